Background: an optimization exercise with open tools, aiming at small area, a short achievable clock period and few clock cycles. Do not read the settings as production practice.
At most, simulation tests tie the RTL to the original design; equivalence was not proved.
The runs stand in the order in which they began. Some may have run side by side, so a run need not build on the results above it, and the first need not be the original design.
Not every run is shown, and edits may drop behaviour that the tests do not exercise.
Function not checked in run 1: the RTL went through the layout flow alone.

===== flow/design.v =====
module safe64_fwd (
    input  wire [5:0] code,
    output reg  [7:0] sym
);
    always @(*) begin
        if (code == 6'd0)
            sym = 8'h2D;                        
        else if (code <= 6'd10)
            sym = 8'h2F + {2'b00, code};        
        else if (code <= 6'd36)
            sym = 8'h36 + {2'b00, code};        
        else if (code == 6'd37)
            sym = 8'h5F;                        
        else
            sym = 8'h3B + {2'b00, code};        
    end
endmodule
module safe64_rev (
    input  wire [7:0] sym,
    output reg        is_code,
    output reg        is_ws,
    output reg  [5:0] code
);
    always @(*) begin
        is_code = 1'b0;
        is_ws   = 1'b0;
        code    = 6'd0;
        if (sym == 8'h2D) begin
            is_code = 1'b1;
            code    = 6'd0;
        end else if (sym >= 8'h30 && sym <= 8'h39) begin
            is_code = 1'b1;
            code    = sym[5:0] - 6'h2F;
        end else if (sym >= 8'h41 && sym <= 8'h5A) begin
            is_code = 1'b1;
            code    = sym[5:0] - 6'h36;
        end else if (sym == 8'h5F) begin
            is_code = 1'b1;
            code    = 6'd37;
        end else if (sym >= 8'h61 && sym <= 8'h7A) begin
            is_code = 1'b1;
            code    = sym[5:0] - 6'h3B;
        end else if (sym == 8'h09 || sym == 8'h0A || sym == 8'h0D || sym == 8'h20) begin
            is_ws   = 1'b1;
        end
    end
endmodule
module safe64_core (
    input  wire        clk,
    input  wire        rst,
    input  wire        reg_we,
    input  wire [7:0]  reg_addr,
    input  wire [31:0] reg_wdata,
    output reg  [31:0] reg_rdata,
    output reg         mem_req,
    output reg         mem_we,
    output reg  [31:0] mem_addr,
    output reg  [7:0]  mem_wdata,
    input  wire [7:0]  mem_rdata,
    input  wire        mem_ready
);
    localparam [31:0] ST_NOT_ENOUGH_ROOM   = 32'hFFFF_FFFF;   
    localparam [31:0] ST_INVALID_SOURCE    = 32'hFFFF_FFFE;   
    localparam [31:0] ST_UNTERMINATED      = 32'hFFFF_FFFD;   
    localparam [31:0] ST_INVALID_LENGTH    = 32'hFFFF_FFFB;   
    localparam [31:0] ST_INVALID_COMMAND   = 32'hFFFF_FFFA;   
    localparam [2:0] OP_NONE = 3'd0, OP_ENC = 3'd1, OP_DEC = 3'd2,
                     OP_VWR  = 3'd3, OP_VRD = 3'd4;
    localparam [2:0] S_IDLE  = 3'd0,
                     S_START = 3'd1,
                     S_READ  = 3'd2,
                     S_PROC  = 3'd3,
                     S_EMIT  = 3'd4,
                     S_END   = 3'd5,
                     S_WB    = 3'd6;
    reg [31:0] cmd_q;
    reg        busy_q;
    reg [31:0] result_q;
    reg [31:0] src_ptr_q;
    reg [31:0] src_len_q;
    reg [31:0] dst_ptr_q;
    reg [31:0] dst_len_q;
    reg [63:0] value_q;
    reg [2:0]  state_q;
    reg [2:0]  op_q;
    reg        final_q;
    reg [23:0] acc_q;
    reg [2:0]  fill_q;
    reg [31:0] s_q;           
    reg [31:0] d_q;           
    reg [31:0] commit_q;      
    reg [31:0] gstart_q;      
    reg [63:0] v_q;           
    reg [7:0]  byte_q;        
    reg [3:0]  emit_cnt_q;    
    reg        emit_last_q;   
    reg [31:0] res_q;         
    reg [31:0] src_out_q;
    reg [31:0] dst_out_q;
    wire [31:0] cmd_w    = cmd_q;
    reg  [2:0]  dec_op;
    always @(*) begin
        dec_op = OP_NONE;
        if (cmd_w[31:5] == 27'd0) begin
            case (cmd_w[3:0])
                4'h1: dec_op = OP_ENC;
                4'h2: dec_op = OP_DEC;
                4'h3: dec_op = cmd_w[4] ? OP_NONE : OP_VWR;
                4'h4: dec_op = cmd_w[4] ? OP_NONE : OP_VRD;
                default: dec_op = OP_NONE;
            endcase
        end
    end
    wire src_neg = src_len_q[31];
    wire dst_neg = dst_len_q[31];
    reg [3:0] vwr_chunks;
    integer i;
    always @(*) begin
        vwr_chunks = 4'd1;
        for (i = 1; i < 13; i = i + 1)
            if ((value_q >> (5 * i)) != 64'd0)
                vwr_chunks = i[3:0] + 4'd1;
    end
    wire       rev_is_code;
    wire       rev_is_ws;
    wire [5:0] rev_code;
    safe64_rev u_rev (
        .sym     (byte_q),
        .is_code (rev_is_code),
        .is_ws   (rev_is_ws),
        .code    (rev_code)
    );
    wire [3:0]  emit_j    = emit_cnt_q - 4'd1;
    wire [23:0] enc_shift = acc_q >> (6 * emit_j);
    wire [23:0] dec_shift = acc_q >> (8 * emit_j);
    wire [63:0] vwr_shift = value_q >> (5 * emit_j);
    wire [5:0]  vwr_code  = {(emit_cnt_q != 4'd1), vwr_shift[4:0]};
    wire [5:0]  fwd_in    = (op_q == OP_VWR) ? vwr_code : enc_shift[5:0];
    wire [7:0]  fwd_out;
    safe64_fwd u_fwd (
        .code (fwd_in),
        .sym  (fwd_out)
    );
    wire [7:0]  emit_byte = (op_q == OP_DEC) ? dec_shift[7:0] : fwd_out;
    wire [31:0] s_next   = s_q + 32'd1;
    wire [31:0] dst_room = dst_len_q - d_q;
    wire [2:0]  fill_inc = fill_q + 3'd1;
    always @(*) begin
        mem_req   = 1'b0;
        mem_we    = 1'b0;
        mem_addr  = src_ptr_q + s_q;
        mem_wdata = emit_byte;
        if (state_q == S_READ) begin
            mem_req  = 1'b1;
        end else if (state_q == S_EMIT) begin
            mem_req  = 1'b1;
            mem_we   = 1'b1;
            mem_addr = dst_ptr_q + d_q;
        end
    end
    always @(*) begin
        case (reg_addr[7:2])
            6'h00:   reg_rdata = cmd_q;
            6'h01:   reg_rdata = {31'd0, busy_q};
            6'h02:   reg_rdata = result_q;
            6'h03:   reg_rdata = src_ptr_q;
            6'h04:   reg_rdata = src_len_q;
            6'h05:   reg_rdata = dst_ptr_q;
            6'h06:   reg_rdata = dst_len_q;
            6'h07:   reg_rdata = value_q[31:0];
            6'h08:   reg_rdata = value_q[63:32];
            default: reg_rdata = 32'd0;
        endcase
    end
    always @(posedge clk) begin
        if (rst) begin
            cmd_q     <= 32'd0;
            busy_q    <= 1'b0;
            result_q  <= 32'd0;
            src_ptr_q <= 32'd0;
            src_len_q <= 32'd0;
            dst_ptr_q <= 32'd0;
            dst_len_q <= 32'd0;
            value_q   <= 64'd0;
        end else if (state_q == S_IDLE) begin
            if (reg_we) begin
                case (reg_addr[7:2])
                    6'h00: begin
                        cmd_q  <= reg_wdata;
                        busy_q <= 1'b1;
                    end
                    6'h03: src_ptr_q       <= reg_wdata;
                    6'h04: src_len_q       <= reg_wdata;
                    6'h05: dst_ptr_q       <= reg_wdata;
                    6'h06: dst_len_q       <= reg_wdata;
                    6'h07: value_q[31:0]   <= reg_wdata;
                    6'h08: value_q[63:32]  <= reg_wdata;
                    default: ;
                endcase
            end
        end else if (state_q == S_START) begin
            if (dec_op == OP_NONE) begin
                result_q <= ST_INVALID_COMMAND;
                busy_q   <= 1'b0;
            end else if (((dec_op == OP_ENC || dec_op == OP_DEC) && (src_neg || dst_neg)) ||
                         (dec_op == OP_VWR && dst_neg) ||
                         (dec_op == OP_VRD && src_neg)) begin
                result_q <= ST_INVALID_LENGTH;
                busy_q   <= 1'b0;
            end
        end else if (state_q == S_PROC) begin
            if (op_q == OP_VRD && rev_is_code && v_q[63:59] == 5'd0 && !rev_code[5])
                value_q <= {v_q[58:0], rev_code[4:0]};
        end else if (state_q == S_WB) begin
            src_ptr_q <= src_ptr_q + src_out_q;
            src_len_q <= src_len_q - src_out_q;
            dst_ptr_q <= dst_ptr_q + dst_out_q;
            dst_len_q <= dst_len_q - dst_out_q;
            result_q  <= res_q;
            busy_q    <= 1'b0;
        end
    end
    always @(posedge clk) begin
        if (rst) begin
            state_q <= S_IDLE;
        end else begin
            case (state_q)
            S_IDLE: begin
                if (reg_we && reg_addr[7:2] == 6'h00)
                    state_q <= S_START;
            end
            S_START: begin
                op_q        <= dec_op;
                final_q     <= cmd_q[4];
                acc_q       <= 24'd0;
                fill_q      <= 3'd0;
                s_q         <= 32'd0;
                d_q         <= 32'd0;
                commit_q    <= 32'd0;
                gstart_q    <= 32'd0;
                v_q         <= 64'd0;
                emit_last_q <= 1'b0;
                if (dec_op == OP_NONE) begin
                    state_q <= S_IDLE;
                end else if (((dec_op == OP_ENC || dec_op == OP_DEC) && (src_neg || dst_neg)) ||
                             (dec_op == OP_VWR && dst_neg) ||
                             (dec_op == OP_VRD && src_neg)) begin
                    state_q <= S_IDLE;
                end else if (dec_op == OP_VWR) begin
                    if (dst_len_q < {28'd0, vwr_chunks}) begin
                        res_q     <= ST_NOT_ENOUGH_ROOM;
                        src_out_q <= 32'd0;
                        dst_out_q <= 32'd0;
                        state_q   <= S_WB;
                    end else begin
                        emit_cnt_q  <= vwr_chunks;
                        emit_last_q <= 1'b1;
                        state_q     <= S_EMIT;
                    end
                end else if (src_len_q == 32'd0) begin
                    state_q <= S_END;
                end else begin
                    state_q <= S_READ;
                end
            end
            S_READ: begin
                if (mem_ready) begin
                    byte_q  <= mem_rdata;
                    state_q <= S_PROC;
                end
            end
            S_PROC: begin
                state_q <= (s_next < src_len_q) ? S_READ : S_END;
                case (op_q)
                OP_ENC: begin
                    acc_q  <= {acc_q[15:0], byte_q};
                    s_q    <= s_next;
                    fill_q <= fill_inc;
                    if (fill_inc == 3'd3) begin
                        if (dst_room < 32'd4) begin
                            res_q     <= ST_NOT_ENOUGH_ROOM;
                            src_out_q <= commit_q;
                            dst_out_q <= d_q;
                            state_q   <= S_WB;
                        end else begin
                            emit_cnt_q <= 4'd4;
                            state_q    <= S_EMIT;
                        end
                    end
                end
                OP_DEC: begin
                    if (rev_is_ws) begin
                        s_q <= s_next;
                    end else if (!rev_is_code) begin
                        res_q     <= ST_INVALID_SOURCE;
                        src_out_q <= s_q;
                        dst_out_q <= d_q;
                        state_q   <= S_WB;
                    end else begin
                        if (fill_q == 3'd0)
                            gstart_q <= s_q;
                        acc_q  <= {acc_q[17:0], rev_code};
                        s_q    <= s_next;
                        fill_q <= fill_inc;
                        if (fill_inc == 3'd4) begin
                            if (dst_room < 32'd3) begin
                                res_q     <= ST_NOT_ENOUGH_ROOM;
                                src_out_q <= commit_q;
                                dst_out_q <= d_q;
                                state_q   <= S_WB;
                            end else begin
                                emit_cnt_q <= 4'd3;
                                state_q    <= S_EMIT;
                            end
                        end
                    end
                end
                default: begin  
                    if (!rev_is_code) begin
                        res_q     <= ST_INVALID_SOURCE;
                        src_out_q <= s_q;
                        dst_out_q <= 32'd0;
                        state_q   <= S_WB;
                    end else if (v_q[63:59] != 5'd0) begin
                        res_q     <= ST_INVALID_SOURCE;
                        src_out_q <= s_q;
                        dst_out_q <= 32'd0;
                        state_q   <= S_WB;
                    end else begin
                        v_q <= {v_q[58:0], rev_code[4:0]};
                        s_q <= s_next;
                        if (!rev_code[5]) begin
                            res_q     <= s_next;
                            src_out_q <= s_next;
                            dst_out_q <= 32'd0;
                            state_q   <= S_WB;
                        end
                    end
                end
                endcase
            end
            S_EMIT: begin
                if (mem_ready) begin
                    d_q        <= d_q + 32'd1;
                    emit_cnt_q <= emit_cnt_q - 4'd1;
                    if (emit_cnt_q == 4'd1) begin
                        if (emit_last_q) begin
                            res_q     <= d_q + 32'd1;
                            src_out_q <= (op_q == OP_VWR) ? 32'd0 : s_q;
                            dst_out_q <= d_q + 32'd1;
                            state_q   <= S_WB;
                        end else begin
                            acc_q    <= 24'd0;
                            fill_q   <= 3'd0;
                            commit_q <= s_q;
                            state_q  <= (s_q < src_len_q) ? S_READ : S_END;
                        end
                    end
                end
            end
            S_END: begin
                res_q     <= d_q;
                src_out_q <= commit_q;
                dst_out_q <= d_q;
                state_q   <= S_WB;
                case (op_q)
                OP_ENC: begin
                    if (fill_q != 3'd0 && final_q) begin
                        if (dst_room < ((fill_q == 3'd1) ? 32'd2 : 32'd3)) begin
                            res_q <= ST_NOT_ENOUGH_ROOM;
                        end else begin
                            emit_cnt_q  <= (fill_q == 3'd1) ? 4'd2 : 4'd3;
                            emit_last_q <= 1'b1;
                            state_q     <= S_EMIT;
                        end
                    end
                end
                OP_DEC: begin
                    if (fill_q == 3'd0) begin
                        src_out_q <= s_q;
                    end else if (final_q) begin
                        if (fill_q == 3'd1) begin
                            res_q     <= ST_INVALID_SOURCE;
                            src_out_q <= gstart_q;
                        end else if (dst_room < {29'd0, fill_q - 3'd1}) begin
                            res_q <= ST_NOT_ENOUGH_ROOM;
                        end else begin
                            emit_cnt_q  <= {1'b0, fill_q - 3'd1};
                            emit_last_q <= 1'b1;
                            state_q     <= S_EMIT;
                        end
                    end
                end
                default: begin  
                    res_q     <= ST_UNTERMINATED;
                    src_out_q <= 32'd0;
                    dst_out_q <= 32'd0;
                end
                endcase
            end
            S_WB: begin
                state_q <= S_IDLE;
            end
            default: state_q <= S_IDLE;
            endcase
        end
    end
endmodule

===== flow/run.sh =====
#!/bin/bash
# synth_recipe.tcl (not shown) runs the flow's synth.tcl, then flattens the netlist and writes it again
# the make line also repeats each setting of config.mk as NAME=value (left out here)
make -C /OpenROAD-flow-scripts/flow DESIGN_CONFIG=/design/flow/config.mk WORK_HOME=/design/flow/orfs CLKGATE_MAP_FILE= SYNTH_SCRIPT=/design/flow/synth_recipe.tcl finish

===== flow/config.mk =====
export PLATFORM = sky130hd
export DESIGN_NAME = safe64_core
export DESIGN_NICKNAME = safe64_core
export VERILOG_FILES = /design/flow/design.v
export SDC_FILE = /design/flow/constraint.sdc
export NUM_CORES = 4
export LEC_CHECK = 0
export CAP_MARGIN = 20
export CORE_MARGIN = 2
export CORE_UTILIZATION = 40
export SLEW_MARGIN = 20

===== flow/constraint.sdc =====
create_clock -name core_clock -period 9.0 [get_ports {clk}]
set_input_delay 1.8000 -clock core_clock [delete_from_list [all_inputs] [get_ports {clk}]]
set_output_delay 1.8000 -clock core_clock [all_outputs]
set_load 0.01 [all_outputs]

==> flow_metrics.env, run 1 <==
export IMPL_hold_class="flip-flop to flip-flop"
export IMPL_min_period_over_period_pct=87.33
export IMPL_rsz0062_at_grt="false"
export IMPL_cp_data_required_time_ns=7.20
export IMPL_place_gp_congestion=1.024
export IMPL_num_rows=120
export IMPL_slowest_delay_ns=0.89
export IMPL_ys_seq_area_share_pct=35.23
export IMPL_rr_startpoint="value_q[44]$_SDFFE_PP0P_"
export IMPL_drv_cap=0
export IMPL_finalHoldViolCount=0
export IMPL_crit_path_max_fanout=11
export IMPL_slew_viol_final=0
export IMPL_postCtsHoldBufs=0
export IMPL_antenna_found_initial=26
export IMPL_h_tree_depth=3
export IMPL_start_util_pct=40.30
export IMPL_core_um2=106900
export IMPL_finalClockSkew_ns=0.03998
export IMPL_num_vias=42120
export IMPL_firstDrtPassIters=7
export IMPL_port_buffers=123
export IMPL_cp_cell_sequence="ha_1, inv_1, fa_1, nor2b_1, o31ai_1, a211oi_1, o211ai_1, a31oi_1, o41ai_1, o311ai_0, a311oi_1, o21bai_1, xor2_1, nand2_1, o21ai_0, clkdlybuf4s50_1"
export IMPL_viasPerCell=6.506
export IMPL_holdWs_ns=0.4825
export IMPL_ctsResizeCount=0
export IMPL_maxSlewHeadroom_pct=13.35
export IMPL_wl_per_cell_um=31.08
export IMPL_die_area_um2=110300
export IMPL_endpoint_kind="primary output"
export IMPL_cts_tree="done"
export IMPL_worstSkewPairLatency_ns=0.67
export IMPL_top_regs="v_q: 64 flops, value_q: 64 flops"
export IMPL_die_y_um=332.2
export IMPL_wl_um=201200
export IMPL_io_pins=126
export IMPL_ys_types=86
export IMPL_layout_commonest_cell="nand2_1"
export IMPL_clockBufferDepth=3
export IMPL_ys_warn_count=3
export IMPL_grt_max_degree=163
export IMPL_setup_viol=0
export IMPL_die_w_um=332.2
export IMPL_fin_nets=5370
export IMPL_synthFlopType="edfxtp_1"
export IMPL_arrival_ns=6.06
export IMPL_async_flop_share_pct=0
export IMPL_drtIter0Drc=5807
export IMPL_layout_drive_gt1_share_pct=6.638
export IMPL_startpoint_type="flip-flop"
export IMPL_finalSetupTns_ns=0
export IMPL_holdCritStartpoint="cmd_q[26]$_SDFFE_PP0P_"
export IMPL_fmax_mhz=127.2
export IMPL_grt_pass1_vias=38730
export IMPL_synth_seq_cells=592
export IMPL_status="timing/DRC/antenna clean"
export IMPL_place_hpwl_um=149600
export IMPL_grt_ovfl_total=0
export IMPL_layout_common_cells="nand2_1, nor2_1, a21oi_1"
export IMPL_grt_usage_pct=35.29
export IMPL_cp_startpoint="s_q[0]$_SDFFCE_PN0P_"
export IMPL_syn_nets=5424
export IMPL_avgSynthCellArea_um2=8.522
export IMPL_postLayoutCoreUtil_pct=45.04
export IMPL_synth_edf_count=332
export IMPL_min_period_ns=7.860
export IMPL_clk_pin_slew_ns=0.06
export IMPL_cts_sinks=592
export IMPL_syn_area_um2=43080
export IMPL_syn_inst=5055
export IMPL_post_cts_setup_buffers=0
export IMPL_critPathSlowestCell="o41ai_1"
export IMPL_cts_root_buf="clkbuf_16"
export IMPL_cts_made_buffers=74
export IMPL_area_growth_pct=11.76
export IMPL_drc=0
export IMPL_path_class="flip-flop to primary output"
export IMPL_grt_pass1_wl_um=283500
export IMPL_detail_route_antenna_nets=0
export IMPL_tightest_slew_ns=1.300
==> stage by stage <==
step,setup slack [ns],instances,area (um^2)
floorplan,0.2516,5055,43080
global placement,2.056,6328,45590
detailed placement,1.982,6328,45590
CTS,1.235,6465,48120
global route,0.8362,6466,48130
finish,1.140,6474,48150
==> worst max-delay path, delay by kind of cell, from the launching register on <==
| family | cells | cell delay (ns) |
|---|---|---|
| buffers and inverters | 2 | 0.64 |
| xor gates and xnor gates | 1 | 0.15 |
| DFF | 1 | 0.57 |
| AOI/OAI and AO/OA | 9 | 3.40 |
| adders and majority gates | 2 | 0.48 |
| and+or+nand+nor | 2 | 0.14 |
==> cells by family (layout without fill, tap and decap cells) <==
kind of cell	after synthesis	in the layout	synth area share, %
XOR/XNOR	222	222	4.513
flip-flops	592	592	35.23
AO/OA/AOI/OAI	1549	1549	23.43
buffers and inverters	542	549	4.839
multiplexers	109	109	3.526
AND/OR/NAND/NOR	1724	1724	19.13
adder cells (fa/ha/maj)	317	317	9.329
other	0	9	0
==> area by class of cell <==
class | instances | area (um^2)
Timing Repair Buffer | 205 | 1866
Antenna cell | 9 | 22.52
Tap cell | 1403 | 1755
Fill cell | 10460 | 58760
Sequential cell | 592 | 15180
Multi-Input combinational cell | 3921 | 26030
Inverter | 207 | 777.0
Clock inverter | 28 | 344.1
Clock buffer | 109 | 2178
==> path summary, 6_finish.rpt <==
| check | end | slack (ns) | cells after the start |
|---|---|---|---|
| worst min register to register | cmd_q[26]$_SDFFE_PP0P_ | 0.48 | 2 |
| worst max register to register | res_q[25]$_DFFE_PP_ | 2.97 | 16 |
| worst min-delay path | cmd_q[26]$_SDFFE_PP0P_ | 0.48 | 2 |
| worst max-delay path | mem_addr[30] | 1.14 | 16 |
==> layer usage <==
metal / vias to the layer above / track usage [%] / routed length (um)
met5: - / 0 / 120
met1: 20410 / 46.33 / 81170
met4: 18 / 21.07 / 13360
met2: 2481 / 52.44 / 84980
li1: 18680 / - / -
met3: 531 / 8.617 / 21570
==> cells in the mapped netlist (13+ instances only) <==
library cell | instances | area [um^2]
a22oi_1 | 46 | 345.3
a21o_1 | 123 | 923.4
and3_1 | 129 | 807.0
a21oi_1 | 429 | 2147
nor2b_1 | 42 | 262.8
o21ai_0 | 308 | 1541
edfxtp_1 | 332 | 9970
or3_1 | 38 | 237.7
o31ai_1 | 28 | 210.2
mux2i_1 | 46 | 460.4
nand3_1 | 99 | 495.5
a21boi_0 | 14 | 105.1
nand2_1 | 484 | 1817
nand4_1 | 48 | 300.3
xnor2_1 | 156 | 1366
nor2_1 | 449 | 1685
nand3b_1 | 13 | 97.59
mux2_2 | 32 | 360.4
o22ai_1 | 13 | 81.33
a211o_1 | 15 | 131.4
buf_1 | 30 | 112.6
a311oi_1 | 51 | 446.7
a31oi_1 | 59 | 369.1
ha_1 | 310 | 3879
mux4_2 | 31 | 698.2
nand2b_1 | 45 | 281.5
o221ai_1 | 39 | 341.6
a222oi_1 | 50 | 500.5
clkbuf_1 | 280 | 1051
o211ai_1 | 27 | 202.7
o311ai_0 | 13 | 113.9
o21bai_1 | 20 | 150.1
nor3_1 | 176 | 880.8
a221oi_1 | 19 | 166.4
and2_1 | 96 | 600.6
nor4_1 | 35 | 219.0
inv_1 | 207 | 777.0
buf_2 | 21 | 105.1
dfxtp_1 | 260 | 5205
o21a_1 | 40 | 300.3
a211oi_1 | 157 | 1179
xor2_1 | 66 | 578.1
o21ai_1 | 21 | 105.1
Power of run 1 is not shown: the default activity estimate is doubtful for this run.
==> inputs of run 2 (changes only) <==
==> flow/design.v (replaced) <==
module safe64_fwd (
    input  wire [5:0] code,
    output reg  [7:0] sym
);
    always @(*) begin
        if (code == 6'd0)
            sym = 8'h2D;                        
        else if (code <= 6'd10)
            sym = 8'h2F + {2'b00, code};        
        else if (code <= 6'd36)
            sym = 8'h36 + {2'b00, code};        
        else if (code == 6'd37)
            sym = 8'h5F;                        
        else
            sym = 8'h3B + {2'b00, code};        
    end
endmodule
module safe64_rev (
    input  wire [7:0] sym,
    output reg        is_code,
    output reg        is_ws,
    output reg  [5:0] code
);
    always @(*) begin
        is_code = 1'b0;
        is_ws   = 1'b0;
        code    = 6'd0;
        if (sym == 8'h2D) begin
            is_code = 1'b1;
            code    = 6'd0;
        end else if (sym >= 8'h30 && sym <= 8'h39) begin
            is_code = 1'b1;
            code    = sym[5:0] - 6'h2F;
        end else if (sym >= 8'h41 && sym <= 8'h5A) begin
            is_code = 1'b1;
            code    = sym[5:0] - 6'h36;
        end else if (sym == 8'h5F) begin
            is_code = 1'b1;
            code    = 6'd37;
        end else if (sym >= 8'h61 && sym <= 8'h7A) begin
            is_code = 1'b1;
            code    = sym[5:0] - 6'h3B;
        end else if (sym == 8'h09 || sym == 8'h0A || sym == 8'h0D || sym == 8'h20) begin
            is_ws   = 1'b1;
        end
    end
endmodule
module safe64_core (
    input  wire        clk,
    input  wire        rst,
    input  wire        reg_we,
    input  wire [7:0]  reg_addr,
    input  wire [31:0] reg_wdata,
    output reg  [31:0] reg_rdata,
    output reg         mem_req,
    output reg         mem_we,
    output reg  [31:0] mem_addr,
    output reg  [7:0]  mem_wdata,
    input  wire [7:0]  mem_rdata,
    input  wire        mem_ready
);
    localparam [1:0] OP_ENC = 2'd0, OP_DEC = 2'd1, OP_VWR = 2'd2, OP_VRD = 2'd3;
    localparam [2:0] S_IDLE = 3'd0,    
                     S_RD   = 3'd1,    
                     S_WR   = 3'd2,    
                     S_AL   = 3'd3,    
                     S_VW   = 3'd4,    
                     S_SC   = 3'd5,    
                     S_V2   = 3'd6,    
                     S_VF   = 3'd7;    
    reg [31:0] cmd_q;         
    reg [31:0] res_q;         
    reg [31:0] sp_q, sl_q;    
    reg [31:0] dp_q, dl_q;    
    reg [63:0] val_q;         
    reg        pad_q;         
    reg [2:0]  st_q;
    reg [1:0]  op_q;
    reg        f_q;
    reg [31:0] rr_q;          
    reg [23:0] acc_q;         
    reg [1:0]  cnt_q;         
    reg [3:0]  k_q;           
    reg        flag_q;        
    wire busy = (st_q != S_IDLE);
    wire       cmd_wr = (st_q == S_IDLE) && reg_we && (reg_addr[7:2] == 6'h00);
    wire       w_hi0  = (reg_wdata[31:5] == 27'd0);
    wire [3:0] w_op   = reg_wdata[3:0];
    wire       w_enc  = w_hi0 && (w_op == 4'h1);
    wire       w_dec  = w_hi0 && (w_op == 4'h2);
    wire       w_vwr  = w_hi0 && !reg_wdata[4] && (w_op == 4'h3);
    wire       w_vrd  = w_hi0 && !reg_wdata[4] && (w_op == 4'h4);
    wire       w_legal = w_enc || w_dec || w_vwr || w_vrd;
    wire       w_badlen = ((w_enc || w_dec || w_vrd) && sl_q[31]) ||
                          ((w_enc || w_dec || w_vwr) && dl_q[31]);
    wire [1:0] w_opc  = w_dec ? OP_DEC : w_vwr ? OP_VWR : w_vrd ? OP_VRD : OP_ENC;
    wire       r_code_ok, r_ws;
    wire [5:0] r_code;
    safe64_rev u_rev (
        .sym     (mem_rdata),
        .is_code (r_code_ok),
        .is_ws   (r_ws),
        .code    (r_code)
    );
    wire [4:0] v_top  = {pad_q, val_q[63:60]};
    wire       v_last = (k_q == 4'd12);
    wire [5:0] fwd_in = (st_q == S_VW) ? {!v_last, v_top} : acc_q[23:18];
    wire [7:0] fwd_out;
    safe64_fwd u_fwd (
        .code (fwd_in),
        .sym  (fwd_out)
    );
    wire rr_z   = (rr_q == 32'd0);
    wire dl_hi0 = (dl_q[31:4] == 28'd0);
    wire enc    = (op_q == OP_ENC);
    wire       vw_first = !flag_q && ((v_top != 5'd0) || v_last);
    wire       vw_short = dl_hi0 && (dl_q[3:0] < (4'd13 - k_q));
    wire       vw_fail  = res_q[31] || (vw_first && vw_short);
    wire       vw_write = (flag_q || vw_first) && !vw_fail;
    wire       vr_ovf = (k_q == 4'd13) || ((k_q == 4'd12) && flag_q);
    always @(*) begin
        mem_req   = 1'b0;
        mem_we    = 1'b0;
        case (st_q)
            S_RD:        mem_req = !rr_z;
            S_SC, S_V2:  mem_req = 1'b1;
            S_WR:        begin mem_req = 1'b1; mem_we = 1'b1; end
            S_VW:        begin mem_req = vw_write; mem_we = 1'b1; end
            default: ;
        endcase
        mem_addr  = mem_we ? dp_q : cmd_q;
        mem_wdata = (op_q == OP_DEC) ? acc_q[23:16] : fwd_out;
    end
    always @(*) begin
        case (reg_addr[7:2])
            6'h00:   reg_rdata = cmd_q;
            6'h01:   reg_rdata = {31'd0, busy};
            6'h02:   reg_rdata = res_q;
            6'h03:   reg_rdata = sp_q;
            6'h04:   reg_rdata = sl_q;
            6'h05:   reg_rdata = dp_q;
            6'h06:   reg_rdata = dl_q;
            6'h07:   reg_rdata = val_q[31:0];
            6'h08:   reg_rdata = val_q[63:32];
            default: reg_rdata = 32'd0;
        endcase
    end
    wire [31:0] rp_inc = cmd_q + 32'd1;
    wire [31:0] rr_dec = rr_q - 32'd1;
    wire [1:0]  cnt_inc = cnt_q + 2'd1;
    wire [1:0]  cnt_dec = cnt_q - 2'd1;
    wire [23:0] acc_sh  = enc ? {acc_q[17:0], 6'd0} : {acc_q[15:0], 8'd0};
    wire [3:0]  k_inc   = k_q + 4'd1;
    wire [31:0] cmd_fin = {27'd0, f_q, 1'b0,
                           (op_q == OP_VRD), (op_q == OP_VWR) || (op_q == OP_DEC),
                           (op_q == OP_VWR) || (op_q == OP_ENC)};
    always @(posedge clk) begin
        if (rst) begin
            st_q  <= S_IDLE;
            cmd_q <= 32'd0;
            res_q <= 32'd0;
            sp_q  <= 32'd0;
            sl_q  <= 32'd0;
            dp_q  <= 32'd0;
            dl_q  <= 32'd0;
            val_q <= 64'd0;
            pad_q <= 1'b0;
        end else begin
            case (st_q)
            S_IDLE: begin
                if (reg_we) begin
                    case (reg_addr[7:2])
                        6'h00: begin
                            op_q   <= w_opc;
                            f_q    <= reg_wdata[4];
                            rr_q   <= sl_q;
                            acc_q  <= 24'd0;
                            cnt_q  <= 2'd0;
                            k_q    <= 4'd0;
                            flag_q <= 1'b0;
                            if (!w_legal) begin
                                cmd_q <= reg_wdata;
                                res_q <= 32'hFFFF_FFFA;           
                            end else if (w_badlen) begin
                                cmd_q <= reg_wdata;
                                res_q <= 32'hFFFF_FFFB;           
                            end else begin
                                cmd_q <= sp_q;
                                res_q <= 32'd0;
                                st_q  <= w_vwr ? S_VW : S_RD;
                            end
                        end
                        6'h03: sp_q          <= reg_wdata;
                        6'h04: sl_q          <= reg_wdata;
                        6'h05: dp_q          <= reg_wdata;
                        6'h06: dl_q          <= reg_wdata;
                        6'h07: val_q[31:0]   <= reg_wdata;
                        6'h08: val_q[63:32]  <= reg_wdata;
                        default: ;
                    endcase
                end
            end
            S_RD: begin
                if (rr_z) begin
                    case (op_q)
                    OP_ENC: begin
                        if (cnt_q == 2'd0 || !f_q) begin
                            st_q  <= S_IDLE;
                            cmd_q <= cmd_fin;
                        end else if (dl_hi0 && dl_q[3:0] <= {2'b00, cnt_q}) begin
                            res_q <= 32'hFFFF_FFFF;               
                            st_q  <= S_IDLE;
                            cmd_q <= cmd_fin;
                        end else begin
                            acc_q <= acc_sh;
                            cnt_q <= cnt_q;                       
                            st_q  <= cnt_q[1] ? S_WR : S_AL;
                        end
                    end
                    OP_DEC: begin
                        if (cnt_q == 2'd0) begin
                            sp_q  <= cmd_q;
                            sl_q  <= rr_q;
                            st_q  <= S_IDLE;
                            cmd_q <= cmd_fin;
                        end else if (!f_q) begin
                            st_q  <= S_IDLE;
                            cmd_q <= cmd_fin;
                        end else if (cnt_q == 2'd1) begin
                            cmd_q <= sp_q;
                            rr_q  <= sl_q;
                            st_q  <= S_SC;
                        end else if (dl_hi0 && {1'b0, dl_q[3:0]} < {3'b000, cnt_q} - 5'd1) begin
                            res_q <= 32'hFFFF_FFFF;               
                            st_q  <= S_IDLE;
                            cmd_q <= cmd_fin;
                        end else begin
                            acc_q <= acc_sh;
                            cnt_q <= cnt_q - 2'd2;
                            st_q  <= (cnt_q == 2'd3) ? S_WR : S_AL;
                        end
                    end
                    default: begin                                
                        res_q <= 32'hFFFF_FFFD;                   
                        st_q  <= S_IDLE;
                        cmd_q <= cmd_fin;
                    end
                    endcase
                end else if (mem_ready) begin
                    case (op_q)
                    OP_ENC: begin
                        acc_q <= {acc_q[15:0], mem_rdata};
                        cmd_q <= rp_inc;
                        rr_q  <= rr_dec;
                        if (cnt_q == 2'd2) begin
                            cnt_q <= 2'd3;
                            if (dl_hi0 && dl_q[3:2] == 2'b00) begin
                                res_q <= 32'hFFFF_FFFF;           
                                st_q  <= S_IDLE;
                                cmd_q <= cmd_fin;
                            end else begin
                                st_q  <= S_WR;
                            end
                        end else begin
                            cnt_q <= cnt_inc;
                        end
                    end
                    OP_DEC: begin
                        if (r_ws) begin
                            cmd_q <= rp_inc;
                            rr_q  <= rr_dec;
                        end else if (!r_code_ok) begin
                            sp_q  <= cmd_q;
                            sl_q  <= rr_q;
                            res_q <= 32'hFFFF_FFFE;               
                            st_q  <= S_IDLE;
                            cmd_q <= cmd_fin;
                        end else begin
                            acc_q <= {acc_q[17:0], r_code};
                            cmd_q <= rp_inc;
                            rr_q  <= rr_dec;
                            cnt_q <= cnt_inc;
                            if (cnt_q == 2'd3) begin
                                cnt_q <= 2'd2;
                                if (dl_hi0 && dl_q[3:0] < 4'd3) begin
                                    res_q <= 32'hFFFF_FFFF;       
                                    st_q  <= S_IDLE;
                                    cmd_q <= cmd_fin;
                                end else begin
                                    st_q  <= S_WR;
                                end
                            end
                        end
                    end
                    default: begin                                
                        if (!r_code_ok || vr_ovf) begin
                            sp_q  <= cmd_q;
                            sl_q  <= rr_q;
                            res_q <= 32'hFFFF_FFFE;               
                            st_q  <= S_IDLE;
                            cmd_q <= cmd_fin;
                        end else if (!r_code[5]) begin
                            cmd_q <= sp_q;
                            rr_q  <= sl_q;
                            val_q <= 64'd0;
                            st_q  <= S_V2;
                        end else begin
                            cmd_q <= rp_inc;
                            rr_q  <= rr_dec;
                            if (k_q != 4'd0 || r_code[4:0] != 5'd0)
                                k_q <= k_inc;
                            if (k_q == 4'd0)
                                flag_q <= r_code[4];
                        end
                    end
                    endcase
                end
            end
            S_AL: begin
                acc_q <= acc_sh;
                st_q  <= S_WR;
            end
            S_WR: begin
                if (mem_ready) begin
                    acc_q <= acc_sh;
                    dp_q  <= dp_q + 32'd1;
                    dl_q  <= dl_q - 32'd1;
                    res_q <= res_q + 32'd1;
                    sp_q  <= cmd_q;
                    sl_q  <= rr_q;
                    if (cnt_q != 2'd0)
                        cnt_q <= cnt_dec;
                    if (cnt_q == 2'd0) begin
                        if (rr_z) begin
                            st_q  <= S_IDLE;
                            cmd_q <= cmd_fin;
                        end else begin
                            st_q  <= S_RD;
                        end
                    end
                end
            end
            S_SC: begin
                if (mem_ready) begin
                    if (r_ws) begin
                        cmd_q <= rp_inc;
                        rr_q  <= rr_dec;
                    end else begin
                        sp_q  <= cmd_q;
                        sl_q  <= rr_q;
                        res_q <= 32'hFFFF_FFFE;                   
                        st_q  <= S_IDLE;
                        cmd_q <= cmd_fin;
                    end
                end
            end
            S_V2: begin
                if (mem_ready) begin
                    val_q <= {val_q[58:0], r_code[4:0]};
                    res_q <= res_q + 32'd1;
                    cmd_q <= rp_inc;
                    rr_q  <= rr_dec;
                    if (!r_code[5])
                        st_q <= S_VF;
                end
            end
            S_VF: begin
                sp_q  <= cmd_q;
                sl_q  <= rr_q;
                st_q  <= S_IDLE;
                cmd_q <= cmd_fin;
            end
            default: begin                                        
                if (vw_first) begin
                    flag_q <= 1'b1;
                    if (vw_short)
                        res_q <= 32'hFFFF_FFFF;                   
                end
                if (!vw_write || mem_ready) begin
                    {pad_q, val_q} <= {val_q[59:0], pad_q, val_q[63:60]};
                    k_q <= k_inc;
                    if (vw_write) begin
                        dp_q  <= dp_q + 32'd1;
                        dl_q  <= dl_q - 32'd1;
                        res_q <= res_q + 32'd1;
                    end
                    if (v_last) begin
                        st_q  <= S_IDLE;
                        cmd_q <= cmd_fin;
                    end
                end
            end
            endcase
        end
    end
endmodule
==> flow_metrics.env, run 2 <==
export IMPL_status="timing/DRC/antenna clean"
export IMPL_place_gp_congestion=0.9884
export IMPL_hold_depth=2
export IMPL_slowest_delay_ns=0.85
export IMPL_layout_common_cells="nor2_1, a21oi_1, o21ai_0"
export IMPL_worst_r2r_path_depth=12
export IMPL_min_to="dl_q[9]$_SDFFE_PP0P_"
export IMPL_area_growth_pct=13.94
export IMPL_finalClockSkew_ns=0.03725
export IMPL_syn_inst=2885
export IMPL_place_hpwl_um=71390
export IMPL_grt_usage_pct=33.67
export IMPL_grt_max_degree=115
export IMPL_rrSetupSlack_ns=4.38
export IMPL_grt_pass1_wl_um=144900
export IMPL_detail_route_antenna_nets=0
export IMPL_synth_seq_cells=326
export IMPL_drv_cap=0
export IMPL_die_w_um=239.7
export IMPL_firstDrtPassIters=9
export IMPL_h_tree_depth=2
export IMPL_largest_reg_flops=64
export IMPL_num_rows=86
export IMPL_maxSlewHeadroom_pct=27.17
export IMPL_antenna_found_initial=4
export IMPL_viasPerCell=6.533
export IMPL_hold_class="flip-flop to flip-flop"
export IMPL_cp_top_family="buffers and inverters"
export IMPL_path_class="primary input to primary output"
export IMPL_setup_viol=0
export IMPL_holdCritStartpoint="dl_q[9]$_SDFFE_PP0P_"
export IMPL_ys_seq_area_share_pct=32.36
export IMPL_synth_edf_count=66
export IMPL_port_buffers=123
export IMPL_post_cts_setup_buffers=0
export IMPL_ys_types=93
export IMPL_drtIter0Drc=2861
export IMPL_async_flop_share_pct=0
export IMPL_die_y_um=239.7
export IMPL_crit_path_max_fanout=37
export IMPL_fin_nets=2978
export IMPL_yosysMostFrequentCell="nor2_1"
export IMPL_syn_area_um2=22210
export IMPL_cts_made_buffers=42
export IMPL_synth_area_leaders="dfxtp_1, edfxtp_1, a21oi_1"
export IMPL_cp_cell_sequence="clkdlybuf4s50_1, nor3_1, and2_1, buf_4, and3_1, a222oi_1, o21ai_0, clkdlybuf4s50_1"
export IMPL_r2r_end="cmd_q[16]$_SDFFE_PP0P_"
export IMPL_arrival_ns=5.21
export IMPL_startpoint_type="primary input"
export IMPL_io_pins=126
export IMPL_min_period_ns=7.012
export IMPL_yosys_area_top_type="dfxtp_1"
export IMPL_rsz0062_at_grt="false"
export IMPL_path_buf_inv=3
export IMPL_rr_startpoint="rr_q[0]$_DFFE_PP_"
export IMPL_ctsResizeCount=0
export IMPL_tightest_slew_ns=1.092
export IMPL_synthFlopType="dfxtp_1"
export IMPL_wl_per_cell_um=26.82
export IMPL_placed_cells=3588
export IMPL_grt_ovfl_total=0
export IMPL_layout_commonest_cell="nor2_1"
export IMPL_fmax_mhz=142.6
export IMPL_drc=0
export IMPL_regMostFlops="val_q"
export IMPL_clockBufferDepth=3
export IMPL_core_um2=54990
export IMPL_clk_pin_slew_ns=0.06
export IMPL_start_util_pct=40.40
export IMPL_num_vias=23950
export IMPL_cts_sinks=326
export IMPL_layout_drive_gt1_share_pct=8.605
export IMPL_final_cells=3666
export IMPL_avgSynthCellArea_um2=7.699
export IMPL_synth_commonest_cells="nor2_1, a21oi_1, o21ai_0"
export IMPL_die_area_um2=57430
export IMPL_crit_top_cell="clkdlybuf4s50_1"
export IMPL_min_period_over_period_pct=77.91
export IMPL_cp_data_required_time_ns=7.20
export IMPL_grt_pass1_vias=22030
export IMPL_wl_um=98330
export IMPL_slew_viol_final=0
export IMPL_postCtsHoldBufs=0
export IMPL_syn_nets=2979
export IMPL_worstSkewPairLatency_ns=0.60
export IMPL_endpoint_kind="primary output"
export IMPL_finalSetupTns_ns=0
export IMPL_cts_tree="done"
export IMPL_finalHoldViolCount=0
export IMPL_synth_top_cell_area_share_pct=23.43
export IMPL_ys_warn_count=3
export IMPL_cts_root_buf="clkbuf_16"
export IMPL_critPathSlowestCell="and3_1"
## run 2: worst max path at each step
stage	startpoint	endpoint	slack (ns)	cells after the start
after detailed placement	reg_addr[5]	reg_rdata[13]	2.23	8
after global routing	reg_addr[5]	reg_rdata[13]	1.98	8
after global placement	reg_addr[5]	reg_rdata[13]	2.24	8
after CTS	reg_addr[5]	reg_rdata[13]	2.20	8
after floorplan	mem_rdata[2]	rr_q[0]$_DFFE_PP_	3.02	10
final	reg_addr[5]	reg_rdata[13]	1.99	8
## run 2: through the flow
step / util [%] / area (um^2) / hold WS (ns) / setup WS, ns
floorplan: - / 22210 / 0.4538 / 3.020
detailed placement: 43.58 / 23960 / 0.4937 / 2.229
global placement: 43.57 / 23960 / 0.4799 / 2.241
finish: 46.03 / 25310 / 0.4951 / 1.988
CTS: 45.98 / 25280 / 0.4981 / 2.201
global route: 46.03 / 25310 / 0.5359 / 1.985
## run 2: logic make-up (layout without fill, tap and decap cells)
group | Yosys count | in the layout | synth area share (%)
AO/OA/AOI/OAI | 1040 | 1040 | 29.83
AND/OR/NAND/NOR | 1033 | 1033 | 22.19
flip-flops | 326 | 326 | 32.36
buffers and inverters | 272 | 304 | 4.923
multiplexers | 110 | 110 | 5.892
XOR/XNOR | 62 | 62 | 2.445
adder cells (fa/ha/maj) | 42 | 42 | 2.366
other | 0 | 1 | 0
## run 2: cell type report
class	instances	area, um^2
timing repair buffer	182	1670
multi-input combinational	2287	14030
clock inverter	14	98.84
inverter	45	168.9
clock buffer	63	1220
sequential	326	7187
antenna	1	2.502
fill	5505	29680
tap	748	935.9
## run 2: routing by layer
| metal | vias to the layer above | track usage (%) | share of wire [%] |
|---|---|---|---|
| li1 | 10720 | - | - |
| met3 | 295 | 6.604 | 10 |
| met1 | 11530 | 43.23 | 39 |
| met4 | 4 | 22.35 | 7.3 |
| met5 | - | 0 | 0.022 |
| met2 | 1401 | 51.22 | 43 |
## run 2: tightest hold or removal path: stages (launching register included)
cell,delay [ns]
dfxtp_1,0.31
o21ai_0,0.07
a21oi_1,0.06
Testbench counts for the RTL of run 2, summed over its fixed seeds: cycles 108,034.
Power of run 2 is not shown: the default activity estimate is doubtful for this run.
==> inputs of run 3 (changes only) <==
--- a/flow/config.mk
+++ b/flow/config.mk
@@ -6,6 +6,8 @@
 export NUM_CORES = 4
 export LEC_CHECK = 0
+export ABC_CLOCK_PERIOD_IN_PS = 4000
 export CAP_MARGIN = 20
 export CORE_MARGIN = 2
 export CORE_UTILIZATION = 40
+export SETUP_SLACK_MARGIN = 4
 export SLEW_MARGIN = 20
==> flow_metrics.env, run 3 <==
export IMPL_arrival_ns=3.38
export IMPL_ys_types=93
export IMPL_path_class="primary input to primary output"
export IMPL_fin_nets=3055
export IMPL_slew_viol_final=0
export IMPL_placed_cells=3581
export IMPL_ys_seq_area_share_pct=32.36
export IMPL_core_um2=54990
export IMPL_cts_root_buf="clkbuf_16"
export IMPL_cts_tree="done"
export IMPL_die_w_um=239.7
export IMPL_diodes=0
export IMPL_clockBufferDepth=3
export IMPL_start_util_pct=40.40
export IMPL_grt_usage_pct=34.41
export IMPL_setup_viol=0
export IMPL_firstDrtPassIters=7
export IMPL_finalClockSkew_ns=0.06021
export IMPL_yosysMostFrequentCell="nor2_1"
export IMPL_wl_um=103600
export IMPL_grt_pass1_vias=22440
export IMPL_place_gp_congestion=0.9761
export IMPL_detail_route_antenna_nets=0
export IMPL_drtIter0Drc=3756
export IMPL_synth_seq_cells=326
export IMPL_antenna_found_initial=4
export IMPL_drv_cap=0
export IMPL_crit_path_max_fanout=8
export IMPL_die_area_um2=57430
export IMPL_layout_drive_gt1_share_pct=15.55
export IMPL_synth_commonest_cells="nor2_1, a21oi_1, o21ai_0"
export IMPL_cts_made_buffers=40
export IMPL_syn_area_um2=22210
export IMPL_endpoint_kind="primary output"
export IMPL_num_rows=86
export IMPL_hold_class="flip-flop to flip-flop"
export IMPL_io_pins=126
export IMPL_cts_sinks=326
export IMPL_num_vias=24820
export IMPL_grt_ovfl_total=0
export IMPL_wl_per_cell_um=27.71
export IMPL_die_y_um=239.7
export IMPL_synthFlopType="dfxtp_1"
export IMPL_area_growth_pct=20.98
export IMPL_synth_area_leaders="dfxtp_1, edfxtp_1, a21oi_1"
export IMPL_synth_edf_count=66
export IMPL_worst_r2r_path_depth=9
export IMPL_avgSynthCellArea_um2=7.699
export IMPL_async_flop_share_pct=0
export IMPL_layout_common_cells="nor2_1, a21oi_1, dfxtp_1"
export IMPL_startpoint_type="primary input"
export IMPL_yosys_area_top_type="dfxtp_1"
export IMPL_rsz0062_at_grt="true"
export IMPL_grt_pass1_wl_um=148100
export IMPL_place_hpwl_um=70100
export IMPL_final_cells=3739
export IMPL_maxSlewHeadroom_pct=27.80
export IMPL_h_tree_depth=2
export IMPL_syn_nets=2979
export IMPL_drc=0
export IMPL_viasPerCell=6.638
export IMPL_finalHoldViolCount=0
export IMPL_min_period_ns=5.184
export IMPL_cp_data_required_time_ns=7.20
export IMPL_min_period_over_period_pct=57.60
export IMPL_port_buffers=123
export IMPL_worstSkewPairLatency_ns=0.63
export IMPL_synth_top_cell_area_share_pct=23.43
export IMPL_clk_pin_slew_ns=0.06
export IMPL_layout_commonest_cell="nor2_1"
export IMPL_ys_warn_count=3
export IMPL_regMostFlops="val_q"
export IMPL_largest_reg_flops=64
export IMPL_hold_depth=2
export IMPL_syn_inst=2885
export IMPL_grt_max_degree=185
export IMPL_finalSetupTns_ns=0
export IMPL_status="timing/DRC/antenna clean"
export IMPL_tightest_slew_ns=1.073
export IMPL_fmax_mhz=192.9
## run 3: cell count changes in the layout (fill, tap and decap cells not counted), moves of 8 or more
cell and delta:
clkdlybuf4s50_1 -50, o21ai_0 -48, buf_4 +32, buf_2 +31
o21ai_1 +26, o21ai_2 +20, buf_6 +18, buf_12 +14
a21oi_1 -8, a22oi_1 -8, a22oi_2 +8, buf_16 +8
nor3_1 -8
## run 3: cells by family (layout without fill, tap and decap cells)
group / Yosys count / after routing / synth area share (%)
and+or+nand+nor: 1033 / 1033 / 22.19
DFF: 326 / 326 / 32.36
xor gates and xnor gates: 62 / 62 / 2.445
adders and majority gates: 42 / 42 / 2.366
buffers and inverters: 272 / 377 / 4.923
muxes: 110 / 110 / 5.892
AOI/OAI and AO/OA: 1040 / 1041 / 29.83
## run 3: layer usage
layer	GRT usage [%]	part of all wire (%)
met5	0	0.013
met4	22.31	7.4
met3	7.099	12
met2	51.11	42
met1	45.18	39
## run 3: worst paths after layout
path	from	slack, ns	to
setup / recovery	reg_addr[3]	3.82	reg_rdata[27]
hold / removal	sl_q[0]$_SDFFE_PP0P_	0.51	sl_q[0]$_SDFFE_PP0P_
setup reg to reg	rr_q[26]$_DFFE_PP_	4.37	cmd_q[16]$_SDFFE_PP0P_
hold reg to reg	sl_q[0]$_SDFFE_PP0P_	0.51	sl_q[0]$_SDFFE_PP0P_
## run 3: per-stage QoR
| step | setup slack, ns | area [um^2] | hold slack, ns | utilization [%] |
|---|---|---|---|---|
| 6_report | 3.816 | 26870 | 0.5070 | 48.87 |
| 3_5_place_dp | 2.261 | 23920 | 0.5000 | 43.51 |
| 3_3_place_gp | 2.064 | 23920 | 0.4872 | 43.49 |
| 4_1_cts | 3.830 | 26250 | 0.5088 | 47.74 |
| 5_1_grt | 3.793 | 26870 | 0.5236 | 48.87 |
| 2_1_floorplan | 4.004 | 22230 | 0.4538 | - |
## run 3: area by class of cell
class / count / area [um^2]
fillers: 5307 / 28110
multi-input cells: 2288 / 14550
flip-flops and latches: 326 / 7191
repair buffers: 259 / 2671
clock buffers: 57 / 1135
well taps: 748 / 935.9
clock inverters: 15 / 195.2
inverters: 45 / 185.2
repair inverters: 1 / 8.758
## run 3: timing repair
action                                  in CTS  in global routing
endpoints found under the setup margin     293                242
pin swaps                                   36                 29
resized for setup                          332                 91
hold buffers                                 0                  0
cloned                                      11                  6
setup buffers                               36                 33
## run 3: critical path: stages
cell and delay [ns]:
buf_16 0.13, buf_12 0.13, nor2_4 0.04, and3_4 0.21, buf_16 0.17, a222oi_1 0.54, o21ai_1 0.17, buf_2 0.18
Power of run 3 is not shown: the default activity estimate is doubtful for this run.
==> inputs of run 4 (changes only) <==
--- a/flow/config.mk
+++ b/flow/config.mk
@@ -6,5 +6,4 @@
 export NUM_CORES = 4
 export LEC_CHECK = 0
-export ABC_CLOCK_PERIOD_IN_PS = 4000
 export CAP_MARGIN = 20
 export CORE_MARGIN = 2
==> flow_metrics.env, run 4 <==
export IMPL_status="timing/DRC/antenna clean"
export IMPL_wl_um=103600
export IMPL_fin_area_um2=26870
export IMPL_largest_reg_flops=64
export IMPL_cts_tree="done"
export IMPL_drv_cap=0
export IMPL_fin_ws_ns=3.816
export IMPL_synth_area_leaders="dfxtp_1, edfxtp_1, a21oi_1"
export IMPL_num_rows=86
export IMPL_synth_top_cell_area_share_pct=23.43
export IMPL_holdWs_ns=0.5070
export IMPL_cts_root_buf="clkbuf_16"
export IMPL_synthFlopType="dfxtp_1"
export IMPL_place_gp_congestion=0.9761
export IMPL_place_hpwl_um=70100
export IMPL_layout_commonest_cell="nor2_1"
export IMPL_dp_slack_ns=2.261
export IMPL_place_area_um2=23920
export IMPL_drt_met1_wl_um=40110
export IMPL_core_um2=54990
export IMPL_die_w_um=239.7
export IMPL_min_period_ns=5.184
export IMPL_endpoint_kind="primary output"
export IMPL_grt_pass1_vias=22440
export IMPL_fin_nets=3055
export IMPL_cts_made_buffers=40
export IMPL_avgSynthCellArea_um2=7.699
export IMPL_area_growth_pct=20.98
export IMPL_grt_max_degree=185
export IMPL_h_tree_depth=2
export IMPL_cts_sinks=326
export IMPL_finalClockSkew_ns=0.06021
export IMPL_io_pins=126
export IMPL_start_util_pct=40.40
export IMPL_arrival_ns=3.38
export IMPL_worst_r2r_path_depth=9
export IMPL_grt_pass1_wl_um=148100
export IMPL_grt_usage_pct=34.41
export IMPL_viasPerCell=6.638
export IMPL_clockBufferDepth=3
export IMPL_antenna_found_initial=4
export IMPL_syn_inst=2885
export IMPL_setup_viol=0
export IMPL_hold_class="flip-flop to flip-flop"
export IMPL_fmax_mhz=192.9
export IMPL_syn_area_um2=22210
export IMPL_diodes=0
export IMPL_port_buffers=123
export IMPL_highest_layer="met5"
export IMPL_layout_common_cells="nor2_1, a21oi_1, dfxtp_1"
export IMPL_synth_seq_cells=326
export IMPL_wl_met2_um=43440
export IMPL_async_flop_share_pct=0
export IMPL_regMostFlops="val_q"
export IMPL_min_period_over_period_pct=57.60
export IMPL_grt_ovfl_total=0
export IMPL_finalSetupTns_ns=0
export IMPL_finalHoldViolCount=0
export IMPL_die_area_um2=57430
export IMPL_synth_edf_count=66
export IMPL_clk_pin_slew_ns=0.06
export IMPL_rsz0062_at_grt="true"
export IMPL_detail_route_antenna_nets=0
export IMPL_path_class="primary input to primary output"
export IMPL_layout_drive_gt1_share_pct=15.55
export IMPL_synth_commonest_cells="nor2_1, a21oi_1, o21ai_0"
export IMPL_yosysMostFrequentCell="nor2_1"
export IMPL_ys_types=93
export IMPL_slew_viol_final=0
export IMPL_crit_path_max_fanout=8
export IMPL_die_y_um=239.7
export IMPL_maxSlewHeadroom_pct=27.80
export IMPL_cp_data_required_time_ns=7.20
export IMPL_yosys_area_top_type="dfxtp_1"
export IMPL_hold_depth=2
export IMPL_drc=0
export IMPL_wl_per_cell_um=27.71
export IMPL_ys_warn_count=3
export IMPL_firstDrtPassIters=7
export IMPL_tightest_slew_ns=1.073
export IMPL_syn_nets=2979
export IMPL_drtIter0Drc=3756
export IMPL_num_vias=24820
export IMPL_startpoint_type="primary input"
export IMPL_worstSkewPairLatency_ns=0.63
export IMPL_routed_wl_met3_um=12360
export IMPL_ys_seq_area_share_pct=32.36
[run 4: cell counts in the layout (fill, tap and decap cells not counted)]
Identical to the previous run, type by type.
[run 4: area by class of cell]
| class | count | area [um^2] |
|---|---|---|
| Timing Repair Buffer | 259 | 2671 |
| Tap cell | 748 | 935.9 |
| Fill cell | 5307 | 28110 |
| Sequential cell | 326 | 7191 |
| Timing Repair inverter | 1 | 8.758 |
| Clock inverter | 15 | 195.2 |
| Multi-Input combinational cell | 2288 | 14550 |
| Inverter | 45 | 185.2 |
| Clock buffer | 57 | 1135 |
[run 4: final timing paths]
check,slack (ns),startpoint,to
max,3.82,reg_addr[3],reg_rdata[27]
min,0.51,sl_q[0]$_SDFFE_PP0P_,sl_q[0]$_SDFFE_PP0P_
max reg2reg,4.37,rr_q[26]$_DFFE_PP_,cmd_q[16]$_SDFFE_PP0P_
min reg2reg,0.51,sl_q[0]$_SDFFE_PP0P_,sl_q[0]$_SDFFE_PP0P_
[run 4: cells by family (layout without fill, tap and decap cells)]
kind of cell / count (synthesis) / after routing / synth area share [%]
fa+ha+maj: 42 / 42 / 2.366
xor+xnor: 62 / 62 / 2.445
flops: 326 / 326 / 32.36
mux: 110 / 110 / 5.892
buf+inv: 272 / 377 / 4.923
simple gates: 1033 / 1033 / 22.19
compound gates: 1040 / 1041 / 29.83
[run 4: layer usage]
layer | track usage [%] | vias up
li1 | - | 10900
met1 | 45.18 | 11890
met2 | 51.11 | 1678
met3 | 7.099 | 349
met4 | 22.31 | 2
met5 | 0 | -
[run 4: per-stage QoR]
| stage | utilization (%) | std cells |
|---|---|---|
| 2_1_floorplan | - | 2885 |
| 6_report | 48.87 | 3739 |
| 3_5_place_dp | 43.51 | 3581 |
| 4_1_cts | 47.74 | 3700 |
| 5_1_grt | 48.87 | 3739 |
| 3_3_place_gp | 43.49 | 3580 |
[run 4: worst max-delay path, stage by stage]
cell and delay [ns]:
buf_16 0.13, buf_12 0.13, nor2_4 0.04, and3_4 0.21, buf_16 0.17, a222oi_1 0.54, o21ai_1 0.17, buf_2 0.18
[run 4: what timing repair did]
| action | in CTS | in global routing |
|---|---|---|
| setup buffers | 36 | 33 |
| hold buffers | 0 | 0 |
| endpoints found under the setup margin | 293 | 242 |
| gates cloned | 11 | 6 |
| pin swaps | 36 | 29 |
| gates resized for setup | 332 | 91 |
| hold endpoints to repair | 0 | 0 |
Power of run 4 is not shown: the default activity estimate is doubtful for this run.
==> inputs of run 5 (changes only) <==
--- a/flow/design.v
+++ b/flow/design.v
@@ -83,4 +83,5 @@
     reg [3:0]  k_q;           
     reg        flag_q;        
+    reg        run_q;         
     wire busy = (st_q != S_IDLE);
     wire       cmd_wr = (st_q == S_IDLE) && reg_we && (reg_addr[7:2] == 6'h00);
@@ -132,7 +133,10 @@
         mem_wdata = (op_q == OP_DEC) ? acc_q[23:16] : fwd_out;
     end
+    wire [31:0] cmd_fin = {27'd0, f_q, 1'b0,
+                           (op_q == OP_VRD), (op_q == OP_VWR) || (op_q == OP_DEC),
+                           (op_q == OP_VWR) || (op_q == OP_ENC)};
     always @(*) begin
         case (reg_addr[7:2])
-            6'h00:   reg_rdata = cmd_q;
+            6'h00:   reg_rdata = run_q ? cmd_fin : cmd_q;
             6'h01:   reg_rdata = {31'd0, busy};
             6'h02:   reg_rdata = res_q;
@@ -146,5 +150,5 @@
         endcase
     end
-    wire [31:0] rp_inc = cmd_q + 32'd1;
+    wire [31:0] addr_inc = mem_addr + 32'd1;    
     wire [31:0] rr_dec = rr_q - 32'd1;
     wire [1:0]  cnt_inc = cnt_q + 2'd1;
@@ -152,10 +156,8 @@
     wire [23:0] acc_sh  = enc ? {acc_q[17:0], 6'd0} : {acc_q[15:0], 8'd0};
     wire [3:0]  k_inc   = k_q + 4'd1;
-    wire [31:0] cmd_fin = {27'd0, f_q, 1'b0,
-                           (op_q == OP_VRD), (op_q == OP_VWR) || (op_q == OP_DEC),
-                           (op_q == OP_VWR) || (op_q == OP_ENC)};
     always @(posedge clk) begin
         if (rst) begin
             st_q  <= S_IDLE;
+            run_q <= 1'b0;
             cmd_q <= 32'd0;
             res_q <= 32'd0;
@@ -179,4 +181,5 @@
                             k_q    <= 4'd0;
                             flag_q <= 1'b0;
+                            run_q  <= w_legal && !w_badlen;
                             if (!w_legal) begin
                                 cmd_q <= reg_wdata;
@@ -207,9 +210,7 @@
                         if (cnt_q == 2'd0 || !f_q) begin
                             st_q  <= S_IDLE;
-                            cmd_q <= cmd_fin;
                         end else if (dl_hi0 && dl_q[3:0] <= {2'b00, cnt_q}) begin
                             res_q <= 32'hFFFF_FFFF;               
                             st_q  <= S_IDLE;
-                            cmd_q <= cmd_fin;
                         end else begin
                             acc_q <= acc_sh;
@@ -223,8 +224,6 @@
                             sl_q  <= rr_q;
                             st_q  <= S_IDLE;
-                            cmd_q <= cmd_fin;
                         end else if (!f_q) begin
                             st_q  <= S_IDLE;
-                            cmd_q <= cmd_fin;
                         end else if (cnt_q == 2'd1) begin
                             cmd_q <= sp_q;
@@ -234,5 +233,4 @@
                             res_q <= 32'hFFFF_FFFF;               
                             st_q  <= S_IDLE;
-                            cmd_q <= cmd_fin;
                         end else begin
                             acc_q <= acc_sh;
@@ -244,5 +242,4 @@
                         res_q <= 32'hFFFF_FFFD;                   
                         st_q  <= S_IDLE;
-                        cmd_q <= cmd_fin;
                     end
                     endcase
@@ -251,5 +248,5 @@
                     OP_ENC: begin
                         acc_q <= {acc_q[15:0], mem_rdata};
-                        cmd_q <= rp_inc;
+                        cmd_q <= addr_inc;
                         rr_q  <= rr_dec;
                         if (cnt_q == 2'd2) begin
@@ -258,6 +255,5 @@
                                 res_q <= 32'hFFFF_FFFF;           
                                 st_q  <= S_IDLE;
-                                cmd_q <= cmd_fin;
-                            end else begin
+                                end else begin
                                 st_q  <= S_WR;
                             end
@@ -268,5 +264,5 @@
                     OP_DEC: begin
                         if (r_ws) begin
-                            cmd_q <= rp_inc;
+                            cmd_q <= addr_inc;
                             rr_q  <= rr_dec;
                         end else if (!r_code_ok) begin
@@ -275,8 +271,7 @@
                             res_q <= 32'hFFFF_FFFE;               
                             st_q  <= S_IDLE;
-                            cmd_q <= cmd_fin;
                         end else begin
                             acc_q <= {acc_q[17:0], r_code};
-                            cmd_q <= rp_inc;
+                            cmd_q <= addr_inc;
                             rr_q  <= rr_dec;
                             cnt_q <= cnt_inc;
@@ -286,6 +281,5 @@
                                     res_q <= 32'hFFFF_FFFF;       
                                     st_q  <= S_IDLE;
-                                    cmd_q <= cmd_fin;
-                                end else begin
+                                        end else begin
                                     st_q  <= S_WR;
                                 end
@@ -299,5 +293,4 @@
                             res_q <= 32'hFFFF_FFFE;               
                             st_q  <= S_IDLE;
-                            cmd_q <= cmd_fin;
                         end else if (!r_code[5]) begin
                             cmd_q <= sp_q;
@@ -306,5 +299,5 @@
                             st_q  <= S_V2;
                         end else begin
-                            cmd_q <= rp_inc;
+                            cmd_q <= addr_inc;
                             rr_q  <= rr_dec;
                             if (k_q != 4'd0 || r_code[4:0] != 5'd0)
@@ -324,5 +317,5 @@
                 if (mem_ready) begin
                     acc_q <= acc_sh;
-                    dp_q  <= dp_q + 32'd1;
+                    dp_q  <= addr_inc;
                     dl_q  <= dl_q - 32'd1;
                     res_q <= res_q + 32'd1;
@@ -334,5 +327,4 @@
                         if (rr_z) begin
                             st_q  <= S_IDLE;
-                            cmd_q <= cmd_fin;
                         end else begin
                             st_q  <= S_RD;
@@ -344,5 +336,5 @@
                 if (mem_ready) begin
                     if (r_ws) begin
-                        cmd_q <= rp_inc;
+                        cmd_q <= addr_inc;
                         rr_q  <= rr_dec;
                     end else begin
@@ -351,5 +343,4 @@
                         res_q <= 32'hFFFF_FFFE;                   
                         st_q  <= S_IDLE;
-                        cmd_q <= cmd_fin;
                     end
                 end
@@ -359,5 +350,5 @@
                     val_q <= {val_q[58:0], r_code[4:0]};
                     res_q <= res_q + 32'd1;
-                    cmd_q <= rp_inc;
+                    cmd_q <= addr_inc;
                     rr_q  <= rr_dec;
                     if (!r_code[5])
@@ -369,5 +360,4 @@
                 sl_q  <= rr_q;
                 st_q  <= S_IDLE;
-                cmd_q <= cmd_fin;
             end
             default: begin                                        
@@ -381,5 +371,5 @@
                     k_q <= k_inc;
                     if (vw_write) begin
-                        dp_q  <= dp_q + 32'd1;
+                        dp_q  <= addr_inc;
                         dl_q  <= dl_q - 32'd1;
                         res_q <= res_q + 32'd1;
@@ -387,5 +377,4 @@
                     if (v_last) begin
                         st_q  <= S_IDLE;
-                        cmd_q <= cmd_fin;
                     end
                 end
==> flow_metrics.env, run 5 <==
export IMPL_status="timing/DRC/antenna clean"
export IMPL_endpoint_kind="primary output"
export IMPL_cp_data_required_time_ns=7.20
export IMPL_setup_viol=0
export IMPL_die_y_um=233.7
export IMPL_firstDrtPassIters=8
export IMPL_synthFlopType="dfxtp_1"
export IMPL_fin_nets=2936
export IMPL_clockBufferDepth=3
export IMPL_yosys_area_top_type="dfxtp_1"
export IMPL_grt_pass1_wl_um=147300
export IMPL_drc=0
export IMPL_slowest_delay_ns=0.64
export IMPL_die_area_um2=54620
export IMPL_regMostFlops="val_q"
export IMPL_cts_tree="done"
export IMPL_wl_per_cell_um=28.65
export IMPL_detail_route_antenna_nets=0
export IMPL_path_buf_inv=4
export IMPL_syn_nets=2828
export IMPL_synth_comb_area_leader="compound AO/OA/AOI/OAI gates"
export IMPL_worstSkewPairLatency_ns=0.58
export IMPL_async_flop_share_pct=0
export IMPL_grt_ovfl_total=0
export IMPL_hold_class="flip-flop to flip-flop"
export IMPL_tightest_slew_ns=1.150
export IMPL_synth_edf_count=66
export IMPL_start_util_pct=40.33
export IMPL_seqCellArea_um2=7214
export IMPL_finalSetupTns_ns=0
export IMPL_maxSlewHeadroom_pct=23.34
export IMPL_layout_common_cells="nand2_1, nor2_1, dfxtp_1"
export IMPL_ys_warn_count=3
export IMPL_ys_seq_area_share_pct=34.14
export IMPL_finalClockSkew_ns=0.02230
export IMPL_layout_drive_gt1_share_pct=15.07
export IMPL_synth_top_cell_area_share_pct=24.75
export IMPL_syn_inst=2736
export IMPL_min_period_over_period_pct=59.36
export IMPL_drv_cap=0
export IMPL_num_rows=84
export IMPL_cp_cell_sequence="buf_12, or4b_4, nor3_4, buf_6, buf_12, a222oi_1, nand2_1, buf_2"
export IMPL_synth_commonest_cells="nand2_1, nor2_1, dfxtp_1"
export IMPL_rsz0062_at_grt="true"
export IMPL_synthAdderAreaFrac_pct=2.371
export IMPL_io_pins=126
export IMPL_yosys_area_share_simple_pct=22.99
export IMPL_wl_um=102000
export IMPL_synth_area_leaders="dfxtp_1, edfxtp_1, nand2_1"
export IMPL_multi_input_area_um2=13600
export IMPL_viasPerCell=6.702
export IMPL_yosysMostFrequentCell="nand2_1"
export IMPL_drtIter0Drc=3414
export IMPL_cts_made_buffers=39
export IMPL_startpoint_type="primary input"
export IMPL_largest_reg_flops=64
export IMPL_cts_root_buf="clkbuf_16"
export IMPL_antenna_found_initial=1
export IMPL_synthMuxAreaShare_pct=3.177
export IMPL_place_hpwl_um=69640
export IMPL_grt_pass1_vias=21830
export IMPL_h_tree_depth=2
export IMPL_cts_sinks=327
export IMPL_area_growth_pct=22.64
export IMPL_cp_top_family="simple AND/OR/NAND/NOR gates"
export IMPL_core_um2=52340
export IMPL_port_buffers=123
export IMPL_slew_viol_final=0
export IMPL_clk_pin_slew_ns=0.06
export IMPL_crit_path_max_fanout=6
export IMPL_num_vias=23870
export IMPL_fmax_mhz=187.2
export IMPL_crit_top_cell="buf_12"
export IMPL_synth_compound_area_share_pct=29.10
export IMPL_arrival_ns=3.54
export IMPL_ys_types=90
export IMPL_min_period_ns=5.343
export IMPL_avgSynthCellArea_um2=7.715
export IMPL_grt_usage_pct=36.19
export IMPL_diodes=0
export IMPL_nFillCells=5066
export IMPL_critPathSlowestCell="or4b_4"
export IMPL_synth_xor_area_share_pct=3.154
export IMPL_finalHoldViolCount=0
export IMPL_place_gp_congestion=0.9729
export IMPL_layout_commonest_cell="nand2_1"
export IMPL_grt_max_degree=96
export IMPL_syn_area_um2=21110
export IMPL_path_class="primary input to primary output"
export IMPL_die_w_um=233.7
export IMPL_synth_seq_cells=327
-- run 5: cell types whose count changed in the layout (fill, tap and decap cells not counted), moves of 23 or more --
| cell | before | now |
|---|---|---|
| nand3_1 | 65 | 42 |
| nor2_1 | 355 | 327 |
| a21oi_1 | 308 | 198 |
| o21ai_1 | 28 | 5 |
| o21ai_0 | 230 | 173 |
| a22o_1 | 22 | 50 |
| a311oi_1 | 23 | 50 |
| a222oi_1 | 19 | 62 |
| nand2_1 | 236 | 350 |
-- run 5: layer usage --
layer,track usage [%],up-vias,share of wire (%)
met1,51.22,11470,41
li1,-,10460,-
met3,9.778,294,14
met2,50.85,1641,40
met4,16.34,2,5.0
met5,0,-,0.012
-- run 5: through the flow --
step                      hold slack [ns]  util (%)  setup slack (ns)  instance area [um^2]  instances
after floorplan                    0.4582         -             4.013                 21180       2736
after global placement             0.4764     43.66             1.909                 22850       3383
after detailed placement           0.4905     43.66             1.830                 22850       3383
after CTS                          0.5033     48.70             3.682                 25490       3543
after global routing               0.5175     49.46             3.677                 25890       3561
final                              0.5002     49.46             3.657                 25890       3561
-- run 5: kinds of logic (layout without fill, tap and decap cells) --
family / Yosys count / after routing
xor gates and xnor gates: 76 / 76
AOI/OAI and AO/OA: 897 / 897
and+or+nand+nor: 1063 / 1070
muxes: 62 / 62
buffers and inverters: 271 / 401
adders and majority gates: 40 / 40
DFF: 327 / 327
-- run 5: layout make-up --
type / count / share of cell area (%)
Clock buffer: 58 / 4.722
Clock inverter: 12 / 0.5317
Inverter: 58 / 0.8555
Multi-Input combinational cell: 2145 / 52.53
Sequential cell: 327 / 27.87
Tap cell: 688 / 3.325
Timing Repair Buffer: 273 / 10.16
-- run 5: repair_timing --
action,in CTS,in global routing
hold buffers,0,0
pin swaps,40,46
setup endpoints to repair,324,271
gates resized for setup,330,59
setup buffers,76,17
gates cloned,14,1
-- run 5: worst paths after layout --
| path | from | endpoint | slack [ns] | cells past startpoint |
|---|---|---|---|---|
| worst max register to register | st_q[2]$_SDFFE_PP0P_ | dp_q[26]$_SDFFE_PP0P_ | 4.39 | 16 |
| worst min-delay path | val_q[9]$_SDFFE_PP0P_ | val_q[14]$_SDFFE_PP0P_ | 0.50 | 2 |
| worst max-delay path | reg_addr[5] | reg_rdata[26] | 3.66 | 8 |
| worst min register to register | val_q[9]$_SDFFE_PP0P_ | val_q[14]$_SDFFE_PP0P_ | 0.50 | 2 |
-- run 5: worst reg2reg max path, delay by kind of cell (launching register included) --
| kind | cells | cell delay (ns) |
|---|---|---|
| buffers and inverters | 5 | 0.91 |
| AOI/OAI and AO/OA | 2 | 0.64 |
| adders and majority gates | 1 | 0.31 |
| DFF | 1 | 0.35 |
| and+or+nand+nor | 6 | 1.85 |
| xor gates and xnor gates | 2 | 0.41 |
Testbench counts for the RTL of run 5, summed over its fixed seeds: cycles 108,034.
Power of run 5 is not shown: the default activity estimate is doubtful for this run.
==> inputs of run 6 (changes only) <==
--- a/flow/config.mk
+++ b/flow/config.mk
@@ -11,2 +11,3 @@
 export SETUP_SLACK_MARGIN = 4
 export SLEW_MARGIN = 20
+export TNS_END_PERCENT = 5
==> flow_metrics.env, run 6 <==
export IMPL_status="timing/DRC/antenna clean"
export IMPL_synth_seq_cells=327
export IMPL_syn_area_um2=21110
export IMPL_die_w_um=233.7
export IMPL_grt_ovfl_total=0
export IMPL_tightest_slew_ns=1.273
export IMPL_hold_class="flip-flop to flip-flop"
export IMPL_viasPerCell=6.722
export IMPL_wl_um=100900
export IMPL_layout_common_cells="nand2_1, nor2_1, dfxtp_1"
export IMPL_wl_per_cell_um=28.57
export IMPL_detail_route_antenna_nets=0
export IMPL_syn_nets=2828
export IMPL_worst_r2r_path_depth=17
export IMPL_drtIter0Drc=3364
export IMPL_place_hpwl_um=64400
export IMPL_port_buffers=123
export IMPL_avgSynthCellArea_um2=7.715
export IMPL_holdCritStartpoint="dp_q[29]$_SDFFE_PP0P_"
export IMPL_use_met1_pct=45.84
export IMPL_top_usage_layer="met2"
export IMPL_grt_max_degree=108
export IMPL_crit_path_max_fanout=16
export IMPL_cts_root_buf="clkbuf_16"
export IMPL_worstSkewPairLatency_ns=0.58
export IMPL_drc=0
export IMPL_firstDrtPassIters=9
export IMPL_drv_cap=0
export IMPL_antenna_found_initial=4
export IMPL_regMostFlops="val_q"
export IMPL_synth_area_leaders="dfxtp_1, edfxtp_1, nand2_1"
export IMPL_min_period_over_period_pct=59.20
export IMPL_use_met2_pct=54.96
export IMPL_postLayoutCoreUtil_pct=48.80
export IMPL_fmax_mhz=187.7
export IMPL_core_um2=52340
export IMPL_endpoint_kind="primary output"
export IMPL_syn_inst=2736
export IMPL_synth_edf_count=66
export IMPL_holdWs_ns=0.5057
export IMPL_finalClockSkew_ns=0.02658
export IMPL_cts_tree="done"
export IMPL_r2r_end="dp_q[26]$_SDFFE_PP0P_"
export IMPL_die_y_um=233.7
export IMPL_grt_pass1_vias=22220
export IMPL_min_to="dp_q[29]$_SDFFE_PP0P_"
export IMPL_yosysMostFrequentCell="nand2_1"
export IMPL_setup_viol=0
export IMPL_dp_slack_ns=2.008
export IMPL_io_pins=126
export IMPL_rrSetupSlack_ns=4.26
export IMPL_rsz0062_at_grt="true"
export IMPL_ys_types=90
export IMPL_grt_usage_pct=35.88
export IMPL_synthFlopType="dfxtp_1"
export IMPL_synth_commonest_cells="nand2_1, nor2_1, dfxtp_1"
export IMPL_grt_pass1_wl_um=146300
export IMPL_rr_startpoint="st_q[1]$_SDFFE_PP0P_"
export IMPL_postCtsHoldBufs=0
export IMPL_slew_viol_final=0
export IMPL_ys_warn_count=3
export IMPL_grtUsageMet3_pct=9.460
export IMPL_maxSlewHeadroom_pct=14.51
export IMPL_h_tree_depth=2
export IMPL_place_gp_congestion=0.9718
export IMPL_fin_nets=2904
export IMPL_min_period_ns=5.328
export IMPL_hold_depth=2
export IMPL_cts_made_buffers=40
export IMPL_cp_data_required_time_ns=7.20
export IMPL_num_vias=23740
export IMPL_area_growth_pct=21.01
export IMPL_finalHoldViolCount=0
export IMPL_layout_drive_gt1_share_pct=12.11
export IMPL_num_rows=84
export IMPL_cts_sinks=327
export IMPL_synth_top_cell_area_share_pct=24.75
export IMPL_finalSetupTns_ns=0
export IMPL_ys_seq_area_share_pct=34.14
export IMPL_arrival_ns=3.53
export IMPL_async_flop_share_pct=0
export IMPL_die_area_um2=54620
export IMPL_startpoint_type="primary input"
export IMPL_fin_ws_ns=3.672
export IMPL_start_util_pct=40.33
export IMPL_clk_pin_slew_ns=0.05
export IMPL_layout_commonest_cell="nand2_1"
export IMPL_yosys_area_top_type="dfxtp_1"
export IMPL_clockBufferDepth=3
export IMPL_path_class="primary input to primary output"
export IMPL_largest_reg_flops=64
-- run 6: worst max path at each step --
stage                              start                end  slack [ns]  cells after the start
finish                       reg_addr[2]       reg_rdata[3]        3.67                     10
global route        k_q[2]$_SDFFCE_PP0P_            mem_req        3.66                     11
detailed placement           reg_addr[3]      reg_rdata[19]        2.01                      7
floorplan                   mem_rdata[1]  rr_q[0]$_DFFE_PP_        3.87                     10
global placement             reg_addr[3]      reg_rdata[19]        2.02                      7
CTS                          reg_addr[4]       reg_rdata[1]        3.75                      8
-- run 6: stage by stage --
step,instance area (um^2),instances
floorplan,21170,2736
global placement,22910,3387
detailed placement,22910,3387
CTS,25340,3520
global route,25540,3529
finish,25540,3531
-- run 6: layer usage --
layer	share of wire, %	up-vias	wire [um]
met5	0.012	-	12
met3	12	385	12430
met4	6.5	2	6554
met2	43	1629	43510
li1	-	10400	-
met1	38	11330	38370
-- run 6: layout make-up --
| class | count | area [um^2] |
|---|---|---|
| repair buffers | 241 | 2576 |
| clock inverters | 13 | 152.6 |
| inverters | 58 | 224.0 |
| clock buffers | 58 | 1140 |
| fillers | 5033 | 26800 |
| well taps | 688 | 860.8 |
| flip-flops and latches | 327 | 7211 |
| multi-input cells | 2144 | 13370 |
| diodes | 2 | 5.005 |
-- run 6: repair_timing --
item,in CTS,in global routing
endpoints found under the setup margin,317,327
resized for setup,257,32
pin swaps,37,19
setup buffers,47,7
gates cloned,15,2
-- run 6: cells by family (layout without fill, tap and decap cells) --
| group | Yosys count | in the layout | share of synthesized area (%) |
|---|---|---|---|
| compound gates | 897 | 897 | 29.10 |
| buf+inv | 271 | 370 | 5.068 |
| other cells | 0 | 2 | 0 |
| mux | 62 | 62 | 3.177 |
| xor+xnor | 76 | 76 | 3.154 |
| flops | 327 | 327 | 34.14 |
| simple gates | 1063 | 1069 | 22.99 |
| fa+ha+maj | 40 | 40 | 2.371 |
-- run 6: worst max-delay path, cell delays in order --
cell	delay (ns)
buf_16	0.14
nor2_2	0.05
buf_6	0.12
nand2_2	0.09
nor4_4	0.05
buf_4	0.16
buf_8	0.18
a222oi_1	0.47
nand2_1	0.23
buf_2	0.20
Power of run 6 is not shown: the default activity estimate is doubtful for this run.
==> inputs of run 7 (changes only) <==
--- a/flow/config.mk
+++ b/flow/config.mk
@@ -9,4 +9,5 @@
 export CORE_MARGIN = 2
 export CORE_UTILIZATION = 40
+export PLACE_DENSITY = 0.75
 export SETUP_SLACK_MARGIN = 4
 export SLEW_MARGIN = 20
==> flow_metrics.env, run 7 <==
export IMPL_cp_data_required_time_ns=7.20
export IMPL_finalClockSkew_ns=0.03786
export IMPL_yosys_area_top_type="dfxtp_1"
export IMPL_drv_cap=0
export IMPL_hold_class="flip-flop to flip-flop"
export IMPL_antenna_found_initial=9
export IMPL_num_rows=84
export IMPL_synth_area_leaders="dfxtp_1, edfxtp_1, nand2_1"
export IMPL_status="timing/DRC/antenna clean"
export IMPL_die_y_um=233.7
export IMPL_place_gp_congestion=1.010
export IMPL_drtIter0Drc=4517
export IMPL_ys_seq_area_share_pct=34.14
export IMPL_viasPerCell=6.721
export IMPL_io_pins=126
export IMPL_async_flop_share_pct=0
export IMPL_detail_route_antenna_nets=0
export IMPL_wl_um=93910
export IMPL_avgSynthCellArea_um2=7.715
export IMPL_syn_nets=2828
export IMPL_min_period_ns=5.513
export IMPL_firstDrtPassIters=12
export IMPL_cts_made_buffers=38
export IMPL_path_class="flip-flop to primary output"
export IMPL_synth_top_cell_area_share_pct=24.75
export IMPL_cp_endpoint="mem_addr[0]"
export IMPL_min_period_over_period_pct=61.25
export IMPL_clk_pin_slew_ns=0.06
export IMPL_grt_ovfl_total=0
export IMPL_die_area_um2=54620
export IMPL_synth_seq_cells=327
export IMPL_nFillCells=5043
export IMPL_cp_startpoint="st_q[0]$_SDFFE_PP0P_"
export IMPL_cts_tree="done"
export IMPL_dp_slack_ns=1.694
export IMPL_synth_commonest_cells="nand2_1, nor2_1, dfxtp_1"
export IMPL_crit_path_max_fanout=42
export IMPL_port_buffers=123
export IMPL_layout_common_cells="nand2_1, nor2_1, dfxtp_1"
export IMPL_syn_inst=2736
export IMPL_grt_max_degree=78
export IMPL_die_w_um=233.7
export IMPL_r2r_end="dp_q[26]$_SDFFE_PP0P_"
export IMPL_postCtsHoldBufs=0
export IMPL_finalHoldViolCount=0
export IMPL_clockBufferDepth=3
export IMPL_arrival_ns=3.71
export IMPL_rr_startpoint="st_q[0]$_SDFFE_PP0P_"
export IMPL_tightest_slew_ns=1.244
export IMPL_finalSetupTns_ns=0
export IMPL_fmax_mhz=181.4
export IMPL_regMostFlops="val_q"
export IMPL_fin_nets=2888
export IMPL_worst_r2r_path_depth=16
export IMPL_postLayoutCoreUtil_pct=48.08
export IMPL_maxSlewHeadroom_pct=16.46
export IMPL_grt_pass1_vias=21140
export IMPL_synthFlopType="dfxtp_1"
export IMPL_num_vias=23630
export IMPL_grt_pass1_wl_um=138100
export IMPL_grt_usage_pct=33.35
export IMPL_startpoint_type="flip-flop"
export IMPL_cts_sinks=327
export IMPL_rsz0062_at_grt="true"
export IMPL_syn_area_um2=21110
export IMPL_area_growth_pct=19.21
export IMPL_ys_warn_count=3
export IMPL_layout_commonest_cell="nand2_1"
export IMPL_rrSetupSlack_ns=3.76
export IMPL_cts_root_buf="clkbuf_16"
export IMPL_wl_per_cell_um=26.71
export IMPL_core_um2=52340
export IMPL_slew_viol_final=0
export IMPL_layout_drive_gt1_share_pct=11.48
export IMPL_drc=0
export IMPL_endpoint_kind="primary output"
export IMPL_largest_reg_flops=64
export IMPL_fin_ws_ns=3.487
export IMPL_ys_types=90
export IMPL_place_hpwl_um=62360
export IMPL_synth_edf_count=66
export IMPL_h_tree_depth=2
export IMPL_yosysMostFrequentCell="nand2_1"
export IMPL_worstSkewPairLatency_ns=0.60
export IMPL_start_util_pct=40.33
export IMPL_setup_viol=0
[run 7: layout make-up]
class / instances / area, um^2 / share of cell area (%)
Antenna cell: 5 / 12.51 / 0.04972
Clock buffer: 58 / 1046 / 4.157
Clock inverter: 9 / 167.7 / 0.6663
Inverter: 58 / 217.7 / 0.8652
Multi-Input combinational cell: 2142 / 13300 / 52.87
Sequential cell: 327 / 7211 / 28.66
Tap cell: 688 / 860.8 / 3.421
Timing Repair Buffer: 229 / 2344 / 9.313
[run 7: kinds of logic after synthesis]
kind of cell	share of synthesized area [%]
and+or+nand+nor	22.99
AOI/OAI and AO/OA	29.10
DFF	34.14
buffers and inverters	5.068
xor gates and xnor gates	3.154
muxes	3.177
adders and majority gates	2.371
[run 7: metrics by stage]
step | instance area [um^2] | hold WS, ns | instances
floorplan | 21170 | 0.4582 | 2736
global placement | 22880 | 0.4955 | 3386
detailed placement | 22880 | 0.4958 | 3386
CTS | 24940 | 0.4895 | 3499
global route | 25150 | 0.5265 | 3511
finish | 25160 | 0.5008 | 3516
[run 7: layer usage]
metal / global-route usage (%) / share of wire [%] / wire length, um / up-vias
li1: - / - / - / 10360
met1: 43.45 / 36 / 34190 / 10930
met2: 48.21 / 40 / 37990 / 1896
met3: 11.89 / 16 / 15190 / 438
met4: 17.31 / 6.9 / 6521 / 4
met5: 0 / 0.031 / 29 / -
[run 7: worst min path at each step]
stage / from / end / cells past startpoint
final: val_q[8]$_SDFFE_PP0P_ / val_q[13]$_SDFFE_PP0P_ / 2
after global routing: dp_q[5]$_SDFFE_PP0P_ / dp_q[5]$_SDFFE_PP0P_ / 2
after CTS: val_q[8]$_SDFFE_PP0P_ / val_q[13]$_SDFFE_PP0P_ / 2
after detailed placement: val_q[6]$_SDFFE_PP0P_ / val_q[11]$_SDFFE_PP0P_ / 2
after global placement: val_q[5]$_SDFFE_PP0P_ / val_q[10]$_SDFFE_PP0P_ / 2
after floorplan: dp_q[5]$_SDFFE_PP0P_ / dp_q[5]$_SDFFE_PP0P_ / 2
[run 7: what timing repair did]
action | in CTS | in global routing
pin swaps | 35 | 6
setup buffers | 35 | 12
endpoints found under the setup margin | 308 | 371
endpoints found under the hold margin | 0 | 0
gates cloned | 11 | 0
gates resized for setup | 262 | 18
[run 7: critical path: stages (launching register included)]
cell,delay [ns]
dfxtp_1,0.33
buf_12,0.18
inv_1,0.60
nand2_2,0.06
buf_4,0.35
inv_1,0.12
buf_4,0.39
nand2_1,0.11
nand2_1,0.27
clkdlybuf4s50_1,0.62
Power of run 7 is not shown: the default activity estimate is doubtful for this run.
==> inputs of run 8 (changes only) <==
--- a/flow/config.mk
+++ b/flow/config.mk
@@ -9,5 +9,6 @@
 export CORE_MARGIN = 2
 export CORE_UTILIZATION = 40
-export PLACE_DENSITY = 0.75
+export CTS_CLUSTER_DIAMETER = 150
+export CTS_CLUSTER_SIZE = 22
 export SETUP_SLACK_MARGIN = 4
 export SLEW_MARGIN = 20
==> flow_metrics.env, run 8 <==
export IMPL_status="timing/DRC/antenna clean"
export IMPL_yosysMostFrequentCell="nand2_1"
export IMPL_synth_top_cell_area_share_pct=24.75
export IMPL_syn_area_um2=21110
export IMPL_setup_viol=0
export IMPL_postCtsHoldBufs=0
export IMPL_finalClockSkew_ns=0.02422
export IMPL_wl_per_cell_um=28.69
export IMPL_cp_cell_sequence="buf_8, nor2_2, buf_6, nand2_2, nor4_4, buf_4, buf_12, a222oi_1, nand2_1, buf_6"
export IMPL_drc=0
export IMPL_path_buf_inv=5
export IMPL_clockBufferDepth=3
export IMPL_largest_reg_flops=64
export IMPL_r2r_end="dp_q[26]$_SDFFE_PP0P_"
export IMPL_crit_path_max_fanout=16
export IMPL_slowest_delay_ns=0.31
export IMPL_hold_depth=2
export IMPL_viasPerCell=6.772
export IMPL_synth_area_leaders="dfxtp_1, edfxtp_1, nand2_1"
export IMPL_finalHoldViolCount=0
export IMPL_cts_root_buf="clkbuf_16"
export IMPL_cp_data_required_time_ns=7.20
export IMPL_fin_nets=2887
export IMPL_crit_top_cell="buf_6"
export IMPL_holdCritStartpoint="dp_q[5]$_SDFFE_PP0P_"
export IMPL_wl_um=100300
export IMPL_drtIter0Drc=3440
export IMPL_synth_commonest_cells="nand2_1, nor2_1, dfxtp_1"
export IMPL_rsz0062_at_grt="true"
export IMPL_synth_edf_count=66
export IMPL_layout_common_cells="nand2_1, nor2_1, dfxtp_1"
export IMPL_min_period_over_period_pct=59.08
export IMPL_yosys_area_top_type="dfxtp_1"
export IMPL_num_vias=23680
export IMPL_cts_tree="done"
export IMPL_rrSetupSlack_ns=4.23
export IMPL_io_pins=126
export IMPL_h_tree_depth=1
export IMPL_rr_startpoint="st_q[1]$_SDFFE_PP0P_"
export IMPL_arrival_ns=3.52
export IMPL_maxSlewHeadroom_pct=19.14
export IMPL_syn_inst=2736
export IMPL_grt_max_degree=108
export IMPL_ys_types=90
export IMPL_cp_top_family="buffers and inverters"
export IMPL_grt_pass1_wl_um=145200
export IMPL_place_gp_congestion=0.9718
export IMPL_min_period_ns=5.317
export IMPL_start_util_pct=40.33
export IMPL_worst_r2r_path_depth=17
export IMPL_ys_warn_count=3
export IMPL_startpoint_type="primary input"
export IMPL_cts_made_buffers=18
export IMPL_layout_commonest_cell="nand2_1"
export IMPL_ys_seq_area_share_pct=34.14
export IMPL_grt_pass1_vias=21950
export IMPL_path_class="primary input to primary output"
export IMPL_num_rows=84
export IMPL_die_w_um=233.7
export IMPL_die_y_um=233.7
export IMPL_worstSkewPairLatency_ns=0.57
export IMPL_grt_ovfl_total=0
export IMPL_endpoint_kind="primary output"
export IMPL_async_flop_share_pct=0
export IMPL_core_um2=52340
export IMPL_cts_sinks=327
export IMPL_detail_route_antenna_nets=0
export IMPL_finalSetupTns_ns=0
export IMPL_clk_pin_slew_ns=0.10
export IMPL_regMostFlops="val_q"
export IMPL_place_hpwl_um=64400
export IMPL_fmax_mhz=188.1
export IMPL_hold_class="flip-flop to flip-flop"
export IMPL_syn_nets=2828
export IMPL_tightest_slew_ns=1.200
export IMPL_avgSynthCellArea_um2=7.715
export IMPL_synthFlopType="dfxtp_1"
export IMPL_antenna_found_initial=7
export IMPL_critPathSlowestCell="nor4_4"
export IMPL_die_area_um2=54620
export IMPL_slew_viol_final=0
export IMPL_firstDrtPassIters=9
export IMPL_synth_seq_cells=327
export IMPL_layout_drive_gt1_share_pct=11.55
export IMPL_drv_cap=0
export IMPL_port_buffers=123
export IMPL_min_to="dp_q[5]$_SDFFE_PP0P_"
export IMPL_area_growth_pct=17.69
export IMPL_grt_usage_pct=35.53
[run 8: cell counts after synthesis]
Identical to the previous run, type by type.
[run 8: logic make-up (layout without fill, tap and decap cells)]
kind of cell,Yosys count,after routing,share of synthesized area (%)
compound gates,897,897,29.10
xor+xnor,76,76,3.154
mux,62,62,3.177
other cells,0,3,0
flops,327,327,34.14
simple gates,1063,1069,22.99
fa+ha+maj,40,40,2.371
buf+inv,271,335,5.068
[run 8: timing repair]
action	4_1_cts	5_1_grt
hold endpoints to repair	0	0
cloned	15	2
endpoints found under the setup margin	318	329
setup buffers	44	15
gates resized for setup	260	45
pin swaps	32	23
[run 8: tightest hold or removal path, cell delays in order, from the launching register on]
cell     delay, ns
dfxtp_1       0.36
nand2_1       0.07
a21oi_1       0.05
[run 8: through the flow]
| step | util (%) | setup slack, ns | cells | hold WS, ns | area (um^2) |
|---|---|---|---|---|---|
| 5_1_grt | 47.45 | 3.672 | 3494 | 0.5482 | 24830 |
| 2_1_floorplan | - | 3.867 | 2736 | 0.4582 | 21170 |
| 3_5_place_dp | 43.77 | 2.008 | 3387 | 0.4945 | 22910 |
| 4_1_cts | 46.88 | 3.752 | 3477 | 0.5085 | 24540 |
| 6_report | 47.46 | 3.683 | 3497 | 0.5145 | 24840 |
| 3_3_place_gp | 43.77 | 2.021 | 3387 | 0.4829 | 22910 |
[run 8: per-layer routing]
layer | global-route usage [%] | up-vias | part of all wire [%]
met1 | 46.14 | 11320 | 38
met2 | 54.49 | 1685 | 43
met5 | 0 | - | 0.025
met4 | 19.24 | 4 | 6.3
li1 | - | 10320 | -
met3 | 8.289 | 353 | 12
[run 8: layout make-up]
cell class,count,area (um^2)
sequential,327,7211
timing repair buffer,246,2615
clock inverter,1,5.005
clock buffer,30,516.7
fill,5081,27500
multi-input combinational,2144,13400
antenna,3,7.507
tap,688,860.8
inverter,58,224.0
[run 8: worst max path at each step]
stage                             end    startpoint  cells after the start
floorplan           rr_q[0]$_DFFE_PP_  mem_rdata[1]                     10
global placement        reg_rdata[19]   reg_addr[3]                      7
detailed placement      reg_rdata[19]   reg_addr[3]                      7
CTS                      reg_rdata[1]   reg_addr[4]                      8
global route            reg_rdata[19]   reg_addr[3]                     10
finish                  reg_rdata[19]   reg_addr[3]                     10
Power of run 8 is not shown: the default activity estimate is doubtful for this run.
==> inputs of run 9 (changes only) <==
--- a/flow/config.mk
+++ b/flow/config.mk
@@ -9,6 +9,6 @@
 export CORE_MARGIN = 2
 export CORE_UTILIZATION = 40
-export CTS_CLUSTER_DIAMETER = 150
-export CTS_CLUSTER_SIZE = 22
+export CTS_CLUSTER_DIAMETER = 120
+export CTS_CLUSTER_SIZE = 20
 export SETUP_SLACK_MARGIN = 4
 export SLEW_MARGIN = 20
==> flow_metrics.env, run 9 <==
export IMPL_ys_warn_count=3
export IMPL_finalSetupTns_ns=0
export IMPL_antenna_found_initial=3
export IMPL_detail_route_antenna_nets=0
export IMPL_yosysMostFrequentCell="nand2_1"
export IMPL_synth_area_leaders="dfxtp_1, edfxtp_1, nand2_1"
export IMPL_cp_data_required_time_ns=7.20
export IMPL_avgSynthCellArea_um2=7.715
export IMPL_fin_nets=2898
export IMPL_slew_viol_final=0
export IMPL_status="timing/DRC/antenna clean"
export IMPL_synth_edf_count=66
export IMPL_num_vias=23740
export IMPL_ys_types=90
export IMPL_async_flop_share_pct=0
export IMPL_ys_seq_area_share_pct=34.14
export IMPL_cts_tree="done"
export IMPL_maxSlewHeadroom_pct=17.13
export IMPL_worstSkewPairLatency_ns=0.59
export IMPL_cts_root_buf="clkbuf_16"
export IMPL_area_growth_pct=18.44
export IMPL_clk_pin_slew_ns=0.09
export IMPL_hold_class="flip-flop to flip-flop"
export IMPL_layout_drive_gt1_share_pct=11.92
export IMPL_cts_made_buffers=20
export IMPL_hold_depth=2
export IMPL_yosys_area_top_type="dfxtp_1"
export IMPL_synth_seq_cells=327
export IMPL_drtIter0Drc=3173
export IMPL_h_tree_depth=1
export IMPL_grt_max_degree=108
export IMPL_place_gp_congestion=0.9718
export IMPL_layout_common_cells="nand2_1, nor2_1, dfxtp_1"
export IMPL_synth_top_cell_area_share_pct=24.75
export IMPL_die_y_um=233.7
export IMPL_syn_nets=2828
export IMPL_drv_cap=0
export IMPL_cts_sinks=327
export IMPL_arrival_ns=3.50
export IMPL_min_period_ns=5.298
export IMPL_die_area_um2=54620
export IMPL_start_util_pct=40.33
export IMPL_synth_commonest_cells="nand2_1, nor2_1, dfxtp_1"
export IMPL_grt_usage_pct=35.56
export IMPL_wl_um=100300
export IMPL_die_w_um=233.7
export IMPL_synthFlopType="dfxtp_1"
export IMPL_drc=0
export IMPL_fmax_mhz=188.8
export IMPL_viasPerCell=6.768
export IMPL_wl_per_cell_um=28.60
export IMPL_regMostFlops="val_q"
export IMPL_finalHoldViolCount=0
export IMPL_nFillCells=5086
export IMPL_startpoint_type="primary input"
export IMPL_worst_r2r_path_depth=17
export IMPL_io_pins=126
export IMPL_grt_ovfl_total=0
export IMPL_path_class="primary input to primary output"
export IMPL_postCtsHoldBufs=0
export IMPL_crit_path_max_fanout=7
export IMPL_clockBufferDepth=3
export IMPL_layout_commonest_cell="nand2_1"
export IMPL_min_period_over_period_pct=58.86
export IMPL_tightest_slew_ns=1.230
export IMPL_finalClockSkew_ns=0.03014
export IMPL_core_um2=52340
export IMPL_syn_inst=2736
export IMPL_grt_pass1_wl_um=145300
export IMPL_port_buffers=123
export IMPL_grt_pass1_vias=22000
export IMPL_endpoint_kind="primary output"
export IMPL_largest_reg_flops=64
export IMPL_syn_area_um2=21110
export IMPL_place_hpwl_um=64400
export IMPL_rrSetupSlack_ns=4.26
export IMPL_setup_viol=0
export IMPL_rsz0062_at_grt="true"
export IMPL_num_rows=84
export IMPL_firstDrtPassIters=9
-- run 9: cell count changes in the layout (fill, tap and decap cells not counted), sizes merged --
| cell | before | now |
|---|---|---|
| clkbuf | 34 | 36 |
| clkinv | 1 | 0 |
| diode | 3 | 2 |
| dlygate4sd2 | 9 | 7 |
| inv | 57 | 59 |
| buf | 142 | 148 |
| clkdlybuf4s15 | 10 | 15 |
-- run 9: logic make-up after synthesis --
group	Yosys count	synth area share, %
simple gates	1063	22.99
compound gates	897	29.10
flops	327	34.14
buf+inv	271	5.068
xor+xnor	76	3.154
mux	62	3.177
fa+ha+maj	40	2.371
-- run 9: what timing repair did --
action                                  CTS  global route
pin swaps                                34            31
endpoints found under the setup margin  316           323
gates cloned                             15             2
gates resized for setup                 259            47
setup buffers                            47            21
-- run 9: layout make-up --
type | count | area [um^2] | area share, %
clock buffer | 32 | 566.8 | 2.267
clock inverter | 2 | 15.01 | 0.06006
sequential | 327 | 7211 | 28.84
timing repair buffer | 255 | 2698 | 10.79
tap | 688 | 860.8 | 3.443
inverter | 58 | 224.0 | 0.8959
antenna | 2 | 5.005 | 0.02002
multi-input combinational | 2144 | 13420 | 53.68
-- run 9: per-stage QoR --
step                hold WS [ns]  utilization, %  instance area, um^2  setup WS (ns)  cells
floorplan                 0.4582               -                21170          3.867   2736
global placement          0.4829           43.77                22910          2.021   3387
detailed placement        0.4945           43.77                22910          2.008   3387
CTS                       0.5075           47.07                24640          3.753   3483
global route              0.5470           47.76                25000          3.682   3506
finish                    0.5124           47.76                25000          3.702   3508
-- run 9: per-layer routing --
metal | up-vias | part of all wire (%) | track usage [%] | wire [um]
met4 | 4 | 6.7 | 19.50 | 6726
li1 | 10360 | - | - | -
met1 | 11360 | 38 | 46.06 | 38360
met2 | 1640 | 43 | 54.60 | 43360
met3 | 371 | 12 | 8.240 | 11870
met5 | - | 0.030 | 0 | 30
-- run 9: worst max-delay path, stage by stage --
cell and delay [ns]:
buf_8 0.11, or4b_4 0.56, nor3_4 0.16, buf_6 0.19
buf_16 0.17, a22oi_2 0.06, nand4_1 0.25, buf_2 0.19
-- run 9: path summary, 6_finish.rpt --
check                                           start                    end
worst max-delay path                      reg_addr[7]           reg_rdata[1]
worst min-delay path            dp_q[29]$_SDFFE_PP0P_  dp_q[29]$_SDFFE_PP0P_
worst max register to register   st_q[1]$_SDFFE_PP0P_  dp_q[26]$_SDFFE_PP0P_
worst min register to register  dp_q[29]$_SDFFE_PP0P_  dp_q[29]$_SDFFE_PP0P_
Power of run 9 is not shown: the default activity estimate is doubtful for this run.
==> inputs of run 10 (changes only) <==
==> flow/design.v (replaced) <==
module safe64_fwd (
    input  wire [5:0] code,
    output reg  [7:0] sym
);
    always @(*) begin
        if (code == 6'd0)
            sym = 8'h2D;                        
        else if (code <= 6'd10)
            sym = 8'h2F + {2'b00, code};        
        else if (code <= 6'd36)
            sym = 8'h36 + {2'b00, code};        
        else if (code == 6'd37)
            sym = 8'h5F;                        
        else
            sym = 8'h3B + {2'b00, code};        
    end
endmodule
module safe64_rev (
    input  wire [7:0] sym,
    output reg        is_code,
    output reg        is_ws,
    output reg  [5:0] code
);
    always @(*) begin
        is_code = 1'b0;
        is_ws   = 1'b0;
        code    = 6'd0;
        if (sym == 8'h2D) begin
            is_code = 1'b1;
            code    = 6'd0;
        end else if (sym >= 8'h30 && sym <= 8'h39) begin
            is_code = 1'b1;
            code    = sym[5:0] - 6'h2F;
        end else if (sym >= 8'h41 && sym <= 8'h5A) begin
            is_code = 1'b1;
            code    = sym[5:0] - 6'h36;
        end else if (sym == 8'h5F) begin
            is_code = 1'b1;
            code    = 6'd37;
        end else if (sym >= 8'h61 && sym <= 8'h7A) begin
            is_code = 1'b1;
            code    = sym[5:0] - 6'h3B;
        end else if (sym == 8'h09 || sym == 8'h0A || sym == 8'h0D || sym == 8'h20) begin
            is_ws   = 1'b1;
        end
    end
endmodule
module safe64_core (
    input  wire        clk,
    input  wire        rst,
    input  wire        reg_we,
    input  wire [7:0]  reg_addr,
    input  wire [31:0] reg_wdata,
    output reg  [31:0] reg_rdata,
    output reg         mem_req,
    output reg         mem_we,
    output reg  [31:0] mem_addr,
    output reg  [7:0]  mem_wdata,
    input  wire [7:0]  mem_rdata,
    input  wire        mem_ready
);
    localparam [1:0] OP_ENC = 2'd0, OP_DEC = 2'd1, OP_VWR = 2'd2, OP_VRD = 2'd3;
    localparam [2:0] S_IDLE = 3'd0,    
                     S_RD   = 3'd1,    
                     S_WR   = 3'd2,    
                     S_AL   = 3'd3,    
                     S_VW   = 3'd4,    
                     S_SC   = 3'd5,    
                     S_V2   = 3'd6,    
                     S_VF   = 3'd7;    
    reg [31:0] cmd_q;         
    reg [31:0] res_q;         
    reg [31:0] sp_q, sl_q;    
    reg [31:0] dp_q, dl_q;    
    reg [63:0] val_q;         
    reg        pad_q;         
    reg [2:0]  st_q;
    reg [1:0]  op_q;
    reg        f_q;
    reg [31:0] rr_q;          
    reg [23:0] acc_q;         
    reg [1:0]  cnt_q;         
    reg [3:0]  k_q;           
    reg        flag_q;        
    reg        run_q;         
    wire busy = (st_q != S_IDLE);
    wire       host_wr = (st_q == S_IDLE) && reg_we;
    wire       cmd_wr  = host_wr && (reg_addr[7:2] == 6'h00);
    wire       w_hi0  = (reg_wdata[31:5] == 27'd0);
    wire [3:0] w_op   = reg_wdata[3:0];
    wire       w_enc  = w_hi0 && (w_op == 4'h1);
    wire       w_dec  = w_hi0 && (w_op == 4'h2);
    wire       w_vwr  = w_hi0 && !reg_wdata[4] && (w_op == 4'h3);
    wire       w_vrd  = w_hi0 && !reg_wdata[4] && (w_op == 4'h4);
    wire       w_legal = w_enc || w_dec || w_vwr || w_vrd;
    wire       w_badlen = ((w_enc || w_dec || w_vrd) && sl_q[31]) ||
                          ((w_enc || w_dec || w_vwr) && dl_q[31]);
    wire [1:0] w_opc  = w_dec ? OP_DEC : w_vwr ? OP_VWR : w_vrd ? OP_VRD : OP_ENC;
    wire       r_code_ok, r_ws;
    wire [5:0] r_code;
    safe64_rev u_rev (
        .sym     (mem_rdata),
        .is_code (r_code_ok),
        .is_ws   (r_ws),
        .code    (r_code)
    );
    wire [4:0] v_top  = {pad_q, val_q[63:60]};
    wire       v_last = (k_q == 4'd12);
    wire [5:0] fwd_in = (st_q == S_VW) ? {!v_last, v_top} : acc_q[23:18];
    wire [7:0] fwd_out;
    safe64_fwd u_fwd (
        .code (fwd_in),
        .sym  (fwd_out)
    );
    wire rr_z   = (rr_q == 32'd0);
    wire dl_hi0 = (dl_q[31:4] == 28'd0);
    wire enc    = (op_q == OP_ENC);
    wire       vw_first = !flag_q && ((v_top != 5'd0) || v_last);
    wire       vw_short = dl_hi0 && (dl_q[3:0] < (4'd13 - k_q));
    wire       vw_fail  = res_q[31] || (vw_first && vw_short);
    wire       vw_write = (flag_q || vw_first) && !vw_fail;
    wire       vr_ovf = (k_q == 4'd13) || ((k_q == 4'd12) && flag_q);
    always @(*) begin
        mem_req   = 1'b0;
        mem_we    = 1'b0;
        case (st_q)
            S_RD:        mem_req = !rr_z;
            S_SC, S_V2:  mem_req = 1'b1;
            S_WR:        begin mem_req = 1'b1; mem_we = 1'b1; end
            S_VW:        begin mem_req = vw_write; mem_we = 1'b1; end
            default: ;
        endcase
        mem_addr  = mem_we ? dp_q : cmd_q;
        mem_wdata = (op_q == OP_DEC) ? acc_q[23:16] : fwd_out;
    end
    wire [31:0] cmd_fin = {27'd0, f_q, 1'b0,
                           (op_q == OP_VRD), (op_q == OP_VWR) || (op_q == OP_DEC),
                           (op_q == OP_VWR) || (op_q == OP_ENC)};
    always @(*) begin
        case (reg_addr[7:2])
            6'h00:   reg_rdata = run_q ? cmd_fin : cmd_q;
            6'h01:   reg_rdata = {31'd0, busy};
            6'h02:   reg_rdata = res_q;
            6'h03:   reg_rdata = sp_q;
            6'h04:   reg_rdata = sl_q;
            6'h05:   reg_rdata = dp_q;
            6'h06:   reg_rdata = dl_q;
            6'h07:   reg_rdata = val_q[31:0];
            6'h08:   reg_rdata = val_q[63:32];
            default: reg_rdata = 32'd0;
        endcase
    end
    wire [31:0] addr_inc = mem_addr + 32'd1;    
    wire [31:0] rr_dec  = rr_q - 32'd1;
    wire [1:0]  cnt_inc = cnt_q + 2'd1;
    wire [1:0]  cnt_dec = cnt_q - 2'd1;
    wire [23:0] acc_sh  = enc ? {acc_q[17:0], 6'd0} : {acc_q[15:0], 8'd0};
    wire [3:0]  k_inc   = k_q + 4'd1;
    wire       w_go    = w_legal && !w_badlen;
    reg        c_cmd_w, c_cmd_sp, c_cmd_inc;    
    reg        c_res_clr, c_res_err, c_res_inc;
    reg [3:0]  c_res_code;                      
    reg        c_commit;                        
    reg        c_rr_sl, c_rr_dec;               
    reg        c_dst;                           
    reg        c_val_clr, c_val_sh;             
    reg [2:0]  n_st;
    reg [1:0]  n_cnt;
    reg [3:0]  n_k;
    reg        n_flag;
    reg [23:0] n_acc;
    always @(*) begin
        c_cmd_w = 1'b0; c_cmd_sp = 1'b0; c_cmd_inc = 1'b0;
        c_res_clr = 1'b0; c_res_err = 1'b0; c_res_inc = 1'b0; c_res_code = 4'hF;
        c_commit = 1'b0; c_rr_sl = 1'b0; c_rr_dec = 1'b0; c_dst = 1'b0;
        c_val_clr = 1'b0; c_val_sh = 1'b0;
        n_st = st_q; n_cnt = cnt_q; n_k = k_q; n_flag = flag_q; n_acc = acc_q;
        case (st_q)
        S_IDLE: begin
            if (cmd_wr) begin
                c_rr_sl = 1'b1;
                n_acc   = 24'd0;
                n_cnt   = 2'd0;
                n_k     = 4'd0;
                n_flag  = 1'b0;
                if (!w_legal) begin
                    c_cmd_w = 1'b1; c_res_err = 1'b1; c_res_code = 4'hA;    
                end else if (w_badlen) begin
                    c_cmd_w = 1'b1; c_res_err = 1'b1; c_res_code = 4'hB;    
                end else begin
                    c_cmd_sp = 1'b1; c_res_clr = 1'b1;
                    n_st = w_vwr ? S_VW : S_RD;
                end
            end
        end
        S_RD: begin
            if (rr_z) begin
                case (op_q)
                OP_ENC: begin
                    if (cnt_q == 2'd0 || !f_q) begin
                        n_st = S_IDLE;
                    end else if (dl_hi0 && dl_q[3:0] <= {2'b00, cnt_q}) begin
                        c_res_err = 1'b1; c_res_code = 4'hF;                
                        n_st = S_IDLE;
                    end else begin
                        n_acc = acc_sh;                                    
                        n_st  = cnt_q[1] ? S_WR : S_AL;
                    end
                end
                OP_DEC: begin
                    if (cnt_q == 2'd0) begin
                        c_commit = 1'b1;
                        n_st = S_IDLE;
                    end else if (!f_q) begin
                        n_st = S_IDLE;
                    end else if (cnt_q == 2'd1) begin
                        c_cmd_sp = 1'b1; c_rr_sl = 1'b1;
                        n_st = S_SC;
                    end else if (dl_hi0 && {1'b0, dl_q[3:0]} < {3'b000, cnt_q} - 5'd1) begin
                        c_res_err = 1'b1; c_res_code = 4'hF;                
                        n_st = S_IDLE;
                    end else begin
                        n_acc = acc_sh;
                        n_cnt = cnt_q - 2'd2;
                        n_st  = (cnt_q == 2'd3) ? S_WR : S_AL;
                    end
                end
                default: begin                                             
                    c_res_err = 1'b1; c_res_code = 4'hD;                    
                    n_st = S_IDLE;
                end
                endcase
            end else if (mem_ready) begin
                case (op_q)
                OP_ENC: begin
                    n_acc = {acc_q[15:0], mem_rdata};
                    c_cmd_inc = 1'b1; c_rr_dec = 1'b1;
                    if (cnt_q == 2'd2) begin
                        n_cnt = 2'd3;
                        if (dl_hi0 && dl_q[3:2] == 2'b00) begin
                            c_res_err = 1'b1; c_res_code = 4'hF;            
                            n_st = S_IDLE;
                        end else begin
                            n_st = S_WR;
                        end
                    end else begin
                        n_cnt = cnt_inc;
                    end
                end
                OP_DEC: begin
                    if (r_ws) begin
                        c_cmd_inc = 1'b1; c_rr_dec = 1'b1;
                    end else if (!r_code_ok) begin
                        c_commit = 1'b1;
                        c_res_err = 1'b1; c_res_code = 4'hE;                
                        n_st = S_IDLE;
                    end else begin
                        n_acc = {acc_q[17:0], r_code};
                        c_cmd_inc = 1'b1; c_rr_dec = 1'b1;
                        n_cnt = cnt_inc;
                        if (cnt_q == 2'd3) begin
                            n_cnt = 2'd2;
                            if (dl_hi0 && dl_q[3:0] < 4'd3) begin
                                c_res_err = 1'b1; c_res_code = 4'hF;        
                                n_st = S_IDLE;
                            end else begin
                                n_st = S_WR;
                            end
                        end
                    end
                end
                default: begin                                             
                    if (!r_code_ok || vr_ovf) begin
                        c_commit = 1'b1;
                        c_res_err = 1'b1; c_res_code = 4'hE;                
                        n_st = S_IDLE;
                    end else if (!r_code[5]) begin
                        c_cmd_sp = 1'b1; c_rr_sl = 1'b1; c_val_clr = 1'b1;
                        n_st = S_V2;
                    end else begin
                        c_cmd_inc = 1'b1; c_rr_dec = 1'b1;
                        if (k_q != 4'd0 || r_code[4:0] != 5'd0)
                            n_k = k_inc;
                        if (k_q == 4'd0)
                            n_flag = r_code[4];
                    end
                end
                endcase
            end
        end
        S_AL: begin
            n_acc = acc_sh;
            n_st  = S_WR;
        end
        S_WR: begin
            if (mem_ready) begin
                n_acc = acc_sh;
                c_dst = 1'b1; c_res_inc = 1'b1; c_commit = 1'b1;
                if (cnt_q != 2'd0)
                    n_cnt = cnt_dec;
                else
                    n_st = rr_z ? S_IDLE : S_RD;
            end
        end
        S_SC: begin
            if (mem_ready) begin
                if (r_ws) begin
                    c_cmd_inc = 1'b1; c_rr_dec = 1'b1;
                end else begin
                    c_commit = 1'b1;
                    c_res_err = 1'b1; c_res_code = 4'hE;                    
                    n_st = S_IDLE;
                end
            end
        end
        S_V2: begin
            if (mem_ready) begin
                c_val_sh = 1'b1; c_res_inc = 1'b1;
                c_cmd_inc = 1'b1; c_rr_dec = 1'b1;
                if (!r_code[5])
                    n_st = S_VF;
            end
        end
        S_VF: begin
            c_commit = 1'b1;
            n_st = S_IDLE;
        end
        default: begin                                                     
            if (vw_first) begin
                n_flag = 1'b1;
                if (vw_short) begin
                    c_res_err = 1'b1; c_res_code = 4'hF;                    
                end
            end
            if (!vw_write || mem_ready) begin
                c_val_sh = 1'b1;
                n_k = k_inc;
                if (vw_write) begin
                    c_dst = 1'b1; c_res_inc = 1'b1;
                end
                if (v_last)
                    n_st = S_IDLE;
            end
        end
        endcase
    end
    always @(posedge clk) begin
        if (rst) begin
            st_q  <= S_IDLE;
            run_q <= 1'b0;
        end else begin
            st_q  <= n_st;
            if (cmd_wr)
                run_q <= w_go;
        end
        if (cmd_wr) begin
            op_q <= w_opc;
            f_q  <= reg_wdata[4];
        end
        cnt_q  <= n_cnt;
        k_q    <= n_k;
        flag_q <= n_flag;
        acc_q  <= n_acc;
        if (rst)
            cmd_q <= 32'd0;
        else if (c_cmd_w)
            cmd_q <= reg_wdata;
        else if (c_cmd_sp)
            cmd_q <= sp_q;
        else if (c_cmd_inc)
            cmd_q <= addr_inc;
        if (rst || c_res_clr)
            res_q <= 32'd0;
        else if (c_res_err)
            res_q <= {28'hFFF_FFFF, c_res_code};
        else if (c_res_inc)
            res_q <= res_q + 32'd1;
        if (rst) begin
            sp_q <= 32'd0;
            sl_q <= 32'd0;
        end else begin
            if (host_wr && reg_addr[7:2] == 6'h03)
                sp_q <= reg_wdata;
            else if (c_commit)
                sp_q <= cmd_q;
            if (host_wr && reg_addr[7:2] == 6'h04)
                sl_q <= reg_wdata;
            else if (c_commit)
                sl_q <= rr_q;
        end
        if (c_rr_sl)
            rr_q <= sl_q;
        else if (c_rr_dec)
            rr_q <= rr_dec;
        if (rst) begin
            dp_q <= 32'd0;
            dl_q <= 32'd0;
        end else begin
            if (host_wr && reg_addr[7:2] == 6'h05)
                dp_q <= reg_wdata;
            else if (c_dst)
                dp_q <= addr_inc;
            if (host_wr && reg_addr[7:2] == 6'h06)
                dl_q <= reg_wdata;
            else if (c_dst)
                dl_q <= dl_q - 32'd1;
        end
        if (rst || c_val_clr) begin
            val_q <= 64'd0;
        end else if (host_wr && reg_addr[7:2] == 6'h07) begin
            val_q[31:0] <= reg_wdata;
        end else if (host_wr && reg_addr[7:2] == 6'h08) begin
            val_q[63:32] <= reg_wdata;
        end else if (c_val_sh) begin
            val_q <= {val_q[58:0], (st_q == S_V2) ? r_code[4:0] : {pad_q, val_q[63:60]}};
        end
        if (rst)
            pad_q <= 1'b0;
        else if (c_val_sh && st_q == S_VW)
            pad_q <= val_q[59];
    end
endmodule
==> flow_metrics.env, run 10 <==
export IMPL_place_gp_congestion=0.9517
export IMPL_num_vias=22310
export IMPL_multi_input_area_um2=12990
export IMPL_synth_edf_count=66
export IMPL_syn_inst=2543
export IMPL_cts_made_buffers=20
export IMPL_cts_sinks=327
export IMPL_cp_data_required_time_ns=7.20
export IMPL_tightest_slew_ns=1.128
export IMPL_async_flop_share_pct=0
export IMPL_final_cells=3305
export IMPL_r2r_end="dp_q[10]$_SDFFE_PP0P_"
export IMPL_area_growth_pct=17.74
export IMPL_endpoint_kind="primary output"
export IMPL_syn_area_um2=20610
export IMPL_yosys_area_top_type="dfxtp_1"
export IMPL_die_y_um=231.0
export IMPL_layout_commonest_cell="nand2_1"
export IMPL_hold_depth=2
export IMPL_ys_types=94
export IMPL_grt_pass1_wl_um=135400
export IMPL_finalClockSkew_ns=0.02320
export IMPL_place_area_um2=22430
export IMPL_startpoint_type="primary input"
export IMPL_setup_viol=0
export IMPL_wl_per_cell_um=28.18
export IMPL_cts_tree="done"
export IMPL_holdWs_ns=0.4853
export IMPL_fin_area_um2=24260
export IMPL_crit_path_max_fanout=6
export IMPL_yosysMostFrequentCell="nand2_1"
export IMPL_min_period_ns=5.405
export IMPL_status="timing/DRC/antenna clean"
export IMPL_ys_warn_count=3
export IMPL_layout_common_cells="nand2_1, dfxtp_1, nor2_1"
export IMPL_antenna_found_initial=5
export IMPL_regMostFlops="val_q"
export IMPL_core_um2=51090
export IMPL_placed_cells=3201
export IMPL_slew_viol_final=0
export IMPL_synth_area_leaders="dfxtp_1, edfxtp_1, nand2_1"
export IMPL_finalHoldViolCount=0
export IMPL_grt_usage_pct=33.49
export IMPL_h_tree_depth=1
export IMPL_start_util_pct=40.33
export IMPL_num_rows=83
export IMPL_layout_drive_gt1_share_pct=12.93
export IMPL_holdCritStartpoint="dp_q[30]$_SDFFE_PP0P_"
export IMPL_min_to="dp_q[30]$_SDFFE_PP0P_"
export IMPL_synthFlopType="dfxtp_1"
export IMPL_avgSynthCellArea_um2=8.103
export IMPL_postCtsHoldBufs=0
export IMPL_maxSlewHeadroom_pct=24.08
export IMPL_drtIter0Drc=3433
export IMPL_cts_root_buf="clkbuf_16"
export IMPL_drv_cap=0
export IMPL_nFillCells=5007
export IMPL_drc=0
export IMPL_syn_nets=2636
export IMPL_viasPerCell=6.751
export IMPL_port_buffers=123
export IMPL_fin_nets=2707
export IMPL_wl_um=93120
export IMPL_grt_pass1_vias=20630
export IMPL_rsz0062_at_grt="true"
export IMPL_io_pins=126
export IMPL_hold_class="flip-flop to flip-flop"
export IMPL_seqCellArea_um2=7211
export IMPL_largest_reg_flops=64
export IMPL_detail_route_antenna_nets=0
export IMPL_synth_top_cell_area_share_pct=25.36
export IMPL_rr_startpoint="dl_q[23]$_SDFFE_PP0P_"
export IMPL_die_area_um2=53350
export IMPL_grt_max_degree=71
export IMPL_worstSkewPairLatency_ns=0.57
export IMPL_rrSetupSlack_ns=4.39
export IMPL_min_period_over_period_pct=60.05
export IMPL_firstDrtPassIters=6
export IMPL_place_hpwl_um=61210
export IMPL_path_class="primary input to primary output"
export IMPL_clk_pin_slew_ns=0.09
export IMPL_fmax_mhz=185.0
export IMPL_grt_ovfl_total=0
export IMPL_worst_r2r_path_depth=11
export IMPL_synth_seq_cells=327
export IMPL_die_w_um=231.0
export IMPL_clockBufferDepth=3
export IMPL_synth_commonest_cells="nand2_1, dfxtp_1, nor2_1"
export IMPL_arrival_ns=3.60
export IMPL_ys_seq_area_share_pct=34.97
export IMPL_finalSetupTns_ns=0
run 10: cell count changes in the layout (fill, tap and decap cells not counted), sizes merged, moves of 25 or more:
| cell | before | now |
|---|---|---|
| and2 | 53 | 11 |
| nand2 | 359 | 384 |
| mux2i | 31 | 97 |
| nor3 | 83 | 49 |
| nor2 | 341 | 220 |
| a211oi | 133 | 31 |
| a22oi | 44 | 75 |
| a222oi | 62 | 36 |
run 10: area by class of cell:
type                            count  share of cell area (%)
Tap cell                          680                   3.507
Antenna cell                        3                 0.03094
Sequential cell                   327                   29.72
Clock inverter                      2                  0.1341
Inverter                           50                  0.7942
Timing Repair Buffer              247                   10.09
Multi-Input combinational cell   1968                   53.54
Clock buffer                       28                   2.187
run 10: how the worst max path moves through the flow:
stage                                    start            end  slack (ns)  cells after the start
final                              reg_addr[5]  reg_rdata[30]        3.60                      9
after global routing      st_q[0]$_SDFFE_PP0P_   mem_wdata[3]        3.55                     14
after CTS                          reg_addr[6]  reg_rdata[30]        3.67                      9
after detailed placement           reg_addr[3]  reg_rdata[19]        2.09                      7
after global placement             reg_addr[3]  reg_rdata[19]        2.10                      7
after floorplan                    reg_addr[3]   reg_rdata[1]        3.94                      7
run 10: critical path, cell delays in order:
cell and delay (ns):
buf_8 0.10, or4_4 0.58, nand2b_4 0.21, nor2_4 0.17, buf_12 0.16, buf_6 0.10, a222oi_1 0.08, nand2_1 0.22
buf_2 0.17
run 10: metal layers:
layer / vias to the layer above / track usage [%] / share of wire [%]
met3: 333 / 6.793 / 11
li1: 9644 / - / -
met4: 0 / 15.81 / 5.6
met2: 1547 / 51.61 / 44
met5: - / 0 / 0
met1: 10790 / 44.82 / 39
run 10: cells by family (layout without fill, tap and decap cells):
group / after synthesis / in the layout / share of synthesized area (%)
AO/OA/AOI/OAI: 790 / 790 / 26.27
XOR/XNOR: 98 / 98 / 4.165
adder cells (fa/ha/maj): 41 / 41 / 2.490
buffers and inverters: 255 / 327 / 4.967
flip-flops: 327 / 327 / 34.97
multiplexers: 132 / 132 / 6.952
other: 0 / 3 / 0
AND/OR/NAND/NOR: 900 / 907 / 20.18
run 10: what timing repair did:
item | CTS | global route
resized for setup | 237 | 55
pin swaps | 42 | 12
setup buffers | 45 | 11
gates cloned | 12 | 2
endpoints found under the setup margin | 311 | 320
run 10: stage by stage:
| stage | setup WS (ns) | utilization, % |
|---|---|---|
| 4_1_cts | 3.673 | 46.88 |
| 5_1_grt | 3.548 | 47.48 |
| 3_3_place_gp | 2.098 | 43.84 |
| 2_1_floorplan | 3.944 | - |
| 6_report | 3.595 | 47.49 |
| 3_5_place_dp | 2.088 | 43.90 |
Testbench counts for the RTL of run 10, summed over its fixed seeds: cycles 108,034.
Power of run 10 is not shown: the default activity estimate is doubtful for this run.
==> inputs of run 11 (changes only) <==
--- a/flow/design.v
+++ b/flow/design.v
@@ -1,48 +1,14 @@
-module safe64_fwd (
-    input  wire [5:0] code,
-    output reg  [7:0] sym
+module safe64_dec3 #(parameter [2:0] V = 3'd0) (
+    input  wire [2:0] a,
+    output wire       y
 );
-    always @(*) begin
-        if (code == 6'd0)
-            sym = 8'h2D;                        
-        else if (code <= 6'd10)
-            sym = 8'h2F + {2'b00, code};        
-        else if (code <= 6'd36)
-            sym = 8'h36 + {2'b00, code};        
-        else if (code == 6'd37)
-            sym = 8'h5F;                        
-        else
-            sym = 8'h3B + {2'b00, code};        
-    end
+    assign y = (a == V);
 endmodule
-module safe64_rev (
-    input  wire [7:0] sym,
-    output reg        is_code,
-    output reg        is_ws,
-    output reg  [5:0] code
+module safe64_and2 (
+    input  wire a,
+    input  wire b,
+    output wire y
 );
-    always @(*) begin
-        is_code = 1'b0;
-        is_ws   = 1'b0;
-        code    = 6'd0;
-        if (sym == 8'h2D) begin
-            is_code = 1'b1;
-            code    = 6'd0;
-        end else if (sym >= 8'h30 && sym <= 8'h39) begin
-            is_code = 1'b1;
-            code    = sym[5:0] - 6'h2F;
-        end else if (sym >= 8'h41 && sym <= 8'h5A) begin
-            is_code = 1'b1;
-            code    = sym[5:0] - 6'h36;
-        end else if (sym == 8'h5F) begin
-            is_code = 1'b1;
-            code    = 6'd37;
-        end else if (sym >= 8'h61 && sym <= 8'h7A) begin
-            is_code = 1'b1;
-            code    = sym[5:0] - 6'h3B;
-        end else if (sym == 8'h09 || sym == 8'h0A || sym == 8'h0D || sym == 8'h20) begin
-            is_ws   = 1'b1;
-        end
-    end
+    assign y = a & b;
 endmodule
 module safe64_core (
@@ -97,20 +63,42 @@
                           ((w_enc || w_dec || w_vwr) && dl_q[31]);
     wire [1:0] w_opc  = w_dec ? OP_DEC : w_vwr ? OP_VWR : w_vrd ? OP_VRD : OP_ENC;
+    function [7:0] fwd_sym(input [5:0] c);
+        begin
+            if (c == 6'd0)
+                fwd_sym = 8'h2D;                        
+            else if (c <= 6'd10)
+                fwd_sym = 8'h2F + {2'b00, c};           
+            else if (c <= 6'd36)
+                fwd_sym = 8'h36 + {2'b00, c};           
+            else if (c == 6'd37)
+                fwd_sym = 8'h5F;                        
+            else
+                fwd_sym = 8'h3B + {2'b00, c};           
+        end
+    endfunction
+    function [7:0] rev_sym(input [7:0] s);
+        begin
+            rev_sym = 8'd0;
+            if (s == 8'h2D)
+                rev_sym = {2'b10, 6'd0};
+            else if (s >= 8'h30 && s <= 8'h39)
+                rev_sym = {2'b10, s[5:0] - 6'h2F};
+            else if (s >= 8'h41 && s <= 8'h5A)
+                rev_sym = {2'b10, s[5:0] - 6'h36};
+            else if (s == 8'h5F)
+                rev_sym = {2'b10, 6'd37};
+            else if (s >= 8'h61 && s <= 8'h7A)
+                rev_sym = {2'b10, s[5:0] - 6'h3B};
+            else if (s == 8'h09 || s == 8'h0A || s == 8'h0D || s == 8'h20)
+                rev_sym = {2'b01, 6'd0};
+        end
+    endfunction
     wire       r_code_ok, r_ws;
     wire [5:0] r_code;
-    safe64_rev u_rev (
-        .sym     (mem_rdata),
-        .is_code (r_code_ok),
-        .is_ws   (r_ws),
-        .code    (r_code)
-    );
+    assign {r_code_ok, r_ws, r_code} = rev_sym(mem_rdata);
     wire [4:0] v_top  = {pad_q, val_q[63:60]};
     wire       v_last = (k_q == 4'd12);
     wire [5:0] fwd_in = (st_q == S_VW) ? {!v_last, v_top} : acc_q[23:18];
-    wire [7:0] fwd_out;
-    safe64_fwd u_fwd (
-        .code (fwd_in),
-        .sym  (fwd_out)
-    );
+    wire [7:0] fwd_out = fwd_sym(fwd_in);
     wire rr_z   = (rr_q == 32'd0);
     wire dl_hi0 = (dl_q[31:4] == 28'd0);
@@ -137,18 +125,26 @@
                            (op_q == OP_VRD), (op_q == OP_VWR) || (op_q == OP_DEC),
                            (op_q == OP_VWR) || (op_q == OP_ENC)};
-    always @(*) begin
-        case (reg_addr[7:2])
-            6'h00:   reg_rdata = run_q ? cmd_fin : cmd_q;
-            6'h01:   reg_rdata = {31'd0, busy};
-            6'h02:   reg_rdata = res_q;
-            6'h03:   reg_rdata = sp_q;
-            6'h04:   reg_rdata = sl_q;
-            6'h05:   reg_rdata = dp_q;
-            6'h06:   reg_rdata = dl_q;
-            6'h07:   reg_rdata = val_q[31:0];
-            6'h08:   reg_rdata = val_q[63:32];
-            default: reg_rdata = 32'd0;
-        endcase
-    end
+    wire [1:0] rd_hi;
+    wire [7:0] rd_lo;
+    wire [8:0] rd_sel;
+    safe64_dec3 #(.V(3'd0)) u_hi0 (.a(reg_addr[7:5]), .y(rd_hi[0]));
+    safe64_dec3 #(.V(3'd1)) u_hi1 (.a(reg_addr[7:5]), .y(rd_hi[1]));
+    genvar gi;
+    generate
+        for (gi = 0; gi < 8; gi = gi + 1) begin : g_lo
+            safe64_dec3 #(.V(gi)) u_lo (.a(reg_addr[4:2]), .y(rd_lo[gi]));
+        end
+        for (gi = 0; gi < 9; gi = gi + 1) begin : g_sel
+            safe64_and2 u_sel (.a(rd_hi[gi / 8]), .b(rd_lo[gi % 8]), .y(rd_sel[gi]));
+        end
+    endgenerate
+    wire [31:0] rd_cmd = run_q ? cmd_fin : cmd_q;
+    wire [31:0] rd_st  = {31'd0, busy};
+    wire [31:0] rd_q = ({32{rd_sel[0]}} & rd_cmd) | ({32{rd_sel[1]}} & rd_st)
+                     | ({32{rd_sel[2]}} & res_q)  | ({32{rd_sel[3]}} & sp_q)
+                     | ({32{rd_sel[4]}} & sl_q)   | ({32{rd_sel[5]}} & dp_q)
+                     | ({32{rd_sel[6]}} & dl_q)   | ({32{rd_sel[7]}} & val_q[31:0])
+                     | ({32{rd_sel[8]}} & val_q[63:32]);
+    always @(*) reg_rdata = rd_q;
     wire [31:0] addr_inc = mem_addr + 32'd1;    
     wire [31:0] rr_dec  = rr_q - 32'd1;
--- a/flow/config.mk
+++ b/flow/config.mk
@@ -13,3 +13,4 @@
 export SETUP_SLACK_MARGIN = 4
 export SLEW_MARGIN = 20
+export SYNTH_HIERARCHICAL = 1
 export TNS_END_PERCENT = 5
==> flow_metrics.env, run 11 <==
export IMPL_status="timing/DRC/antenna clean"
export IMPL_largest_reg_flops=64
export IMPL_crit_path_max_fanout=8
export IMPL_core_um2=51300
export IMPL_worstSkewPairLatency_ns=0.56
export IMPL_port_buffers=123
export IMPL_regMostFlops="val_q"
export IMPL_die_area_um2=53710
export IMPL_io_pins=126
export IMPL_cts_root_buf="clkbuf_16"
export IMPL_ys_seq_area_share_pct=34.73
export IMPL_fmax_mhz=191.3
export IMPL_hold_depth=2
export IMPL_cp_data_required_time_ns=7.20
export IMPL_endpoint_kind="primary output"
export IMPL_dp_slack_ns=2.170
export IMPL_synth_top_cell_area_share_pct=25.18
export IMPL_grt_pass1_wl_um=131200
export IMPL_viasPerCell=6.629
export IMPL_fin_nets=2600
export IMPL_hold_class="flip-flop to flip-flop"
export IMPL_cts_sinks=327
export IMPL_worst_r2r_path_depth=8
export IMPL_routed_wl_met3_um=11040
export IMPL_finalHoldViolCount=0
export IMPL_clk_pin_slew_ns=0.09
export IMPL_ys_warn_count=7
export IMPL_drv_cap=0
export IMPL_synth_commonest_cells="nor2_1, dfxtp_1, nand2_1"
export IMPL_area_growth_pct=16.91
export IMPL_grt_usage_pct=32.26
export IMPL_min_period_over_period_pct=58.07
export IMPL_num_rows=83
export IMPL_finalClockSkew_ns=0.01942
export IMPL_slew_viol_final=0
export IMPL_rsz0062_at_grt="true"
export IMPL_wl_um=89720
export IMPL_arrival_ns=3.43
export IMPL_synth_area_leaders="dfxtp_1, edfxtp_1, mux2i_1"
export IMPL_ys_types=93
export IMPL_avgSynthCellArea_um2=8.445
export IMPL_layout_drive_gt1_share_pct=13.00
export IMPL_wl_per_cell_um=28.07
export IMPL_synth_comb_area_leader="compound AO/OA/AOI/OAI gates"
export IMPL_h_tree_depth=1
export IMPL_setup_viol=0
export IMPL_clockBufferDepth=3
export IMPL_num_vias=21190
export IMPL_min_period_ns=5.227
export IMPL_finalSetupTns_ns=0
export IMPL_yosys_area_share_simple_pct=19.61
export IMPL_drc=0
export IMPL_yosys_area_top_type="dfxtp_1"
export IMPL_synth_edf_count=66
export IMPL_grt_max_degree=70
export IMPL_grt_ovfl_total=0
export IMPL_drt_met1_wl_um=35860
export IMPL_synth_xor_area_share_pct=4.221
export IMPL_die_y_um=231.8
export IMPL_synthFlopType="dfxtp_1"
export IMPL_firstDrtPassIters=10
export IMPL_syn_nets=2549
export IMPL_path_class="primary input to primary output"
export IMPL_cts_made_buffers=20
export IMPL_async_flop_share_pct=0
export IMPL_die_w_um=231.8
export IMPL_syn_area_um2=20750
export IMPL_fin_ws_ns=3.773
export IMPL_synthMuxAreaShare_pct=8.900
export IMPL_highest_layer="met4"
export IMPL_synth_compound_area_share_pct=24.87
export IMPL_synth_seq_cells=327
export IMPL_start_util_pct=40.45
export IMPL_syn_inst=2457
export IMPL_maxSlewHeadroom_pct=32.60
export IMPL_yosysMostFrequentCell="nor2_1"
export IMPL_tightest_slew_ns=1.000
export IMPL_place_hpwl_um=59330
export IMPL_synthAdderAreaFrac_pct=2.412
export IMPL_grt_pass1_vias=19940
export IMPL_place_gp_congestion=0.9499
export IMPL_wl_met2_um=38000
export IMPL_startpoint_type="primary input"
export IMPL_cts_tree="done"
export IMPL_antenna_found_initial=2
export IMPL_layout_commonest_cell="nor2_1"
export IMPL_layout_common_cells="nor2_1, dfxtp_1, nand2_1"
export IMPL_drtIter0Drc=2879
export IMPL_detail_route_antenna_nets=0
export IMPL_diodes=0
==> run 11: changes by cell type after synthesis, sizes merged, moves of 20 or more <==
| cell | delta |
|---|---|
| a21oi | -53 |
| mux2i | +74 |
| nor2 | +107 |
| a311oi | -62 |
| a211oi | +115 |
| xnor2 | +20 |
| o21ai | -77 |
| a22oi | -43 |
| nand2 | -208 |
| clkbuf | -21 |
==> run 11: worst paths after layout <==
check             slack, ns             startpoint                     to
setup / recovery       3.77            reg_addr[7]           reg_rdata[0]
setup reg to reg       4.81  dl_q[26]$_SDFFE_PP0P_   dl_q[0]$_SDFFE_PP0P_
hold / removal         0.48  dp_q[31]$_SDFFE_PP0P_  dp_q[31]$_SDFFE_PP0P_
hold reg to reg        0.48  dp_q[31]$_SDFFE_PP0P_  dp_q[31]$_SDFFE_PP0P_
==> run 11: worst max-delay path: stages <==
cell and delay, ns:
buf_8 0.08, nor3_4 0.04, buf_12 0.12, buf_6 0.11, and2_4 0.19, buf_12 0.17, a222oi_1 0.35, nand3_1 0.11
a221o_1 0.31, buf_2 0.15
==> run 11: stage by stage <==
step           util (%)  instance area (um^2)  hold WS (ns)  instances
6_report          47.29                 24260        0.4813       3196
5_1_grt           47.29                 24260        0.4998       3196
4_1_cts           46.61                 23910        0.4741       3173
3_5_place_dp      43.71                 22430        0.4618       3110
3_3_place_gp      43.71                 22420        0.4588       3110
2_1_floorplan         -                 20770        0.4441       2457
==> run 11: cells by family (layout without fill, tap and decap cells) <==
family | after synthesis | count (layout)
AND/OR/NAND/NOR | 840 | 842
AO/OA/AOI/OAI | 707 | 707
flip-flops | 327 | 327
buffers and inverters | 260 | 317
multiplexers | 183 | 183
XOR/XNOR | 100 | 100
adder cells (fa/ha/maj) | 40 | 40
==> run 11: layout make-up <==
| class | count | area [um^2] |
|---|---|---|
| flip-flops and latches | 327 | 7218 |
| multi-input cells | 1872 | 13040 |
| clock buffers | 29 | 576.8 |
| well taps | 680 | 850.8 |
| repair buffers | 227 | 2303 |
| inverters | 60 | 255.2 |
| clock inverters | 1 | 11.26 |
| fillers | 4955 | 27040 |
==> run 11: timing repair <==
item                                    CTS  global route
pin swaps                                46            13
hold endpoints to repair                  0             0
gates cloned                              7             2
endpoints found under the setup margin  331           306
hold buffers                              0             0
setup buffers                            26            21
resized for setup                       307            41
==> run 11: per-module statistics from Yosys, one instance, submodules excluded, excerpt <==
module       times used  cells  flip-flops and latches
safe64_core           1   2438                     327
safe64_and2           9      1                       0
==> run 11: metal layers <==
metal  global-route usage, %  vias up
li1                        -     9308
met2                   47.86     1414
met3                   7.895      267
met5                       0        -
met1                   44.11    10200
met4                   14.52        0
Testbench counts for the RTL of run 11, summed over its fixed seeds: cycles 108,034.
Power of run 11 is not shown: the default activity estimate is doubtful for this run.
==> inputs of run 12 (changes only) <==
--- a/flow/design.v
+++ b/flow/design.v
@@ -27,12 +27,13 @@
 );
     localparam [1:0] OP_ENC = 2'd0, OP_DEC = 2'd1, OP_VWR = 2'd2, OP_VRD = 2'd3;
-    localparam [2:0] S_IDLE = 3'd0,    
-                     S_RD   = 3'd1,    
-                     S_WR   = 3'd2,    
-                     S_AL   = 3'd3,    
-                     S_VW   = 3'd4,    
-                     S_SC   = 3'd5,    
-                     S_V2   = 3'd6,    
-                     S_VF   = 3'd7;    
+    localparam [3:0] S_IDLE = 4'd0,    
+                     S_RD   = 4'd1,    
+                     S_WR   = 4'd2,    
+                     S_AL   = 4'd3,    
+                     S_VW   = 4'd4,    
+                     S_SC   = 4'd5,    
+                     S_V2   = 4'd6,    
+                     S_VF   = 4'd7,    
+                     S_BAD  = 4'd8;    
     reg [31:0] cmd_q;         
     reg [31:0] res_q;         
@@ -41,5 +42,7 @@
     reg [63:0] val_q;         
     reg        pad_q;         
-    reg [2:0]  st_q;
+    reg [3:0]  st_q;
+    reg        we_q;          
+    reg        rz_q;          
     reg [1:0]  op_q;
     reg        f_q;
@@ -101,5 +104,5 @@
     wire [5:0] fwd_in = (st_q == S_VW) ? {!v_last, v_top} : acc_q[23:18];
     wire [7:0] fwd_out = fwd_sym(fwd_in);
-    wire rr_z   = (rr_q == 32'd0);
+    wire rr_z   = rz_q;
     wire dl_hi0 = (dl_q[31:4] == 28'd0);
     wire enc    = (op_q == OP_ENC);
@@ -110,14 +113,12 @@
     wire       vr_ovf = (k_q == 4'd13) || ((k_q == 4'd12) && flag_q);
     always @(*) begin
-        mem_req   = 1'b0;
-        mem_we    = 1'b0;
         case (st_q)
-            S_RD:        mem_req = !rr_z;
-            S_SC, S_V2:  mem_req = 1'b1;
-            S_WR:        begin mem_req = 1'b1; mem_we = 1'b1; end
-            S_VW:        begin mem_req = vw_write; mem_we = 1'b1; end
-            default: ;
+            S_RD:              mem_req = !rr_z;
+            S_SC, S_V2, S_WR:  mem_req = 1'b1;
+            S_VW:              mem_req = vw_write;
+            default:           mem_req = 1'b0;
         endcase
-        mem_addr  = mem_we ? dp_q : cmd_q;
+        mem_we    = we_q;
+        mem_addr  = we_q ? dp_q : cmd_q;
         mem_wdata = (op_q == OP_DEC) ? acc_q[23:16] : fwd_out;
     end
@@ -161,5 +162,5 @@
     reg        c_dst;                           
     reg        c_val_clr, c_val_sh;             
-    reg [2:0]  n_st;
+    reg [3:0]  n_st;
     reg [1:0]  n_cnt;
     reg [3:0]  n_k;
@@ -179,11 +180,11 @@
                 n_cnt   = 2'd0;
                 n_k     = 4'd0;
-                n_flag  = 1'b0;
-                if (!w_legal) begin
-                    c_cmd_w = 1'b1; c_res_err = 1'b1; c_res_code = 4'hA;    
-                end else if (w_badlen) begin
-                    c_cmd_w = 1'b1; c_res_err = 1'b1; c_res_code = 4'hB;    
+                n_flag  = w_legal && w_badlen;  
+                c_res_clr = 1'b1;
+                if (!w_go) begin
+                    c_cmd_w = 1'b1;
+                    n_st = S_BAD;
                 end else begin
-                    c_cmd_sp = 1'b1; c_res_clr = 1'b1;
+                    c_cmd_sp = 1'b1;
                     n_st = w_vwr ? S_VW : S_RD;
                 end
@@ -285,4 +286,8 @@
             end
         end
+        S_BAD: begin
+            c_res_err = 1'b1; c_res_code = flag_q ? 4'hB : 4'hA;           
+            n_st = S_IDLE;
+        end
         S_AL: begin
             n_acc = acc_sh;
@@ -344,7 +349,9 @@
         if (rst) begin
             st_q  <= S_IDLE;
+            we_q  <= 1'b0;
             run_q <= 1'b0;
         end else begin
             st_q  <= n_st;
+            we_q  <= (n_st == S_WR) || (n_st == S_VW);
             if (cmd_wr)
                 run_q <= w_go;
@@ -386,4 +393,8 @@
         end
         if (c_rr_sl)
+            rz_q <= (sl_q == 32'd0);
+        else if (c_rr_dec)
+            rz_q <= (rr_q == 32'd1);
+        if (c_rr_sl)
             rr_q <= sl_q;
         else if (c_rr_dec)
--- a/flow/config.mk
+++ b/flow/config.mk
@@ -14,3 +14,3 @@
 export SLEW_MARGIN = 20
 export SYNTH_HIERARCHICAL = 1
-export TNS_END_PERCENT = 5
+export TNS_END_PERCENT = 0
==> flow_metrics.env, run 12 <==
export IMPL_core_um2=51610
export IMPL_synth_area_leaders="dfxtp_1, edfxtp_1, mux2i_1"
export IMPL_setup_viol=0
export IMPL_fin_area_um2=24260
export IMPL_synth_edf_count=67
export IMPL_status="timing/DRC/antenna clean"
export IMPL_antenna_found_initial=1
export IMPL_finalSetupTns_ns=0
export IMPL_rr_startpoint="k_q[2]$_SDFFCE_PP0P_"
export IMPL_area_growth_pct=15.60
export IMPL_rrSetupSlack_ns=4.28
export IMPL_ys_warn_count=7
export IMPL_min_period_over_period_pct=58.70
export IMPL_yosysMostFrequentCell="nor2_1"
export IMPL_finalHoldViolCount=0
export IMPL_cts_tree="done"
export IMPL_ys_types=90
export IMPL_startpoint_type="primary input"
export IMPL_start_util_pct=40.66
export IMPL_finalClockSkew_ns=0.03604
export IMPL_critPathSlowestCell="a222oi_1"
export IMPL_path_class="primary input to primary output"
export IMPL_die_area_um2=54310
export IMPL_multi_input_area_um2=13070
export IMPL_nFillCells=4984
export IMPL_clockBufferDepth=3
export IMPL_hold_class="flip-flop to flip-flop"
export IMPL_arrival_ns=3.48
export IMPL_rsz0062_at_grt="true"
export IMPL_ys_seq_area_share_pct=34.67
export IMPL_regMostFlops="val_q"
export IMPL_drtIter0Drc=3011
export IMPL_layout_common_cells="nor2_1, dfxtp_1, nand2_1"
export IMPL_wl_um=88330
export IMPL_syn_inst=2499
export IMPL_place_area_um2=22540
export IMPL_grt_pass1_vias=19400
export IMPL_worstSkewPairLatency_ns=0.57
export IMPL_cp_data_required_time_ns=7.20
export IMPL_yosys_area_top_type="dfxtp_1"
export IMPL_die_w_um=233.1
export IMPL_avgSynthCellArea_um2=8.398
export IMPL_wl_per_cell_um=27.36
export IMPL_synth_commonest_cells="nor2_1, dfxtp_1, nand2_1"
export IMPL_cp_endpoint="reg_rdata[0]"
export IMPL_clk_pin_slew_ns=0.09
export IMPL_largest_reg_flops=64
export IMPL_num_vias=21220
export IMPL_cts_made_buffers=20
export IMPL_seqCellArea_um2=7289
export IMPL_io_pins=126
export IMPL_firstDrtPassIters=10
export IMPL_synthFlopType="dfxtp_1"
export IMPL_place_hpwl_um=58540
export IMPL_detail_route_antenna_nets=0
export IMPL_worst_r2r_path_depth=12
export IMPL_grt_max_degree=71
export IMPL_postCtsHoldBufs=0
export IMPL_syn_nets=2592
export IMPL_h_tree_depth=1
export IMPL_maxSlewHeadroom_pct=28.30
export IMPL_viasPerCell=6.573
export IMPL_r2r_end="dl_q[24]$_SDFFE_PP0P_"
export IMPL_place_gp_congestion=0.9457
export IMPL_die_y_um=233.1
export IMPL_grt_usage_pct=31.47
export IMPL_drc=0
export IMPL_cts_sinks=330
export IMPL_grt_pass1_wl_um=128800
export IMPL_tightest_slew_ns=1.075
export IMPL_min_period_ns=5.283
export IMPL_layout_drive_gt1_share_pct=12.13
export IMPL_syn_area_um2=20990
export IMPL_port_buffers=123
export IMPL_async_flop_share_pct=0
export IMPL_slew_viol_final=0
export IMPL_cp_cell_sequence="buf_12, and3b_1, and2_4, buf_16, a222oi_1, o2111ai_1, buf_2"
export IMPL_drv_cap=0
export IMPL_num_rows=83
export IMPL_grt_ovfl_total=0
export IMPL_fin_nets=2633
export IMPL_crit_path_max_fanout=8
export IMPL_cp_startpoint="reg_addr[3]"
export IMPL_fmax_mhz=189.3
export IMPL_synth_top_cell_area_share_pct=25.09
export IMPL_cts_root_buf="clkbuf_16"
export IMPL_synth_seq_cells=330
export IMPL_layout_commonest_cell="nor2_1"
export IMPL_endpoint_kind="primary output"
export IMPL_slowest_delay_ns=0.54
run 12: modules after synthesis, one instance, submodules excluded, excerpt:
module | flops+latches | times used | cell area, um^2 | cells
safe64_core | 330 | 1 | 20830 | 2480
safe64_and2 | 0 | 9 | 6.256 | 1
run 12: cell families after synthesis:
| group | count (synthesis) | synth area share (%) |
|---|---|---|
| AOI/OAI and AO/OA | 690 | 23.82 |
| xor gates and xnor gates | 100 | 4.173 |
| adders and majority gates | 41 | 2.444 |
| buffers and inverters | 273 | 5.461 |
| DFF | 330 | 34.67 |
| muxes | 189 | 9.146 |
| and+or+nand+nor | 876 | 20.28 |
run 12: cell type report:
class	count	share of cell area, %
Antenna cell	1	0.01031
Clock buffer	26	2.156
Clock inverter	3	0.1289
Inverter	61	0.9747
Multi-Input combinational cell	1900	53.89
Sequential cell	330	30.05
Tap cell	680	3.507
Timing Repair Buffer	227	9.288
run 12: worst min path at each step:
stage | from | endpoint | slack (ns) | cells past startpoint
detailed placement | dp_q[28]$_SDFFE_PP0P_ | dp_q[28]$_SDFFE_PP0P_ | 0.46 | 2
CTS | dp_q[28]$_SDFFE_PP0P_ | dp_q[28]$_SDFFE_PP0P_ | 0.48 | 2
global placement | dp_q[28]$_SDFFE_PP0P_ | dp_q[28]$_SDFFE_PP0P_ | 0.45 | 2
floorplan | dp_q[22]$_SDFFE_PP0P_ | dp_q[22]$_SDFFE_PP0P_ | 0.45 | 2
global route | dp_q[31]$_SDFFE_PP0P_ | dp_q[31]$_SDFFE_PP0P_ | 0.50 | 2
finish | dp_q[28]$_SDFFE_PP0P_ | dp_q[28]$_SDFFE_PP0P_ | 0.48 | 2
run 12: critical path, delay by kind of cell:
kind	cells	cell delay, ns
buffers and inverters	3	0.50
AOI/OAI and AO/OA	2	0.78
and+or+nand+nor	2	0.40
run 12: timing repair:
item                                    in CTS  in global routing
endpoints found under the setup margin     264                309
gates resized for setup                    230                 55
setup buffers                               46                 11
pin swaps                                   43                 21
gates cloned                                 7                  2
run 12: per-layer routing:
metal / vias up / share of wire (%) / track usage (%) / wire length (um)
met5: - / 0.11 / 0 / 98
met4: 4 / 5.4 / 14.45 / 4769
met3: 233 / 11 / 6.750 / 9806
met2: 1296 / 42 / 46.77 / 37530
met1: 10290 / 41 / 43.45 / 36120
li1: 9392 / - / - / -
run 12: stage by stage:
step	hold WS [ns]	cells	setup slack (ns)	util, %
CTS	0.4760	3214	3.741	46.37
finish	0.4771	3228	3.717	47.00
global placement	0.4542	3132	2.146	43.66
global route	0.4982	3227	3.723	47.00
floorplan	0.4454	2499	4.039	-
detailed placement	0.4641	3132	2.073	43.67
Testbench counts for the RTL of run 12, summed over its fixed seeds: cycles 108,034.
Power of run 12 is not shown: the default activity estimate is doubtful for this run.
==> inputs of run 13 (changes only) <==
==> flow/design.v: back to that of run 11 <==
==> flow_metrics.env, run 13 <==
export IMPL_die_w_um=231.8
export IMPL_area_growth_pct=15.01
export IMPL_critPathSlowestCell="clkdlybuf4s50_1"
export IMPL_setup_viol=0
export IMPL_yosysMostFrequentCell="nor2_1"
export IMPL_synth_commonest_cells="nor2_1, dfxtp_1, nand2_1"
export IMPL_grt_max_degree=70
export IMPL_start_util_pct=40.45
export IMPL_cts_tree="done"
export IMPL_grt_ovfl_total=0
export IMPL_slew_viol_final=0
export IMPL_detail_route_antenna_nets=0
export IMPL_min_period_over_period_pct=58.34
export IMPL_synth_top_cell_area_share_pct=25.18
export IMPL_num_vias=20950
export IMPL_clk_pin_slew_ns=0.09
export IMPL_yosys_area_top_type="dfxtp_1"
export IMPL_fin_nets=2573
export IMPL_place_area_um2=22430
export IMPL_path_class="flip-flop to primary output"
export IMPL_drc=0
export IMPL_firstDrtPassIters=7
export IMPL_synthFlopType="dfxtp_1"
export IMPL_slowest_delay_ns=0.52
export IMPL_viasPerCell=6.610
export IMPL_io_pins=126
export IMPL_largest_reg_flops=64
export IMPL_tightest_slew_ns=1.004
export IMPL_place_gp_congestion=0.9499
export IMPL_num_rows=83
export IMPL_syn_inst=2457
export IMPL_syn_area_um2=20750
export IMPL_cp_data_required_time_ns=7.20
export IMPL_place_hpwl_um=59330
export IMPL_synth_edf_count=66
export IMPL_wl_um=88200
export IMPL_synth_area_leaders="dfxtp_1, edfxtp_1, mux2i_1"
export IMPL_drv_cap=0
export IMPL_fin_area_um2=23870
export IMPL_die_y_um=231.8
export IMPL_cts_sinks=327
export IMPL_finalHoldViolCount=0
export IMPL_multi_input_area_um2=12960
export IMPL_core_um2=51300
export IMPL_startpoint_type="flip-flop"
export IMPL_hold_class="flip-flop to flip-flop"
export IMPL_worstSkewPairLatency_ns=0.56
export IMPL_arrival_ns=3.45
export IMPL_finalSetupTns_ns=0
export IMPL_fmax_mhz=190.5
export IMPL_nFillCells=4986
export IMPL_finalClockSkew_ns=0.01763
export IMPL_antenna_found_initial=2
export IMPL_layout_drive_gt1_share_pct=11.17
export IMPL_regMostFlops="val_q"
export IMPL_min_period_ns=5.250
export IMPL_wl_per_cell_um=27.83
export IMPL_cp_cell_sequence="buf_8, xor2_4, nand2_2, buf_4, inv_12, mux2i_2, inv_1, clkdlybuf4s50_1"
export IMPL_port_buffers=123
export IMPL_die_area_um2=53710
export IMPL_ys_warn_count=7
export IMPL_endpoint_kind="primary output"
export IMPL_syn_nets=2549
export IMPL_async_flop_share_pct=0
export IMPL_holdWs_ns=0.4808
export IMPL_status="timing/DRC/antenna clean"
export IMPL_avgSynthCellArea_um2=8.445
export IMPL_maxSlewHeadroom_pct=33.10
export IMPL_ys_seq_area_share_pct=34.73
export IMPL_grt_pass1_vias=19770
export IMPL_clockBufferDepth=3
export IMPL_layout_commonest_cell="nor2_1"
export IMPL_rsz0062_at_grt="true"
export IMPL_crit_path_max_fanout=37
export IMPL_drtIter0Drc=2837
export IMPL_grt_pass1_wl_um=130400
export IMPL_synth_seq_cells=327
export IMPL_diodes=0
export IMPL_postCtsHoldBufs=0
export IMPL_seqCellArea_um2=7212
export IMPL_layout_common_cells="nor2_1, dfxtp_1, nand2_1"
export IMPL_grt_usage_pct=32.02
export IMPL_h_tree_depth=1
export IMPL_cts_root_buf="clkbuf_16"
export IMPL_ys_types=93
export IMPL_cts_made_buffers=20
## run 13: cell types whose count changed in the layout (fill, tap and decap cells not counted), sizes merged, moves of 12 or more
cell           delta
a22oi            -16
a21oi            -17
nor4             -24
nand2            -59
o211ai           +14
nor3             -22
nand3b           -17
clkdlybuf4s50    -13
a211o            -15
buf              -28
and3             +17
a31oi            +12
o221ai           +14
nor2             +46
## run 13: critical path: cells and delay by family (launching register included)
| kind | cells | cell delay (ns) |
|---|---|---|
| flops | 1 | 0.35 |
| mux | 1 | 0.42 |
| buf+inv | 5 | 1.48 |
| xor+xnor | 1 | 0.36 |
| simple gates | 1 | 0.24 |
## run 13: layout make-up
type	count	share of cell area (%)
multi-input cells	1872	54.30
flip-flops and latches	327	30.22
clock buffers	29	2.417
clock inverters	1	0.04718
well taps	680	3.565
inverters	60	1.054
repair buffers	200	8.399
## run 13: path summary, 6_finish.rpt
kind,from,to,slack [ns],cells after the start
max,st_q[1]$_SDFFE_PP0P_,mem_addr[23],3.75,8
min,dp_q[31]$_SDFFE_PP0P_,dp_q[31]$_SDFFE_PP0P_,0.48,2
max reg2reg,dl_q[26]$_SDFFE_PP0P_,dl_q[0]$_SDFFE_PP0P_,4.79,8
min reg2reg,dp_q[31]$_SDFFE_PP0P_,dp_q[31]$_SDFFE_PP0P_,0.48,2
## run 13: stage by stage
stage	utilization, %	setup slack (ns)	cells
2_1_floorplan	-	4.038	2457
3_3_place_gp	43.71	2.207	3110
3_5_place_dp	43.71	2.170	3110
4_1_cts	46.32	3.803	3165
5_1_grt	46.52	3.734	3169
6_report	46.52	3.750	3169
## run 13: Yosys stat by module, one instance, submodules excluded, a selection
module       flops+latches  area (um^2)  times used  cells
safe64_and2              0        6.256           9      1
safe64_core            327        20590           1   2438
## run 13: timing repair
| action | 4_1_cts | 5_1_grt |
|---|---|---|
| setup buffers | 20 | 4 |
| hold endpoints to repair | 0 | 0 |
| pin swaps | 38 | 5 |
| endpoints found under the setup margin | 331 | 306 |
| gates cloned | 5 | 0 |
| resized for setup | 275 | 19 |
## run 13: logic make-up (layout without fill, tap and decap cells)
| kind of cell | count (synthesis) | in the layout | share of synthesized area [%] |
|---|---|---|---|
| simple gates | 840 | 842 | 19.61 |
| xor+xnor | 100 | 100 | 4.221 |
| mux | 183 | 183 | 8.900 |
| fa+ha+maj | 40 | 40 | 2.412 |
| compound gates | 707 | 707 | 24.87 |
| buf+inv | 260 | 290 | 5.252 |
| flops | 327 | 327 | 34.73 |
## run 13: layer usage
layer,GRT usage (%),up-vias,wire length (um),part of all wire [%]
met2,47.65,1303,37430,42
li1,-,9259,-,-
met1,44.18,10140,36280,41
met4,14.14,0,4631,5.3
met3,7.171,243,9860,11
met5,0,-,0,0
Testbench counts for the RTL of run 13, summed over its fixed seeds: cycles 108,034.
Power of run 13 is not shown: the default activity estimate is doubtful for this run.
==> inputs of run 14 (changes only) <==
--- a/flow/config.mk
+++ b/flow/config.mk
@@ -11,5 +11,5 @@
 export CTS_CLUSTER_DIAMETER = 120
 export CTS_CLUSTER_SIZE = 20
-export SETUP_SLACK_MARGIN = 4
+export SETUP_SLACK_MARGIN = 4.2
 export SLEW_MARGIN = 20
 export SYNTH_HIERARCHICAL = 1
==> flow_metrics.env, run 14 <==
export IMPL_status="timing/DRC/antenna clean"
export IMPL_cts_made_buffers=20
export IMPL_cp_data_required_time_ns=7.20
export IMPL_die_area_um2=53710
export IMPL_clk_pin_slew_ns=0.09
export IMPL_async_flop_share_pct=0
export IMPL_detail_route_antenna_nets=0
export IMPL_tightest_slew_ns=1.014
export IMPL_cts_sinks=327
export IMPL_synth_seq_cells=327
export IMPL_start_util_pct=40.45
export IMPL_core_um2=51300
export IMPL_slew_viol_final=0
export IMPL_fin_nets=2576
export IMPL_avgSynthCellArea_um2=8.445
export IMPL_rr_startpoint="dl_q[26]$_SDFFE_PP0P_"
export IMPL_finalSetupTns_ns=0
export IMPL_grt_pass1_wl_um=130500
export IMPL_hold_class="flip-flop to flip-flop"
export IMPL_firstDrtPassIters=9
export IMPL_drv_cap=0
export IMPL_crit_path_max_fanout=8
export IMPL_maxSlewHeadroom_pct=31.71
export IMPL_synth_edf_count=66
export IMPL_nFillCells=4980
export IMPL_ys_types=93
export IMPL_drc=0
export IMPL_grt_pass1_vias=19830
export IMPL_min_to="dp_q[31]$_SDFFE_PP0P_"
export IMPL_arrival_ns=3.42
export IMPL_startpoint_type="primary input"
export IMPL_holdCritStartpoint="dp_q[31]$_SDFFE_PP0P_"
export IMPL_wl_per_cell_um=27.81
export IMPL_synth_commonest_cells="nor2_1, dfxtp_1, nand2_1"
export IMPL_h_tree_depth=1
export IMPL_grt_max_degree=70
export IMPL_wl_um=88230
export IMPL_syn_nets=2549
export IMPL_place_hpwl_um=59330
export IMPL_finalClockSkew_ns=0.01691
export IMPL_io_pins=126
export IMPL_grt_usage_pct=32.02
export IMPL_ys_warn_count=7
export IMPL_yosysMostFrequentCell="nor2_1"
export IMPL_synth_area_leaders="dfxtp_1, edfxtp_1, mux2i_1"
export IMPL_syn_inst=2457
export IMPL_ys_seq_area_share_pct=34.73
export IMPL_hold_depth=2
export IMPL_antenna_found_initial=2
export IMPL_grt_ovfl_total=0
export IMPL_min_period_ns=5.221
export IMPL_cts_root_buf="clkbuf_16"
export IMPL_place_gp_congestion=0.9499
export IMPL_cts_tree="done"
export IMPL_viasPerCell=6.642
export IMPL_setup_viol=0
export IMPL_layout_commonest_cell="nor2_1"
export IMPL_worst_r2r_path_depth=8
export IMPL_postCtsHoldBufs=0
export IMPL_area_growth_pct=15.18
export IMPL_path_class="primary input to primary output"
export IMPL_endpoint_kind="primary output"
export IMPL_drtIter0Drc=2810
export IMPL_num_rows=83
export IMPL_regMostFlops="val_q"
export IMPL_r2r_end="dl_q[0]$_SDFFE_PP0P_"
export IMPL_worstSkewPairLatency_ns=0.56
export IMPL_num_vias=21070
export IMPL_yosys_area_top_type="dfxtp_1"
export IMPL_min_period_over_period_pct=58.01
export IMPL_rrSetupSlack_ns=4.78
export IMPL_synth_top_cell_area_share_pct=25.18
export IMPL_layout_drive_gt1_share_pct=11.28
export IMPL_rsz0062_at_grt="true"
export IMPL_fmax_mhz=191.5
export IMPL_finalHoldViolCount=0
export IMPL_diodes=0
export IMPL_syn_area_um2=20750
export IMPL_clockBufferDepth=3
export IMPL_largest_reg_flops=64
export IMPL_die_w_um=231.8
export IMPL_layout_common_cells="nor2_1, dfxtp_1, nand2_1"
export IMPL_port_buffers=123
export IMPL_die_y_um=231.8
export IMPL_synthFlopType="dfxtp_1"
run 14: changes by cell type in the layout (fill, tap and decap cells not counted), sizes merged:
cell,previous run,this run
buf,97,100
dlygate4sd2,18,19
dlymetal6s2s,3,2
run 14: layout make-up:
| cell class | count | area (um^2) | share of cell area, % |
|---|---|---|---|
| Multi-Input combinational cell | 1872 | 12950 | 54.18 |
| Tap cell | 680 | 850.8 | 3.560 |
| Inverter | 60 | 251.5 | 1.052 |
| Clock inverter | 1 | 11.26 | 0.04712 |
| Timing Repair Buffer | 203 | 2048 | 8.570 |
| Sequential cell | 327 | 7212 | 30.17 |
| Clock buffer | 29 | 576.8 | 2.413 |
run 14: critical path, cell delays in order:
cell and delay [ns]:
buf_8 0.08, nor3_4 0.04, buf_12 0.12, buf_6 0.11
and2_4 0.19, buf_16 0.16, a222oi_1 0.50, nand4_1 0.22
buf_2 0.19
run 14: per-stage QoR:
step	area (um^2)	setup WS (ns)	std cells	hold WS, ns	utilization [%]
after floorplan	20770	4.038	2457	0.4441	-
after detailed placement	22430	2.170	3110	0.4618	43.71
after global routing	23900	3.735	3172	0.4998	46.59
after global placement	22420	2.207	3110	0.4588	43.71
final	23900	3.779	3172	0.4787	46.59
after CTS	23830	3.825	3169	0.4741	46.45
run 14: per-module statistics from Yosys (local to each module, per instance), excerpt:
module	cells	copies in the design
safe64_and2	1	9
safe64_core	2438	1
run 14: worst max path at each step:
stage	start	endpoint	depth (start not counted)
detailed placement	reg_addr[3]	reg_rdata[10]	8
global placement	reg_addr[3]	reg_rdata[6]	8
CTS	reg_addr[5]	reg_rdata[0]	10
global route	st_q[2]$_SDFFE_PP0P_	mem_wdata[2]	12
floorplan	reg_addr[6]	reg_rdata[11]	7
finish	reg_addr[7]	reg_rdata[1]	9
run 14: repair_timing:
action / 4_1_cts / 5_1_grt
cloned: 5 / 0
pin swaps: 40 / 3
endpoints found under the setup margin: 360 / 359
setup buffers: 24 / 3
gates resized for setup: 278 / 15
run 14: cell families (layout without fill, tap and decap cells):
kind of cell	Yosys count	after routing	synth area share (%)
simple gates	840	842	19.61
compound gates	707	707	24.87
flops	327	327	34.73
buf+inv	260	293	5.252
mux	183	183	8.900
xor+xnor	100	100	4.221
fa+ha+maj	40	40	2.412
run 14: layer usage:
metal / GRT usage, % / up-vias / wire length, um
li1: - / 9267 / -
met1: 44.05 / 10230 / 35990
met2: 47.68 / 1318 / 37410
met3: 7.245 / 250 / 10120
met4: 14.36 / 0 / 4708
met5: 0 / - / 0
Power of run 14 is not shown: the default activity estimate is doubtful for this run.
==> inputs of run 15 (changes only) <==
--- a/flow/design.v
+++ b/flow/design.v
@@ -99,5 +99,5 @@
     wire [4:0] v_top  = {pad_q, val_q[63:60]};
     wire       v_last = (k_q == 4'd12);
-    wire [5:0] fwd_in = (st_q == S_VW) ? {!v_last, v_top} : acc_q[23:18];
+    wire [5:0] fwd_in = (op_q == OP_VWR) ? {!v_last, v_top} : acc_q[23:18];
     wire [7:0] fwd_out = fwd_sym(fwd_in);
     wire rr_z   = (rr_q == 32'd0);
--- a/flow/config.mk
+++ b/flow/config.mk
@@ -11,5 +11,5 @@
 export CTS_CLUSTER_DIAMETER = 120
 export CTS_CLUSTER_SIZE = 20
-export SETUP_SLACK_MARGIN = 4.2
+export SETUP_SLACK_MARGIN = 4
 export SLEW_MARGIN = 20
 export SYNTH_HIERARCHICAL = 1
==> flow_metrics.env, run 15 <==
export IMPL_min_period_over_period_pct=58.84
export IMPL_cts_root_buf="clkbuf_16"
export IMPL_synth_commonest_cells="nor2_1, nand2_1, dfxtp_1"
export IMPL_async_flop_share_pct=0
export IMPL_die_y_um=230.7
export IMPL_grt_max_degree=74
export IMPL_min_to="dp_q[30]$_SDFFE_PP0P_"
export IMPL_synth_edf_count=66
export IMPL_yosysMostFrequentCell="nor2_1"
export IMPL_synth_area_leaders="dfxtp_1, edfxtp_1, mux2i_1"
export IMPL_endpoint_kind="primary output"
export IMPL_num_vias=21580
export IMPL_syn_area_um2=20560
export IMPL_avgSynthCellArea_um2=8.216
export IMPL_syn_nets=2595
export IMPL_core_um2=51090
export IMPL_ys_seq_area_share_pct=35.05
export IMPL_num_rows=83
export IMPL_wl_per_cell_um=27.78
export IMPL_slew_viol_final=0
export IMPL_syn_inst=2503
export IMPL_clk_pin_slew_ns=0.09
export IMPL_area_growth_pct=17.77
export IMPL_cts_tree="done"
export IMPL_placed_cells=3155
export IMPL_final_cells=3255
export IMPL_finalHoldViolCount=0
export IMPL_fin_nets=2657
export IMPL_worst_r2r_path_depth=16
export IMPL_setup_viol=0
export IMPL_yosys_area_top_type="dfxtp_1"
export IMPL_tightest_slew_ns=1.032
export IMPL_cp_cell_sequence="bufbuf_16, and3b_1, and2_4, buf_4, a22o_1, a221oi_4, o2111ai_2, buf_2"
export IMPL_place_hpwl_um=60100
export IMPL_cts_sinks=327
export IMPL_startpoint_type="primary input"
export IMPL_worstSkewPairLatency_ns=0.57
export IMPL_critPathSlowestCell="a221oi_4"
export IMPL_synth_top_cell_area_share_pct=25.41
export IMPL_finalClockSkew_ns=0.02477
export IMPL_grt_ovfl_total=0
export IMPL_holdCritStartpoint="dp_q[30]$_SDFFE_PP0P_"
export IMPL_start_util_pct=40.25
export IMPL_cts_made_buffers=20
export IMPL_rrSetupSlack_ns=4.59
export IMPL_rr_startpoint="st_q[0]$_SDFFE_PP0P_"
export IMPL_regMostFlops="val_q"
export IMPL_hold_class="flip-flop to flip-flop"
export IMPL_path_class="primary input to primary output"
export IMPL_holdWs_ns=0.4908
export IMPL_hold_depth=2
export IMPL_h_tree_depth=1
export IMPL_min_period_ns=5.296
export IMPL_layout_commonest_cell="nor2_1"
export IMPL_status="timing/DRC/antenna clean"
export IMPL_finalSetupTns_ns=0
export IMPL_detail_route_antenna_nets=0
export IMPL_wl_um=90420
export IMPL_drc=0
export IMPL_layout_drive_gt1_share_pct=11.08
export IMPL_cp_data_required_time_ns=7.20
export IMPL_ys_types=84
export IMPL_die_w_um=230.7
export IMPL_crit_path_max_fanout=4
export IMPL_drtIter0Drc=2657
export IMPL_fmax_mhz=188.8
export IMPL_place_gp_congestion=0.9508
export IMPL_port_buffers=123
export IMPL_arrival_ns=3.50
export IMPL_antenna_found_initial=1
export IMPL_rsz0062_at_grt="true"
export IMPL_slowest_delay_ns=0.28
export IMPL_viasPerCell=6.631
export IMPL_firstDrtPassIters=8
export IMPL_grt_usage_pct=32.93
export IMPL_ys_warn_count=7
export IMPL_maxSlewHeadroom_pct=31.19
export IMPL_drv_cap=0
export IMPL_clockBufferDepth=3
export IMPL_synth_seq_cells=327
export IMPL_synthFlopType="dfxtp_1"
export IMPL_layout_common_cells="nor2_1, dfxtp_1, nand2_1"
export IMPL_largest_reg_flops=64
export IMPL_grt_pass1_wl_um=133200
export IMPL_r2r_end="cmd_q[30]$_SDFFE_PP0P_"
export IMPL_postCtsHoldBufs=0
export IMPL_grt_pass1_vias=20270
export IMPL_io_pins=126
export IMPL_die_area_um2=53240
-- run 15: cell types whose count changed after synthesis, sizes merged, moves of 24 or more --
cell | previous run | this run
a31oi | 25 | 50
a22o | 48 | 75
nand2 | 176 | 263
nor2 | 325 | 291
o21ai | 93 | 67
mux2i | 171 | 147
nor3 | 35 | 60
-- run 15: worst max-delay path by stage --
stage | startpoint | endpoint | slack [ns] | cells past startpoint
final | reg_addr[3] | reg_rdata[0] | 3.70 | 8
after floorplan | mem_rdata[0] | cmd_q[0]$_SDFFE_PP0P_ | 3.68 | 12
after global placement | reg_addr[3] | reg_rdata[31] | 2.34 | 7
after detailed placement | reg_addr[2] | reg_rdata[31] | 2.29 | 7
after global routing | op_q[0]$_SDFFCE_PP1P_ | mem_wdata[4] | 3.70 | 12
after CTS | reg_addr[3] | reg_rdata[2] | 3.77 | 7
-- run 15: Yosys stat by module, one instance, submodules excluded, excerpt --
| module | cells | cell area (um^2) |
|---|---|---|
| safe64_core | 2484 | 20410 |
| safe64_and2 | 1 | 6.256 |
-- run 15: cell type report --
| type | instances | area (um^2) |
|---|---|---|
| repair buffers | 246 | 2472 |
| multi-input cells | 1912 | 12880 |
| flip-flops and latches | 327 | 7208 |
| diodes | 2 | 5.005 |
| fillers | 5042 | 26870 |
| clock buffers | 28 | 561.8 |
| inverters | 58 | 222.7 |
| well taps | 680 | 850.8 |
| clock inverters | 2 | 15.01 |
-- run 15: what timing repair did --
action,CTS,global route
pin swaps,34,10
gates resized for setup,232,17
endpoints found under the setup margin,272,301
cloned,7,2
setup buffers,51,7
-- run 15: per-stage QoR --
step	setup slack, ns	util, %	cell area [um^2]
2_1_floorplan	3.684	-	20570
3_3_place_gp	2.336	43.79	22380
3_5_place_dp	2.291	43.86	22410
4_1_cts	3.775	46.99	24010
5_1_grt	3.695	47.39	24210
6_report	3.704	47.40	24220
-- run 15: logic make-up (layout without fill, tap and decap cells) --
| group | Yosys count | after routing | synth area share [%] |
|---|---|---|---|
| flip-flops | 327 | 327 | 35.05 |
| other | 0 | 2 | 0 |
| AND/OR/NAND/NOR | 897 | 901 | 20.47 |
| buffers and inverters | 268 | 334 | 5.044 |
| adder cells (fa/ha/maj) | 40 | 40 | 2.434 |
| XOR/XNOR | 95 | 95 | 4.046 |
| multiplexers | 153 | 153 | 7.484 |
| AO/OA/AOI/OAI | 723 | 723 | 25.48 |
-- run 15: metal layers --
| layer | GRT usage, % | share of wire (%) |
|---|---|---|
| met5 | 0 | 0 |
| met4 | 16.11 | 5.8 |
| met3 | 5.694 | 9.8 |
| met2 | 51.35 | 44 |
| met1 | 44.03 | 41 |
-- run 15: critical path: cells and delay by family --
family	cells	cell delay (ns)
and+or+nand+nor	2	0.36
AOI/OAI and AO/OA	3	0.74
buffers and inverters	3	0.59
Testbench counts for the RTL of run 15, summed over its fixed seeds: cycles 108,034.
Power of run 15 is not shown: the default activity estimate is doubtful for this run.

-- re-timing with driven ports --
How much do the figures lean on ideal ports? The routed layouts below were timed once more, with nothing changed but the port constraints. Step 1 assumes that a clkbuf_16 drives the clock port and a buf_2 every other input. Step 2 times the ports against the registers' clock, not the clock port: input delays grow and output delays shrink by t, the midpoint of the rising clock arrivals with the driver on. Three values: ideal, step 1, step 2; two values: the first two.
| run | shift t [ns] | setup slack, ns | worst hold slack (ns) |
|---|---|---|---|
| run 1 | 0.716 | 1.140 / 1.071 / 1.787 | 0.482 / 0.482 / 0.482 |
| run 2 | 0.642 | 1.988 / 1.964 / 1.964 | 0.495 / 0.495 / 0.495 |
| run 3 | 0.655 | 3.816 / 3.534 / 3.422 | 0.507 / 0.507 / 0.507 |
| run 4 | 0.655 | 3.816 / 3.534 / 3.422 | 0.507 / 0.507 / 0.507 |
| run 5 | 0.633 | 3.657 / 3.486 / 3.434 | 0.500 / 0.500 / 0.500 |
| run 6 | 0.633 | 3.672 / 3.434 / 3.249 | 0.506 / 0.506 / 0.506 |
| run 7 | 0.638 | 3.487 / 3.323 / 3.011 | 0.501 / 0.501 / 0.501 |
| run 8 | 0.618 | 3.683 / 3.479 / 3.435 | 0.514 / 0.514 / 0.514 |
| run 9 | 0.637 | 3.702 / 3.486 / 3.197 | 0.512 / 0.512 / 0.512 |
| run 10 | 0.621 | 3.595 / 3.556 / 3.386 | 0.485 / 0.485 / 0.485 |
| run 11 | 0.608 | 3.773 / 3.716 / 3.217 | 0.481 / 0.481 / 0.481 |
| run 12 | 0.618 | 3.717 / 3.631 / 3.329 | 0.477 / 0.477 / 0.477 |
| run 13 | 0.611 | 3.750 / 3.691 / 3.267 | 0.481 / 0.481 / 0.481 |
| run 14 | 0.610 | 3.779 / 3.722 / 3.260 | 0.479 / 0.479 / 0.479 |
| run 15 | 0.614 | 3.704 / 3.618 / 3.244 | 0.491 / 0.491 / 0.491 |
After both steps every run listed still meets setup and hold. The setup slack of run 11, which loses most, moves by -0.057 ns with the drivers and by -0.556 ns with both steps.
